Source: an optimization exercise on an open RTL-to-GDS flow (aim: small area, a short achievable clock period and few clock cycles). Production flows keep margins and buffers that such runs may drop.
Only simulation tests tie the RTL to the original design; equivalence was not proved.
The runs stand in the order in which they began. Some may have run side by side, so a run need not build on the results above it, and the first need not be the original design.
The series may have gaps, and a smaller design here may also do less where the tests do not look.
No activity file was given, so power comes from the tool's default toggle rates.

$ cat config.mk
export PLATFORM = sky130hd
export DESIGN_NAME = ap4s_core
export DESIGN_NICKNAME = ap4s_core
export VERILOG_FILES = /design/flow/design.v
export SDC_FILE = /design/flow/constraint.sdc
export NUM_CORES = 4
export LEC_CHECK = 0
export CAP_MARGIN = 20
export CORE_MARGIN = 2
export CORE_UTILIZATION = 40
export PLACE_DENSITY = 0.6
export SLEW_MARGIN = 20
$ cat constraint.sdc
create_clock -name core_clock -period 12.0 [get_ports {clk}]
set_input_delay 2.4000 -clock core_clock [delete_from_list [all_inputs] [get_ports {clk}]]
set_output_delay 2.4000 -clock core_clock [all_outputs]
set_load 0.01 [all_outputs]
$ cat design.v
module ap4s_core (
    input  wire        clk,
    input  wire        rst,
    input  wire        req,
    input  wire        we,
    input  wire [7:0]  addr,
    input  wire [15:0] wdata,
    output reg         ack,
    output reg  [15:0] rdata
);
    localparam [3:0] E_NONE     = 4'd0;
    localparam [3:0] E_SHORT    = 4'd1;
    localparam [3:0] E_BADFCC   = 4'd2;
    localparam [3:0] E_BADDPID  = 4'd3;
    localparam [3:0] E_UNKTYPE  = 4'd4;
    localparam [3:0] E_LENGTH   = 4'd5;
    localparam [3:0] E_ALPHA    = 4'd6;
    localparam [3:0] E_ILLEGAL  = 4'd8;
    localparam [3:0] E_BUFRANGE = 4'd9;
    localparam [5:0] C0 = 6'd48;
    localparam [5:0] C1 = 6'd17;
    localparam [5:0] C2 = 6'd29;
    localparam [5:0] C3 = 6'd30;
    localparam [6:0] GF_POLY = 7'h43;
    localparam [3:0] S_IDLE  = 4'd0;
    localparam [3:0] S_ACK   = 4'd1;
    localparam [3:0] S_CMD   = 4'd2;
    localparam [3:0] S_GEN   = 4'd3;
    localparam [3:0] S_SCAN  = 4'd4;
    localparam [3:0] S_CHECK = 4'd5;
    localparam [3:0] S_EMIT  = 4'd6;
    localparam [3:0] S_PAD   = 4'd7;
    localparam [3:0] S_PAR   = 4'd8;
    localparam [3:0] S_TAIL  = 4'd9;
    reg [15:0]  res;
    reg [3:0]   stat_err;
    reg [1:0]   stat_btype;
    reg         stat_valid;
    reg         stat_ready;
    reg [6:0]   ilen;
    reg [6:0]   olen;
    reg [5:0]   acc0, acc1, acc2, acc3;
    reg [5:0]   logt [0:63];
    reg [5:0]   alog [0:63];
    reg [7:0]   ibuf [0:63];
    reg [133:0] obuf;             
    reg [3:0]   state;
    reg [15:0]  cmd;
    reg         gen_done;         
    reg [6:0]   gx;               
    reg [6:0]   gi;               
    reg [6:0]   ci;               
    reg [6:0]   op;               
    reg         fcc_ok, dpid_ok, ci_digits, ci_alpha;
    reg         numeric;
    reg [1:0]   row;              
    reg [6:0]   body_end;         
    function is_digit(input [7:0] c);
        is_digit = (c >= 8'h30) && (c <= 8'h39);
    endfunction
    function in_alpha(input [7:0] c);
        in_alpha = ((c >= 8'h30) && (c <= 8'h39)) ||
                   ((c >= 8'h41) && (c <= 8'h5A)) ||
                   ((c >= 8'h61) && (c <= 8'h7A)) ||
                   (c == 8'h20) || (c == 8'h23);
    endfunction
    function [5:0] char_index(input [7:0] c);
        reg [7:0] d;
        begin
            if ((c >= 8'h30) && (c <= 8'h39))      d = c - 8'h30;
            else if ((c >= 8'h41) && (c <= 8'h5A)) d = c - 8'h37;
            else if ((c >= 8'h61) && (c <= 8'h7A)) d = c - 8'h3D;
            else if (c == 8'h20)                   d = 8'd62;
            else                                   d = 8'd63;
            char_index = d[5:0];
        end
    endfunction
    function [3:0] n_table(input [3:0] v);
        case (v)
            4'd0: n_table = 4'h0;
            4'd1: n_table = 4'h1;
            4'd2: n_table = 4'h2;
            4'd3: n_table = 4'h4;
            4'd4: n_table = 4'h5;
            4'd5: n_table = 4'h6;
            4'd6: n_table = 4'h8;
            4'd7: n_table = 4'h9;
            4'd8: n_table = 4'hA;
            default: n_table = 4'hC;
        endcase
    endfunction
    function [5:0] c_table(input [5:0] i);
        case (i)
            6'd0:  c_table = 6'd42; 6'd1:  c_table = 6'd48; 6'd2:  c_table = 6'd49;
            6'd3:  c_table = 6'd50; 6'd4:  c_table = 6'd52; 6'd5:  c_table = 6'd53;
            6'd6:  c_table = 6'd54; 6'd7:  c_table = 6'd56; 6'd8:  c_table = 6'd57;
            6'd9:  c_table = 6'd58; 6'd10: c_table = 6'd0;  6'd11: c_table = 6'd1;
            6'd12: c_table = 6'd2;  6'd13: c_table = 6'd4;  6'd14: c_table = 6'd5;
            6'd15: c_table = 6'd6;  6'd16: c_table = 6'd8;  6'd17: c_table = 6'd9;
            6'd18: c_table = 6'd10; 6'd19: c_table = 6'd16; 6'd20: c_table = 6'd17;
            6'd21: c_table = 6'd18; 6'd22: c_table = 6'd20; 6'd23: c_table = 6'd21;
            6'd24: c_table = 6'd22; 6'd25: c_table = 6'd24; 6'd26: c_table = 6'd25;
            6'd27: c_table = 6'd26; 6'd28: c_table = 6'd32; 6'd29: c_table = 6'd33;
            6'd30: c_table = 6'd34; 6'd31: c_table = 6'd36; 6'd32: c_table = 6'd37;
            6'd33: c_table = 6'd38; 6'd34: c_table = 6'd40; 6'd35: c_table = 6'd41;
            6'd36: c_table = 6'd11; 6'd37: c_table = 6'd12; 6'd38: c_table = 6'd13;
            6'd39: c_table = 6'd14; 6'd40: c_table = 6'd15; 6'd41: c_table = 6'd19;
            6'd42: c_table = 6'd23; 6'd43: c_table = 6'd27; 6'd44: c_table = 6'd28;
            6'd45: c_table = 6'd29; 6'd46: c_table = 6'd30; 6'd47: c_table = 6'd31;
            6'd48: c_table = 6'd35; 6'd49: c_table = 6'd39; 6'd50: c_table = 6'd43;
            6'd51: c_table = 6'd44; 6'd52: c_table = 6'd45; 6'd53: c_table = 6'd46;
            6'd54: c_table = 6'd47; 6'd55: c_table = 6'd51; 6'd56: c_table = 6'd55;
            6'd57: c_table = 6'd59; 6'd58: c_table = 6'd60; 6'd59: c_table = 6'd61;
            6'd60: c_table = 6'd62; 6'd61: c_table = 6'd63; 6'd62: c_table = 6'd3;
            default: c_table = 6'd7;
        endcase
    endfunction
    function [6:0] mod63(input [6:0] s);
        mod63 = (s >= 7'd63) ? (s - 7'd63) : s;
    endfunction
    wire [3:0]  c_op  = cmd[15:12];
    wire [5:0]  c_a6  = cmd[11:6];
    wire [5:0]  c_b6  = cmd[5:0];
    wire [7:0]  c_ch  = cmd[7:0];
    wire [1:0]  c_k   = cmd[1:0];
    reg cmd_legal;
    always @(*) begin
        case (c_op)
            4'h0, 4'h1, 4'h5, 4'hE: cmd_legal = (cmd[11:0] == 12'd0);
            4'h2, 4'h3, 4'h6, 4'hB: cmd_legal = (cmd[11:6] == 6'd0);
            4'h4:                   cmd_legal = 1'b1;
            4'h7, 4'hD:             cmd_legal = (cmd[11:2] == 10'd0);
            4'h8, 4'h9, 4'hA:       cmd_legal = (cmd[11:8] == 4'd0);
            4'hC:                   cmd_legal = ((cmd & 16'h0CCC) == 16'd0);
            default:                cmd_legal = 1'b0;
        endcase
    end
    wire cmd_uses_tables = (c_op == 4'h2) || (c_op == 4'h3) || (c_op == 4'h4) ||
                           (c_op == 4'h6) || (c_op == 4'hE);
    wire cmd_needs_gen   = cmd_legal && !gen_done &&
                           ((c_op == 4'h1) || (cmd_uses_tables && !stat_ready));
    wire [6:0] mul_sum = mod63({1'b0, logt[c_a6]} + {1'b0, logt[c_b6]});
    wire [5:0] mul_res = ((c_a6 == 6'd0) || (c_b6 == 6'd0)) ? 6'd0 : alog[mul_sum[5:0]];
    reg  [5:0] lfsr_in;
    wire [5:0] lm  = acc3 ^ lfsr_in;
    wire [6:0] ls0 = mod63({1'b0, logt[lm]} + {1'b0, logt[C0]});
    wire [6:0] ls1 = mod63({1'b0, logt[lm]} + {1'b0, logt[C1]});
    wire [6:0] ls2 = mod63({1'b0, logt[lm]} + {1'b0, logt[C2]});
    wire [6:0] ls3 = mod63({1'b0, logt[lm]} + {1'b0, logt[C3]});
    wire [5:0] lp0 = (lm == 6'd0) ? 6'd0 : alog[ls0[5:0]];
    wire [5:0] lp1 = (lm == 6'd0) ? 6'd0 : alog[ls1[5:0]];
    wire [5:0] lp2 = (lm == 6'd0) ? 6'd0 : alog[ls2[5:0]];
    wire [5:0] lp3 = (lm == 6'd0) ? 6'd0 : alog[ls3[5:0]];
    wire [5:0] nacc3 = acc2 ^ lp3;
    wire [5:0] nacc2 = acc1 ^ lp2;
    wire [5:0] nacc1 = acc0 ^ lp1;
    wire [5:0] nacc0 = lp0;
    wire [7:0] obuf_idx = addr - 8'h80;
    reg [15:0] rd_val;
    always @(*) begin
        rd_val = 16'd0;
        if (addr == 8'h01)      rd_val = res;
        else if (addr == 8'h02) rd_val = {8'd0, stat_ready, stat_valid, stat_btype, stat_err};
        else if (addr == 8'h03) rd_val = {9'd0, ilen};
        else if (addr == 8'h04) rd_val = {9'd0, olen};
        else if (addr >= 8'h40 && addr <= 8'h7F) rd_val = {8'd0, ibuf[addr[5:0]]};
        else if (addr >= 8'h80 && addr <= 8'hC2) rd_val = {14'd0, obuf[2*obuf_idx +: 2]};
    end
    wire [7:0] cur_ch   = ibuf[ci[5:0]];
    wire [3:0] cur_nenc = n_table(cur_ch[3:0]);
    wire [5:0] cur_cenc = c_table(char_index(cur_ch));
    wire [6:0] cust_len = ilen - 7'd10;
    wire [5:0] pack_sym = {obuf[2*op +: 2], obuf[2*(op+7'd1) +: 2], obuf[2*(op+7'd2) +: 2]};
    wire fcc11 = (ibuf[0] == 8'h31) && (ibuf[1] == 8'h31);
    wire fcc59 = (ibuf[0] == 8'h35) && (ibuf[1] == 8'h39);
    wire fcc62 = (ibuf[0] == 8'h36) && (ibuf[1] == 8'h32);
    reg [6:0] max_digits, max_chars, row_end;
    reg [1:0] row_sel;
    always @(*) begin
        if (fcc11) begin
            row_sel = 2'd1; max_digits = 7'd0;  max_chars = 7'd0;  row_end = 7'd23;
        end else if (fcc59) begin
            row_sel = 2'd2; max_digits = 7'd8;  max_chars = 7'd5;  row_end = 7'd38;
        end else begin
            row_sel = 2'd3; max_digits = 7'd15; max_chars = 7'd10; row_end = 7'd53;
        end
    end
    wire is_numeric = (cust_len != 7'd0) && ci_digits;
    integer k;
    always @(posedge clk) begin
        if (rst) begin
            state      <= S_IDLE;
            ack        <= 1'b0;
            rdata      <= 16'd0;
            res        <= 16'd0;
            stat_err   <= 4'd0;
            stat_btype <= 2'd0;
            stat_valid <= 1'b0;
            stat_ready <= 1'b0;
            ilen       <= 7'd0;
            olen       <= 7'd0;
            acc0 <= 6'd0; acc1 <= 6'd0; acc2 <= 6'd0; acc3 <= 6'd0;
            gen_done   <= 1'b0;
        end else begin
            case (state)
            S_IDLE: begin
                gen_done <= 1'b0;
                if (req) begin
                    if (we && addr == 8'h00) begin
                        cmd   <= wdata;
                        state <= S_CMD;
                    end else begin
                        if (we) begin
                            if (addr == 8'h03) ilen <= wdata[6:0];
                            else if (addr >= 8'h40 && addr <= 8'h7F) ibuf[addr[5:0]] <= wdata[7:0];
                        end else begin
                            rdata <= rd_val;
                        end
                        ack   <= 1'b1;
                        state <= S_ACK;
                    end
                end
            end
            S_ACK: begin
                ack   <= 1'b0;
                state <= S_IDLE;
            end
            S_GEN: begin
                alog[gi[5:0]] <= gx[5:0];
                if (gi == 7'd63) begin
                    logt[0]    <= 6'd0;
                    stat_ready <= 1'b1;
                    gen_done   <= 1'b1;
                    state      <= S_CMD;
                end else begin
                    logt[gx[5:0]] <= gi[5:0];
                end
                gx <= gx[5] ? ({gx[5:0], 1'b0} ^ GF_POLY) : {gx[5:0], 1'b0};
                gi <= gi + 7'd1;
            end
            S_CMD: begin
                if (!cmd_legal) begin
                    stat_err <= E_ILLEGAL;
                    ack      <= 1'b1;
                    state    <= S_ACK;
                end else if (cmd_needs_gen) begin
                    gx    <= 7'd1;
                    gi    <= 7'd0;
                    state <= S_GEN;
                end else begin
                    ack      <= 1'b1;
                    state    <= S_ACK;
                    stat_err <= E_NONE;
                    case (c_op)
                    4'h2: res <= {10'd0, logt[c_b6]};
                    4'h3: res <= {10'd0, alog[c_b6]};
                    4'h4: res <= {10'd0, mul_res};
                    4'h5: begin
                        acc0 <= 6'd0; acc1 <= 6'd0; acc2 <= 6'd0; acc3 <= 6'd0;
                    end
                    4'h6: begin
                        acc0 <= nacc0; acc1 <= nacc1; acc2 <= nacc2; acc3 <= nacc3;
                    end
                    4'h7: begin
                        case (c_k)
                            2'd0: res <= {10'd0, acc3};
                            2'd1: res <= {10'd0, acc2};
                            2'd2: res <= {10'd0, acc1};
                            default: res <= {10'd0, acc0};
                        endcase
                    end
                    4'h8: begin
                        if (in_alpha(c_ch)) res <= {10'd0, char_index(c_ch)};
                        else stat_err <= E_ALPHA;
                    end
                    4'h9: begin
                        if (is_digit(c_ch)) res <= {12'd0, n_table(c_ch[3:0])};
                        else stat_err <= E_ALPHA;
                    end
                    4'hA: begin
                        if (in_alpha(c_ch)) res <= {10'd0, c_table(char_index(c_ch))};
                        else stat_err <= E_ALPHA;
                    end
                    4'hB: res <= {10'd0, c_b6};
                    4'hC: res <= {10'd0, cmd[9:8], cmd[5:4], cmd[1:0]};
                    4'hD: begin
                        case (c_k)
                            2'd0: res <= 16'h0800;
                            2'd1: res <= 16'h0401;
                            2'd2: res <= 16'h0442;
                            default: res <= 16'h0233;
                        endcase
                    end
                    4'hE: begin
                        ack <= 1'b0;
                        if (ilen > 7'd64) begin
                            stat_err <= E_BUFRANGE;
                            ack <= 1'b1;
                        end else if (ilen < 7'd10) begin
                            stat_err <= E_SHORT;
                            ack <= 1'b1;
                        end else begin
                            state     <= S_SCAN;
                            ci        <= 7'd0;
                            fcc_ok    <= 1'b1;
                            dpid_ok   <= 1'b1;
                            ci_digits <= 1'b1;
                            ci_alpha  <= 1'b1;
                        end
                        if (ilen > 7'd64 || ilen < 7'd10) begin
                            olen       <= 7'd0;
                            stat_valid <= 1'b0;
                            stat_btype <= 2'd0;
                        end
                    end
                    default: ;   
                    endcase
                end
            end
            S_SCAN: begin
                if (ci < 7'd2)
                    fcc_ok <= fcc_ok & is_digit(cur_ch);
                else if (ci < 7'd10)
                    dpid_ok <= dpid_ok & is_digit(cur_ch);
                else begin
                    ci_digits <= ci_digits & is_digit(cur_ch);
                    ci_alpha  <= ci_alpha & in_alpha(cur_ch);
                end
                ci <= ci + 7'd1;
                if (ci == ilen - 7'd1)
                    state <= S_CHECK;
            end
            S_CHECK: begin
                if (!fcc_ok || !dpid_ok || !(fcc11 || fcc59 || fcc62) ||
                    (is_numeric && cust_len > max_digits) ||
                    (!is_numeric && cust_len > max_chars) ||
                    (!is_numeric && !ci_alpha)) begin
                    if (!fcc_ok)                                 stat_err <= E_BADFCC;
                    else if (!dpid_ok)                           stat_err <= E_BADDPID;
                    else if (!(fcc11 || fcc59 || fcc62))         stat_err <= E_UNKTYPE;
                    else if (is_numeric && cust_len > max_digits) stat_err <= E_LENGTH;
                    else if (!is_numeric && cust_len > max_chars) stat_err <= E_LENGTH;
                    else                                         stat_err <= E_ALPHA;
                    olen       <= 7'd0;
                    stat_valid <= 1'b0;
                    stat_btype <= 2'd0;
                    ack        <= 1'b1;
                    state      <= S_ACK;
                end else begin
                    numeric  <= is_numeric;
                    row      <= row_sel;
                    body_end <= row_end;
                    ci       <= 7'd0;
                    op       <= 7'd2;
                    obuf[1:0] <= 2'd1;
                    obuf[3:2] <= 2'd3;
                    state    <= S_EMIT;
                end
            end
            S_EMIT: begin
                if (ci < 7'd10 || numeric) begin
                    obuf[2*op +: 2]          <= cur_nenc[3:2];
                    obuf[2*(op+7'd1) +: 2]   <= cur_nenc[1:0];
                    op <= op + 7'd2;
                end else begin
                    obuf[2*op +: 2]          <= cur_cenc[5:4];
                    obuf[2*(op+7'd1) +: 2]   <= cur_cenc[3:2];
                    obuf[2*(op+7'd2) +: 2]   <= cur_cenc[1:0];
                    op <= op + 7'd3;
                end
                ci <= ci + 7'd1;
                if (ci == ilen - 7'd1)
                    state <= S_PAD;
            end
            S_PAD: begin
                if (op == body_end) begin
                    acc0 <= 6'd0; acc1 <= 6'd0; acc2 <= 6'd0; acc3 <= 6'd0;
                    op    <= 7'd2;
                    state <= S_PAR;
                end else begin
                    obuf[2*op +: 2] <= 2'd3;
                    op <= op + 7'd1;
                end
            end
            S_PAR: begin
                acc0 <= nacc0; acc1 <= nacc1; acc2 <= nacc2; acc3 <= nacc3;
                op <= op + 7'd3;
                if (op + 7'd3 == body_end)
                    state <= S_TAIL;
            end
            S_TAIL: begin
                obuf[2*(body_end+7'd0)  +: 2] <= acc3[5:4];
                obuf[2*(body_end+7'd1)  +: 2] <= acc3[3:2];
                obuf[2*(body_end+7'd2)  +: 2] <= acc3[1:0];
                obuf[2*(body_end+7'd3)  +: 2] <= acc2[5:4];
                obuf[2*(body_end+7'd4)  +: 2] <= acc2[3:2];
                obuf[2*(body_end+7'd5)  +: 2] <= acc2[1:0];
                obuf[2*(body_end+7'd6)  +: 2] <= acc1[5:4];
                obuf[2*(body_end+7'd7)  +: 2] <= acc1[3:2];
                obuf[2*(body_end+7'd8)  +: 2] <= acc1[1:0];
                obuf[2*(body_end+7'd9)  +: 2] <= acc0[5:4];
                obuf[2*(body_end+7'd10) +: 2] <= acc0[3:2];
                obuf[2*(body_end+7'd11) +: 2] <= acc0[1:0];
                obuf[2*(body_end+7'd12) +: 2] <= 2'd1;
                obuf[2*(body_end+7'd13) +: 2] <= 2'd3;
                olen       <= body_end + 7'd14;
                stat_btype <= row;
                stat_valid <= 1'b1;
                stat_err   <= E_NONE;
                ack        <= 1'b1;
                state      <= S_ACK;
            end
            default: state <= S_IDLE;
            endcase
        end
    end
    always @(*) begin
        if (state == S_PAR) lfsr_in = pack_sym;
        else                lfsr_in = c_b6;
    end
endmodule
$ cat run.sh
#!/bin/bash
# synth_recipe.tcl (not shown) runs the flow's synth.tcl, then flattens the netlist and writes it again
# the make line also repeats each setting of config.mk as NAME=value (left out here)
make -C /OpenROAD-flow-scripts/flow DESIGN_CONFIG=/design/flow/config.mk WORK_HOME=/design/flow/orfs CLKGATE_MAP_FILE= SYNTH_SCRIPT=/design/flow/synth_recipe.tcl finish
==> Flow_metrics.wiki, run 1 <==
{| class="wikitable"
! Metric !! Value
|-
| Category of the critical setup timing path || flop to flop
|-
| Root buffer cell || sky130_fd_sc_hd__clkbuf_16
|-
| CP max stage cell || sky130_fd_sc_hd__nor2_2
|-
| Final-report setup violation count || 0
|-
| Post-cts repair resize count || 0
|-
| Data required time at the worst endpoint || 12.74 ns
|-
| Worst slew margin relative to its limit || 0.0620
|-
| Layout overhead on the synthesized area || 10.3%
|-
| Syn Std Cell Area || around 120000 um2
|-
| Final Util || 0.443
|-
| Final hold vios || 0
|-
| Most common flop cell mapped by yosys || sky130_fd_sc_hd__edfxtp_1
|-
| Post-synth top area cell || sky130_fd_sc_hd__edfxtp_1
|-
| Routing usage on met1 || 0.484
|-
| Share of final-layout standard cells stronger than drive strength 1 || 0.217
|-
| Cell with the most instances after synthesis || sky130_fd_sc_hd__edfxtp_1
|-
| Vias per cell || approximately 7.6
|-
| GR Overflow Total || 0
|-
| Setup crit start kind || flop
|-
| Num CTS Buffers || ~190
|-
| Slowest stage delay, CP || just over 0.9 ns
|-
| Post-CTS repair timing setup buffer count || 0
|-
| I/O pin cnt || 45
|-
| Area of the core region || between 200000 and 300000 um2
|-
| Placer Congestion || about 1.1
|-
| Cell seen most often among critical-path stages || sky130_fd_sc_hd__mux4_2
|-
| First drt pass iteration count || 11
|-
| Final routed DRC violation total || 0
|-
| Final critical delay including setup and external delays || approximately 11 ns
|-
| Clock input transition at the sequential cells of the worst setup and hold paths || 0.06 ns
|-
| Area share of the largest cell type after synthesis || 0.380
|-
| Fraction of the cycle the final worst path needs || 0.889
|-
| Buffers & Inverters on Critical Path || 5
|-
| Maximum number of pins on one net before global-route repair || approximately 130
|-
| Worst voltage drop across the vdd grid || roughly 120 uV
|-
| Global-route wire length before repair || roughly 790000 um
|-
| Area taken by multi-input logic gates || between 60000 and 70000 um2
|-
| Clock latency of the later-clocked register in the worst-skew pair || about 0.91 ns
|-
| Half-perimeter wire length of the detailed placement result || roughly 400000 um
|-
| Cell Pwr Density || approximately 95 nW/um2
|-
| Proportion of synthesized chip area in sequential cells || 0.396
|-
| Endpoint class of the critical path || flop
|-
| Synth Area per Inst || around 11 um2
|-
| Final setup skew || ~0.092 ns
|-
| Class of the worst hold path || flop to flop
|-
| Count of nets after finishing || approximately 10000
|-
| Critical Path Source || op[0]
|-
| Top cells by area, synth || sky130_fd_sc_hd__edfxtp_1, sky130_fd_sc_hd__mux4_2, sky130_fd_sc_hd__nand2_1
|-
| First DRT Iteration DRCs || slightly below 20000
|-
| Distinct cells, synth || between 100 and 150
|-
| Number of enable flip-flop cells after synthesis || ~1500
|-
| Leakage Power || approximately 42 nW
|-
| Peak-usage layer in the global routing report || met2
|-
| Wire per inst || about 41 um
|-
| Initial Util || 0.402
|-
| Outcome || complete, no violations
|-
| Number of fill cells || roughly 26000
|-
| Count of standard-cell rows || between 150 and 200
|-
| Top achievable clock speed || between 0.09 and 0.1 GHz
|-
| Syn Inst Count || between 10000 and 15000
|-
| Total negative setup slack || 0 ns
|-
| Post-DRT Antenna Nets || 0
|-
| Maximum level of the CTS H-tree || 4
|-
| Post-Place Cell Area || roughly 120000 um2
|-
| Via count || ~110k
|-
| Worst reg2reg path startpoint || op[0]
|-
| Bufs on Longest Clock Path || 4
|-
| M2 GR Usage || 0.547
|-
| Die W || between 500 and 600 um
|-
| Area of the die || slightly below 300000 um2
|-
| CTS tree || built
|-
| Worst Hold Launch || stat_err[3]
|-
| Met3 Usage GRT || 0.160
|-
| Ys async rst share || 0
|-
| Initial antenna violation count || 56
|-
| YS warnings || 1
|-
| Flop and latch count out of synthesis || between 1500 and 2000
|-
| Number of hold buffers added after CTS || 0
|-
| Summed area of non-filler cells in the final layout || about 130000 um2
|-
| Post-detailed-routing wire length || roughly 580000 um
|-
| Maxcap violations || 0
|-
| Number of port buffers || 39
|-
| Clock sinks || 1558
|-
| Slew at the pin closest to its max-slew limit || around 1.4 ns
|-
| Arrival time at the worst endpoint || approximately 11 ns
|-
| Fin. max-slew vios || 0
|-
| Unrepaired setup endpoints after global routing || no
|-
| Maximum fanout along the worst path || a little over 80
|-
| Combined global-route utilization of all metal layers || 0.381
|-
| Largest delay share family, worst path || multiplexers
|-
| Combined flip-flop and latch cell area || ~46000 um2
|-
| Commonest cells in the synthesized netlist || sky130_fd_sc_hd__edfxtp_1, sky130_fd_sc_hd__mux4_2, sky130_fd_sc_hd__nand2_1, sky130_fd_sc_hd__nor2_1, sky130_fd_sc_hd__clkbuf_1
|-
| Number of global-route vias before repair || a little under 100k
|-
| Die outline height || ~540 um
|}
-- cell type report --
| cell class | count | share of cell area |
|---|---|---|
| clock buffer | 223 | 0.0391 |
| multi-input combinational | 7732 | 0.522 |
| antenna | 30 | 0.000588 |
| sequential | 1558 | 0.359 |
| clock inverter | 111 | 0.00919 |
| tap | 3781 | 0.0370 |
| inverter | 113 | 0.00332 |
| timing repair buffer | 413 | 0.0295 |
-- cell usage in the layout (no fill, tap or decap), drive strengths merged, types with 27 or more instances in the layout --
cell type / instances
a211oi: 112
a21o: 27
a21oi: 595
a221oi: 104
a22o: 50
a22oi: 182
a31oi: 88
and2: 57
and3: 47
buf: 383
clkbuf: 226
clkdlybuf4s50: 27
clkinv: 71
dfxtp: 93
diode: 30
edfxtp: 1465
ha: 121
inv: 118
mux2: 129
mux2i: 359
mux4: 1210
nand2: 1177
nand2b: 54
nand3: 326
nand4: 104
nor2: 1069
nor2b: 82
nor3: 134
nor4: 29
o2111ai: 50
o211ai: 203
o21ai: 568
o221ai: 83
o22ai: 229
o32ai: 30
xnor2: 69
xor2: 61
-- report_power, final --
group / internal [W] / switching (W)
clock network: 0.00342 / 0.00248
logic: 0.0000910 / 0.000252
registers: 0.00588 / 0.00000447
total: 0.00940 / 0.00273
-- per-layer routing --
metal / up-vias / wire, um
li1: 40700 / -
met1: 52900 / 204000
met2: 9849 / 242000
met3: 2236 / 89900
met4: 62 / 42000
met5: - / 746
-- flip-flops by register name, summed over array words and instances, names as in the netlist, 10 cells and up, named ones only --
| register | count |
|---|---|
| ibuf | 512 |
| cmd | 16 |
| res | 10 |
| obuf | 134 |
| rdata | 11 |
| alog | 384 |
| logt | 384 |
-- worst paths after layout --
kind	slack, ns	depth (start not counted)	endpoint
worst min-delay path	0.46	2	stat_err[3]
worst min register to register	0.46	2	stat_err[3]
worst max-delay path	1.33	32	acc3[5]
worst max register to register	1.33	32	acc3[5]
-- metrics by stage --
step | setup WS (ns) | instances | total power, W | hold slack [ns]
after floorplan | 2.89 | 10300 | 0.00616 | 0.432
after global placement | 1.63 | 13600 | 0.00633 | 0.449
after detailed placement | 1.71 | 13600 | 0.00633 | 0.452
after CTS | 1.69 | 13900 | 0.0121 | 0.459
after global routing | 1.16 | 13900 | 0.0123 | 0.481
final | 1.33 | 14000 | 0.0121 | 0.464
-- worst min-delay path, cell delays in order (launching register included) --
cell,delay [ns]
sky130_fd_sc_hd__dfxtp_1,0.31
sky130_fd_sc_hd__nand2_1,0.05
sky130_fd_sc_hd__a21oi_1,0.05
-- cells by family (layout without fill, tap and decap cells) --
group,after synthesis,after routing,share of synthesized area
muxes,1698,1698,0.279
xor gates and xnor gates,130,130,0.00983
and+or+nand+nor,3172,3172,0.119
DFF,1558,1558,0.396
buffers and inverters,978,860,0.0343
AOI/OAI and AO/OA,2600,2600,0.148
other,1,36,0.0000324
adders and majority gates,126,126,0.0139
Testbench counts, summed over its fixed seeds: cycles 44,454.
==> inputs of run 2 (changes only) <==
==> design.v (replaced) <==
module ap4s_core (
    input  wire        clk,
    input  wire        rst,
    input  wire        req,
    input  wire        we,
    input  wire [7:0]  addr,
    input  wire [15:0] wdata,
    output reg         ack,
    output reg  [15:0] rdata
);
    localparam [3:0] E_NONE     = 4'd0;
    localparam [3:0] E_SHORT    = 4'd1;
    localparam [3:0] E_BADFCC   = 4'd2;
    localparam [3:0] E_BADDPID  = 4'd3;
    localparam [3:0] E_UNKTYPE  = 4'd4;
    localparam [3:0] E_LENGTH   = 4'd5;
    localparam [3:0] E_ALPHA    = 4'd6;
    localparam [3:0] E_ILLEGAL  = 4'd8;
    localparam [3:0] E_BUFRANGE = 4'd9;
    function is_digit(input [7:0] c);
        is_digit = (c[7:4] == 4'h3) && (c[3:0] <= 4'd9);
    endfunction
    function in_alpha(input [7:0] c);
        in_alpha = ((c >= 8'h30) && (c <= 8'h39)) ||
                   ((c >= 8'h41) && (c <= 8'h5A)) ||
                   ((c >= 8'h61) && (c <= 8'h7A)) ||
                   (c == 8'h20) || (c == 8'h23);
    endfunction
    function [5:0] char_index(input [7:0] c);
        reg [7:0] d;
        begin
            if ((c >= 8'h30) && (c <= 8'h39))      d = c - 8'h30;
            else if ((c >= 8'h41) && (c <= 8'h5A)) d = c - 8'h37;
            else if ((c >= 8'h61) && (c <= 8'h7A)) d = c - 8'h3D;
            else if (c == 8'h20)                   d = 8'd62;
            else                                   d = 8'd63;
            char_index = d[5:0];
        end
    endfunction
    function [3:0] n_table(input [3:0] v);
        case (v)
            4'd0: n_table = 4'h0;
            4'd1: n_table = 4'h1;
            4'd2: n_table = 4'h2;
            4'd3: n_table = 4'h4;
            4'd4: n_table = 4'h5;
            4'd5: n_table = 4'h6;
            4'd6: n_table = 4'h8;
            4'd7: n_table = 4'h9;
            4'd8: n_table = 4'hA;
            default: n_table = 4'hC;
        endcase
    endfunction
    function [5:0] c_table(input [5:0] i);
        case (i)
            6'd0:  c_table = 6'd42; 6'd1:  c_table = 6'd48; 6'd2:  c_table = 6'd49;
            6'd3:  c_table = 6'd50; 6'd4:  c_table = 6'd52; 6'd5:  c_table = 6'd53;
            6'd6:  c_table = 6'd54; 6'd7:  c_table = 6'd56; 6'd8:  c_table = 6'd57;
            6'd9:  c_table = 6'd58; 6'd10: c_table = 6'd0;  6'd11: c_table = 6'd1;
            6'd12: c_table = 6'd2;  6'd13: c_table = 6'd4;  6'd14: c_table = 6'd5;
            6'd15: c_table = 6'd6;  6'd16: c_table = 6'd8;  6'd17: c_table = 6'd9;
            6'd18: c_table = 6'd10; 6'd19: c_table = 6'd16; 6'd20: c_table = 6'd17;
            6'd21: c_table = 6'd18; 6'd22: c_table = 6'd20; 6'd23: c_table = 6'd21;
            6'd24: c_table = 6'd22; 6'd25: c_table = 6'd24; 6'd26: c_table = 6'd25;
            6'd27: c_table = 6'd26; 6'd28: c_table = 6'd32; 6'd29: c_table = 6'd33;
            6'd30: c_table = 6'd34; 6'd31: c_table = 6'd36; 6'd32: c_table = 6'd37;
            6'd33: c_table = 6'd38; 6'd34: c_table = 6'd40; 6'd35: c_table = 6'd41;
            6'd36: c_table = 6'd11; 6'd37: c_table = 6'd12; 6'd38: c_table = 6'd13;
            6'd39: c_table = 6'd14; 6'd40: c_table = 6'd15; 6'd41: c_table = 6'd19;
            6'd42: c_table = 6'd23; 6'd43: c_table = 6'd27; 6'd44: c_table = 6'd28;
            6'd45: c_table = 6'd29; 6'd46: c_table = 6'd30; 6'd47: c_table = 6'd31;
            6'd48: c_table = 6'd35; 6'd49: c_table = 6'd39; 6'd50: c_table = 6'd43;
            6'd51: c_table = 6'd44; 6'd52: c_table = 6'd45; 6'd53: c_table = 6'd46;
            6'd54: c_table = 6'd47; 6'd55: c_table = 6'd51; 6'd56: c_table = 6'd55;
            6'd57: c_table = 6'd59; 6'd58: c_table = 6'd60; 6'd59: c_table = 6'd61;
            6'd60: c_table = 6'd62; 6'd61: c_table = 6'd63; 6'd62: c_table = 6'd3;
            default: c_table = 6'd7;
        endcase
    endfunction
    function [5:0] gf_mul(input [5:0] a, input [5:0] b);
        reg [5:0] x, r;
        integer i;
        begin
            r = 6'd0;
            x = a;
            for (i = 0; i < 6; i = i + 1) begin
                if (b[i]) r = r ^ x;
                x = x[5] ? ({x[4:0], 1'b0} ^ 6'h03) : {x[4:0], 1'b0};
            end
            gf_mul = r;
        end
    endfunction
    function [5:0] log_tab(input [5:0] i);
        case (i)
            6'd0: log_tab = 6'd0; 6'd1: log_tab = 6'd0; 6'd2: log_tab = 6'd1; 6'd3: log_tab = 6'd6;
            6'd4: log_tab = 6'd2; 6'd5: log_tab = 6'd12; 6'd6: log_tab = 6'd7; 6'd7: log_tab = 6'd26;
            6'd8: log_tab = 6'd3; 6'd9: log_tab = 6'd32; 6'd10: log_tab = 6'd13; 6'd11: log_tab = 6'd35;
            6'd12: log_tab = 6'd8; 6'd13: log_tab = 6'd48; 6'd14: log_tab = 6'd27; 6'd15: log_tab = 6'd18;
            6'd16: log_tab = 6'd4; 6'd17: log_tab = 6'd24; 6'd18: log_tab = 6'd33; 6'd19: log_tab = 6'd16;
            6'd20: log_tab = 6'd14; 6'd21: log_tab = 6'd52; 6'd22: log_tab = 6'd36; 6'd23: log_tab = 6'd54;
            6'd24: log_tab = 6'd9; 6'd25: log_tab = 6'd45; 6'd26: log_tab = 6'd49; 6'd27: log_tab = 6'd38;
            6'd28: log_tab = 6'd28; 6'd29: log_tab = 6'd41; 6'd30: log_tab = 6'd19; 6'd31: log_tab = 6'd56;
            6'd32: log_tab = 6'd5; 6'd33: log_tab = 6'd62; 6'd34: log_tab = 6'd25; 6'd35: log_tab = 6'd11;
            6'd36: log_tab = 6'd34; 6'd37: log_tab = 6'd31; 6'd38: log_tab = 6'd17; 6'd39: log_tab = 6'd47;
            6'd40: log_tab = 6'd15; 6'd41: log_tab = 6'd23; 6'd42: log_tab = 6'd53; 6'd43: log_tab = 6'd51;
            6'd44: log_tab = 6'd37; 6'd45: log_tab = 6'd44; 6'd46: log_tab = 6'd55; 6'd47: log_tab = 6'd40;
            6'd48: log_tab = 6'd10; 6'd49: log_tab = 6'd61; 6'd50: log_tab = 6'd46; 6'd51: log_tab = 6'd30;
            6'd52: log_tab = 6'd50; 6'd53: log_tab = 6'd22; 6'd54: log_tab = 6'd39; 6'd55: log_tab = 6'd43;
            6'd56: log_tab = 6'd29; 6'd57: log_tab = 6'd60; 6'd58: log_tab = 6'd42; 6'd59: log_tab = 6'd21;
            6'd60: log_tab = 6'd20; 6'd61: log_tab = 6'd59; 6'd62: log_tab = 6'd57; 6'd63: log_tab = 6'd58;
            default: log_tab = 6'd0;
        endcase
    endfunction
    function [5:0] alog_tab(input [5:0] i);
        case (i)
            6'd0: alog_tab = 6'd1; 6'd1: alog_tab = 6'd2; 6'd2: alog_tab = 6'd4; 6'd3: alog_tab = 6'd8;
            6'd4: alog_tab = 6'd16; 6'd5: alog_tab = 6'd32; 6'd6: alog_tab = 6'd3; 6'd7: alog_tab = 6'd6;
            6'd8: alog_tab = 6'd12; 6'd9: alog_tab = 6'd24; 6'd10: alog_tab = 6'd48; 6'd11: alog_tab = 6'd35;
            6'd12: alog_tab = 6'd5; 6'd13: alog_tab = 6'd10; 6'd14: alog_tab = 6'd20; 6'd15: alog_tab = 6'd40;
            6'd16: alog_tab = 6'd19; 6'd17: alog_tab = 6'd38; 6'd18: alog_tab = 6'd15; 6'd19: alog_tab = 6'd30;
            6'd20: alog_tab = 6'd60; 6'd21: alog_tab = 6'd59; 6'd22: alog_tab = 6'd53; 6'd23: alog_tab = 6'd41;
            6'd24: alog_tab = 6'd17; 6'd25: alog_tab = 6'd34; 6'd26: alog_tab = 6'd7; 6'd27: alog_tab = 6'd14;
            6'd28: alog_tab = 6'd28; 6'd29: alog_tab = 6'd56; 6'd30: alog_tab = 6'd51; 6'd31: alog_tab = 6'd37;
            6'd32: alog_tab = 6'd9; 6'd33: alog_tab = 6'd18; 6'd34: alog_tab = 6'd36; 6'd35: alog_tab = 6'd11;
            6'd36: alog_tab = 6'd22; 6'd37: alog_tab = 6'd44; 6'd38: alog_tab = 6'd27; 6'd39: alog_tab = 6'd54;
            6'd40: alog_tab = 6'd47; 6'd41: alog_tab = 6'd29; 6'd42: alog_tab = 6'd58; 6'd43: alog_tab = 6'd55;
            6'd44: alog_tab = 6'd45; 6'd45: alog_tab = 6'd25; 6'd46: alog_tab = 6'd50; 6'd47: alog_tab = 6'd39;
            6'd48: alog_tab = 6'd13; 6'd49: alog_tab = 6'd26; 6'd50: alog_tab = 6'd52; 6'd51: alog_tab = 6'd43;
            6'd52: alog_tab = 6'd21; 6'd53: alog_tab = 6'd42; 6'd54: alog_tab = 6'd23; 6'd55: alog_tab = 6'd46;
            6'd56: alog_tab = 6'd31; 6'd57: alog_tab = 6'd62; 6'd58: alog_tab = 6'd63; 6'd59: alog_tab = 6'd61;
            6'd60: alog_tab = 6'd57; 6'd61: alog_tab = 6'd49; 6'd62: alog_tab = 6'd33; 6'd63: alog_tab = 6'd1;
            default: alog_tab = 6'd0;
        endcase
    endfunction
    reg [11:0]  res;
    reg [3:0]   stat_err;
    reg [1:0]   stat_btype;       
    reg         stat_ready;
    reg [6:0]   ilen;
    reg [5:0]   acc0, acc1, acc2, acc3;
    reg [7:0]   ibuf [0:63];
    reg [1:0]   od [2:64];
    reg         busy;             
    reg [4:0]   sj;               
    reg [7:0]   rp;               
    reg [7:0]   ma;               
    reg         pf_v;
    reg [7:0]   pf;
    wire stat_valid = (stat_btype != 2'd0);
    reg  [6:0] olen;
    reg  [6:0] body_end;          
    reg  [4:0] nsym_m1;
    always @(*) begin
        case (stat_btype)
            2'd1:    begin olen = 7'd37; body_end = 7'd23; nsym_m1 = 5'd6;  end
            2'd2:    begin olen = 7'd52; body_end = 7'd38; nsym_m1 = 5'd11; end
            2'd3:    begin olen = 7'd67; body_end = 7'd53; nsym_m1 = 5'd16; end
            default: begin olen = 7'd0;  body_end = 7'd53; nsym_m1 = 5'd16; end
        endcase
    end
    wire [1:0] dig [0:66];
    genvar g;
    generate
        for (g = 0; g < 67; g = g + 1) begin : g_dig
            if (g == 0 || g == 65)       assign dig[g] = 2'd1;
            else if (g == 1 || g == 52 || g == 66) assign dig[g] = 2'd3;
            else                         assign dig[g] = od[g];
        end
    endgenerate
    wire a_cmd  = (addr == 8'h00);
    wire a_ibuf = (addr[7:6] == 2'b01);
    wire a_obuf = (addr[7:6] == 2'b10) || ((addr[7:6] == 2'b11) && (addr[5:0] <= 6'h02));
    wire a_buf  = a_ibuf || a_obuf;
    wire hit    = pf_v && (addr == rp);
    always @(*) begin
        if (we) ack = req && !(a_cmd && busy);
        else    ack = req && (!a_buf || hit);
    end
    always @(*) begin
        rdata = 16'd0;
        if (a_buf)              rdata = {8'd0, pf};
        else if (addr == 8'h01) rdata = {4'd0, res};
        else if (addr == 8'h02) rdata = {8'd0, stat_ready, stat_valid, stat_btype, stat_err};
        else if (addr == 8'h03) rdata = {9'd0, ilen};
        else if (addr == 8'h04) rdata = {9'd0, olen};
    end
    wire do_wr   = req && we && !rst && !(a_cmd && busy);
    wire do_cmd  = do_wr && a_cmd;
    wire do_ibuf = do_wr && a_ibuf;
    wire rd_hit  = req && !we && a_buf && hit;
    wire rd_miss = req && !we && a_buf && !hit && !(pf_v == 1'b0 && addr == rp);
    wire [15:0] cmd  = wdata;
    wire [3:0]  c_op = cmd[15:12];
    wire [5:0]  c_a6 = cmd[11:6];
    wire [5:0]  c_b6 = cmd[5:0];
    wire [7:0]  c_ch = cmd[7:0];
    wire [1:0]  c_k  = cmd[1:0];
    reg cmd_legal;
    always @(*) begin
        case (c_op)
            4'h0, 4'h1, 4'h5, 4'hE: cmd_legal = (cmd[11:0] == 12'd0);
            4'h2, 4'h3, 4'h6, 4'hB: cmd_legal = (cmd[11:6] == 6'd0);
            4'h4:                   cmd_legal = 1'b1;
            4'h7, 4'hD:             cmd_legal = (cmd[11:2] == 10'd0);
            4'h8, 4'h9, 4'hA:       cmd_legal = (cmd[11:8] == 4'd0);
            4'hC:                   cmd_legal = ((cmd & 16'h0CCC) == 16'd0);
            default:                cmd_legal = 1'b0;
        endcase
    end
    wire [5:0] sym;
    wire [5:0] lfsr_in = busy ? sym : c_b6;
    wire [5:0] lm    = acc3 ^ lfsr_in;
    wire [5:0] nacc3 = acc2 ^ gf_mul(lm, 6'd30);
    wire [5:0] nacc2 = acc1 ^ gf_mul(lm, 6'd29);
    wire [5:0] nacc1 = acc0 ^ gf_mul(lm, 6'd17);
    wire [5:0] nacc0 = gf_mul(lm, 6'd48);
    wire [5:0] syms [0:16];
    generate
        for (g = 0; g < 17; g = g + 1) begin : g_sym
            assign syms[g] = {dig[2 + 3*g], dig[3 + 3*g], dig[4 + 3*g]};
        end
    endgenerate
    assign sym = syms[sj];
    wire [7:0] s [0:24];
    wire [24:0] sdig;
    wire [9:0]  salpha;
    generate
        for (g = 0; g < 25; g = g + 1) begin : g_s
            assign s[g] = ibuf[g];
            assign sdig[g] = is_digit(ibuf[g]);
            if (g >= 10 && g < 20) begin : g_a
                assign salpha[g - 10] = in_alpha(ibuf[g]);
            end
        end
    endgenerate
    wire [6:0] cust_len = ilen - 7'd10;
    wire fcc11 = (s[0] == 8'h31) && (s[1] == 8'h31);
    wire fcc59 = (s[0] == 8'h35) && (s[1] == 8'h39);
    wire fcc62 = (s[0] == 8'h36) && (s[1] == 8'h32);
    reg  [6:0] max_digits, max_chars;
    reg  [1:0] row_sel;
    always @(*) begin
        if (fcc11) begin
            row_sel = 2'd1; max_digits = 7'd0;  max_chars = 7'd0;
        end else if (fcc59) begin
            row_sel = 2'd2; max_digits = 7'd8;  max_chars = 7'd5;
        end else begin
            row_sel = 2'd3; max_digits = 7'd15; max_chars = 7'd10;
        end
    end
    reg        ci_digits, ci_alpha;
    integer k;
    always @(*) begin
        ci_digits = 1'b1;
        ci_alpha  = 1'b1;
        for (k = 0; k < 15; k = k + 1)
            if (k < cust_len) ci_digits = ci_digits & sdig[10 + k];
        for (k = 0; k < 10; k = k + 1)
            if (k < cust_len) ci_alpha = ci_alpha & salpha[k];
    end
    wire long_cust  = (cust_len > 7'd15);
    wire is_numeric = (cust_len != 7'd0) && ci_digits && !long_cust;
    reg [3:0] enc_err;
    always @(*) begin
        if (ilen > 7'd64)                                  enc_err = E_BUFRANGE;
        else if (ilen < 7'd10)                             enc_err = E_SHORT;
        else if (!(sdig[0] && sdig[1]))                    enc_err = E_BADFCC;
        else if (sdig[9:2] != 8'hFF)                       enc_err = E_BADDPID;
        else if (!(fcc11 || fcc59 || fcc62))               enc_err = E_UNKTYPE;
        else if (long_cust)                                enc_err = E_LENGTH;
        else if (is_numeric && cust_len > max_digits)      enc_err = E_LENGTH;
        else if (!is_numeric && cust_len > max_chars)      enc_err = E_LENGTH;
        else if (!is_numeric && !ci_alpha)                 enc_err = E_ALPHA;
        else                                               enc_err = E_NONE;
    end
    wire [1:0] body [0:49];
    generate
        for (g = 0; g < 50; g = g + 1) begin : g_body
            if (g < 20) begin : g_dpid
                wire [3:0] nn = n_table(s[g / 2][3:0]);
                assign body[g] = (g % 2 == 0) ? nn[3:2] : nn[1:0];
            end else begin : g_cust
                localparam integer J  = g - 20;
                localparam integer NC = J / 2;       
                localparam integer AC = J / 3;       
                wire [3:0] nn = n_table(s[10 + NC][3:0]);
                wire [1:0] nd = (J % 2 == 0) ? nn[3:2] : nn[1:0];
                wire [1:0] ad;
                if (AC < 10) begin : g_al
                    wire [5:0] cc = c_table(char_index(s[10 + AC]));
                    assign ad = (J % 3 == 0) ? cc[5:4] : (J % 3 == 1) ? cc[3:2] : cc[1:0];
                end else begin : g_nal
                    assign ad = 2'd3;
                end
                assign body[g] = is_numeric ? ((NC < cust_len) ? nd : 2'd3)
                                            : ((AC < cust_len) ? ad : 2'd3);
            end
        end
    endgenerate
    wire enc_go   = do_cmd && cmd_legal && (c_op == 4'hE);
    wire lfsr_end = busy && (sj == nsym_m1);
    always @(posedge clk) begin
        if (do_ibuf) ibuf[addr[5:0]] <= wdata[7:0];
    end
    integer q;
    always @(posedge clk) begin
        if (enc_go) begin
            for (q = 0; q < 50; q = q + 1) od[2 + q] <= body[q];
        end
        if (lfsr_end) begin
            case (stat_btype)
            2'd1: begin
                od[23] <= nacc3[5:4]; od[24] <= nacc3[3:2]; od[25] <= nacc3[1:0];
                od[26] <= nacc2[5:4]; od[27] <= nacc2[3:2]; od[28] <= nacc2[1:0];
                od[29] <= nacc1[5:4]; od[30] <= nacc1[3:2]; od[31] <= nacc1[1:0];
                od[32] <= nacc0[5:4]; od[33] <= nacc0[3:2]; od[34] <= nacc0[1:0];
                od[35] <= 2'd1;       od[36] <= 2'd3;
            end
            2'd2: begin
                od[38] <= nacc3[5:4]; od[39] <= nacc3[3:2]; od[40] <= nacc3[1:0];
                od[41] <= nacc2[5:4]; od[42] <= nacc2[3:2]; od[43] <= nacc2[1:0];
                od[44] <= nacc1[5:4]; od[45] <= nacc1[3:2]; od[46] <= nacc1[1:0];
                od[47] <= nacc0[5:4]; od[48] <= nacc0[3:2]; od[49] <= nacc0[1:0];
                od[50] <= 2'd1;       od[51] <= 2'd3;
            end
            default: begin
                od[53] <= nacc3[5:4]; od[54] <= nacc3[3:2]; od[55] <= nacc3[1:0];
                od[56] <= nacc2[5:4]; od[57] <= nacc2[3:2]; od[58] <= nacc2[1:0];
                od[59] <= nacc1[5:4]; od[60] <= nacc1[3:2]; od[61] <= nacc1[1:0];
                od[62] <= nacc0[5:4]; od[63] <= nacc0[3:2]; od[64] <= nacc0[1:0];
            end
            endcase
        end
    end
    wire [7:0] pf_mux = ma[7] ? {6'd0, (ma[6:0] <= 7'd66) ? dig[ma[6:0]] : 2'd0} : ibuf[ma[5:0]];
    wire       ma_unsafe = busy && ma[7] && (ma[6:0] >= body_end);
    wire       pf_inval  = do_ibuf || enc_go;
    always @(posedge clk) begin
        if (rst) begin
            rp   <= 8'h80;
            ma   <= 8'h80;
            pf_v <= 1'b0;
        end else if (enc_go) begin
            rp   <= 8'h80;
            ma   <= 8'h80;
            pf_v <= 1'b0;
        end else if (rd_miss) begin
            rp   <= addr;
            ma   <= addr;
            pf_v <= 1'b0;
        end else if (rd_hit) begin
            rp <= ma;
            if (ma_unsafe) begin
                pf_v <= 1'b0;
            end else begin
                pf   <= pf_mux;
                ma   <= ma + 8'd1;
            end
        end else if (!pf_v) begin
            if (!ma_unsafe && !pf_inval) begin
                pf   <= pf_mux;
                pf_v <= 1'b1;
                ma   <= ma + 8'd1;
            end
        end else if (pf_inval) begin
            pf_v <= 1'b0;
            ma   <= rp;
        end
    end
    always @(posedge clk) begin
        if (rst) begin
            res        <= 12'd0;
            stat_err   <= 4'd0;
            stat_btype <= 2'd0;
            stat_ready <= 1'b0;
            ilen       <= 7'd0;
            acc0 <= 6'd0; acc1 <= 6'd0; acc2 <= 6'd0; acc3 <= 6'd0;
            busy       <= 1'b0;
            sj         <= 5'd0;
        end else begin
            if (busy) begin
                acc0 <= nacc0; acc1 <= nacc1; acc2 <= nacc2; acc3 <= nacc3;
                sj <= sj + 5'd1;
                if (lfsr_end) busy <= 1'b0;
            end
            if (do_wr && addr == 8'h03) ilen <= wdata[6:0];
            if (do_cmd) begin
                if (!cmd_legal) begin
                    stat_err <= E_ILLEGAL;
                end else begin
                    stat_err <= E_NONE;
                    case (c_op)
                    4'h1: stat_ready <= 1'b1;
                    4'h2: begin stat_ready <= 1'b1; res <= {6'd0, log_tab(c_b6)}; end
                    4'h3: begin stat_ready <= 1'b1; res <= {6'd0, alog_tab(c_b6)}; end
                    4'h4: begin stat_ready <= 1'b1; res <= {6'd0, gf_mul(c_a6, c_b6)}; end
                    4'h5: begin
                        acc0 <= 6'd0; acc1 <= 6'd0; acc2 <= 6'd0; acc3 <= 6'd0;
                    end
                    4'h6: begin
                        stat_ready <= 1'b1;
                        acc0 <= nacc0; acc1 <= nacc1; acc2 <= nacc2; acc3 <= nacc3;
                    end
                    4'h7: begin
                        case (c_k)
                            2'd0: res <= {6'd0, acc3};
                            2'd1: res <= {6'd0, acc2};
                            2'd2: res <= {6'd0, acc1};
                            default: res <= {6'd0, acc0};
                        endcase
                    end
                    4'h8: begin
                        if (in_alpha(c_ch)) res <= {6'd0, char_index(c_ch)};
                        else stat_err <= E_ALPHA;
                    end
                    4'h9: begin
                        if (is_digit(c_ch)) res <= {8'd0, n_table(c_ch[3:0])};
                        else stat_err <= E_ALPHA;
                    end
                    4'hA: begin
                        if (in_alpha(c_ch)) res <= {6'd0, c_table(char_index(c_ch))};
                        else stat_err <= E_ALPHA;
                    end
                    4'hB: res <= {6'd0, c_b6};
                    4'hC: res <= {6'd0, cmd[9:8], cmd[5:4], cmd[1:0]};
                    4'hD: begin
                        case (c_k)
                            2'd0: res <= 12'h800;
                            2'd1: res <= 12'h401;
                            2'd2: res <= 12'h442;
                            default: res <= 12'h233;
                        endcase
                    end
                    4'hE: begin
                        stat_ready <= 1'b1;
                        stat_err   <= enc_err;
                        if (enc_err == E_NONE) begin
                            stat_btype <= row_sel;
                            acc0 <= 6'd0; acc1 <= 6'd0; acc2 <= 6'd0; acc3 <= 6'd0;
                            busy <= 1'b1;
                            sj   <= 5'd0;
                        end else begin
                            stat_btype <= 2'd0;
                        end
                    end
                    default: ;
                    endcase
                end
            end
        end
    end
endmodule
==> Flow_metrics.wiki, run 2 <==
{| class="wikitable"
! Metric !! Value
|-
| Worst setup slack after layout || 4.32 ns (+2.99 ns)
|-
| Post-CTS repair timing setup buffer count || 0 (unchanged)
|-
| Reg2Reg Capture Point || acc0[4]
|-
| Setup slack of the worst register-to-register path || 6.02 ns (+4.69 ns)
|-
| CP max stage cell || sky130_fd_sc_hd__nor3_1
|-
| Syn Inst Count || 5203 (-49%)
|-
| Maxcap violations || 0 (unchanged)
|-
| Count of standard-cell rows || 132 (-33%)
|-
| Combined flip-flop and latch cell area || 20300 um2 (-56%)
|-
| Number of flip-flops in the largest register || 512 (unchanged)
|-
| Ys async rst share || 0 (unchanged)
|-
| Wire per inst || 27.3 um (-34%)
|-
| Endpoint class of the critical path || output port
|-
| Area of the die || 132000 um2 (-55%)
|-
| Outcome || complete, no violations
|-
| GR Overflow Total || 0 (unchanged)
|-
| Summed area of non-filler cells in the final layout || 56400 um2 (-56%)
|-
| Met2 WL post-DR || 83200 um (-66%)
|-
| Num CTS Buffers || 79 (-58%)
|-
| End point of the worst hold path || res[10]
|-
| Worst slew margin relative to its limit || 0.138 (+0.0764)
|-
| Fin. max-slew vios || 0 (unchanged)
|-
| Category of the critical setup timing path || primary input to output port
|-
| Metal1 wirelength || 78800 um (-61%)
|-
| Top cells by area, synth || sky130_fd_sc_hd__edfxtp_1, sky130_fd_sc_hd__ha_1, sky130_fd_sc_hd__mux4_2
|-
| Final routed DRC violation total || 0 (unchanged)
|-
| Worst voltage drop across the vdd grid || 96.2 uV (-17%)
|-
| Layout overhead on the synthesized area || 8.91%
|-
| Highest routing layer actually used || met5
|-
| Number of port buffers || 39 (unchanged)
|-
| Slew at the pin closest to its max-slew limit || 1.29 ns (-0.115 ns)
|-
| Worst hold path stage count || 2 (unchanged)
|-
| Post-synth top area cell || sky130_fd_sc_hd__edfxtp_1
|-
| Clock sinks || 721 (-54%)
|-
| I/O pin cnt || 45 (unchanged)
|-
| Most common cell after layout, fill and taps aside || sky130_fd_sc_hd__edfxtp_1
|-
| Final Util || 0.438 (-0.00589)
|-
| CTS tree || built
|-
| Final hold vios || 0 (unchanged)
|-
| Data required time at the worst endpoint || 9.60 ns (-3.14 ns)
|-
| Place WS || 4.17 ns (+2.46 ns)
|-
| Placer Congestion || 1.03 (-6.2%)
|-
| Syn Std Cell Area || 51800 um2 (-55%)
|-
| Met3 wire len || 15700 um (-83%)
|-
| Commonest cells in the synthesized netlist || sky130_fd_sc_hd__edfxtp_1, sky130_fd_sc_hd__nand2_1, sky130_fd_sc_hd__nor2_1, sky130_fd_sc_hd__ha_1, sky130_fd_sc_hd__a21oi_1
|-
| Die W || 364 um (-33%)
|-
| Final-report setup violation count || 0 (unchanged)
|-
| Leakage Power || 19.4 nW (-54%)
|-
| Post-detailed-routing wire length || 187000 um (-68%)
|-
| Setup crit start kind || primary input
|-
| Post-DRT Antenna Nets || 0 (unchanged)
|-
| Most common flop cell mapped by yosys || sky130_fd_sc_hd__edfxtp_1
|-
| Number of hold buffers added after CTS || 0 (unchanged)
|-
| Distinct cells, synth || 117 (+4.5%)
|-
| Fraction of the cycle the final worst path needs || 0.640 (-0.249)
|-
| Clock latency of the later-clocked register in the worst-skew pair || 0.69 ns (-0.22 ns)
|-
| Proportion of synthesized chip area in sequential cells || 0.392 (-0.00360)
|-
| Via count || 44200 (-58%)
|-
| Arrival time at the worst endpoint || 5.28 ns (-6.13 ns)
|-
| Final setup skew || 0.0430 ns (-0.0491 ns)
|-
| Combined global-route utilization of all metal layers || 0.275 (-0.107)
|-
| Flop and latch count out of synthesis || 721 (-54%)
|-
| Bufs on Longest Clock Path || 3 (-1)
|-
| Cell with the most instances after synthesis || sky130_fd_sc_hd__edfxtp_1
|-
| Root buffer cell || sky130_fd_sc_hd__clkbuf_16
|-
| Maximum level of the CTS H-tree || 3 (-1)
|-
| Post-Place Cell Area || 53700 um2 (-56%)
|-
| Highest-count cells in the layout ignoring fill and taps || sky130_fd_sc_hd__edfxtp_1, sky130_fd_sc_hd__nand2_1, sky130_fd_sc_hd__nor2_1, sky130_fd_sc_hd__ha_1, sky130_fd_sc_hd__a21oi_1
|-
| Buffers & Inverters on Critical Path || 3 (-2)
|-
| YS warnings || 2 (+1)
|-
| First DRT Iteration DRCs || 6397 (-68%)
|-
| Number of fill cells || 12100 (-54%)
|-
| Number of global-route vias before repair || 40700 (-58%)
|-
| Clock input transition at the sequential cells of the worst setup and hold paths || 0.05 ns (about the same)
|-
| Slowest stage delay, CP || 0.69 ns (-0.23 ns)
|-
| Count of nets after finishing || 5404 (-47%)
|-
| Maximum fanout along the worst path || 11 (-87%)
|-
| Synth Area per Inst || 9.96 um2 (-12%)
|-
| R2R depth || 14 (-56%)
|-
| Maximum number of pins on one net before global-route repair || 69 (-47%)
|-
| Initial antenna violation count || 10 (-82%)
|-
| Unrepaired setup endpoints after global routing || no
|-
| Post-cts repair resize count || 0 (unchanged)
|-
| Worst reg2reg path startpoint || ilen[1]
|-
| Total negative setup slack || 0 ns (unchanged)
|-
| Class of the worst hold path || flop to flop
|-
| Cell Pwr Density || 107 nW/um2 (+13%)
|-
| Area taken by multi-input logic gates || 29300 um2 (-56%)
|-
| Initial Util || 0.402 (-0.000404)
|-
| First drt pass iteration count || 9 (-2)
|-
| Area of the core region || 129000 um2 (-55%)
|-
| Global-route wire length before repair || 275000 um (-65%)
|-
| Top achievable clock speed || 0.130 GHz (+39%)
|-
| Worst Hold Launch || res[10]
|-
| Area share of the largest cell type after synthesis || 0.341 (-0.0389)
|-
| Final critical delay including setup and external delays || 7.68 ns (-2.99 ns)
|-
| Critical-path cell list || clkdlybuf4s50_1, nor3_1, buf_4, nand3_1, nor3_1, a22oi_1, a31oi_1, clkdlybuf4s50_1
|-
| Largest delay share family, worst path || buffers and inverters
|-
| Half-perimeter wire length of the detailed placement result || 134000 um (-67%)
|-
| Share of final-layout standard cells stronger than drive strength 1 || 0.105 (-0.111)
|-
| Vias per cell || 6.44 (-15%)
|-
| Number of enable flip-flop cells after synthesis || 588 (-60%)
|-
| Die outline height || 364 um (-33%)
|}
## run 2: changes by cell type after synthesis, moves of 289 or more
cell and change:
sky130_fd_sc_hd__nand2_1 -739, sky130_fd_sc_hd__clkbuf_1 -358, sky130_fd_sc_hd__mux4_2 -1037, sky130_fd_sc_hd__a21oi_1 -289, sky130_fd_sc_hd__edfxtp_1 -877, sky130_fd_sc_hd__nor2_1 -629
## run 2: tightest hold or removal path: cells and delay by family, from the launching register on
kind | cells | cell delay [ns]
AOI/OAI and AO/OA | 2 | 0.12
DFF | 1 | 0.30
## run 2: how the worst max path moves through the flow
stage | start | cells past startpoint | endpoint
2_1_floorplan | wdata[0] | 17 | od[44][0]
3_3_place_gp | wdata[5] | 15 | flop
3_5_place_dp | wdata[5] | 15 | flop
4_1_cts | addr[4] | 8 | rdata[4]
5_1_grt | addr[4] | 8 | rdata[0]
6_report | addr[5] | 8 | rdata[4]
## run 2: cell type report
cell class	count	area share
Clock buffer	101	0.0374
Timing Repair Buffer	136	0.0194
Inverter	223	0.0149
Clock inverter	45	0.0112
Tap cell	1742	0.0386
Multi-Input combinational cell	3892	0.518
Sequential cell	721	0.360
Antenna cell	2	0.0000887
## run 2: cell families after synthesis
family          after synthesis  synth area share
simple gates               1569             0.148
compound gates             1566             0.210
flops                       721             0.392
buf+inv                     594            0.0453
fa+ha+maj                   323            0.0780
mux                         295            0.0996
xor+xnor                    134            0.0266
other cells                   1         0.0000724
## run 2: stage by stage
| step | power (W) | cells | hold WS [ns] |
|---|---|---|---|
| after global routing | 0.00620 | 6860 | 0.515 |
| after floorplan | 0.00322 | 5207 | 0.432 |
| after CTS | 0.00606 | 6859 | 0.479 |
| after global placement | 0.00350 | 6713 | 0.464 |
| final | 0.00605 | 6862 | 0.478 |
| after detailed placement | 0.00351 | 6713 | 0.466 |
## run 2: power breakdown
part	internal [W]	switching, W	total [W]
registers	0.00271	0.0000337	0.00275
logic	0.000265	0.000457	0.000723
clock network	0.00150	0.00108	0.00258
## run 2: layer usage
layer / GRT usage / vias to the layer above
li1: - / 19700
met1: 0.378 / 21900
met3: 0.0504 / 419
met4: 0.125 / 10
met5: 0 / -
met2: 0.421 / 2125
Testbench counts for the RTL of run 2, summed over its fixed seeds: cycles 16,184.
==> inputs of run 3 (changes only) <==
--- a/design.v
+++ b/design.v
@@ -18,25 +18,17 @@
     localparam [3:0] E_ILLEGAL  = 4'd8;
     localparam [3:0] E_BUFRANGE = 4'd9;
     function is_digit(input [7:0] c);
-        is_digit = (c[7:4] == 4'h3) && (c[3:0] <= 4'd9);
+        is_digit = (c[7:4] == 4'h3) && !(c[3] && (c[2] || c[1]));
+    endfunction
+    function letter5(input [4:0] c);
+        letter5 = (c != 5'd0) && !(c[4] && c[3] && (c[2] || (c[1] && c[0])));
     endfunction
     function in_alpha(input [7:0] c);
-        in_alpha = ((c >= 8'h30) && (c <= 8'h39)) ||
-                   ((c >= 8'h41) && (c <= 8'h5A)) ||
-                   ((c >= 8'h61) && (c <= 8'h7A)) ||
+        in_alpha = is_digit(c) ||
+                   ((c[7:5] == 3'b010) && letter5(c[4:0])) ||
+                   ((c[7:5] == 3'b011) && letter5(c[4:0])) ||
                    (c == 8'h20) || (c == 8'h23);
     endfunction
-    function [5:0] char_index(input [7:0] c);
-        reg [7:0] d;
-        begin
-            if ((c >= 8'h30) && (c <= 8'h39))      d = c - 8'h30;
-            else if ((c >= 8'h41) && (c <= 8'h5A)) d = c - 8'h37;
-            else if ((c >= 8'h61) && (c <= 8'h7A)) d = c - 8'h3D;
-            else if (c == 8'h20)                   d = 8'd62;
-            else                                   d = 8'd63;
-            char_index = d[5:0];
-        end
-    endfunction
     function [3:0] n_table(input [3:0] v);
         case (v)
             4'd0: n_table = 4'h0;
@@ -132,6 +124,97 @@
             default: alog_tab = 6'd0;
         endcase
     endfunction
+    function [5:0] cidx_tab(input [6:0] i);
+        case (i)
+            7'd0: cidx_tab = 6'd0; 7'd1: cidx_tab = 6'd0; 7'd2: cidx_tab = 6'd0; 7'd3: cidx_tab = 6'd0;
+            7'd4: cidx_tab = 6'd0; 7'd5: cidx_tab = 6'd0; 7'd6: cidx_tab = 6'd0; 7'd7: cidx_tab = 6'd0;
+            7'd8: cidx_tab = 6'd0; 7'd9: cidx_tab = 6'd0; 7'd10: cidx_tab = 6'd0; 7'd11: cidx_tab = 6'd0;
+            7'd12: cidx_tab = 6'd0; 7'd13: cidx_tab = 6'd0; 7'd14: cidx_tab = 6'd0; 7'd15: cidx_tab = 6'd0;
+            7'd16: cidx_tab = 6'd0; 7'd17: cidx_tab = 6'd0; 7'd18: cidx_tab = 6'd0; 7'd19: cidx_tab = 6'd0;
+            7'd20: cidx_tab = 6'd0; 7'd21: cidx_tab = 6'd0; 7'd22: cidx_tab = 6'd0; 7'd23: cidx_tab = 6'd0;
+            7'd24: cidx_tab = 6'd0; 7'd25: cidx_tab = 6'd0; 7'd26: cidx_tab = 6'd0; 7'd27: cidx_tab = 6'd0;
+            7'd28: cidx_tab = 6'd0; 7'd29: cidx_tab = 6'd0; 7'd30: cidx_tab = 6'd0; 7'd31: cidx_tab = 6'd0;
+            7'd32: cidx_tab = 6'd62; 7'd33: cidx_tab = 6'd0; 7'd34: cidx_tab = 6'd0; 7'd35: cidx_tab = 6'd63;
+            7'd36: cidx_tab = 6'd0; 7'd37: cidx_tab = 6'd0; 7'd38: cidx_tab = 6'd0; 7'd39: cidx_tab = 6'd0;
+            7'd40: cidx_tab = 6'd0; 7'd41: cidx_tab = 6'd0; 7'd42: cidx_tab = 6'd0; 7'd43: cidx_tab = 6'd0;
+            7'd44: cidx_tab = 6'd0; 7'd45: cidx_tab = 6'd0; 7'd46: cidx_tab = 6'd0; 7'd47: cidx_tab = 6'd0;
+            7'd48: cidx_tab = 6'd0; 7'd49: cidx_tab = 6'd1; 7'd50: cidx_tab = 6'd2; 7'd51: cidx_tab = 6'd3;
+            7'd52: cidx_tab = 6'd4; 7'd53: cidx_tab = 6'd5; 7'd54: cidx_tab = 6'd6; 7'd55: cidx_tab = 6'd7;
+            7'd56: cidx_tab = 6'd8; 7'd57: cidx_tab = 6'd9; 7'd58: cidx_tab = 6'd0; 7'd59: cidx_tab = 6'd0;
+            7'd60: cidx_tab = 6'd0; 7'd61: cidx_tab = 6'd0; 7'd62: cidx_tab = 6'd0; 7'd63: cidx_tab = 6'd0;
+            7'd64: cidx_tab = 6'd0; 7'd65: cidx_tab = 6'd10; 7'd66: cidx_tab = 6'd11; 7'd67: cidx_tab = 6'd12;
+            7'd68: cidx_tab = 6'd13; 7'd69: cidx_tab = 6'd14; 7'd70: cidx_tab = 6'd15; 7'd71: cidx_tab = 6'd16;
+            7'd72: cidx_tab = 6'd17; 7'd73: cidx_tab = 6'd18; 7'd74: cidx_tab = 6'd19; 7'd75: cidx_tab = 6'd20;
+            7'd76: cidx_tab = 6'd21; 7'd77: cidx_tab = 6'd22; 7'd78: cidx_tab = 6'd23; 7'd79: cidx_tab = 6'd24;
+            7'd80: cidx_tab = 6'd25; 7'd81: cidx_tab = 6'd26; 7'd82: cidx_tab = 6'd27; 7'd83: cidx_tab = 6'd28;
+            7'd84: cidx_tab = 6'd29; 7'd85: cidx_tab = 6'd30; 7'd86: cidx_tab = 6'd31; 7'd87: cidx_tab = 6'd32;
+            7'd88: cidx_tab = 6'd33; 7'd89: cidx_tab = 6'd34; 7'd90: cidx_tab = 6'd35; 7'd91: cidx_tab = 6'd0;
+            7'd92: cidx_tab = 6'd0; 7'd93: cidx_tab = 6'd0; 7'd94: cidx_tab = 6'd0; 7'd95: cidx_tab = 6'd0;
+            7'd96: cidx_tab = 6'd0; 7'd97: cidx_tab = 6'd36; 7'd98: cidx_tab = 6'd37; 7'd99: cidx_tab = 6'd38;
+            7'd100: cidx_tab = 6'd39; 7'd101: cidx_tab = 6'd40; 7'd102: cidx_tab = 6'd41; 7'd103: cidx_tab = 6'd42;
+            7'd104: cidx_tab = 6'd43; 7'd105: cidx_tab = 6'd44; 7'd106: cidx_tab = 6'd45; 7'd107: cidx_tab = 6'd46;
+            7'd108: cidx_tab = 6'd47; 7'd109: cidx_tab = 6'd48; 7'd110: cidx_tab = 6'd49; 7'd111: cidx_tab = 6'd50;
+            7'd112: cidx_tab = 6'd51; 7'd113: cidx_tab = 6'd52; 7'd114: cidx_tab = 6'd53; 7'd115: cidx_tab = 6'd54;
+            7'd116: cidx_tab = 6'd55; 7'd117: cidx_tab = 6'd56; 7'd118: cidx_tab = 6'd57; 7'd119: cidx_tab = 6'd58;
+            7'd120: cidx_tab = 6'd59; 7'd121: cidx_tab = 6'd60; 7'd122: cidx_tab = 6'd61; 7'd123: cidx_tab = 6'd0;
+            7'd124: cidx_tab = 6'd0; 7'd125: cidx_tab = 6'd0; 7'd126: cidx_tab = 6'd0; 7'd127: cidx_tab = 6'd0;
+            default: cidx_tab = 6'd0;
+        endcase
+    endfunction
+    function ge11(input [6:0] x);
+        ge11 = (x[6] | (x[5] | (x[4] | (x[3] & (x[2] | (x[1] & (x[0] & 1'b1)))))));
+    endfunction
+    function ge12(input [6:0] x);
+        ge12 = (x[6] | (x[5] | (x[4] | (x[3] & (x[2] & (x[1] | (x[0] | 1'b1)))))));
+    endfunction
+    function ge13(input [6:0] x);
+        ge13 = (x[6] | (x[5] | (x[4] | (x[3] & (x[2] & (x[1] | (x[0] & 1'b1)))))));
+    endfunction
+    function ge14(input [6:0] x);
+        ge14 = (x[6] | (x[5] | (x[4] | (x[3] & (x[2] & (x[1] & (x[0] | 1'b1)))))));
+    endfunction
+    function ge15(input [6:0] x);
+        ge15 = (x[6] | (x[5] | (x[4] | (x[3] & (x[2] & (x[1] & (x[0] & 1'b1)))))));
+    endfunction
+    function ge16(input [6:0] x);
+        ge16 = (x[6] | (x[5] | (x[4] & (x[3] | (x[2] | (x[1] | (x[0] | 1'b1)))))));
+    endfunction
+    function ge17(input [6:0] x);
+        ge17 = (x[6] | (x[5] | (x[4] & (x[3] | (x[2] | (x[1] | (x[0] & 1'b1)))))));
+    endfunction
+    function ge18(input [6:0] x);
+        ge18 = (x[6] | (x[5] | (x[4] & (x[3] | (x[2] | (x[1] & (x[0] | 1'b1)))))));
+    endfunction
+    function ge19(input [6:0] x);
+        ge19 = (x[6] | (x[5] | (x[4] & (x[3] | (x[2] | (x[1] & (x[0] & 1'b1)))))));
+    endfunction
+    function ge20(input [6:0] x);
+        ge20 = (x[6] | (x[5] | (x[4] & (x[3] | (x[2] & (x[1] | (x[0] | 1'b1)))))));
+    endfunction
+    function ge21(input [6:0] x);
+        ge21 = (x[6] | (x[5] | (x[4] & (x[3] | (x[2] & (x[1] | (x[0] & 1'b1)))))));
+    endfunction
+    function ge22(input [6:0] x);
+        ge22 = (x[6] | (x[5] | (x[4] & (x[3] | (x[2] & (x[1] & (x[0] | 1'b1)))))));
+    endfunction
+    function ge23(input [6:0] x);
+        ge23 = (x[6] | (x[5] | (x[4] & (x[3] | (x[2] & (x[1] & (x[0] & 1'b1)))))));
+    endfunction
+    function ge24(input [6:0] x);
+        ge24 = (x[6] | (x[5] | (x[4] & (x[3] & (x[2] | (x[1] | (x[0] | 1'b1)))))));
+    endfunction
+    function ge25(input [6:0] x);
+        ge25 = (x[6] | (x[5] | (x[4] & (x[3] & (x[2] | (x[1] | (x[0] & 1'b1)))))));
+    endfunction
+    function ge26(input [6:0] x);
+        ge26 = (x[6] | (x[5] | (x[4] & (x[3] & (x[2] | (x[1] & (x[0] | 1'b1)))))));
+    endfunction
+    function ge38(input [6:0] x);
+        ge38 = (x[6] | (x[5] & (x[4] | (x[3] | (x[2] & (x[1] & (x[0] | 1'b1)))))));
+    endfunction
+    function ge53(input [6:0] x);
+        ge53 = (x[6] | (x[5] & (x[4] & (x[3] | (x[2] & (x[1] | (x[0] & 1'b1)))))));
+    endfunction
     reg [11:0]  res;
     reg [3:0]   stat_err;
     reg [1:0]   stat_btype;       
@@ -141,54 +224,50 @@
     reg [7:0]   ibuf [0:63];
     reg [1:0]   od [2:64];
     reg         busy;             
+    reg         enc_ph;           
+    reg         num_r;            
+    reg         in_field;         
+    reg [4:0]   ci;               
     reg [4:0]   sj;               
     reg [7:0]   rp;               
     reg [7:0]   ma;               
     reg         pf_v;
-    reg [7:0]   pf;
+    reg [11:0]  pf;
+    wire        enc_run = busy && enc_ph;
     wire stat_valid = (stat_btype != 2'd0);
     reg  [6:0] olen;
-    reg  [6:0] body_end;          
     reg  [4:0] nsym_m1;
     always @(*) begin
         case (stat_btype)
-            2'd1:    begin olen = 7'd37; body_end = 7'd23; nsym_m1 = 5'd6;  end
-            2'd2:    begin olen = 7'd52; body_end = 7'd38; nsym_m1 = 5'd11; end
-            2'd3:    begin olen = 7'd67; body_end = 7'd53; nsym_m1 = 5'd16; end
-            default: begin olen = 7'd0;  body_end = 7'd53; nsym_m1 = 5'd16; end
+            2'd1:    begin olen = 7'd37; nsym_m1 = 5'd6;  end
+            2'd2:    begin olen = 7'd52; nsym_m1 = 5'd11; end
+            2'd3:    begin olen = 7'd67; nsym_m1 = 5'd16; end
+            default: begin olen = 7'd0;  nsym_m1 = 5'd16; end
         endcase
     end
-    wire [1:0] dig [0:66];
+    wire [1:0] dig [0:127];
     genvar g;
     generate
-        for (g = 0; g < 67; g = g + 1) begin : g_dig
-            if (g == 0 || g == 65)       assign dig[g] = 2'd1;
+        for (g = 0; g < 128; g = g + 1) begin : g_dig
+            if (g == 0 || g == 65)                 assign dig[g] = 2'd1;
             else if (g == 1 || g == 52 || g == 66) assign dig[g] = 2'd3;
-            else                         assign dig[g] = od[g];
+            else if (g < 65)                       assign dig[g] = od[g];
+            else                                   assign dig[g] = 2'd0;
         end
     endgenerate
     wire a_cmd  = (addr == 8'h00);
     wire a_ibuf = (addr[7:6] == 2'b01);
-    wire a_obuf = (addr[7:6] == 2'b10) || ((addr[7:6] == 2'b11) && (addr[5:0] <= 6'h02));
-    wire a_buf  = a_ibuf || a_obuf;
     wire hit    = pf_v && (addr == rp);
     always @(*) begin
-        if (we) ack = req && !(a_cmd && busy);
-        else    ack = req && (!a_buf || hit);
-    end
-    always @(*) begin
-        rdata = 16'd0;
-        if (a_buf)              rdata = {8'd0, pf};
-        else if (addr == 8'h01) rdata = {4'd0, res};
-        else if (addr == 8'h02) rdata = {8'd0, stat_ready, stat_valid, stat_btype, stat_err};
-        else if (addr == 8'h03) rdata = {9'd0, ilen};
-        else if (addr == 8'h04) rdata = {9'd0, olen};
+        if (we) ack = req && !busy;
+        else    ack = req && hit;
+        rdata = {4'd0, pf};
     end
-    wire do_wr   = req && we && !rst && !(a_cmd && busy);
+    wire do_wr   = req && we && !rst && !busy;
     wire do_cmd  = do_wr && a_cmd;
     wire do_ibuf = do_wr && a_ibuf;
-    wire rd_hit  = req && !we && a_buf && hit;
-    wire rd_miss = req && !we && a_buf && !hit && !(pf_v == 1'b0 && addr == rp);
+    wire rd_hit  = req && !we && hit;
+    wire rd_miss = req && !we && (addr != rp);
     wire [15:0] cmd  = wdata;
     wire [3:0]  c_op = cmd[15:12];
     wire [5:0]  c_a6 = cmd[11:6];
@@ -207,6 +286,12 @@
             default:                cmd_legal = 1'b0;
         endcase
     end
+    wire [5:0] ib_a    = enc_run ? {1'b0, ci} : ma[5:0];
+    wire [7:0] ib_q    = ibuf[ib_a];
+    wire [7:0] chx   = enc_run ? ib_q : c_ch;
+    wire [5:0] ch_ix = cidx_tab(chx[6:0]);
+    wire [5:0] ch_c  = c_table(ch_ix);
+    wire [3:0] ch_n  = n_table(chx[3:0]);
     wire [5:0] sym;
     wire [5:0] lfsr_in = busy ? sym : c_b6;
     wire [5:0] lm    = acc3 ^ lfsr_in;
@@ -214,10 +299,14 @@
     wire [5:0] nacc2 = acc1 ^ gf_mul(lm, 6'd29);
     wire [5:0] nacc1 = acc0 ^ gf_mul(lm, 6'd17);
     wire [5:0] nacc0 = gf_mul(lm, 6'd48);
-    wire [5:0] syms [0:16];
+    wire [5:0] syms [0:31];
     generate
-        for (g = 0; g < 17; g = g + 1) begin : g_sym
-            assign syms[g] = {dig[2 + 3*g], dig[3 + 3*g], dig[4 + 3*g]};
+        for (g = 0; g < 32; g = g + 1) begin : g_sym
+            if (g < 17) begin : g_s
+                assign syms[g] = {dig[2 + 3*g], dig[3 + 3*g], dig[4 + 3*g]};
+            end else begin : g_z
+                assign syms[g] = 6'd0;
+            end
         end
     endgenerate
     assign sym = syms[sj];
@@ -233,79 +322,125 @@
             end
         end
     endgenerate
-    wire [6:0] cust_len = ilen - 7'd10;
+    wire len_range  = ilen[6] && (ilen[5:0] != 6'd0);    
+    wire len_short  = (ilen[6:4] == 3'd0) && !(ilen[3] && (ilen[2] || ilen[1]));   
+    wire long_cust  = ge26(ilen);                        
+    wire cust_none  = (ilen == 7'd10);                   
+    wire [14:0] cmask = {ge25(ilen), ge24(ilen), ge23(ilen), ge22(ilen), ge21(ilen),
+                         ge20(ilen), ge19(ilen), ge18(ilen), ge17(ilen), ge16(ilen),
+                         ge15(ilen), ge14(ilen), ge13(ilen), ge12(ilen), ge11(ilen)};
     wire fcc11 = (s[0] == 8'h31) && (s[1] == 8'h31);
     wire fcc59 = (s[0] == 8'h35) && (s[1] == 8'h39);
     wire fcc62 = (s[0] == 8'h36) && (s[1] == 8'h32);
-    reg  [6:0] max_digits, max_chars;
-    reg  [1:0] row_sel;
-    always @(*) begin
-        if (fcc11) begin
-            row_sel = 2'd1; max_digits = 7'd0;  max_chars = 7'd0;
-        end else if (fcc59) begin
-            row_sel = 2'd2; max_digits = 7'd8;  max_chars = 7'd5;
-        end else begin
-            row_sel = 2'd3; max_digits = 7'd15; max_chars = 7'd10;
-        end
-    end
-    reg        ci_digits, ci_alpha;
-    integer k;
-    always @(*) begin
-        ci_digits = 1'b1;
-        ci_alpha  = 1'b1;
-        for (k = 0; k < 15; k = k + 1)
-            if (k < cust_len) ci_digits = ci_digits & sdig[10 + k];
-        for (k = 0; k < 10; k = k + 1)
-            if (k < cust_len) ci_alpha = ci_alpha & salpha[k];
-    end
-    wire long_cust  = (cust_len > 7'd15);
-    wire is_numeric = (cust_len != 7'd0) && ci_digits && !long_cust;
+    wire ci_digits = ((sdig[24:10] | ~cmask) == 15'h7FFF);
+    wire ci_alpha  = ((salpha | ~cmask[9:0]) == 10'h3FF);
+    wire is_numeric = !cust_none && ci_digits && !long_cust;   
+    wire num_ok = fcc59 ? !ge19(ilen) : fcc62 ? !long_cust : 1'b0;
+    wire alp_ok = fcc59 ? !ge16(ilen) : fcc62 ? !ge21(ilen) : cust_none;
+    wire [1:0] row_sel = fcc11 ? 2'd1 : fcc59 ? 2'd2 : 2'd3;
     reg [3:0] enc_err;
     always @(*) begin
-        if (ilen > 7'd64)                                  enc_err = E_BUFRANGE;
-        else if (ilen < 7'd10)                             enc_err = E_SHORT;
+        if (len_range)                                     enc_err = E_BUFRANGE;
+        else if (len_short)                                enc_err = E_SHORT;
         else if (!(sdig[0] && sdig[1]))                    enc_err = E_BADFCC;
         else if (sdig[9:2] != 8'hFF)                       enc_err = E_BADDPID;
         else if (!(fcc11 || fcc59 || fcc62))               enc_err = E_UNKTYPE;
         else if (long_cust)                                enc_err = E_LENGTH;
-        else if (is_numeric && cust_len > max_digits)      enc_err = E_LENGTH;
-        else if (!is_numeric && cust_len > max_chars)      enc_err = E_LENGTH;
+        else if (is_numeric ? !num_ok : !alp_ok)           enc_err = E_LENGTH;
         else if (!is_numeric && !ci_alpha)                 enc_err = E_ALPHA;
         else                                               enc_err = E_NONE;
     end
-    wire [1:0] body [0:49];
+    wire [1:0] dpid [0:19];
     generate
-        for (g = 0; g < 50; g = g + 1) begin : g_body
-            if (g < 20) begin : g_dpid
-                wire [3:0] nn = n_table(s[g / 2][3:0]);
-                assign body[g] = (g % 2 == 0) ? nn[3:2] : nn[1:0];
-            end else begin : g_cust
-                localparam integer J  = g - 20;
-                localparam integer NC = J / 2;       
-                localparam integer AC = J / 3;       
-                wire [3:0] nn = n_table(s[10 + NC][3:0]);
-                wire [1:0] nd = (J % 2 == 0) ? nn[3:2] : nn[1:0];
-                wire [1:0] ad;
-                if (AC < 10) begin : g_al
-                    wire [5:0] cc = c_table(char_index(s[10 + AC]));
-                    assign ad = (J % 3 == 0) ? cc[5:4] : (J % 3 == 1) ? cc[3:2] : cc[1:0];
-                end else begin : g_nal
-                    assign ad = 2'd3;
-                end
-                assign body[g] = is_numeric ? ((NC < cust_len) ? nd : 2'd3)
-                                            : ((AC < cust_len) ? ad : 2'd3);
-            end
+        for (g = 0; g < 20; g = g + 1) begin : g_dpid
+            wire [3:0] nn = n_table(s[g / 2][3:0]);
+            assign dpid[g] = (g % 2 == 0) ? nn[3:2] : nn[1:0];
         end
     endgenerate
+    reg [11:0] res_nx;
+    reg [3:0]  err_nx;
+    reg        rdy_set, acc_clr, acc_step;
+    always @(*) begin
+        res_nx   = res;
+        err_nx   = E_NONE;
+        rdy_set  = 1'b0;
+        acc_clr  = 1'b0;
+        acc_step = 1'b0;
+        if (!cmd_legal) begin
+            err_nx = E_ILLEGAL;
+        end else begin
+            case (c_op)
+            4'h1: rdy_set = 1'b1;
+            4'h2: begin rdy_set = 1'b1; res_nx = {6'd0, log_tab(c_b6)}; end
+            4'h3: begin rdy_set = 1'b1; res_nx = {6'd0, alog_tab(c_b6)}; end
+            4'h4: begin rdy_set = 1'b1; res_nx = {6'd0, gf_mul(c_a6, c_b6)}; end
+            4'h5: acc_clr = 1'b1;
+            4'h6: begin rdy_set = 1'b1; acc_step = 1'b1; end
+            4'h7: begin
+                case (c_k)
+                    2'd0: res_nx = {6'd0, acc3};
+                    2'd1: res_nx = {6'd0, acc2};
+                    2'd2: res_nx = {6'd0, acc1};
+                    default: res_nx = {6'd0, acc0};
+                endcase
+            end
+            4'h8: begin
+                if (in_alpha(c_ch)) res_nx = {6'd0, ch_ix};
+                else err_nx = E_ALPHA;
+            end
+            4'h9: begin
+                if (is_digit(c_ch)) res_nx = {8'd0, ch_n};
+                else err_nx = E_ALPHA;
+            end
+            4'hA: begin
+                if (in_alpha(c_ch)) res_nx = {6'd0, ch_c};
+                else err_nx = E_ALPHA;
+            end
+            4'hB: res_nx = {6'd0, c_b6};
+            4'hC: res_nx = {6'd0, cmd[9:8], cmd[5:4], cmd[1:0]};
+            4'hD: begin
+                case (c_k)
+                    2'd0: res_nx = 12'h800;
+                    2'd1: res_nx = 12'h401;
+                    2'd2: res_nx = 12'h442;
+                    default: res_nx = 12'h233;
+                endcase
+            end
+            4'hE: begin
+                rdy_set = 1'b1;
+                err_nx  = enc_err;
+            end
+            default: ;
+            endcase
+        end
+    end
+    wire [7:0] stat_enc = {1'b1, enc_ok, enc_ok ? row_sel : 2'd0, enc_err};
     wire enc_go   = do_cmd && cmd_legal && (c_op == 4'hE);
-    wire lfsr_end = busy && (sj == nsym_m1);
+    wire enc_ok   = (enc_err == E_NONE);
+    wire lfsr_run = busy && !enc_ph;
+    wire lfsr_end = lfsr_run && (sj == nsym_m1);
+    wire enc_last = enc_run && (num_r ? (ci == 5'd24) : (ci == 5'd19));
     always @(posedge clk) begin
         if (do_ibuf) ibuf[addr[5:0]] <= wdata[7:0];
     end
+    wire [1:0] nd0 = in_field ? ch_n[3:2] : 2'd3;
+    wire [1:0] nd1 = in_field ? ch_n[1:0] : 2'd3;
+    wire [1:0] ad0 = in_field ? ch_c[5:4] : 2'd3;
+    wire [1:0] ad1 = in_field ? ch_c[3:2] : 2'd3;
+    wire [1:0] ad2 = in_field ? ch_c[1:0] : 2'd3;
     integer q;
     always @(posedge clk) begin
         if (enc_go) begin
-            for (q = 0; q < 50; q = q + 1) od[2 + q] <= body[q];
+            for (q = 0; q < 20; q = q + 1) od[2 + q] <= dpid[q];
+        end
+        if (enc_run) begin
+            if (num_r) begin
+                for (q = 22; q < 50; q = q + 1) od[q] <= od[q + 2];
+                od[50] <= nd0; od[51] <= nd1;
+            end else begin
+                for (q = 22; q < 49; q = q + 1) od[q] <= od[q + 3];
+                od[49] <= ad0; od[50] <= ad1; od[51] <= ad2;
+            end
         end
         if (lfsr_end) begin
             case (stat_btype)
@@ -332,18 +467,50 @@
             endcase
         end
     end
-    wire [7:0] pf_mux = ma[7] ? {6'd0, (ma[6:0] <= 7'd66) ? dig[ma[6:0]] : 2'd0} : ibuf[ma[5:0]];
-    wire       ma_unsafe = busy && ma[7] && (ma[6:0] >= body_end);
-    wire       pf_inval  = do_ibuf || enc_go;
+    function [7:0] succ(input [7:0] x);
+        case (x)
+            8'h02:   succ = 8'h04;       
+            8'h04:   succ = 8'h80;       
+            default: succ = x + 8'd1;
+        endcase
+    endfunction
+    wire [3:0] mpos = {ge53(ma[6:0]), ge38(ma[6:0]), ge23(ma[6:0]), ge22(ma[6:0])};
+    reg [11:0] pf_mux;
+    always @(*) begin
+        pf_mux = 12'd0;
+        if (ma[7])                 pf_mux = {10'd0, dig[ma[6:0]]};
+        else if (ma[6])            pf_mux = {4'd0, ib_q};
+        else if (ma[5:3] == 3'd0) begin
+            case (ma[2:0])
+                3'd1: pf_mux = res;
+                3'd2: pf_mux = {4'd0, stat_ready, stat_valid, stat_btype, stat_err};
+                3'd3: pf_mux = {5'd0, ilen};
+                3'd4: pf_mux = {5'd0, olen};
+                default: pf_mux = 12'd0;
+            endcase
+        end
+    end
+    reg        ma_unsafe;
+    always @(*) begin
+        if (!busy)       ma_unsafe = 1'b0;
+        else if (enc_ph) ma_unsafe = (ma[7:6] == 2'b01) || (ma[7] && mpos[0]);
+        else case (stat_btype)
+            2'd1:    ma_unsafe = ma[7] && mpos[1];
+            2'd2:    ma_unsafe = ma[7] && mpos[2];
+            default: ma_unsafe = ma[7] && mpos[3];
+        endcase
+    end
+    wire pf_inval = do_wr && !a_cmd;      
     always @(posedge clk) begin
         if (rst) begin
-            rp   <= 8'h80;
-            ma   <= 8'h80;
-            pf_v <= 1'b0;
-        end else if (enc_go) begin
-            rp   <= 8'h80;
-            ma   <= 8'h80;
+            rp   <= 8'h02;
+            ma   <= 8'h02;
             pf_v <= 1'b0;
+        end else if (do_cmd) begin
+            rp   <= enc_go ? 8'h02 : 8'h01;
+            ma   <= enc_go ? 8'h04 : 8'h02;
+            pf   <= enc_go ? {4'd0, stat_enc} : res_nx;
+            pf_v <= 1'b1;
         end else if (rd_miss) begin
             rp   <= addr;
             ma   <= addr;
@@ -354,13 +521,13 @@
                 pf_v <= 1'b0;
             end else begin
                 pf   <= pf_mux;
-                ma   <= ma + 8'd1;
+                ma   <= succ(ma);
             end
         end else if (!pf_v) begin
             if (!ma_unsafe && !pf_inval) begin
                 pf   <= pf_mux;
                 pf_v <= 1'b1;
-                ma   <= ma + 8'd1;
+                ma   <= succ(ma);
             end
         end else if (pf_inval) begin
             pf_v <= 1'b0;
@@ -376,75 +543,42 @@
             ilen       <= 7'd0;
             acc0 <= 6'd0; acc1 <= 6'd0; acc2 <= 6'd0; acc3 <= 6'd0;
             busy       <= 1'b0;
-            sj         <= 5'd0;
+            enc_ph     <= 1'b0;
         end else begin
-            if (busy) begin
+            if (enc_run) begin
+                ci <= ci + 5'd1;
+                if (ci + 5'd1 == ilen[4:0]) in_field <= 1'b0;
+                if (enc_last) begin
+                    enc_ph <= 1'b0;
+                    sj     <= 5'd0;
+                    acc0 <= 6'd0; acc1 <= 6'd0; acc2 <= 6'd0; acc3 <= 6'd0;
+                end
+            end
+            if (lfsr_run) begin
                 acc0 <= nacc0; acc1 <= nacc1; acc2 <= nacc2; acc3 <= nacc3;
                 sj <= sj + 5'd1;
                 if (lfsr_end) busy <= 1'b0;
             end
             if (do_wr && addr == 8'h03) ilen <= wdata[6:0];
             if (do_cmd) begin
-                if (!cmd_legal) begin
-                    stat_err <= E_ILLEGAL;
-                end else begin
-                    stat_err <= E_NONE;
-                    case (c_op)
-                    4'h1: stat_ready <= 1'b1;
-                    4'h2: begin stat_ready <= 1'b1; res <= {6'd0, log_tab(c_b6)}; end
-                    4'h3: begin stat_ready <= 1'b1; res <= {6'd0, alog_tab(c_b6)}; end
-                    4'h4: begin stat_ready <= 1'b1; res <= {6'd0, gf_mul(c_a6, c_b6)}; end
-                    4'h5: begin
-                        acc0 <= 6'd0; acc1 <= 6'd0; acc2 <= 6'd0; acc3 <= 6'd0;
-                    end
-                    4'h6: begin
-                        stat_ready <= 1'b1;
-                        acc0 <= nacc0; acc1 <= nacc1; acc2 <= nacc2; acc3 <= nacc3;
-                    end
-                    4'h7: begin
-                        case (c_k)
-                            2'd0: res <= {6'd0, acc3};
-                            2'd1: res <= {6'd0, acc2};
-                            2'd2: res <= {6'd0, acc1};
-                            default: res <= {6'd0, acc0};
-                        endcase
-                    end
-                    4'h8: begin
-                        if (in_alpha(c_ch)) res <= {6'd0, char_index(c_ch)};
-                        else stat_err <= E_ALPHA;
-                    end
-                    4'h9: begin
-                        if (is_digit(c_ch)) res <= {8'd0, n_table(c_ch[3:0])};
-                        else stat_err <= E_ALPHA;
-                    end
-                    4'hA: begin
-                        if (in_alpha(c_ch)) res <= {6'd0, c_table(char_index(c_ch))};
-                        else stat_err <= E_ALPHA;
-                    end
-                    4'hB: res <= {6'd0, c_b6};
-                    4'hC: res <= {6'd0, cmd[9:8], cmd[5:4], cmd[1:0]};
-                    4'hD: begin
-                        case (c_k)
-                            2'd0: res <= 12'h800;
-                            2'd1: res <= 12'h401;
-                            2'd2: res <= 12'h442;
-                            default: res <= 12'h233;
-                        endcase
-                    end
-                    4'hE: begin
-                        stat_ready <= 1'b1;
-                        stat_err   <= enc_err;
-                        if (enc_err == E_NONE) begin
-                            stat_btype <= row_sel;
-                            acc0 <= 6'd0; acc1 <= 6'd0; acc2 <= 6'd0; acc3 <= 6'd0;
-                            busy <= 1'b1;
-                            sj   <= 5'd0;
-                        end else begin
-                            stat_btype <= 2'd0;
-                        end
+                res        <= res_nx;
+                stat_err   <= err_nx;
+                stat_ready <= stat_ready | rdy_set;
+                if (acc_clr) begin
+                    acc0 <= 6'd0; acc1 <= 6'd0; acc2 <= 6'd0; acc3 <= 6'd0;
+                end
+                if (acc_step) begin
+                    acc0 <= nacc0; acc1 <= nacc1; acc2 <= nacc2; acc3 <= nacc3;
+                end
+                if (enc_go) begin
+                    stat_btype <= enc_ok ? row_sel : 2'd0;
+                    if (enc_ok) begin
+                        busy     <= 1'b1;
+                        enc_ph   <= 1'b1;
+                        ci       <= 5'd10;
+                        num_r    <= is_numeric;
+                        in_field <= !cust_none;
                     end
-                    default: ;
-                    endcase
                 end
             end
         end
--- a/config.mk
+++ b/config.mk
@@ -9,4 +9,5 @@
 export CORE_MARGIN = 2
 export CORE_UTILIZATION = 40
 export PLACE_DENSITY = 0.6
+export SETUP_SLACK_MARGIN = 5
 export SLEW_MARGIN = 20
==> Flow_metrics.wiki, run 3 <==
{| class="wikitable"
! Metric !! Value
|-
| Outcome || complete, no violations
|-
| Post-synth top area cell || sky130_fd_sc_hd__edfxtp_1
|-
| Area share of the largest cell type after synthesis || 0.451 (+0.110)
|-
| Number of global-route vias before repair || 30400 (-25%)
|-
| Simple-Gate Fraction of Synth Area || 0.142 (-0.00607)
|-
| Distinct cells, synth || 104 (-11%)
|-
| Area of the core region || 99900 um2 (-23%)
|-
| Number of enable flip-flop cells after synthesis || 604 (+2.7%)
|-
| Top cells by area, synth || sky130_fd_sc_hd__edfxtp_1, sky130_fd_sc_hd__dfxtp_1, sky130_fd_sc_hd__mux4_2
|-
| Combined global-route utilization of all metal layers || 0.273 (-0.00157)
|-
| Number of hold buffers added after CTS || 0 (unchanged)
|-
| Maximum number of pins on one net before global-route repair || 95 (+38%)
|-
| Syn Std Cell Area || 40200 um2 (-22%)
|-
| Worst hold path stage count || 1 (-1)
|-
| Final routed DRC violation total || 0 (unchanged)
|-
| GR Overflow Total || 0 (unchanged)
|-
| Bufs on Longest Clock Path || 3 (unchanged)
|-
| Cell seen most often among critical-path stages || sky130_fd_sc_hd__clkdlybuf4s50_1
|-
| Endpoint class of the critical path || output port
|-
| Setup crit start kind || primary input
|-
| Summed area of non-filler cells in the final layout || 44400 um2 (-21%)
|-
| Class of the worst hold path || flop to flop
|-
| Share of final-layout standard cells stronger than drive strength 1 || 0.0953 (-0.0100)
|-
| Post-detailed-routing wire length || 144000 um (-23%)
|-
| Maximum level of the CTS H-tree || 3 (unchanged)
|-
| Half-perimeter wire length of the detailed placement result || 98100 um (-27%)
|-
| Count of standard-cell rows || 116 (-12%)
|-
| Clock sinks || 729 (+1.1%)
|-
| CTS tree || built
|-
| Die W || 321 um (-12%)
|-
| Ys async rst share || 0 (unchanged)
|-
| Die outline height || 321 um (-12%)
|-
| Slew at the pin closest to its max-slew limit || 1.16 ns (-0.124 ns)
|-
| Worst Hold Launch || stat_err[0]
|-
| Data required time at the worst endpoint || 9.60 ns (about the same)
|-
| Area of the die || 103000 um2 (-22%)
|-
| Vias per cell || 6.42 (-0.38%)
|-
| Setup slack of the worst register-to-register path || 5.19 ns (-0.83 ns)
|-
| Proportion of synthesized chip area in sequential cells || 0.513 (+0.121)
|-
| Global-route wire length before repair || 210000 um (-24%)
|-
| Fin. max-slew vios || 0 (unchanged)
|-
| Fraction of the cycle the final worst path needs || 0.581 (-0.0588)
|-
| Compound-cell area share of the yosys netlist || 0.167 (-0.0436)
|-
| Leakage Power || 15.1 nW (-22%)
|-
| Maxcap violations || 0 (unchanged)
|-
| Root buffer cell || sky130_fd_sc_hd__clkbuf_16
|-
| Mux contribution to synthesized area || 0.0860 (-0.0136)
|-
| Final-report setup violation count || 0 (unchanged)
|-
| CP max stage cell || sky130_fd_sc_hd__clkdlybuf4s50_1
|-
| Most common flop cell mapped by yosys || sky130_fd_sc_hd__edfxtp_1
|-
| Number of flip-flops in the largest register || 512 (unchanged)
|-
| Unrepaired setup endpoints after global routing || yes
|-
| Flop and latch count out of synthesis || 729 (+1.1%)
|-
| Worst voltage drop across the vdd grid || 146 uV (+51%)
|-
| Synth Area per Inst || 10.8 um2 (+8.3%)
|-
| Post-synthesis share of cell area spent on full adders, half adders and majority gates || 0.0254 (-0.0525)
|-
| Min Hold Slack || 0.472 ns (-0.00621 ns)
|-
| Xor and xnor fraction of the mapped netlist area || 0.0246 (-0.00195)
|-
| Total negative setup slack || 0 ns (unchanged)
|-
| Critical-path cell list || clkdlybuf4s50_1, nor2b_2, nand2_1, o22ai_4, clkdlybuf4s50_1
|-
| Arrival time at the worst endpoint || 4.58 ns (-0.70 ns)
|-
| Num CTS Buffers || 78 (-1.3%)
|-
| First DRT Iteration DRCs || 4594 (-28%)
|-
| Final setup skew || 0.0282 ns (-0.0148 ns)
|-
| Initial Util || 0.403 (+0.00103)
|-
| Final Power || 0.00625 W (+3.3%)
|-
| Syn Inst Count || 3729 (-28%)
|-
| R2R depth || 20 (+6)
|-
| Commonest cells in the synthesized netlist || sky130_fd_sc_hd__edfxtp_1, sky130_fd_sc_hd__nand2_1, sky130_fd_sc_hd__nor2_1, sky130_fd_sc_hd__clkbuf_1, sky130_fd_sc_hd__o21ai_0
|-
| Initial antenna violation count || 12 (+2)
|-
| Top achievable clock speed || 0.143 GHz (+10%)
|-
| Cell Pwr Density || 141 nW/um2 (+31%)
|-
| Number of port buffers || 40 (+2.6%)
|-
| Worst reg2reg path startpoint || busy
|-
| Post-DRT Antenna Nets || 0 (unchanged)
|-
| Clock input transition at the sequential cells of the worst setup and hold paths || 0.06 ns (about the same)
|-
| Maximum fanout along the worst path || 6 (-5)
|-
| Via count || 32100 (-27%)
|-
| Largest family of logic cells by synthesized area || compound AO/OA/AOI/OAI gates
|-
| Largest delay share family, worst path || buffers and inverters
|-
| YS warnings || 2 (unchanged)
|-
| Cell with the most instances after synthesis || sky130_fd_sc_hd__edfxtp_1
|-
| Layout overhead on the synthesized area || 10.4%
|-
| Most common cell after layout, fill and taps aside || sky130_fd_sc_hd__edfxtp_1
|-
| Category of the critical setup timing path || primary input to output port
|-
| Wire per inst || 28.9 um (+5.6%)
|-
| Slowest stage delay, CP || 0.72 ns (+0.03 ns)
|-
| Final hold vios || 0 (unchanged)
|-
| Placer Congestion || 0.985 (-4.5%)
|-
| Highest-count cells in the layout ignoring fill and taps || sky130_fd_sc_hd__edfxtp_1, sky130_fd_sc_hd__nand2_1, sky130_fd_sc_hd__nor2_1, sky130_fd_sc_hd__o21ai_0, sky130_fd_sc_hd__a21oi_1
|-
| Worst slew margin relative to its limit || 0.221 (+0.0827)
|-
| Count of nets after finishing || 3748 (-31%)
|-
| Final critical delay including setup and external delays || 6.98 ns (-0.706 ns)
|-
| I/O pin cnt || 45 (unchanged)
|-
| Buffers & Inverters on Critical Path || 2 (-1)
|-
| Final Util || 0.445 (+0.00717)
|-
| Reg2Reg Capture Point || pf[0]
|-
| Post-Place Cell Area || 41600 um2 (-23%)
|-
| End point of the worst hold path || stat_err[0]
|-
| First drt pass iteration count || 6 (-3)
|-
| Clock latency of the later-clocked register in the worst-skew pair || 0.66 ns (-0.03 ns)
|}
run 3: cell types whose count changed after synthesis, moves of 94 or more:
cell	change
sky130_fd_sc_hd__o21ai_0	-94
sky130_fd_sc_hd__nor2_1	-136
sky130_fd_sc_hd__mux4_2	-98
sky130_fd_sc_hd__inv_1	-105
sky130_fd_sc_hd__a21oi_1	-138
sky130_fd_sc_hd__ha_1	-242
run 3: report_power, final:
group	switching, W	leakage (nW)	internal (W)	total, W
clock network	0.00107	1.31	0.00149	0.00256
logic	0.000626	7.33	0.000296	0.000922
registers	0.0000192	6.48	0.00275	0.00277
total	0.00171	15.1	0.00453	0.00625
run 3: layout make-up:
class                           count  area [um2]
Multi-Input combinational cell   2609       18100
Fill cell                        9279       55400
Antenna cell                        4        10.0
Clock inverter                     49         628
Timing Repair Buffer              108         893
Sequential cell                   729       20600
Clock buffer                       97        2090
Tap cell                         1298        1620
Inverter                          113         433
run 3: repair_timing:
action,4_1_cts,5_1_grt
hold endpoints to repair,0,0
cloned,2,2
gates resized for setup,10,16
pin swaps,2,1
setup endpoints to repair,19,17
setup buffers,1,0
run 3: cells by family after synthesis:
kind of cell / after synthesis
buffers and inverters: 398
muxes: 250
AOI/OAI and AO/OA: 965
other: 1
xor gates and xnor gates: 113
DFF: 729
adders and majority gates: 82
and+or+nand+nor: 1191
run 3: metal layers:
layer / global-route usage / wire length, um / up-vias
met2: 0.423 / 64700 / 1860
met3: 0.0582 / 14300 / 379
met5: 0 / 66 / -
met4: 0.117 / 7080 / 10
met1: 0.371 / 58300 / 15800
li1: - / - / 14100
run 3: how the worst max path moves through the flow:
stage,start,end,cells after the start
finish,req,ack,5
global route,addr[7],ack,6
CTS,ci[0],pf[0],21
detailed placement,busy,pf[0],22
global placement,busy,pf[0],22
floorplan,wdata[0],pf[5],19
run 3: metrics by stage:
| stage | setup slack, ns | std cells |
|---|---|---|
| 2_1_floorplan | 5.26 | 3732 |
| 3_3_place_gp | 4.44 | 4852 |
| 3_5_place_dp | 4.25 | 4852 |
| 4_1_cts | 4.99 | 5001 |
| 5_1_grt | 4.96 | 5003 |
| 6_report | 5.02 | 5007 |
run 3: worst register-to-register path, stage by stage (launching register included):
cell and delay (ns):
sky130_fd_sc_hd__dfxtp_2 0.72, sky130_fd_sc_hd__nand2_8 0.43, sky130_fd_sc_hd__inv_6 0.38, sky130_fd_sc_hd__o21a_1 0.64
sky130_fd_sc_hd__a211oi_1 0.18, sky130_fd_sc_hd__nor4_1 0.75, sky130_fd_sc_hd__a22oi_1 0.21, sky130_fd_sc_hd__nor3b_4 0.24
sky130_fd_sc_hd__inv_1 0.13, sky130_fd_sc_hd__ha_1 0.32, sky130_fd_sc_hd__nand2_1 0.08, sky130_fd_sc_hd__a22o_1 0.21
sky130_fd_sc_hd__a21oi_1 0.14, sky130_fd_sc_hd__a32o_1 0.46, sky130_fd_sc_hd__inv_1 0.19, sky130_fd_sc_hd__ha_1 0.29
sky130_fd_sc_hd__mux2i_1 0.14, sky130_fd_sc_hd__o21ai_0 0.10, sky130_fd_sc_hd__a2111oi_1 0.59, sky130_fd_sc_hd__o31a_1 0.25
sky130_fd_sc_hd__o31ai_1 0.08
Testbench counts for the RTL of run 3, summed over its fixed seeds: cycles 16,192.
==> inputs of run 4 (changes only) <==
==> flow/run.sh (new file) <==
#!/bin/bash
set -e
export SETUP_SLACK_MARGIN=6.6
bash standard.sh > standard.log 2>&1
==> standard.sh (new file) <==
#!/bin/bash
# synth_recipe.tcl (not shown) runs the flow's synth.tcl, then flattens the netlist and writes it again
# the make line also repeats each setting of config.mk as NAME=value (left out here)
make -C /OpenROAD-flow-scripts/flow DESIGN_CONFIG=/design/flow/config.mk WORK_HOME=/design/flow/orfs CLKGATE_MAP_FILE= SYNTH_SCRIPT=/design/flow/synth_recipe.tcl "${@:-finish}"
--- a/config.mk
+++ b/config.mk
@@ -9,5 +9,4 @@
 export CORE_MARGIN = 2
 export CORE_UTILIZATION = 40
 export PLACE_DENSITY = 0.6
-export SETUP_SLACK_MARGIN = 5
 export SLEW_MARGIN = 20
removed: run.sh
==> Flow_metrics.wiki, run 4 <==
{| class="wikitable"
! Metric !! Value
|-
| Number of enable flip-flop cells after synthesis || 604 (unchanged)
|-
| Leakage Power || 16.0 nW (+5.9%)
|-
| Clock sinks || 729 (unchanged)
|-
| Syn Std Cell Area || 40200 um2 (unchanged)
|-
| Post-detailed-routing wire length || 150000 um (+4.1%)
|-
| Summed area of non-filler cells in the final layout || 46300 um2 (+4.3%)
|-
| Final Power || 0.00628 W (+0.47%)
|-
| Area of the die || 103000 um2 (unchanged)
|-
| Largest family of logic cells by synthesized area || compound AO/OA/AOI/OAI gates
|-
| Total negative setup slack || 0 ns (unchanged)
|-
| GR Overflow Total || 0 (unchanged)
|-
| Distinct cells, synth || 104 (unchanged)
|-
| Synth Area per Inst || 10.8 um2 (unchanged)
|-
| Most common flop cell mapped by yosys || sky130_fd_sc_hd__edfxtp_1
|-
| Clock latency of the later-clocked register in the worst-skew pair || 0.67 ns (about the same)
|-
| Top achievable clock speed || 0.167 GHz (+17%)
|-
| Class of the worst hold path || flop to flop
|-
| Metal1 wirelength || 59700 um (+2.4%)
|-
| Placer Congestion || 0.982 (-0.33%)
|-
| Place WS || 4.56 ns (+0.314 ns)
|-
| Num CTS Buffers || 77 (-1.3%)
|-
| Die outline height || 321 um (unchanged)
|-
| Worst setup slack after layout || 6.02 ns (+0.994 ns)
|-
| Met3 wire len || 15500 um (+8.4%)
|-
| Proportion of synthesized chip area in sequential cells || 0.513 (unchanged)
|-
| Bufs on Longest Clock Path || 3 (unchanged)
|-
| First DRT Iteration DRCs || 4829 (+5.1%)
|-
| Post-synth top area cell || sky130_fd_sc_hd__edfxtp_1
|-
| Maximum number of pins on one net before global-route repair || 103 (+8.4%)
|-
| Placed instance count || 4858 (+0.12%)
|-
| Wire per inst || 29.4 um (+1.9%)
|-
| YS warnings || 2 (unchanged)
|-
| Die W || 321 um (unchanged)
|-
| Cell with the most instances after synthesis || sky130_fd_sc_hd__edfxtp_1
|-
| Met2 WL post-DR || 66100 um (+2.1%)
|-
| First drt pass iteration count || 7 (+1)
|-
| Arrival time at the worst endpoint || 3.58 ns (-1.00 ns)
|-
| Share of final-layout standard cells stronger than drive strength 1 || 0.147 (+0.0514)
|-
| Setup crit start kind || primary input
|-
| Number of flip-flops in the largest register || 512 (unchanged)
|-
| Highest routing layer actually used || met5
|-
| Number of global-route vias before repair || 30400 (-0.082%)
|-
| Layout Cells excl Fill || 5117 (+2.2%)
|-
| Post-DRT Antenna Nets || 0 (unchanged)
|-
| Via count || 33200 (+3.3%)
|-
| Top cells by area, synth || sky130_fd_sc_hd__edfxtp_1, sky130_fd_sc_hd__dfxtp_1, sky130_fd_sc_hd__mux4_2
|-
| Count of nets after finishing || 3861 (+3.0%)
|-
| Slew at the pin closest to its max-slew limit || 1.21 ns (+0.0453 ns)
|-
| Ys async rst share || 0 (unchanged)
|-
| Count of standard-cell rows || 116 (unchanged)
|-
| Fin. max-slew vios || 0 (unchanged)
|-
| Data required time at the worst endpoint || 9.60 ns (about the same)
|-
| CTS tree || built
|-
| Root buffer cell || sky130_fd_sc_hd__clkbuf_16
|-
| Post-Place Cell Area || 41700 um2 (+0.31%)
|-
| Area of the core region || 99900 um2 (unchanged)
|-
| Flop and latch count out of synthesis || 729 (unchanged)
|-
| Outcome || complete, no violations
|-
| Cell Pwr Density || 135 nW/um2 (-3.7%)
|-
| Endpoint class of the critical path || output port
|-
| Maximum level of the CTS H-tree || 3 (unchanged)
|-
| Fraction of the cycle the final worst path needs || 0.498 (-0.0828)
|-
| Combined global-route utilization of all metal layers || 0.277 (+0.00426)
|-
| Category of the critical setup timing path || primary input to output port
|-
| Final critical delay including setup and external delays || 5.98 ns (-0.994 ns)
|-
| Unrepaired setup endpoints after global routing || yes
|-
| I/O pin cnt || 45 (unchanged)
|-
| Final setup skew || 0.0406 ns (+0.0124 ns)
|-
| Commonest cells in the synthesized netlist || sky130_fd_sc_hd__edfxtp_1, sky130_fd_sc_hd__nand2_1, sky130_fd_sc_hd__nor2_1, sky130_fd_sc_hd__clkbuf_1, sky130_fd_sc_hd__o21ai_0
|-
| Final-report setup violation count || 0 (unchanged)
|-
| Global-route wire length before repair || 212000 um (+1.1%)
|-
| Initial antenna violation count || 2 (-10)
|-
| Area share of the largest cell type after synthesis || 0.451 (unchanged)
|-
| Half-perimeter wire length of the detailed placement result || 99400 um (+1.4%)
|-
| Maximum fanout along the worst path || 6 (unchanged)
|-
| Vias per cell || 6.49 (+1.1%)
|-
| Layout overhead on the synthesized area || 15.2%
|-
| Clock input transition at the sequential cells of the worst setup and hold paths || 0.06 ns (about the same)
|-
| Initial Util || 0.403 (unchanged)
|-
| Maxcap violations || 0 (unchanged)
|-
| Syn Inst Count || 3729 (unchanged)
|-
| Worst voltage drop across the vdd grid || 192 uV (+32%)
|-
| Final hold vios || 0 (unchanged)
|-
| Xor and xnor fraction of the mapped netlist area || 0.0246 (unchanged)
|-
| Most common cell after layout, fill and taps aside || sky130_fd_sc_hd__edfxtp_1
|-
| Highest-count cells in the layout ignoring fill and taps || sky130_fd_sc_hd__edfxtp_1, sky130_fd_sc_hd__nand2_1, sky130_fd_sc_hd__nor2_1, sky130_fd_sc_hd__o21ai_0, sky130_fd_sc_hd__a21oi_1
|-
| Final routed DRC violation total || 0 (unchanged)
|-
| Compound-cell area share of the yosys netlist || 0.167 (unchanged)
|-
| Number of port buffers || 40 (unchanged)
|-
| Post-synthesis share of cell area spent on full adders, half adders and majority gates || 0.0254 (unchanged)
|-
| Mux contribution to synthesized area || 0.0860 (unchanged)
|-
| Simple-Gate Fraction of Synth Area || 0.142 (unchanged)
|-
| Worst slew margin relative to its limit || 0.173 (-0.0482)
|}
-- run 4: cell types whose count changed in the layout (fill, tap and decap cells not counted), sizes merged, moves of 2 or more --
cell           delta
bufbuf            +4
dlygate4sd2       -2
clkbuf           +14
diode             -2
nand3             -2
clkdlybuf4s50    -11
bufinv            -5
buf             +106
clkinvlp          +5
-- run 4: cell type report --
class / count / area, um2
clock buffer: 99 / 2050
multi-input combinational: 2610 / 18700
timing repair buffer: 218 / 2240
fill: 9124 / 53500
sequential: 729 / 20700
inverter: 113 / 460
tap: 1298 / 1620
antenna: 2 / 5.00
timing repair inverter: 3 / 21.3
clock inverter: 45 / 527
-- run 4: cell families (layout without fill, tap and decap cells) --
group                    count (synthesis)  after routing
adder cells (fa/ha/maj)                 82             82
AO/OA/AOI/OAI                          965            965
AND/OR/NAND/NOR                       1191           1196
buffers and inverters                  398            478
other                                    1              6
XOR/XNOR                               113            113
multiplexers                           250            250
flip-flops                             729            729
-- run 4: path summary, 6_finish.rpt --
kind,startpoint,to,slack (ns),cells past startpoint
worst max-delay path,addr[0],ack,6.02,6
worst min-delay path,stat_err[0],stat_err[0],0.46,1
worst max register to register,ci[0],res[0],6.71,24
worst min register to register,stat_err[0],stat_err[0],0.46,1
-- run 4: metal layers --
metal | vias to the layer above | GRT usage
li1 | 14300 | -
met1 | 16300 | 0.377
met2 | 2131 | 0.422
met3 | 470 | 0.0552
met4 | 2 | 0.140
met5 | - | 0
-- run 4: timing repair --
action                     in CTS  in global routing
setup endpoints to repair     268                264
pin swaps                      13                 18
hold endpoints to repair        0                  0
resized for setup             164                118
hold buffers                    0                  0
cloned                         10                 11
setup buffers                  46                 46
-- run 4: power by group --
group	total (W)	internal (W)	switching [W]
Combinational	0.00107	0.000388	0.000686
Sequential	0.00277	0.00275	0.0000199
Clock	0.00244	0.00136	0.00107
Total	0.00628	0.00450	0.00178
-- run 4: stage by stage --
stage	hold WS (ns)	utilization
final	0.459	0.464
after floorplan	0.427	-
after detailed placement	0.444	0.417
after CTS	0.458	0.453
after global placement	0.440	0.417
after global routing	0.472	0.464
-- run 4: worst max-delay path, stage by stage --
cell,delay [ns]
sky130_fd_sc_hd__buf_6,0.12
sky130_fd_sc_hd__xor2_4,0.16
sky130_fd_sc_hd__nor4_4,0.34
sky130_fd_sc_hd__nand2_2,0.14
sky130_fd_sc_hd__o22ai_4,0.26
sky130_fd_sc_hd__buf_6,0.16
==> inputs of run 5 (changes only) <==
--- a/design.v
+++ b/design.v
@@ -82,48 +82,6 @@
             gf_mul = r;
         end
     endfunction
-    function [5:0] log_tab(input [5:0] i);
-        case (i)
-            6'd0: log_tab = 6'd0; 6'd1: log_tab = 6'd0; 6'd2: log_tab = 6'd1; 6'd3: log_tab = 6'd6;
-            6'd4: log_tab = 6'd2; 6'd5: log_tab = 6'd12; 6'd6: log_tab = 6'd7; 6'd7: log_tab = 6'd26;
-            6'd8: log_tab = 6'd3; 6'd9: log_tab = 6'd32; 6'd10: log_tab = 6'd13; 6'd11: log_tab = 6'd35;
-            6'd12: log_tab = 6'd8; 6'd13: log_tab = 6'd48; 6'd14: log_tab = 6'd27; 6'd15: log_tab = 6'd18;
-            6'd16: log_tab = 6'd4; 6'd17: log_tab = 6'd24; 6'd18: log_tab = 6'd33; 6'd19: log_tab = 6'd16;
-            6'd20: log_tab = 6'd14; 6'd21: log_tab = 6'd52; 6'd22: log_tab = 6'd36; 6'd23: log_tab = 6'd54;
-            6'd24: log_tab = 6'd9; 6'd25: log_tab = 6'd45; 6'd26: log_tab = 6'd49; 6'd27: log_tab = 6'd38;
-            6'd28: log_tab = 6'd28; 6'd29: log_tab = 6'd41; 6'd30: log_tab = 6'd19; 6'd31: log_tab = 6'd56;
-            6'd32: log_tab = 6'd5; 6'd33: log_tab = 6'd62; 6'd34: log_tab = 6'd25; 6'd35: log_tab = 6'd11;
-            6'd36: log_tab = 6'd34; 6'd37: log_tab = 6'd31; 6'd38: log_tab = 6'd17; 6'd39: log_tab = 6'd47;
-            6'd40: log_tab = 6'd15; 6'd41: log_tab = 6'd23; 6'd42: log_tab = 6'd53; 6'd43: log_tab = 6'd51;
-            6'd44: log_tab = 6'd37; 6'd45: log_tab = 6'd44; 6'd46: log_tab = 6'd55; 6'd47: log_tab = 6'd40;
-            6'd48: log_tab = 6'd10; 6'd49: log_tab = 6'd61; 6'd50: log_tab = 6'd46; 6'd51: log_tab = 6'd30;
-            6'd52: log_tab = 6'd50; 6'd53: log_tab = 6'd22; 6'd54: log_tab = 6'd39; 6'd55: log_tab = 6'd43;
-            6'd56: log_tab = 6'd29; 6'd57: log_tab = 6'd60; 6'd58: log_tab = 6'd42; 6'd59: log_tab = 6'd21;
-            6'd60: log_tab = 6'd20; 6'd61: log_tab = 6'd59; 6'd62: log_tab = 6'd57; 6'd63: log_tab = 6'd58;
-            default: log_tab = 6'd0;
-        endcase
-    endfunction
-    function [5:0] alog_tab(input [5:0] i);
-        case (i)
-            6'd0: alog_tab = 6'd1; 6'd1: alog_tab = 6'd2; 6'd2: alog_tab = 6'd4; 6'd3: alog_tab = 6'd8;
-            6'd4: alog_tab = 6'd16; 6'd5: alog_tab = 6'd32; 6'd6: alog_tab = 6'd3; 6'd7: alog_tab = 6'd6;
-            6'd8: alog_tab = 6'd12; 6'd9: alog_tab = 6'd24; 6'd10: alog_tab = 6'd48; 6'd11: alog_tab = 6'd35;
-            6'd12: alog_tab = 6'd5; 6'd13: alog_tab = 6'd10; 6'd14: alog_tab = 6'd20; 6'd15: alog_tab = 6'd40;
-            6'd16: alog_tab = 6'd19; 6'd17: alog_tab = 6'd38; 6'd18: alog_tab = 6'd15; 6'd19: alog_tab = 6'd30;
-            6'd20: alog_tab = 6'd60; 6'd21: alog_tab = 6'd59; 6'd22: alog_tab = 6'd53; 6'd23: alog_tab = 6'd41;
-            6'd24: alog_tab = 6'd17; 6'd25: alog_tab = 6'd34; 6'd26: alog_tab = 6'd7; 6'd27: alog_tab = 6'd14;
-            6'd28: alog_tab = 6'd28; 6'd29: alog_tab = 6'd56; 6'd30: alog_tab = 6'd51; 6'd31: alog_tab = 6'd37;
-            6'd32: alog_tab = 6'd9; 6'd33: alog_tab = 6'd18; 6'd34: alog_tab = 6'd36; 6'd35: alog_tab = 6'd11;
-            6'd36: alog_tab = 6'd22; 6'd37: alog_tab = 6'd44; 6'd38: alog_tab = 6'd27; 6'd39: alog_tab = 6'd54;
-            6'd40: alog_tab = 6'd47; 6'd41: alog_tab = 6'd29; 6'd42: alog_tab = 6'd58; 6'd43: alog_tab = 6'd55;
-            6'd44: alog_tab = 6'd45; 6'd45: alog_tab = 6'd25; 6'd46: alog_tab = 6'd50; 6'd47: alog_tab = 6'd39;
-            6'd48: alog_tab = 6'd13; 6'd49: alog_tab = 6'd26; 6'd50: alog_tab = 6'd52; 6'd51: alog_tab = 6'd43;
-            6'd52: alog_tab = 6'd21; 6'd53: alog_tab = 6'd42; 6'd54: alog_tab = 6'd23; 6'd55: alog_tab = 6'd46;
-            6'd56: alog_tab = 6'd31; 6'd57: alog_tab = 6'd62; 6'd58: alog_tab = 6'd63; 6'd59: alog_tab = 6'd61;
-            6'd60: alog_tab = 6'd57; 6'd61: alog_tab = 6'd49; 6'd62: alog_tab = 6'd33; 6'd63: alog_tab = 6'd1;
-            default: alog_tab = 6'd0;
-        endcase
-    endfunction
     function [5:0] cidx_tab(input [6:0] i);
         case (i)
             7'd0: cidx_tab = 6'd0; 7'd1: cidx_tab = 6'd0; 7'd2: cidx_tab = 6'd0; 7'd3: cidx_tab = 6'd0;
@@ -215,7 +173,7 @@
     function ge53(input [6:0] x);
         ge53 = (x[6] | (x[5] & (x[4] & (x[3] | (x[2] & (x[1] | (x[0] & 1'b1)))))));
     endfunction
-    reg [11:0]  res;
+    reg [6:0]   res;              
     reg [3:0]   stat_err;
     reg [1:0]   stat_btype;       
     reg         stat_ready;
@@ -227,12 +185,14 @@
     reg         enc_ph;           
     reg         num_r;            
     reg         in_field;         
-    reg [4:0]   ci;               
-    reg [4:0]   sj;               
+    reg [4:0]   cnt;              
+    reg         gf_run;           
+    reg         gf_exp;           
+    reg [5:0]   gop;              
     reg [7:0]   rp;               
     reg [7:0]   ma;               
     reg         pf_v;
-    reg [11:0]  pf;
+    reg [8:0]   pf;               
     wire        enc_run = busy && enc_ph;
     wire stat_valid = (stat_btype != 2'd0);
     reg  [6:0] olen;
@@ -261,7 +221,16 @@
     always @(*) begin
         if (we) ack = req && !busy;
         else    ack = req && hit;
-        rdata = {4'd0, pf};
+        if (pf[8]) begin
+            case (pf[1:0])
+                2'd0: rdata = 16'h0800;
+                2'd1: rdata = 16'h0401;
+                2'd2: rdata = 16'h0442;
+                default: rdata = 16'h0233;
+            endcase
+        end else begin
+            rdata = {8'd0, pf[7:0]};
+        end
     end
     wire do_wr   = req && we && !rst && !busy;
     wire do_cmd  = do_wr && a_cmd;
@@ -286,7 +255,7 @@
             default:                cmd_legal = 1'b0;
         endcase
     end
-    wire [5:0] ib_a    = enc_run ? {1'b0, ci} : ma[5:0];
+    wire [5:0] ib_a    = enc_run ? {1'b0, cnt} : ma[5:0];
     wire [7:0] ib_q    = ibuf[ib_a];
     wire [7:0] chx   = enc_run ? ib_q : c_ch;
     wire [5:0] ch_ix = cidx_tab(chx[6:0]);
@@ -309,7 +278,7 @@
             end
         end
     endgenerate
-    assign sym = syms[sj];
+    assign sym = syms[cnt];
     wire [7:0] s [0:24];
     wire [24:0] sdig;
     wire [9:0]  salpha;
@@ -357,54 +326,50 @@
             assign dpid[g] = (g % 2 == 0) ? nn[3:2] : nn[1:0];
         end
     endgenerate
-    reg [11:0] res_nx;
+    reg [6:0]  res_nx;
     reg [3:0]  err_nx;
-    reg        rdy_set, acc_clr, acc_step;
+    reg        rdy_set, acc_clr, acc_step, gf_go;
     always @(*) begin
         res_nx   = res;
         err_nx   = E_NONE;
         rdy_set  = 1'b0;
         acc_clr  = 1'b0;
         acc_step = 1'b0;
+        gf_go    = 1'b0;
         if (!cmd_legal) begin
             err_nx = E_ILLEGAL;
         end else begin
             case (c_op)
             4'h1: rdy_set = 1'b1;
-            4'h2: begin rdy_set = 1'b1; res_nx = {6'd0, log_tab(c_b6)}; end
-            4'h3: begin rdy_set = 1'b1; res_nx = {6'd0, alog_tab(c_b6)}; end
-            4'h4: begin rdy_set = 1'b1; res_nx = {6'd0, gf_mul(c_a6, c_b6)}; end
+            4'h2: begin rdy_set = 1'b1; gf_go = 1'b1; res_nx = 7'd0; end
+            4'h3: begin rdy_set = 1'b1; gf_go = 1'b1; res_nx = 7'd1; end
+            4'h4: begin rdy_set = 1'b1; res_nx = {1'b0, gf_mul(c_a6, c_b6)}; end
             4'h5: acc_clr = 1'b1;
             4'h6: begin rdy_set = 1'b1; acc_step = 1'b1; end
             4'h7: begin
                 case (c_k)
-                    2'd0: res_nx = {6'd0, acc3};
-                    2'd1: res_nx = {6'd0, acc2};
-                    2'd2: res_nx = {6'd0, acc1};
-                    default: res_nx = {6'd0, acc0};
+                    2'd0: res_nx = {1'b0, acc3};
+                    2'd1: res_nx = {1'b0, acc2};
+                    2'd2: res_nx = {1'b0, acc1};
+                    default: res_nx = {1'b0, acc0};
                 endcase
             end
             4'h8: begin
-                if (in_alpha(c_ch)) res_nx = {6'd0, ch_ix};
+                if (in_alpha(c_ch)) res_nx = {1'b0, ch_ix};
                 else err_nx = E_ALPHA;
             end
             4'h9: begin
-                if (is_digit(c_ch)) res_nx = {8'd0, ch_n};
+                if (is_digit(c_ch)) res_nx = {3'd0, ch_n};
                 else err_nx = E_ALPHA;
             end
             4'hA: begin
-                if (in_alpha(c_ch)) res_nx = {6'd0, ch_c};
+                if (in_alpha(c_ch)) res_nx = {1'b0, ch_c};
                 else err_nx = E_ALPHA;
             end
-            4'hB: res_nx = {6'd0, c_b6};
-            4'hC: res_nx = {6'd0, cmd[9:8], cmd[5:4], cmd[1:0]};
+            4'hB: res_nx = {1'b0, c_b6};
+            4'hC: res_nx = {1'b0, cmd[9:8], cmd[5:4], cmd[1:0]};
             4'hD: begin
-                case (c_k)
-                    2'd0: res_nx = 12'h800;
-                    2'd1: res_nx = 12'h401;
-                    2'd2: res_nx = 12'h442;
-                    default: res_nx = 12'h233;
-                endcase
+                res_nx = {1'b1, 4'd0, c_k};
             end
             4'hE: begin
                 rdy_set = 1'b1;
@@ -417,9 +382,9 @@
     wire [7:0] stat_enc = {1'b1, enc_ok, enc_ok ? row_sel : 2'd0, enc_err};
     wire enc_go   = do_cmd && cmd_legal && (c_op == 4'hE);
     wire enc_ok   = (enc_err == E_NONE);
-    wire lfsr_run = busy && !enc_ph;
-    wire lfsr_end = lfsr_run && (sj == nsym_m1);
-    wire enc_last = enc_run && (num_r ? (ci == 5'd24) : (ci == 5'd19));
+    wire lfsr_run = busy && !enc_ph && !gf_run;
+    wire lfsr_end = lfsr_run && (cnt == nsym_m1);
+    wire enc_last = enc_run && (num_r ? (cnt == 5'd24) : (cnt == 5'd19));
     always @(posedge clk) begin
         if (do_ibuf) ibuf[addr[5:0]] <= wdata[7:0];
     end
@@ -475,24 +440,25 @@
         endcase
     endfunction
     wire [3:0] mpos = {ge53(ma[6:0]), ge38(ma[6:0]), ge23(ma[6:0]), ge22(ma[6:0])};
-    reg [11:0] pf_mux;
+    reg [8:0]  pf_mux;
     always @(*) begin
-        pf_mux = 12'd0;
-        if (ma[7])                 pf_mux = {10'd0, dig[ma[6:0]]};
-        else if (ma[6])            pf_mux = {4'd0, ib_q};
+        pf_mux = 9'd0;
+        if (ma[7])                 pf_mux = {7'd0, dig[ma[6:0]]};
+        else if (ma[6])            pf_mux = {1'b0, ib_q};
         else if (ma[5:3] == 3'd0) begin
             case (ma[2:0])
-                3'd1: pf_mux = res;
-                3'd2: pf_mux = {4'd0, stat_ready, stat_valid, stat_btype, stat_err};
-                3'd3: pf_mux = {5'd0, ilen};
-                3'd4: pf_mux = {5'd0, olen};
-                default: pf_mux = 12'd0;
+                3'd1: pf_mux = {res[6], 2'd0, res[5:0]};
+                3'd2: pf_mux = {1'b0, stat_ready, stat_valid, stat_btype, stat_err};
+                3'd3: pf_mux = {2'd0, ilen};
+                3'd4: pf_mux = {2'd0, olen};
+                default: pf_mux = 9'd0;
             endcase
         end
     end
     reg        ma_unsafe;
     always @(*) begin
-        if (!busy)       ma_unsafe = 1'b0;
+        if (gf_run)      ma_unsafe = (ma == 8'h01);
+        else if (!busy)  ma_unsafe = 1'b0;
         else if (enc_ph) ma_unsafe = (ma[7:6] == 2'b01) || (ma[7] && mpos[0]);
         else case (stat_btype)
             2'd1:    ma_unsafe = ma[7] && mpos[1];
@@ -508,9 +474,9 @@
             pf_v <= 1'b0;
         end else if (do_cmd) begin
             rp   <= enc_go ? 8'h02 : 8'h01;
-            ma   <= enc_go ? 8'h04 : 8'h02;
-            pf   <= enc_go ? {4'd0, stat_enc} : res_nx;
-            pf_v <= 1'b1;
+            ma   <= enc_go ? 8'h04 : gf_go ? 8'h01 : 8'h02;
+            pf   <= enc_go ? {1'b0, stat_enc} : {res_nx[6], 2'd0, res_nx[5:0]};
+            pf_v <= !gf_go;
         end else if (rd_miss) begin
             rp   <= addr;
             ma   <= addr;
@@ -536,7 +502,7 @@
     end
     always @(posedge clk) begin
         if (rst) begin
-            res        <= 12'd0;
+            res        <= 7'd0;
             stat_err   <= 4'd0;
             stat_btype <= 2'd0;
             stat_ready <= 1'b0;
@@ -544,21 +510,41 @@
             acc0 <= 6'd0; acc1 <= 6'd0; acc2 <= 6'd0; acc3 <= 6'd0;
             busy       <= 1'b0;
             enc_ph     <= 1'b0;
+            gf_run     <= 1'b0;
         end else begin
             if (enc_run) begin
-                ci <= ci + 5'd1;
-                if (ci + 5'd1 == ilen[4:0]) in_field <= 1'b0;
+                cnt <= cnt + 5'd1;
+                if (cnt + 5'd1 == ilen[4:0]) in_field <= 1'b0;
                 if (enc_last) begin
                     enc_ph <= 1'b0;
-                    sj     <= 5'd0;
+                    cnt    <= 5'd0;
                     acc0 <= 6'd0; acc1 <= 6'd0; acc2 <= 6'd0; acc3 <= 6'd0;
                 end
             end
             if (lfsr_run) begin
                 acc0 <= nacc0; acc1 <= nacc1; acc2 <= nacc2; acc3 <= nacc3;
-                sj <= sj + 5'd1;
+                cnt <= cnt + 5'd1;
                 if (lfsr_end) busy <= 1'b0;
             end
+            if (gf_run) begin
+                if (gf_exp) begin
+                    if (gop == 6'd0) begin
+                        gf_run <= 1'b0;
+                        busy   <= 1'b0;
+                    end else begin
+                        gop       <= gop - 6'd1;
+                        res[5:0]  <= {res[4:0], 1'b0} ^ {4'd0, res[5], res[5]};
+                    end
+                end else begin
+                    if (gop[5:1] == 5'd0) begin
+                        gf_run <= 1'b0;
+                        busy   <= 1'b0;
+                    end else begin
+                        gop       <= {gop[0], gop[5:1]} ^ {5'd0, gop[0]};
+                        res[5:0]  <= res[5:0] + 6'd1;
+                    end
+                end
+            end
             if (do_wr && addr == 8'h03) ilen <= wdata[6:0];
             if (do_cmd) begin
                 res        <= res_nx;
@@ -570,12 +556,18 @@
                 if (acc_step) begin
                     acc0 <= nacc0; acc1 <= nacc1; acc2 <= nacc2; acc3 <= nacc3;
                 end
+                if (gf_go) begin
+                    busy   <= 1'b1;
+                    gf_run <= 1'b1;
+                    gf_exp <= c_op[0];
+                    gop    <= c_b6;
+                end
                 if (enc_go) begin
                     stat_btype <= enc_ok ? row_sel : 2'd0;
                     if (enc_ok) begin
                         busy     <= 1'b1;
                         enc_ph   <= 1'b1;
-                        ci       <= 5'd10;
+                        cnt      <= 5'd10;
                         num_r    <= is_numeric;
                         in_field <= !cust_none;
                     end
==> flow/run.sh (replaced) <==
#!/bin/bash
set -e
export SETUP_SLACK_MARGIN=6.2
bash standard.sh > standard.log 2>&1
==> Flow_metrics.wiki, run 5 <==
{| class="wikitable"
! Metric !! Value
|-
| Outcome || complete, no violations
|-
| Total negative setup slack || 0 ns (unchanged)
|-
| Fraction of power spent switching nets || 0.281 (-0.00251)
|-
| Number of flip-flops in the largest register || 512 (unchanged)
|-
| Syn Inst Count || 3536 (-5.2%)
|-
| Number of global-route vias before repair || 29400 (-3.2%)
|-
| Fin. max-slew vios || 0 (unchanged)
|-
| Via count || 32000 (-3.8%)
|-
| Cell with the most instances after synthesis || sky130_fd_sc_hd__edfxtp_1
|-
| Largest family of logic cells by synthesized area || compound AO/OA/AOI/OAI gates
|-
| Final hold vios || 0 (unchanged)
|-
| Commonest cells in the synthesized netlist || sky130_fd_sc_hd__edfxtp_1, sky130_fd_sc_hd__nand2_1, sky130_fd_sc_hd__nor2_1, sky130_fd_sc_hd__o21ai_0, sky130_fd_sc_hd__clkbuf_1
|-
| Fraction of power consumed by the clock network || 0.393 (+0.005)
|-
| Num CTS Buffers || 76 (-1.3%)
|-
| Vias per cell || 6.51 (+0.33%)
|-
| Global-route wire length before repair || 208000 um (-2.0%)
|-
| Layout Cells excl Fill || 4907 (-4.1%)
|-
| Wire per inst || 29.8 um (+1.6%)
|-
| YS warnings || 2 (unchanged)
|-
| Leakage Power || 15.6 nW (-2.7%)
|-
| Proportion of synthesized chip area in sequential cells || 0.524 (+0.0113)
|-
| Proportion of power drawn by flip-flops and latches || 0.440 (about the same)
|-
| Switching power summed over all nets || 0.00175 W (-1.3%)
|-
| Simple-Gate Fraction of Synth Area || 0.127 (-0.0149)
|-
| Post-detailed-routing wire length || 146000 um (-2.6%)
|-
| Cell internal pwr || 0.00450 W (about the same)
|-
| Clock latency of the later-clocked register in the worst-skew pair || 0.68 ns (about the same)
|-
| Data required time at the worst endpoint || 12.42 ns (+2.82 ns)
|-
| Bufs on Longest Clock Path || 3 (unchanged)
|-
| Final setup skew || 0.0536 ns (+0.0129 ns)
|-
| Number of port buffers || 39 (-2.5%)
|-
| Fraction of the cycle the final worst path needs || 0.489 (-0.00911)
|-
| Die outline height || 317 um (-1.3%)
|-
| Post-DRT Antenna Nets || 0 (unchanged)
|-
| First DRT Iteration DRCs || 4753 (-1.6%)
|-
| Share of final-layout standard cells stronger than drive strength 1 || 0.143 (-0.00401)
|-
| Number of enable flip-flop cells after synthesis || 603 (-0.17%)
|-
| Post-synth top area cell || sky130_fd_sc_hd__edfxtp_1
|-
| Top achievable clock speed || 0.170 GHz (+1.9%)
|-
| Maxcap violations || 0 (unchanged)
|-
| Endpoint class of the critical path || flop
|-
| Xor and xnor fraction of the mapped netlist area || 0.0251 (+0.000454)
|-
| Area of the core region || 96900 um2 (-3.0%)
|-
| Setup crit start kind || flop
|-
| Worst voltage drop across the vdd grid || 95.0 uV (-50%)
|-
| GR Overflow Total || 0 (unchanged)
|-
| Half-perimeter wire length of the detailed placement result || 96600 um (-2.8%)
|-
| Die W || 317 um (-1.3%)
|-
| Highest-count cells in the layout ignoring fill and taps || sky130_fd_sc_hd__edfxtp_1, sky130_fd_sc_hd__nand2_1, sky130_fd_sc_hd__nor2_1, sky130_fd_sc_hd__o21ai_0, sky130_fd_sc_hd__a21oi_1
|-
| Combined global-route utilization of all metal layers || 0.283 (+0.00563)
|-
| Clock input transition at the sequential cells of the worst setup and hold paths || 0.07 ns (about the same)
|-
| Syn Std Cell Area || 39100 um2 (-2.7%)
|-
| Cell Pwr Density || 139 nW/um2 (+2.8%)
|-
| Maximum fanout along the worst path || 18 (+12)
|-
| Root buffer cell || sky130_fd_sc_hd__clkbuf_16
|-
| Area of the die || 100000 um2 (-2.6%)
|-
| Flop and latch count out of synthesis || 724 (-0.69%)
|-
| Area share of the largest cell type after synthesis || 0.463 (+0.0117)
|-
| Count of nets after finishing || 3680 (-4.7%)
|-
| Number of hold buffers added after CTS || 0 (unchanged)
|-
| Arrival time at the worst endpoint || 6.29 ns (+2.71 ns)
|-
| Post-synthesis share of cell area spent on full adders, half adders and majority gates || 0.0259 (+0.000445)
|-
| Final critical delay including setup and external delays || 5.87 ns (-0.109 ns)
|-
| First drt pass iteration count || 9 (+2)
|-
| Distinct cells, synth || 104 (unchanged)
|-
| Maximum number of pins on one net before global-route repair || 77 (-25%)
|-
| Slew at the pin closest to its max-slew limit || 1.27 ns (+0.0568 ns)
|-
| Compound-cell area share of the yosys netlist || 0.167 (about the same)
|-
| Layout overhead on the synthesized area || 14.7%
|-
| Placed instance count || 4670 (-3.9%)
|-
| Maximum level of the CTS H-tree || 3 (unchanged)
|-
| Class of the worst hold path || flop to flop
|-
| Synth Area per Inst || 11.1 um2 (+2.6%)
|-
| Most common flop cell mapped by yosys || sky130_fd_sc_hd__edfxtp_1
|-
| Top cells by area, synth || sky130_fd_sc_hd__edfxtp_1, sky130_fd_sc_hd__dfxtp_1, sky130_fd_sc_hd__mux4_2
|-
| Final-report setup violation count || 0 (unchanged)
|-
| Placer Congestion || 0.953 (-3.0%)
|-
| Category of the critical setup timing path || flop to flop
|-
| CTS tree || built
|-
| Final routed DRC violation total || 0 (unchanged)
|-
| I/O pin cnt || 45 (unchanged)
|-
| Combinational share of power || 0.167 (-0.004)
|-
| Initial Util || 0.404 (+0.00136)
|-
| Initial antenna violation count || 4 (+2)
|-
| Unrepaired setup endpoints after global routing || yes
|-
| Ys async rst share || 0 (unchanged)
|-
| Most common cell after layout, fill and taps aside || sky130_fd_sc_hd__edfxtp_1
|-
| Mux contribution to synthesized area || 0.0934 (+0.00745)
|-
| Clock sinks || 724 (-0.69%)
|-
| Count of standard-cell rows || 114 (-1.7%)
|-
| Worst slew margin relative to its limit || 0.147 (-0.0260)
|}
## run 5: area by class of cell
cell class / instances / area [um2]
sequential: 724 / 20500
tap: 1276 / 1600
timing repair buffer: 188 / 1890
fill: 8686 / 52000
antenna: 1 / 2.50
multi-input combinational: 2485 / 17900
clock inverter: 41 / 529
inverter: 94 / 382
clock buffer: 96 / 2050
timing repair inverter: 2 / 12.5
## run 5: worst paths after layout
kind,start,end,slack (ns),cells after the start
setup / recovery,cnt[0],pf[0],6.13,23
hold / removal,stat_err[3],stat_err[3],0.47,2
setup reg to reg,cnt[0],pf[0],6.13,23
hold reg to reg,stat_err[3],stat_err[3],0.47,2
## run 5: repair_timing
item / in CTS / in global routing
pin swaps: 10 / 30
endpoints found under the setup margin: 76 / 69
setup buffers: 23 / 54
gates cloned: 11 / 10
resized for setup: 123 / 88
## run 5: cells by family after synthesis
kind of cell    after synthesis
simple gates               1088
compound gates              933
flops                       724
buf+inv                     342
mux                         255
xor+xnor                    112
fa+ha+maj                    81
other cells                   1
## run 5: per-layer routing
| metal | share of wire | track usage |
|---|---|---|
| met5 | 0.0011 | 0.00900 |
| met1 | 0.41 | 0.400 |
| met3 | 0.11 | 0.0644 |
| met2 | 0.43 | 0.416 |
| met4 | 0.048 | 0.121 |
## run 5: worst max-delay path, stage by stage, from the launching register on
cell and delay (ns):
sky130_fd_sc_hd__edfxtp_1 0.48, sky130_fd_sc_hd__buf_12 0.22, sky130_fd_sc_hd__inv_1 0.38, sky130_fd_sc_hd__nor3_1 0.11
sky130_fd_sc_hd__a31oi_1 0.36, sky130_fd_sc_hd__a311oi_1 0.09, sky130_fd_sc_hd__or4_4 0.52, sky130_fd_sc_hd__a221oi_4 0.41
sky130_fd_sc_hd__buf_4 0.19, sky130_fd_sc_hd__buf_4 0.13, sky130_fd_sc_hd__ha_4 0.23, sky130_fd_sc_hd__inv_1 0.10
sky130_fd_sc_hd__nor3_1 0.06, sky130_fd_sc_hd__a31oi_1 0.30, sky130_fd_sc_hd__a211oi_2 0.13, sky130_fd_sc_hd__buf_4 0.19
sky130_fd_sc_hd__nor3_1 0.17, sky130_fd_sc_hd__buf_4 0.25, sky130_fd_sc_hd__mux2_2 0.37, sky130_fd_sc_hd__a32oi_1 0.25
sky130_fd_sc_hd__a31oi_4 0.15, sky130_fd_sc_hd__a21oi_2 0.22, sky130_fd_sc_hd__o21ai_2 0.08, sky130_fd_sc_hd__a31o_1 0.22
## run 5: through the flow
stage / power (W) / utilization / hold slack, ns / instance area (um2) / worst slack (ns)
after detailed placement: 0.00371 / 0.421 / 0.470 / 40700 / 4.67
after CTS: 0.00617 / 0.453 / 0.477 / 43900 / 6.11
after global routing: 0.00641 / 0.463 / 0.500 / 44900 / 6.15
after floorplan: 0.00338 / - / 0.430 / 39400 / 5.96
final: 0.00625 / 0.463 / 0.469 / 44900 / 6.13
after global placement: 0.00371 / 0.420 / 0.457 / 40700 / 4.72
## run 5: power by group through the flow
| stage | clock (W) | sequential, W | combinational, W |
|---|---|---|---|
| after floorplan | 0 | 0.00279 | 0.000583 |
| after global placement | 0 | 0.00280 | 0.000908 |
| after detailed placement | 0 | 0.00280 | 0.000910 |
| after CTS | 0.00247 | 0.00275 | 0.000954 |
| after global routing | 0.00257 | 0.00275 | 0.00108 |
| final | 0.00246 | 0.00275 | 0.00105 |
Testbench counts for the RTL of run 5, summed over its fixed seeds: cycles 16,192.
==> inputs of run 6 (changes only) <==
--- a/config.mk
+++ b/config.mk
@@ -8,5 +8,8 @@
 export CAP_MARGIN = 20
 export CORE_MARGIN = 2
 export CORE_UTILIZATION = 40
+export CTS_BUF_LIST = sky130_fd_sc_hd__clkbuf_16
+export CTS_CLUSTER_DIAMETER = 60
+export CTS_CLUSTER_SIZE = 30
 export PLACE_DENSITY = 0.6
 export SLEW_MARGIN = 20
==> Flow_metrics.wiki, run 6 <==
{| class="wikitable"
! Metric !! Value
|-
| Total negative setup slack || 0 ns (unchanged)
|-
| Final-report setup violation count || 0 (unchanged)
|-
| GR Overflow Total || 0 (unchanged)
|-
| First drt pass iteration count || 6 (-3)
|-
| Leakage Power || 15.1 nW (-2.8%)
|-
| Post-DRT Antenna Nets || 0 (unchanged)
|-
| Highest routing layer actually used || met5
|-
| CTS tree || built
|-
| Category of the critical setup timing path || flop to flop
|-
| Fraction of the cycle the final worst path needs || 0.492 (+0.00307)
|-
| Synth Area per Inst || 11.1 um2 (unchanged)
|-
| Post-Place Cell Area || 40700 um2 (unchanged)
|-
| I/O pin cnt || 45 (unchanged)
|-
| Number of enable flip-flop cells after synthesis || 603 (unchanged)
|-
| Clock sinks || 724 (unchanged)
|-
| Worst voltage drop across the vdd grid || 113 uV (+19%)
|-
| Global-route wire length before repair || 207000 um (-0.71%)
|-
| Post-synth top area cell || sky130_fd_sc_hd__edfxtp_1
|-
| Summed area of non-filler cells in the final layout || 44100 um2 (-1.8%)
|-
| Class of the worst hold path || flop to flop
|-
| Unrepaired setup endpoints after global routing || yes
|-
| Clock input transition at the sequential cells of the worst setup and hold paths || 0.08 ns (about the same)
|-
| Arrival time at the worst endpoint || 6.28 ns (about the same)
|-
| Wire per inst || 29.9 um (+0.28%)
|-
| Combined global-route utilization of all metal layers || 0.280 (-0.00309)
|-
| First DRT Iteration DRCs || 4719 (-0.72%)
|-
| Num CTS Buffers || 54 (-29%)
|-
| Data required time at the worst endpoint || 12.38 ns (-0.04 ns)
|-
| Ys async rst share || 0 (unchanged)
|-
| Die outline height || 317 um (unchanged)
|-
| Highest-count cells in the layout ignoring fill and taps || sky130_fd_sc_hd__edfxtp_1, sky130_fd_sc_hd__nand2_1, sky130_fd_sc_hd__nor2_1, sky130_fd_sc_hd__o21ai_0, sky130_fd_sc_hd__a21oi_1
|-
| Final Util || 0.455 (-0.00828)
|-
| Number of flip-flops in the largest register || 512 (unchanged)
|-
| Initial antenna violation count || 6 (+2)
|-
| Layout overhead on the synthesized area || 12.6%
|-
| Cell Pwr Density || 131 nW/um2 (-5.6%)
|-
| Final critical delay including setup and external delays || 5.91 ns (+0.0368 ns)
|-
| Maxcap violations || 0 (unchanged)
|-
| Post-detailed-routing wire length || 145000 um (-0.80%)
|-
| Via count || 31700 (-0.77%)
|-
| Placer Congestion || 0.953 (unchanged)
|-
| Outcome || complete, no violations
|-
| Area share of the largest cell type after synthesis || 0.463 (unchanged)
|-
| Number of port buffers || 39 (unchanged)
|-
| Count of nets after finishing || 3638 (-1.1%)
|-
| Proportion of synthesized chip area in sequential cells || 0.524 (unchanged)
|-
| Worst hold path stage count || 2 (unchanged)
|-
| Bufs on Longest Clock Path || 3 (unchanged)
|-
| Most common cell after layout, fill and taps aside || sky130_fd_sc_hd__edfxtp_1
|-
| Initial Util || 0.404 (unchanged)
|-
| Commonest cells in the synthesized netlist || sky130_fd_sc_hd__edfxtp_1, sky130_fd_sc_hd__nand2_1, sky130_fd_sc_hd__nor2_1, sky130_fd_sc_hd__o21ai_0, sky130_fd_sc_hd__clkbuf_1
|-
| Final routed DRC violation total || 0 (unchanged)
|-
| Final setup skew || 0.0526 ns (-0.00103 ns)
|-
| Syn Inst Count || 3536 (unchanged)
|-
| Number of fill cells || 8789 (+1.2%)
|-
| Die W || 317 um (unchanged)
|-
| YS warnings || 2 (unchanged)
|-
| Met2 WL post-DR || 62900 um (-0.34%)
|-
| Half-perimeter wire length of the detailed placement result || 96600 um (unchanged)
|-
| Number of global-route vias before repair || 29000 (-1.3%)
|-
| Final hold vios || 0 (unchanged)
|-
| Endpoint class of the critical path || flop
|-
| Syn Std Cell Area || 39100 um2 (unchanged)
|-
| Setup crit start kind || flop
|-
| Area of the core region || 96900 um2 (unchanged)
|-
| Maximum number of pins on one net before global-route repair || 77 (unchanged)
|-
| Met3 wire len || 16100 um (-4.1%)
|-
| Root buffer cell || sky130_fd_sc_hd__clkbuf_16
|-
| Area of the die || 100000 um2 (unchanged)
|-
| Most common flop cell mapped by yosys || sky130_fd_sc_hd__edfxtp_1
|-
| Top achievable clock speed || 0.169 GHz (-0.62%)
|-
| Top cells by area, synth || sky130_fd_sc_hd__edfxtp_1, sky130_fd_sc_hd__dfxtp_1, sky130_fd_sc_hd__mux4_2
|-
| Flop and latch count out of synthesis || 724 (unchanged)
|-
| Worst slew margin relative to its limit || 0.110 (-0.0368)
|-
| Fin. max-slew vios || 0 (unchanged)
|-
| Min Hold Slack || 0.482 ns (+0.0131 ns)
|-
| Clock latency of the later-clocked register in the worst-skew pair || 0.69 ns (about the same)
|-
| Cell with the most instances after synthesis || sky130_fd_sc_hd__edfxtp_1
|-
| Share of final-layout standard cells stronger than drive strength 1 || 0.135 (-0.00815)
|-
| Maximum fanout along the worst path || 46 (+28)
|-
| R2R depth || 22 (-4.3%)
|-
| Distinct cells, synth || 104 (unchanged)
|-
| Slew at the pin closest to its max-slew limit || 1.33 ns (+0.0597 ns)
|-
| Count of standard-cell rows || 114 (unchanged)
|-
| Metal1 wirelength || 59500 um (+0.27%)
|-
| Maximum level of the CTS H-tree || 2 (-1)
|-
| Vias per cell || 6.53 (+0.31%)
|}
[run 6: cell count changes in the layout (fill, tap and decap cells not counted), moves of 4 or more]
cell / delta
sky130_fd_sc_hd__inv_6: +11
sky130_fd_sc_hd__buf_4: -17
sky130_fd_sc_hd__clkbuf_8: -5
sky130_fd_sc_hd__clkbuf_16: -22
sky130_fd_sc_hd__clkinv_2: -10
sky130_fd_sc_hd__clkinv_1: -7
sky130_fd_sc_hd__clkinv_8: +8
sky130_fd_sc_hd__bufinv_16: -6
sky130_fd_sc_hd__clkbuf_1: -14
sky130_fd_sc_hd__clkinv_4: +4
[run 6: per-stage QoR]
step	worst slack (ns)	power (W)	cells
global route	6.04	0.00594	4851
detailed placement	4.67	0.00371	4670
global placement	4.72	0.00371	4669
floorplan	5.96	0.00338	3540
finish	6.09	0.00580	4854
CTS	6.07	0.00572	4805
[run 6: final timing paths]
check | to | startpoint | slack (ns)
setup / recovery | pf[4] | ma[3] | 6.09
hold / removal | stat_err[3] | stat_err[3] | 0.48
setup reg to reg | pf[4] | ma[3] | 6.09
hold reg to reg | stat_err[3] | stat_err[3] | 0.48
[run 6: where the power goes]
group / leakage [nW] / switching, W / internal, W
sequential: 6.44 / 0.0000182 / 0.00273
clock: 0.956 / 0.00107 / 0.000948
combinational: 7.75 / 0.000677 / 0.000356
[run 6: cells by family after synthesis]
logic type / share of synthesized area
flops: 0.524
compound gates: 0.167
fa+ha+maj: 0.0259
other cells: 0.0000958
buf+inv: 0.0373
simple gates: 0.127
mux: 0.0934
xor+xnor: 0.0251
[run 6: repair_timing]
item | 4_1_cts | 5_1_grt
resized for setup | 126 | 79
setup buffers | 23 | 35
endpoints found under the setup margin | 76 | 67
pin swaps | 10 | 17
cloned | 10 | 10
hold buffers | 0 | 0
[run 6: final cells by class]
class,count,area (um2),share of cell area
Multi-Input combinational cell,2484,17800,0.405
Timing Repair inverter,2,12.5,0.000284
Inverter,94,377,0.00854
Sequential cell,724,20500,0.466
Tap cell,1276,1600,0.0362
Clock inverter,48,641,0.0145
Timing Repair Buffer,169,1700,0.0387
Antenna cell,3,7.51,0.000170
Clock buffer,54,1350,0.0307
[run 6: critical path, cell delays in order, from the launching register on]
cell,delay [ns]
sky130_fd_sc_hd__dfxtp_2,0.34
sky130_fd_sc_hd__buf_8,0.32
sky130_fd_sc_hd__clkinvlp_4,0.24
sky130_fd_sc_hd__buf_4,0.22
sky130_fd_sc_hd__a31oi_1,0.42
sky130_fd_sc_hd__a311oi_1,0.16
sky130_fd_sc_hd__or4_1,0.50
sky130_fd_sc_hd__a221oi_4,0.43
sky130_fd_sc_hd__buf_4,0.19
sky130_fd_sc_hd__buf_4,0.13
sky130_fd_sc_hd__ha_4,0.22
sky130_fd_sc_hd__inv_1,0.10
sky130_fd_sc_hd__nor3_1,0.06
sky130_fd_sc_hd__a31oi_1,0.30
sky130_fd_sc_hd__a211oi_2,0.19
sky130_fd_sc_hd__or3_2,0.61
sky130_fd_sc_hd__buf_4,0.19
sky130_fd_sc_hd__and3_1,0.16
sky130_fd_sc_hd__o211ai_1,0.27
sky130_fd_sc_hd__a41o_1,0.26
sky130_fd_sc_hd__o2111ai_1,0.11
sky130_fd_sc_hd__nand2_1,0.10
sky130_fd_sc_hd__o21ai_0,0.08
[run 6: per-layer routing]
layer | vias to the layer above | global-route usage
met5 | - | 0.00900
met4 | 8 | 0.109
met3 | 363 | 0.0624
met2 | 2010 | 0.416
met1 | 15800 | 0.397
li1 | 13600 | -
==> inputs of run 7 (changes only) <==
==> flow/run.sh (replaced) <==
#!/bin/bash
set -e
export SETUP_SLACK_MARGIN=6.5
bash standard.sh > standard.log 2>&1
==> Flow_metrics.wiki, run 7 <==
{| class="wikitable"
! Metric !! Value
|-
| Total negative setup slack || 0 ns (unchanged)
|-
| Final-report setup violation count || 0 (unchanged)
|-
| Endpoint class of the critical path || output port
|-
| Count of nets after finishing || 3706 (+1.9%)
|-
| Final hold vios || 0 (unchanged)
|-
| Worst reg2reg path startpoint || ma[0]
|-
| Clock sinks || 724 (unchanged)
|-
| End point of the worst hold path || stat_err[3]
|-
| Data required time at the worst endpoint || 9.60 ns (-2.78 ns)
|-
| First DRT Iteration DRCs || 4869 (+3.2%)
|-
| Die outline height || 317 um (unchanged)
|-
| Wire per inst || 31.1 um (+3.9%)
|-
| Most common cell after layout, fill and taps aside || sky130_fd_sc_hd__edfxtp_1
|-
| Clock input transition at the sequential cells of the worst setup and hold paths || 0.07 ns (about the same)
|-
| Root buffer cell || sky130_fd_sc_hd__clkbuf_16
|-
| Cell with the most instances after synthesis || sky130_fd_sc_hd__edfxtp_1
|-
| Worst voltage drop across the vdd grid || 122 uV (+8.2%)
|-
| Final setup skew || 0.0412 ns (-0.0113 ns)
|-
| Final critical delay including setup and external delays || 5.81 ns (-0.104 ns)
|-
| Final routed DRC violation total || 0 (unchanged)
|-
| Post-DRT Antenna Nets || 0 (unchanged)
|-
| Clock latency of the later-clocked register in the worst-skew pair || 0.69 ns (about the same)
|-
| Flop and latch count out of synthesis || 724 (unchanged)
|-
| YS warnings || 2 (unchanged)
|-
| Num CTS Buffers || 56 (+3.7%)
|-
| Number of enable flip-flop cells after synthesis || 603 (unchanged)
|-
| Count of standard-cell rows || 114 (unchanged)
|-
| Number of hold buffers added after CTS || 0 (unchanged)
|-
| Syn Inst Count || 3536 (unchanged)
|-
| Die W || 317 um (unchanged)
|-
| Outcome || complete, no violations
|-
| I/O pin cnt || 45 (unchanged)
|-
| Maximum number of pins on one net before global-route repair || 74 (-3.9%)
|-
| Number of global-route vias before repair || 29700 (+2.4%)
|-
| Number of fill cells || 8712 (-0.88%)
|-
| Post-detailed-routing wire length || 153000 um (+5.4%)
|-
| Category of the critical setup timing path || primary input to output port
|-
| Ys async rst share || 0 (unchanged)
|-
| Setup crit start kind || primary input
|-
| Top cells by area, synth || sky130_fd_sc_hd__edfxtp_1, sky130_fd_sc_hd__dfxtp_1, sky130_fd_sc_hd__mux4_2
|-
| Min Hold Slack || 0.472 ns (-0.0102 ns)
|-
| Half-perimeter wire length of the detailed placement result || 102000 um (+5.8%)
|-
| Cell Pwr Density || 132 nW/um2 (+0.45%)
|-
| Share of final-layout standard cells stronger than drive strength 1 || 0.166 (+0.0318)
|-
| Syn Std Cell Area || 39100 um2 (unchanged)
|-
| Worst hold path stage count || 2 (unchanged)
|-
| Bufs on Longest Clock Path || 3 (unchanged)
|-
| Maxcap violations || 0 (unchanged)
|-
| First drt pass iteration count || 9 (+3)
|-
| Setup slack of the worst register-to-register path || 6.34 ns (+0.25 ns)
|-
| Class of the worst hold path || flop to flop
|-
| Area of the die || 100000 um2 (unchanged)
|-
| Via count || 32100 (+1.3%)
|-
| GR Overflow Total || 0 (unchanged)
|-
| Worst slew margin relative to its limit || 0.120 (+0.00981)
|-
| Layout overhead on the synthesized area || 16.1%
|-
| Number of flip-flops in the largest register || 512 (unchanged)
|-
| Commonest cells in the synthesized netlist || sky130_fd_sc_hd__edfxtp_1, sky130_fd_sc_hd__nand2_1, sky130_fd_sc_hd__nor2_1, sky130_fd_sc_hd__o21ai_0, sky130_fd_sc_hd__clkbuf_1
|-
| Leakage Power || 15.8 nW (+4.0%)
|-
| Final Util || 0.469 (+0.0140)
|-
| Most common flop cell mapped by yosys || sky130_fd_sc_hd__edfxtp_1
|-
| Top achievable clock speed || 0.172 GHz (+1.8%)
|-
| Global-route wire length before repair || 216000 um (+4.7%)
|-
| Synth Area per Inst || 11.1 um2 (unchanged)
|-
| Maximum fanout along the worst path || 3 (-93%)
|-
| Arrival time at the worst endpoint || 3.41 ns (-2.87 ns)
|-
| R2R depth || 25 (+14%)
|-
| Maximum level of the CTS H-tree || 2 (unchanged)
|-
| Vias per cell || 6.53 (about the same)
|-
| Distinct cells, synth || 104 (unchanged)
|-
| Proportion of synthesized chip area in sequential cells || 0.524 (unchanged)
|-
| CTS tree || built
|-
| Placer Congestion || 0.989 (+3.8%)
|-
| Reg2Reg Capture Point || pf[1]
|-
| Unrepaired setup endpoints after global routing || yes
|-
| Area share of the largest cell type after synthesis || 0.463 (unchanged)
|-
| Slew at the pin closest to its max-slew limit || 1.31 ns (-0.0146 ns)
|-
| Initial antenna violation count || 3 (-3)
|-
| Area of the core region || 96900 um2 (unchanged)
|-
| Post-synth top area cell || sky130_fd_sc_hd__edfxtp_1
|-
| Worst Hold Launch || stat_err[3]
|-
| Fin. max-slew vios || 0 (unchanged)
|-
| Highest-count cells in the layout ignoring fill and taps || sky130_fd_sc_hd__edfxtp_1, sky130_fd_sc_hd__nand2_1, sky130_fd_sc_hd__nor2_1, sky130_fd_sc_hd__o21ai_0, sky130_fd_sc_hd__mux2i_1
|-
| Fraction of the cycle the final worst path needs || 0.484 (-0.00866)
|-
| Combined global-route utilization of all metal layers || 0.297 (+0.0170)
|-
| Initial Util || 0.404 (unchanged)
|-
| Count of antenna diodes in the layout || 0 (-3)
|-
| Number of port buffers || 39 (unchanged)
|}
==> run 7: changes by cell type in the layout (fill, tap and decap cells not counted), sizes merged, moves of 2 or more <==
| cell | delta |
|---|---|
| buf | +59 |
| bufbuf | +9 |
| clkdlybuf4s15 | +2 |
| clkdlybuf4s50 | -3 |
| clkinv | -4 |
| clkinvlp | -3 |
| diode | -3 |
| dlymetal6s2s | +2 |
| inv | +6 |
==> run 7: worst max path at each step <==
stage               startpoint    end  slack, ns  cells past startpoint
global route           addr[2]    ack       6.16                      6
detailed placement    wdata[0]  pf[2]       4.42                     19
floorplan             wdata[1]  pf[0]       5.96                     16
finish                      we    ack       6.19                      6
global placement      wdata[0]  pf[3]       4.43                     17
CTS                    addr[5]    ack       6.19                      6
==> run 7: cells by family after synthesis <==
logic type               after synthesis  synth area share
adder cells (fa/ha/maj)               81            0.0259
AO/OA/AOI/OAI                        933             0.167
multiplexers                         255            0.0934
AND/OR/NAND/NOR                     1088             0.127
flip-flops                           724             0.524
XOR/XNOR                             112            0.0251
buffers and inverters                342            0.0373
other                                  1         0.0000958
==> run 7: metrics by stage <==
step / power, W / worst slack [ns] / cell area [um2] / instances
after global placement: 0.00374 / 4.43 / 40800 / 4680
after floorplan: 0.00338 / 5.96 / 39400 / 3540
after detailed placement: 0.00374 / 4.42 / 40800 / 4680
after CTS: 0.00593 / 6.19 / 44700 / 4886
after global routing: 0.00613 / 6.16 / 45400 / 4920
final: 0.00600 / 6.19 / 45400 / 4920
==> run 7: timing repair <==
action,in CTS,in global routing
cloned,21,5
pin swaps,27,37
setup endpoints to repair,84,81
setup buffers,80,28
resized for setup,218,92
==> run 7: worst max-delay path: stages <==
cell and delay (ns):
sky130_fd_sc_hd__dlygate4sd2_1 0.30, sky130_fd_sc_hd__nor2b_4 0.16, sky130_fd_sc_hd__and2_4 0.17, sky130_fd_sc_hd__nand3_2 0.12
sky130_fd_sc_hd__nand2_4 0.12, sky130_fd_sc_hd__buf_6 0.12
==> run 7: power by group <==
group / switching [W] / total, W / internal (W)
Sequential: 0.0000197 / 0.00275 / 0.00273
Combinational: 0.000734 / 0.00114 / 0.000408
Clock: 0.00110 / 0.00211 / 0.00101
Total: 0.00185 / 0.00600 / 0.00415
==> run 7: final cells by class <==
class,instances,area [um2],area share
flip-flops and latches,724,20500,0.452
multi-input cells,2484,18300,0.403
repair buffers,235,2490,0.0549
well taps,1276,1600,0.0351
clock buffers,58,1450,0.0319
clock inverters,47,636,0.0140
inverters,94,389,0.00856
repair inverters,2,12.5,0.000275
==> run 7: per-layer routing <==
layer | wire (um) | track usage | up-vias
li1 | - | - | 13700
met1 | 58400 | 0.390 | 15700
met2 | 67300 | 0.454 | 2197
met3 | 16100 | 0.0597 | 526
met4 | 11200 | 0.180 | 4
met5 | 27 | 0 | -
==> inputs of run 8 (changes only) <==
--- a/design.v
+++ b/design.v
@@ -185,6 +185,7 @@
     reg         enc_ph;           
     reg         num_r;            
     reg         in_field;         
+    reg [7:0]   ch_r;             
     reg [4:0]   cnt;              
     reg         gf_run;           
     reg         gf_exp;           
@@ -257,7 +258,7 @@
     end
     wire [5:0] ib_a    = enc_run ? {1'b0, cnt} : ma[5:0];
     wire [7:0] ib_q    = ibuf[ib_a];
-    wire [7:0] chx   = enc_run ? ib_q : c_ch;
+    wire [7:0] chx   = enc_run ? ch_r : c_ch;
     wire [5:0] ch_ix = cidx_tab(chx[6:0]);
     wire [5:0] ch_c  = c_table(ch_ix);
     wire [3:0] ch_n  = n_table(chx[3:0]);
@@ -384,7 +385,7 @@
     wire enc_ok   = (enc_err == E_NONE);
     wire lfsr_run = busy && !enc_ph && !gf_run;
     wire lfsr_end = lfsr_run && (cnt == nsym_m1);
-    wire enc_last = enc_run && (num_r ? (cnt == 5'd24) : (cnt == 5'd19));
+    wire enc_last = enc_run && (num_r ? (cnt == 5'd25) : (cnt == 5'd20));
     always @(posedge clk) begin
         if (do_ibuf) ibuf[addr[5:0]] <= wdata[7:0];
     end
@@ -513,8 +514,9 @@
             gf_run     <= 1'b0;
         end else begin
             if (enc_run) begin
-                cnt <= cnt + 5'd1;
-                if (cnt + 5'd1 == ilen[4:0]) in_field <= 1'b0;
+                cnt  <= cnt + 5'd1;
+                ch_r <= ib_q;
+                if (cnt == ilen[4:0]) in_field <= 1'b0;
                 if (enc_last) begin
                     enc_ph <= 1'b0;
                     cnt    <= 5'd0;
@@ -567,7 +569,8 @@
                     if (enc_ok) begin
                         busy     <= 1'b1;
                         enc_ph   <= 1'b1;
-                        cnt      <= 5'd10;
+                        cnt      <= 5'd11;
+                        ch_r     <= s[10];
                         num_r    <= is_numeric;
                         in_field <= !cust_none;
                     end
==> flow/run.sh (replaced) <==
#!/bin/bash
set -e
export SETUP_SLACK_MARGIN=6.3
bash standard.sh > standard.log 2>&1
--- a/config.mk
+++ b/config.mk
@@ -7,9 +7,9 @@
 export LEC_CHECK = 0
 export CAP_MARGIN = 20
 export CORE_MARGIN = 2
-export CORE_UTILIZATION = 40
+export CORE_UTILIZATION = 50
 export CTS_BUF_LIST = sky130_fd_sc_hd__clkbuf_16
 export CTS_CLUSTER_DIAMETER = 60
 export CTS_CLUSTER_SIZE = 30
-export PLACE_DENSITY = 0.6
+export PLACE_DENSITY = 0.65
 export SLEW_MARGIN = 20
==> Flow_metrics.wiki, run 8 <==
{| class="wikitable"
! Metric !! Value
|-
| Via count || 31400 (-2.3%)
|-
| Peak-usage layer in the global routing report || met2
|-
| Placer Congestion || 1.00 (+1.5%)
|-
| Post-detailed-routing wire length || 141000 um (-8.0%)
|-
| Proportion of synthesized chip area in sequential cells || 0.519 (-0.00509)
|-
| Share of final-layout standard cells stronger than drive strength 1 || 0.118 (-0.0488)
|-
| Top cells by area, synth || sky130_fd_sc_hd__edfxtp_1, sky130_fd_sc_hd__mux4_2, sky130_fd_sc_hd__dfxtp_1
|-
| Final routed DRC violation total || 0 (unchanged)
|-
| Cell Pwr Density || 133 nW/um2 (+1.0%)
|-
| Data required time at the worst endpoint || 9.60 ns (about the same)
|-
| Count of antenna diodes in the layout || 0 (unchanged)
|-
| Number of flip-flops in the largest register || 512 (unchanged)
|-
| Half-perimeter wire length of the detailed placement result || 99700 um (-2.5%)
|-
| Root buffer cell || sky130_fd_sc_hd__clkbuf_16
|-
| Top achievable clock speed || 0.171 GHz (-0.79%)
|-
| Endpoint class of the critical path || output port
|-
| Highest-count cells in the layout ignoring fill and taps || sky130_fd_sc_hd__edfxtp_1, sky130_fd_sc_hd__nand2_1, sky130_fd_sc_hd__nor2_1, sky130_fd_sc_hd__o21ai_0, sky130_fd_sc_hd__a21oi_1
|-
| Initial Util || 0.505 (+0.101)
|-
| CP max stage cell || sky130_fd_sc_hd__nor4_2
|-
| YS warnings || 2 (unchanged)
|-
| Flop and latch count out of synthesis || 731 (+0.97%)
|-
| I/O pin cnt || 45 (unchanged)
|-
| Slew at the pin closest to its max-slew limit || 1.10 ns (-0.216 ns)
|-
| M2 GR Usage || 0.528 (+0.0740)
|-
| Final setup skew || 0.0815 ns (+0.0403 ns)
|-
| Final Power || 0.00581 W (-3.2%)
|-
| Area share of the largest cell type after synthesis || 0.459 (-0.00387)
|-
| Initial antenna violation count || 7 (+4)
|-
| Setup crit start kind || primary input
|-
| Summed area of non-filler cells in the final layout || 43600 um2 (-4.1%)
|-
| Area of the die || 82100 um2 (-18%)
|-
| Layout overhead on the synthesized area || 9.07%
|-
| Maxcap violations || 0 (unchanged)
|-
| Count of standard-cell rows || 103 (-9.6%)
|-
| Final critical delay including setup and external delays || 5.85 ns (+0.0460 ns)
|-
| Vias per cell || 6.84 (+4.8%)
|-
| Distinct cells, synth || 107 (+2.9%)
|-
| Clock sinks || 731 (+0.97%)
|-
| Routing usage on met1 || 0.460 (+0.0699)
|-
| Largest delay share family, worst path || simple AND/OR/NAND/NOR gates
|-
| Slowest stage delay, CP || 0.35 ns (+0.05 ns)
|-
| Final hold vios || 0 (unchanged)
|-
| Critical-path cell list || clkbuf_4, xor2_1, nor4_2, nand3_1, nand2_1, buf_2
|-
| Maximum number of pins on one net before global-route repair || 111 (+50%)
|-
| Worst setup slack after layout || 6.15 ns (-0.0460 ns)
|-
| Area of the core region || 79000 um2 (-18%)
|-
| Count of nets after finishing || 3596 (-3.0%)
|-
| Category of the critical setup timing path || primary input to output port
|-
| Maximum level of the CTS H-tree || 2 (unchanged)
|-
| Combined global-route utilization of all metal layers || 0.339 (+0.0417)
|-
| Worst slew margin relative to its limit || 0.267 (+0.147)
|-
| Met3 Usage GRT || 0.0638 (+0.00416)
|-
| Final-report setup violation count || 0 (unchanged)
|-
| Class of the worst hold path || flop to flop
|-
| Commonest cells in the synthesized netlist || sky130_fd_sc_hd__edfxtp_1, sky130_fd_sc_hd__nand2_1, sky130_fd_sc_hd__nor2_1, sky130_fd_sc_hd__o21ai_0, sky130_fd_sc_hd__clkbuf_1
|-
| Final Util || 0.551 (+0.0822)
|-
| Number of enable flip-flop cells after synthesis || 610 (+1.2%)
|-
| Num CTS Buffers || 58 (+3.6%)
|-
| GR Overflow Total || 0 (unchanged)
|-
| Outcome || complete, no violations
|-
| Number of global-route vias before repair || 30000 (+1.1%)
|-
| Clock input transition at the sequential cells of the worst setup and hold paths || 0.05 ns (-0.02 ns)
|-
| Maximum fanout along the worst path || 7 (+4)
|-
| Total negative setup slack || 0 ns (unchanged)
|-
| Wire per inst || 30.7 um (-1.3%)
|-
| Synth Area per Inst || 11.2 um2 (+1.1%)
|-
| Unrepaired setup endpoints after global routing || yes
|-
| Fin. max-slew vios || 0 (unchanged)
|-
| Fraction of the cycle the final worst path needs || 0.488 (+0.00383)
|-
| Syn Inst Count || 3569 (+0.93%)
|-
| First DRT Iteration DRCs || 4316 (-11%)
|-
| Leakage Power || 14.9 nW (-5.6%)
|-
| Place WS || 4.94 ns (+0.522 ns)
|-
| Post-synth top area cell || sky130_fd_sc_hd__edfxtp_1
|-
| Most common flop cell mapped by yosys || sky130_fd_sc_hd__edfxtp_1
|-
| Ys async rst share || 0 (unchanged)
|-
| Number of port buffers || 39 (unchanged)
|-
| Cell with the most instances after synthesis || sky130_fd_sc_hd__edfxtp_1
|-
| Number of hold buffers added after CTS || 0 (unchanged)
|-
| Buffers & Inverters on Critical Path || 2 (unchanged)
|-
| Syn Std Cell Area || 39900 um2 (+2.0%)
|-
| Clock latency of the later-clocked register in the worst-skew pair || 0.70 ns (about the same)
|-
| Post-DRT Antenna Nets || 0 (unchanged)
|-
| Post-Place Cell Area || 41100 um2 (+0.68%)
|-
| Arrival time at the worst endpoint || 3.45 ns (+0.04 ns)
|-
| Most common cell after layout, fill and taps aside || sky130_fd_sc_hd__edfxtp_1
|-
| First drt pass iteration count || 8 (-1)
|-
| Die outline height || 287 um (-9.5%)
|-
| Global-route wire length before repair || 205000 um (-5.1%)
|-
| CTS tree || built
|-
| Die W || 287 um (-9.5%)
|-
| Bufs on Longest Clock Path || 3 (unchanged)
|-
| Worst voltage drop across the vdd grid || 158 uV (+29%)
|}
run 8: cell types whose count changed after synthesis, moves of 14 or more:
| cell | change |
|---|---|
| sky130_fd_sc_hd__nor2_1 | -78 |
| sky130_fd_sc_hd__a32oi_1 | -14 |
| sky130_fd_sc_hd__mux4_2 | +26 |
| sky130_fd_sc_hd__a21oi_1 | -22 |
| sky130_fd_sc_hd__xor2_1 | -18 |
| sky130_fd_sc_hd__nand2_1 | +78 |
| sky130_fd_sc_hd__and3_1 | -22 |
| sky130_fd_sc_hd__nand3_1 | +51 |
| sky130_fd_sc_hd__a211oi_1 | -26 |
| sky130_fd_sc_hd__mux2i_1 | -16 |
| sky130_fd_sc_hd__a221oi_1 | -26 |
| sky130_fd_sc_hd__buf_2 | +27 |
run 8: cells by family (layout without fill, tap and decap cells):
kind of cell	after synthesis	after routing	share of synthesized area
AO/OA/AOI/OAI	875	875	0.154
XOR/XNOR	99	99	0.0245
adder cells (fa/ha/maj)	80	80	0.0250
buffers and inverters	361	327	0.0380
flip-flops	731	731	0.519
multiplexers	268	268	0.103
other	1	5	0.0000939
AND/OR/NAND/NOR	1154	1154	0.136
run 8: final timing paths:
| path | slack, ns | cells after the start | end | from |
|---|---|---|---|---|
| max | 6.15 | 6 | ack | addr[6] |
| min | 0.47 | 2 | stat_err[0] | stat_err[0] |
| max reg2reg | 6.43 | 9 | od[53][1] | cnt[0] |
| min reg2reg | 0.47 | 2 | stat_err[0] | stat_err[0] |
run 8: worst reg2reg max path, stage by stage, from the launching register on:
cell                        delay, ns
sky130_fd_sc_hd__edfxtp_1        0.62
sky130_fd_sc_hd__inv_1           0.15
sky130_fd_sc_hd__ha_1            0.50
sky130_fd_sc_hd__a222oi_1        0.80
sky130_fd_sc_hd__o22ai_1         0.20
sky130_fd_sc_hd__a2111oi_0       0.87
sky130_fd_sc_hd__a21oi_1         0.40
sky130_fd_sc_hd__xnor2_2         0.45
sky130_fd_sc_hd__xnor3_1         0.51
sky130_fd_sc_hd__xor2_1          0.75
run 8: area by class of cell:
type                            instances  area (um2)
Sequential cell                       731       20700
Inverter                              105         405
Clock inverter                         51         658
Timing Repair inverter                  2        15.0
Clock buffer                           59        1480
Timing Repair Buffer                  110         932
Fill cell                            6648       35400
Multi-Input combinational cell       2481       18000
Tap cell                             1050        1310
run 8: layer usage:
metal / share of wire / vias to the layer above
li1: - / 13500
met1: 0.39 / 15600
met2: 0.45 / 1954
met3: 0.10 / 358
met4: 0.053 / 10
met5: 0.00050 / -
run 8: timing repair:
action                                  4_1_cts  5_1_grt
setup buffers                                10        2
pin swaps                                     4        6
resized for setup                            77       28
cloned                                        2        0
endpoints found under the setup margin       81       71
run 8: through the flow:
stage          hold WS (ns)  std cells
2_1_floorplan         0.427       3573
3_3_place_gp          0.460       4463
3_5_place_dp          0.457       4463
4_1_cts               0.468       4585
5_1_grt               0.486       4589
6_report              0.473       4589
run 8: where the power goes:
part / internal (W) / total, W / switching [W]
Combinational: 0.000314 / 0.000913 / 0.000598
Clock: 0.00102 / 0.00212 / 0.00110
Sequential: 0.00276 / 0.00278 / 0.0000205
Total: 0.00410 / 0.00581 / 0.00172
Testbench counts for the RTL of run 8, summed over its fixed seeds: cycles 16,192.
==> inputs of run 9 (changes only) <==
--- a/design.v
+++ b/design.v
@@ -185,7 +185,6 @@
     reg         enc_ph;           
     reg         num_r;            
     reg         in_field;         
-    reg [7:0]   ch_r;             
     reg [4:0]   cnt;              
     reg         gf_run;           
     reg         gf_exp;           
@@ -258,7 +257,7 @@
     end
     wire [5:0] ib_a    = enc_run ? {1'b0, cnt} : ma[5:0];
     wire [7:0] ib_q    = ibuf[ib_a];
-    wire [7:0] chx   = enc_run ? ch_r : c_ch;
+    wire [7:0] chx   = enc_run ? ib_q : c_ch;
     wire [5:0] ch_ix = cidx_tab(chx[6:0]);
     wire [5:0] ch_c  = c_table(ch_ix);
     wire [3:0] ch_n  = n_table(chx[3:0]);
@@ -385,7 +384,7 @@
     wire enc_ok   = (enc_err == E_NONE);
     wire lfsr_run = busy && !enc_ph && !gf_run;
     wire lfsr_end = lfsr_run && (cnt == nsym_m1);
-    wire enc_last = enc_run && (num_r ? (cnt == 5'd25) : (cnt == 5'd20));
+    wire enc_last = enc_run && (num_r ? (cnt == 5'd24) : (cnt == 5'd19));
     always @(posedge clk) begin
         if (do_ibuf) ibuf[addr[5:0]] <= wdata[7:0];
     end
@@ -514,9 +513,8 @@
             gf_run     <= 1'b0;
         end else begin
             if (enc_run) begin
-                cnt  <= cnt + 5'd1;
-                ch_r <= ib_q;
-                if (cnt == ilen[4:0]) in_field <= 1'b0;
+                cnt <= cnt + 5'd1;
+                if (cnt + 5'd1 == ilen[4:0]) in_field <= 1'b0;
                 if (enc_last) begin
                     enc_ph <= 1'b0;
                     cnt    <= 5'd0;
@@ -569,8 +567,7 @@
                     if (enc_ok) begin
                         busy     <= 1'b1;
                         enc_ph   <= 1'b1;
-                        cnt      <= 5'd11;
-                        ch_r     <= s[10];
+                        cnt      <= 5'd10;
                         num_r    <= is_numeric;
                         in_field <= !cust_none;
                     end
==> flow/run.sh (replaced) <==
#!/bin/bash
set -e
export SETUP_SLACK_MARGIN=6.5
bash standard.sh > standard.log 2>&1
==> Flow_metrics.wiki, run 9 <==
{| class="wikitable"
! Metric !! Value
|-
| Maximum fanout along the worst path || 8 (+1)
|-
| Critical-path cell list || buf_2, xor2_1, nor4_2, buf_4, nand3_4, nand2_4, buf_6
|-
| Data required time at the worst endpoint || 9.60 ns (about the same)
|-
| Post-Place Cell Area || 40500 um2 (-1.6%)
|-
| Post-DRT Antenna Nets || 0 (unchanged)
|-
| YS warnings || 2 (unchanged)
|-
| Half-perimeter wire length of the detailed placement result || 97300 um (-2.3%)
|-
| Clock sinks || 724 (-0.96%)
|-
| Flop and latch count out of synthesis || 724 (-0.96%)
|-
| Count of standard-cell rows || 102 (-0.97%)
|-
| Area share of the largest cell type after synthesis || 0.463 (+0.00387)
|-
| Worst reg2reg path startpoint || busy
|-
| Final setup skew || 0.0465 ns (-0.0350 ns)
|-
| Top cells by area, synth || sky130_fd_sc_hd__edfxtp_1, sky130_fd_sc_hd__dfxtp_1, sky130_fd_sc_hd__mux4_2
|-
| Slowest stage delay, CP || 0.26 ns (-0.09 ns)
|-
| First DRT Iteration DRCs || 5029 (+17%)
|-
| Number of global-route vias before repair || 30700 (+2.3%)
|-
| Clock latency of the later-clocked register in the worst-skew pair || 0.69 ns (about the same)
|-
| Wire per inst || 32.4 um (+5.6%)
|-
| Bufs on Longest Clock Path || 3 (unchanged)
|-
| Category of the critical setup timing path || primary input to output port
|-
| I/O pin cnt || 45 (unchanged)
|-
| Initial Util || 0.505 (about the same)
|-
| CP max stage cell || sky130_fd_sc_hd__nor4_2
|-
| Area of the core region || 77500 um2 (-1.9%)
|-
| Root buffer cell || sky130_fd_sc_hd__clkbuf_16
|-
| End point of the worst hold path || stat_ready
|-
| Final critical delay including setup and external delays || 5.89 ns (+0.0383 ns)
|-
| Maxcap violations || 0 (unchanged)
|-
| Fraction of the cycle the final worst path needs || 0.491 (+0.00319)
|-
| Synth Area per Inst || 11.1 um2 (-1.1%)
|-
| Post-synth top area cell || sky130_fd_sc_hd__edfxtp_1
|-
| Placed instance count || 4436 (-0.60%)
|-
| Share of final-layout standard cells stronger than drive strength 1 || 0.177 (+0.0592)
|-
| Area of the die || 80500 um2 (-1.9%)
|-
| Die outline height || 284 um (-0.98%)
|-
| Num CTS Buffers || 55 (-5.2%)
|-
| Commonest cells in the synthesized netlist || sky130_fd_sc_hd__edfxtp_1, sky130_fd_sc_hd__nand2_1, sky130_fd_sc_hd__nor2_1, sky130_fd_sc_hd__o21ai_0, sky130_fd_sc_hd__clkbuf_1
|-
| Slew at the pin closest to its max-slew limit || 1.24 ns (+0.143 ns)
|-
| Worst Hold Launch || stat_ready
|-
| Cell Pwr Density || 131 nW/um2 (-1.5%)
|-
| Summed area of non-filler cells in the final layout || 45600 um2 (+4.8%)
|-
| Ys async rst share || 0 (unchanged)
|-
| Reg2Reg Capture Point || pf[0]
|-
| Total negative setup slack || 0 ns (unchanged)
|-
| Setup crit start kind || primary input
|-
| Arrival time at the worst endpoint || 3.49 ns (+0.04 ns)
|-
| Global-route wire length before repair || 214000 um (+4.4%)
|-
| Highest-count cells in the layout ignoring fill and taps || sky130_fd_sc_hd__edfxtp_1, sky130_fd_sc_hd__nand2_1, sky130_fd_sc_hd__nor2_1, sky130_fd_sc_hd__o21ai_0
|-
| Area taken by multi-input logic gates || 18400 um2 (+2.0%)
|-
| Post-detailed-routing wire length || 153000 um (+8.4%)
|-
| Worst hold path stage count || 2 (unchanged)
|-
| Place WS || 4.17 ns (-0.768 ns)
|-
| Number of hold buffers added after CTS || 0 (unchanged)
|-
| Placer Congestion || 0.972 (-3.1%)
|-
| First drt pass iteration count || 8 (unchanged)
|-
| Outcome || complete, no violations
|-
| Class of the worst hold path || flop to flop
|-
| Via count || 32900 (+4.7%)
|-
| Vias per cell || 6.98 (+2.0%)
|-
| Final routed DRC violation total || 0 (unchanged)
|-
| Layout Cells excl Fill || 4709 (+2.6%)
|-
| Proportion of synthesized chip area in sequential cells || 0.524 (+0.00509)
|-
| Maximum number of pins on one net before global-route repair || 79 (-29%)
|-
| Number of enable flip-flop cells after synthesis || 603 (-1.1%)
|-
| Most common flop cell mapped by yosys || sky130_fd_sc_hd__edfxtp_1
|-
| GR Overflow Total || 0 (unchanged)
|-
| Count of nets after finishing || 3730 (+3.7%)
|-
| Fin. max-slew vios || 0 (unchanged)
|-
| Syn Std Cell Area || 39100 um2 (-2.0%)
|-
| R2R depth || 24 (+15)
|-
| Number of port buffers || 39 (unchanged)
|-
| Combined global-route utilization of all metal layers || 0.360 (+0.0214)
|-
| Top achievable clock speed || 0.170 GHz (-0.65%)
|-
| Unrepaired setup endpoints after global routing || yes
|-
| Maximum level of the CTS H-tree || 2 (unchanged)
|-
| Worst voltage drop across the vdd grid || 175 uV (+11%)
|-
| CTS tree || built
|-
| Setup slack of the worst register-to-register path || 6.33 ns (-0.10 ns)
|-
| Final hold vios || 0 (unchanged)
|-
| Final-report setup violation count || 0 (unchanged)
|-
| Layout overhead on the synthesized area || 16.6%
|-
| Distinct cells, synth || 104 (-2.8%)
|-
| Leakage Power || 16.0 nW (+7.7%)
|-
| Worst setup slack after layout || 6.11 ns (-0.0383 ns)
|-
| Initial antenna violation count || 5 (-2)
|-
| Number of flip-flops in the largest register || 512 (unchanged)
|-
| Worst slew margin relative to its limit || 0.170 (-0.0966)
|-
| Most common cell after layout, fill and taps aside || sky130_fd_sc_hd__edfxtp_1
|-
| Clock input transition at the sequential cells of the worst setup and hold paths || 0.07 ns (+0.02 ns)
|-
| Syn Inst Count || 3536 (-0.92%)
|-
| Die W || 284 um (-0.98%)
|-
| Combined flip-flop and latch cell area || 20500 um2 (-0.92%)
|-
| Endpoint class of the critical path || output port
|-
| Cell with the most instances after synthesis || sky130_fd_sc_hd__edfxtp_1
|-
| Number of fill cells || 6323 (-4.9%)
|}
==> run 9: cell count changes after synthesis, sizes merged, moves of 22 or more <==
| cell | previous run | this run |
|---|---|---|
| nand3 | 118 | 67 |
| a221oi | 23 | 50 |
| nor2 | 254 | 333 |
| mux4 | 112 | 86 |
| a21oi | 137 | 159 |
| a211oi | 35 | 62 |
| nand2 | 445 | 368 |
| and3 | 37 | 60 |
==> run 9: how the worst max path moves through the flow <==
| stage | start | endpoint | slack, ns | cells past startpoint |
|---|---|---|---|---|
| 2_1_floorplan | wdata[1] | pf[0] | 5.96 | 16 |
| 3_3_place_gp | cnt[0] | pf[0] | 4.27 | 18 |
| 3_5_place_dp | cnt[0] | pf[0] | 4.17 | 20 |
| 4_1_cts | addr[3] | ack | 6.15 | 8 |
| 5_1_grt | addr[5] | ack | 6.09 | 8 |
| 6_report | addr[2] | ack | 6.11 | 7 |
==> run 9: routing by layer <==
layer  up-vias  routed length, um  global-route usage
li1      13700                  -                   -
met1     16100              57700               0.488
met2      2493              67300               0.545
met3       538              17500              0.0701
met4         6              10200               0.200
met5         -                 45                   0
==> run 9: worst max-delay path, delay by kind of cell <==
kind | cells | cell delay, ns
xor+xnor | 1 | 0.17
buf+inv | 3 | 0.47
simple gates | 3 | 0.45
==> run 9: report_power, final <==
part	leakage, nW	total, W	switching, W	internal (W)
Clock	1.01	0.00210	0.00112	0.000985
Combinational	8.56	0.00114	0.000722	0.000419
Sequential	6.44	0.00275	0.0000218	0.00273
Total	16.0	0.00599	0.00186	0.00413
==> run 9: logic make-up after synthesis <==
| kind of cell | share of synthesized area |
|---|---|
| and+or+nand+nor | 0.127 |
| AOI/OAI and AO/OA | 0.167 |
| DFF | 0.524 |
| buffers and inverters | 0.0373 |
| muxes | 0.0934 |
| xor gates and xnor gates | 0.0251 |
| adders and majority gates | 0.0259 |
| other | 0.0000958 |
==> run 9: layout make-up <==
| type | count | share of cell area |
|---|---|---|
| clock inverters | 48 | 0.0158 |
| multi-input cells | 2486 | 0.403 |
| flip-flops and latches | 724 | 0.450 |
| well taps | 1040 | 0.0285 |
| repair buffers | 256 | 0.0628 |
| clock buffers | 55 | 0.0302 |
| inverters | 94 | 0.00888 |
| diodes | 2 | 0.000110 |
| repair inverters | 4 | 0.000576 |
==> run 9: what timing repair did <==
item | CTS | global route
setup endpoints to repair | 92 | 38
pin swaps | 38 | 47
setup buffers | 85 | 44
cloned | 25 | 13
gates resized for setup | 224 | 113
==> run 9: per-stage QoR <==
step | util | power, W | hold slack [ns]
2_1_floorplan | - | 0.00338 | 0.430
3_3_place_gp | 0.522 | 0.00371 | 0.450
3_5_place_dp | 0.522 | 0.00372 | 0.458
4_1_cts | 0.574 | 0.00590 | 0.476
5_1_grt | 0.589 | 0.00613 | 0.489
6_report | 0.589 | 0.00599 | 0.474
Testbench counts for the RTL of run 9, summed over its fixed seeds: cycles 16,192.
==> inputs of run 10 (changes only) <==
--- a/design.v
+++ b/design.v
@@ -185,6 +185,7 @@
     reg         enc_ph;           
     reg         num_r;            
     reg         in_field;         
+    reg [7:0]   ch_r;             
     reg [4:0]   cnt;              
     reg         gf_run;           
     reg         gf_exp;           
@@ -257,7 +258,7 @@
     end
     wire [5:0] ib_a    = enc_run ? {1'b0, cnt} : ma[5:0];
     wire [7:0] ib_q    = ibuf[ib_a];
-    wire [7:0] chx   = enc_run ? ib_q : c_ch;
+    wire [7:0] chx   = enc_run ? ch_r : c_ch;
     wire [5:0] ch_ix = cidx_tab(chx[6:0]);
     wire [5:0] ch_c  = c_table(ch_ix);
     wire [3:0] ch_n  = n_table(chx[3:0]);
@@ -384,7 +385,7 @@
     wire enc_ok   = (enc_err == E_NONE);
     wire lfsr_run = busy && !enc_ph && !gf_run;
     wire lfsr_end = lfsr_run && (cnt == nsym_m1);
-    wire enc_last = enc_run && (num_r ? (cnt == 5'd24) : (cnt == 5'd19));
+    wire enc_last = enc_run && (num_r ? (cnt == 5'd25) : (cnt == 5'd20));
     always @(posedge clk) begin
         if (do_ibuf) ibuf[addr[5:0]] <= wdata[7:0];
     end
@@ -513,8 +514,9 @@
             gf_run     <= 1'b0;
         end else begin
             if (enc_run) begin
-                cnt <= cnt + 5'd1;
-                if (cnt + 5'd1 == ilen[4:0]) in_field <= 1'b0;
+                cnt  <= cnt + 5'd1;
+                ch_r <= ib_q;
+                if (cnt == ilen[4:0]) in_field <= 1'b0;
                 if (enc_last) begin
                     enc_ph <= 1'b0;
                     cnt    <= 5'd0;
@@ -567,7 +569,8 @@
                     if (enc_ok) begin
                         busy     <= 1'b1;
                         enc_ph   <= 1'b1;
-                        cnt      <= 5'd10;
+                        cnt      <= 5'd11;
+                        ch_r     <= s[10];
                         num_r    <= is_numeric;
                         in_field <= !cust_none;
                     end
==> Flow_metrics.wiki, run 10 <==
{| class="wikitable"
! Metric !! Value
|-
| Outcome || complete, no violations
|-
| Layout overhead on the synthesized area || 10.8%
|-
| Clock latency of the later-clocked register in the worst-skew pair || 0.71 ns (+0.02 ns)
|-
| Final critical delay including setup and external delays || 5.79 ns (-0.100 ns)
|-
| Die W || 287 um (+0.99%)
|-
| Setup slack of the worst register-to-register path || 6.65 ns (+0.32 ns)
|-
| Num CTS Buffers || 57 (+3.6%)
|-
| Maxcap violations || 0 (unchanged)
|-
| Combined flip-flop and latch cell area || 20700 um2 (+0.93%)
|-
| Bufs on Longest Clock Path || 3 (unchanged)
|-
| Final routed DRC violation total || 0 (unchanged)
|-
| CP max stage cell || sky130_fd_sc_hd__nor4_2
|-
| Area share of the largest cell type after synthesis || 0.459 (-0.00387)
|-
| Post-DRT Antenna Nets || 0 (unchanged)
|-
| Wire per inst || 30.3 um (-6.4%)
|-
| Simple-Gate Fraction of Synth Area || 0.136 (+0.00905)
|-
| Data required time at the worst endpoint || 9.60 ns (about the same)
|-
| YS warnings || 2 (unchanged)
|-
| Leakage Power || 15.1 nW (-5.5%)
|-
| Area of the core region || 79000 um2 (+2.0%)
|-
| Category of the critical setup timing path || primary input to output port
|-
| Largest family of logic cells by synthesized area || compound AO/OA/AOI/OAI gates
|-
| Area of the die || 82100 um2 (+2.0%)
|-
| Distinct cells, synth || 107 (+2.9%)
|-
| Highest-count cells in the layout ignoring fill and taps || sky130_fd_sc_hd__edfxtp_1, sky130_fd_sc_hd__nand2_1, sky130_fd_sc_hd__nor2_1, sky130_fd_sc_hd__o21ai_0
|-
| Worst setup slack after layout || 6.21 ns (+0.100 ns)
|-
| Syn Std Cell Area || 39900 um2 (+2.0%)
|-
| Placed instance count || 4462 (+0.59%)
|-
| Commonest cells in the synthesized netlist || sky130_fd_sc_hd__edfxtp_1, sky130_fd_sc_hd__nand2_1, sky130_fd_sc_hd__nor2_1, sky130_fd_sc_hd__o21ai_0, sky130_fd_sc_hd__clkbuf_1
|-
| Unrepaired setup endpoints after global routing || yes
|-
| Most common flop cell mapped by yosys || sky130_fd_sc_hd__edfxtp_1
|-
| GR Overflow Total || 0 (unchanged)
|-
| Compound-cell area share of the yosys netlist || 0.154 (-0.0127)
|-
| First drt pass iteration count || 8 (unchanged)
|-
| Maximum fanout along the worst path || 4 (-4)
|-
| Via count || 31600 (-4.0%)
|-
| Vias per cell || 6.85 (-1.9%)
|-
| I/O pin cnt || 45 (unchanged)
|-
| First DRT Iteration DRCs || 4212 (-16%)
|-
| Slew at the pin closest to its max-slew limit || 1.13 ns (-0.109 ns)
|-
| Global-route wire length before repair || 203000 um (-5.2%)
|-
| Top achievable clock speed || 0.173 GHz (+1.7%)
|-
| Placer Congestion || 1.02 (+4.7%)
|-
| Number of fill cells || 6636 (+5.0%)
|-
| Setup crit start kind || primary input
|-
| Flop and latch count out of synthesis || 731 (+0.97%)
|-
| Critical-path cell list || buf_12, xor2_2, nor4_2, nand3_1, nand2_2, buf_6
|-
| Half-perimeter wire length of the detailed placement result || 96500 um (-0.88%)
|-
| Post-detailed-routing wire length || 140000 um (-8.4%)
|-
| Initial Util || 0.505 (about the same)
|-
| Post-synth top area cell || sky130_fd_sc_hd__edfxtp_1
|-
| Post-synthesis share of cell area spent on full adders, half adders and majority gates || 0.0250 (-0.000887)
|-
| Number of port buffers || 39 (unchanged)
|-
| Cell Pwr Density || 133 nW/um2 (+1.5%)
|-
| Place WS || 4.88 ns (+0.708 ns)
|-
| Layout Cells excl Fill || 4610 (-2.1%)
|-
| Final-report setup violation count || 0 (unchanged)
|-
| Combined global-route utilization of all metal layers || 0.335 (-0.0255)
|-
| Maximum level of the CTS H-tree || 2 (unchanged)
|-
| Number of enable flip-flop cells after synthesis || 610 (+1.2%)
|-
| Top cells by area, synth || sky130_fd_sc_hd__edfxtp_1, sky130_fd_sc_hd__mux4_2, sky130_fd_sc_hd__dfxtp_1
|-
| Proportion of synthesized chip area in sequential cells || 0.519 (-0.00509)
|-
| Class of the worst hold path || flop to flop
|-
| Number of hold buffers added after CTS || 0 (unchanged)
|-
| Final hold vios || 0 (unchanged)
|-
| Number of flip-flops in the largest register || 512 (unchanged)
|-
| Cell with the most instances after synthesis || sky130_fd_sc_hd__edfxtp_1
|-
| Count of nets after finishing || 3617 (-3.0%)
|-
| Number of global-route vias before repair || 30000 (-2.5%)
|-
| Endpoint class of the critical path || output port
|-
| Clock sinks || 731 (+0.97%)
|-
| Fraction of the cycle the final worst path needs || 0.482 (-0.00835)
|-
| Most common cell after layout, fill and taps aside || sky130_fd_sc_hd__edfxtp_1
|-
| Slowest stage delay, CP || 0.33 ns (+0.07 ns)
|-
| Die outline height || 287 um (+0.99%)
|-
| Synth Area per Inst || 11.2 um2 (+1.1%)
|-
| Syn Inst Count || 3569 (+0.93%)
|-
| Xor and xnor fraction of the mapped netlist area || 0.0245 (-0.000557)
|-
| Worst voltage drop across the vdd grid || 162 uV (-7.4%)
|-
| Maximum number of pins on one net before global-route repair || 111 (+41%)
|-
| Area taken by multi-input logic gates || 18300 um2 (-0.44%)
|-
| Buffers & Inverters on Critical Path || 2 (-1)
|-
| Largest delay share family, worst path || simple AND/OR/NAND/NOR gates
|-
| Count of standard-cell rows || 103 (+0.98%)
|-
| Ys async rst share || 0 (unchanged)
|-
| Share of final-layout standard cells stronger than drive strength 1 || 0.134 (-0.0432)
|-
| Root buffer cell || sky130_fd_sc_hd__clkbuf_16
|-
| Total negative setup slack || 0 ns (unchanged)
|-
| Fin. max-slew vios || 0 (unchanged)
|-
| CTS tree || built
|-
| Clock input transition at the sequential cells of the worst setup and hold paths || 0.07 ns (about the same)
|-
| Arrival time at the worst endpoint || 3.39 ns (-0.10 ns)
|-
| Mux contribution to synthesized area || 0.103 (+0.00944)
|-
| Final setup skew || 0.0984 ns (+0.0519 ns)
|-
| Initial antenna violation count || 3 (-2)
|-
| Worst slew margin relative to its limit || 0.227 (+0.0570)
|}
==> run 10: cell types whose count changed after synthesis, moves of 26 or more <==
cell	change
sky130_fd_sc_hd__nor2_1	-78
sky130_fd_sc_hd__nand3_1	+51
sky130_fd_sc_hd__a211oi_1	-26
sky130_fd_sc_hd__buf_2	+27
sky130_fd_sc_hd__nand2_1	+78
sky130_fd_sc_hd__a221oi_1	-26
sky130_fd_sc_hd__mux4_2	+26
==> run 10: per-layer routing <==
metal  routed length, um  GRT usage  vias up
li1                    -          -    13500
met1               54700      0.447    15700
met2               63200      0.523     1945
met3               13200     0.0614      433
met4                8730      0.174        0
met5                   0          0        -
==> run 10: final cells by class <==
| class | instances | share of cell area |
|---|---|---|
| Multi-Input combinational cell | 2482 | 0.413 |
| Antenna cell | 3 | 0.000170 |
| Tap cell | 1050 | 0.0297 |
| Clock inverter | 49 | 0.0178 |
| Sequential cell | 731 | 0.469 |
| Timing Repair inverter | 2 | 0.000283 |
| Timing Repair Buffer | 131 | 0.0287 |
| Inverter | 105 | 0.00916 |
| Clock buffer | 57 | 0.0322 |
==> run 10: where the power goes <==
part	internal [W]	total [W]	switching, W
Combinational	0.000336	0.000943	0.000607
Clock	0.00104	0.00218	0.00114
Sequential	0.00276	0.00278	0.0000210
==> run 10: final timing paths <==
| kind | start | endpoint | depth (start not counted) |
|---|---|---|---|
| worst max-delay path | addr[5] | ack | 6 |
| worst min-delay path | stat_err[0] | stat_err[0] | 2 |
| worst max register to register | cnt[0] | od[53][1] | 9 |
| worst min register to register | stat_err[0] | stat_err[0] | 2 |
==> run 10: worst reg2reg max path, cell delays in order (launching register included) <==
cell,delay (ns)
sky130_fd_sc_hd__edfxtp_1,0.60
sky130_fd_sc_hd__inv_1,0.15
sky130_fd_sc_hd__ha_1,0.48
sky130_fd_sc_hd__a222oi_1,0.64
sky130_fd_sc_hd__o22ai_1,0.16
sky130_fd_sc_hd__a2111oi_0,0.98
sky130_fd_sc_hd__a21oi_1,0.38
sky130_fd_sc_hd__xnor2_2,0.46
sky130_fd_sc_hd__xnor3_1,0.51
sky130_fd_sc_hd__xor2_1,0.72
==> run 10: cells by family after synthesis <==
family	Yosys count
flops	731
buf+inv	361
xor+xnor	99
compound gates	875
simple gates	1154
other cells	1
fa+ha+maj	80
mux	268
==> run 10: repair_timing <==
item	CTS	global route
pin swaps	7	13
setup buffers	20	14
endpoints found under the hold margin	0	0
setup endpoints to repair	101	90
gates resized for setup	95	85
cloned	3	1
==> run 10: metrics by stage <==
| step | total power (W) | hold slack, ns | cell area [um2] | utilization |
|---|---|---|---|---|
| after floorplan | 0.00340 | 0.427 | 40100 | - |
| after global placement | 0.00371 | 0.452 | 41200 | 0.521 |
| after detailed placement | 0.00371 | 0.450 | 41200 | 0.521 |
| after CTS | 0.00586 | 0.461 | 43800 | 0.554 |
| after global routing | 0.00606 | 0.485 | 44200 | 0.560 |
| final | 0.00590 | 0.468 | 44300 | 0.560 |
Testbench counts for the RTL of run 10, summed over its fixed seeds: cycles 16,192.
==> inputs of run 11 (changes only) <==
==> run.sh (new file) <==
#!/bin/bash
# synth_recipe.tcl (not shown) runs the flow's synth.tcl, then flattens the netlist and writes it again
# the make line also repeats each setting of config.mk as NAME=value (left out here)
make -C /OpenROAD-flow-scripts/flow DESIGN_CONFIG=/design/flow/config.mk WORK_HOME=/design/flow/orfs CLKGATE_MAP_FILE= SYNTH_SCRIPT=/design/flow/synth_recipe.tcl finish
--- a/config.mk
+++ b/config.mk
@@ -12,4 +12,5 @@
 export CTS_CLUSTER_DIAMETER = 60
 export CTS_CLUSTER_SIZE = 30
 export PLACE_DENSITY = 0.65
+export SETUP_SLACK_MARGIN = 5
 export SLEW_MARGIN = 20
removed: flow/run.sh
removed: standard.sh
==> Flow_metrics.wiki, run 11 <==
{| class="wikitable"
! Metric !! Value
|-
| Proportion of synthesized chip area in sequential cells || 0.519 (unchanged)
|-
| Clock input transition at the sequential cells of the worst setup and hold paths || 0.07 ns (about the same)
|-
| Leakage Power || 14.8 nW (-2.4%)
|-
| Cell with the most instances after synthesis || sky130_fd_sc_hd__edfxtp_1
|-
| Slowest stage delay, CP || 0.55 ns (+0.22 ns)
|-
| Number of logic stages on the critical path including buffering || 6 (unchanged)
|-
| Wire per inst || 30.8 um (+1.5%)
|-
| Layout overhead on the synthesized area || 8.38%
|-
| Setup crit start kind || primary input
|-
| Critical-path cell list || clkdlybuf4s50_1, xor2_1, nor4_1, nand3_1, nand2_1, clkdlybuf4s50_1
|-
| Placed instance count || 4462 (unchanged)
|-
| Die W || 287 um (unchanged)
|-
| Post-DRT Antenna Nets || 0 (unchanged)
|-
| Area of the core region || 79000 um2 (unchanged)
|-
| Global-route wire length before repair || 206000 um (+1.6%)
|-
| Fraction of power consumed by the clock network || 0.373 (+0.003)
|-
| Distinct cells, synth || 107 (unchanged)
|-
| Worst reg2reg path startpoint || busy
|-
| Root buffer cell || sky130_fd_sc_hd__clkbuf_16
|-
| Maximum fanout along the worst path || 7 (+3)
|-
| Final critical delay including setup and external delays || 6.83 ns (+1.04 ns)
|-
| Initial Util || 0.505 (unchanged)
|-
| Count of nets after finishing || 3580 (-1.0%)
|-
| Top cells by area, synth || sky130_fd_sc_hd__edfxtp_1, sky130_fd_sc_hd__mux4_2, sky130_fd_sc_hd__dfxtp_1
|-
| Summed area of non-filler cells in the final layout || 43300 um2 (-2.2%)
|-
| Switching power summed over all nets || 0.00171 W (-3.2%)
|-
| Worst setup slack after layout || 5.17 ns (-1.04 ns)
|-
| Cell Pwr Density || 135 nW/um2 (+1.5%)
|-
| Syn Std Cell Area || 39900 um2 (unchanged)
|-
| Fraction of power spent switching nets || 0.292 (-0.00766)
|-
| CTS tree || built
|-
| Vias per cell || 6.89 (+0.66%)
|-
| Post-cts repair resize count || 0 (-100%)
|-
| Most common cell after layout, fill and taps aside || sky130_fd_sc_hd__edfxtp_1
|-
| Num CTS Buffers || 59 (+3.5%)
|-
| Endpoint class of the critical path || output port
|-
| Buffers & Inverters on Critical Path || 2 (unchanged)
|-
| Ys async rst share || 0 (unchanged)
|-
| Total negative setup slack || 0 ns (unchanged)
|-
| Category of the critical setup timing path || primary input to output port
|-
| Final-report setup violation count || 0 (unchanged)
|-
| Highest-count cells in the layout ignoring fill and taps || sky130_fd_sc_hd__edfxtp_1, sky130_fd_sc_hd__nand2_1, sky130_fd_sc_hd__nor2_1, sky130_fd_sc_hd__o21ai_0, sky130_fd_sc_hd__mux2i_1
|-
| Outcome || complete, no violations
|-
| YS warnings || 2 (unchanged)
|-
| Area of the die || 82100 um2 (unchanged)
|-
| Cell seen most often among critical-path stages || sky130_fd_sc_hd__clkdlybuf4s50_1
|-
| Clock sinks || 731 (unchanged)
|-
| Die outline height || 287 um (unchanged)
|-
| Final hold vios || 0 (unchanged)
|-
| Area taken by multi-input logic gates || 17800 um2 (-2.6%)
|-
| Data required time at the worst endpoint || 9.60 ns (about the same)
|-
| Post-detailed-routing wire length || 141000 um (+0.80%)
|-
| Final Util || 0.548 (-0.0124)
|-
| CP max stage cell || sky130_fd_sc_hd__clkdlybuf4s50_1
|-
| Worst hold path stage count || 2 (unchanged)
|-
| Largest delay share family, worst path || buffers and inverters
|-
| Proportion of power drawn by flip-flops and latches || 0.474 (+0.003)
|-
| Number of enable flip-flop cells after synthesis || 610 (unchanged)
|-
| First DRT Iteration DRCs || 4572 (+8.5%)
|-
| Class of the worst hold path || flop to flop
|-
| Combined global-route utilization of all metal layers || 0.340 (+0.00542)
|-
| Top achievable clock speed || 0.146 GHz (-15%)
|-
| Unrepaired setup endpoints after global routing || no
|-
| Combined flip-flop and latch cell area || 20700 um2 (unchanged)
|-
| Placer Congestion || 0.985 (-3.2%)
|-
| Worst slew margin relative to its limit || 0.233 (+0.00541)
|-
| Number of hold buffers added after CTS || 0 (unchanged)
|-
| Arrival time at the worst endpoint || 4.43 ns (+1.04 ns)
|-
| Maximum number of pins on one net before global-route repair || 111 (unchanged)
|-
| Clock latency of the later-clocked register in the worst-skew pair || 0.71 ns (about the same)
|-
| Critical Path Source || addr[6]
|-
| Number of fill cells || 6708 (+1.1%)
|-
| Syn Inst Count || 3569 (unchanged)
|-
| Number of global-route vias before repair || 29900 (-0.18%)
|-
| Maxcap violations || 0 (unchanged)
|-
| Bufs on Longest Clock Path || 3 (unchanged)
|-
| Layout Cells excl Fill || 4576 (-0.74%)
|-
| Final setup skew || 0.0957 ns (-0.00267 ns)
|-
| Number of port buffers || 39 (unchanged)
|-
| Commonest cells in the synthesized netlist || sky130_fd_sc_hd__edfxtp_1, sky130_fd_sc_hd__nand2_1, sky130_fd_sc_hd__nor2_1, sky130_fd_sc_hd__o21ai_0, sky130_fd_sc_hd__clkbuf_1
|-
| Combinational share of power || 0.153 (-0.007)
|-
| Flop and latch count out of synthesis || 731 (unchanged)
|-
| Via count || 31500 (-0.086%)
|-
| First drt pass iteration count || 9 (+1)
|-
| Fraction of the cycle the final worst path needs || 0.569 (+0.0870)
|-
| Area share of the largest cell type after synthesis || 0.459 (unchanged)
|-
| Place WS || 4.85 ns (-0.0256 ns)
|-
| R2R depth || 13 (+4)
|-
| Post-synth top area cell || sky130_fd_sc_hd__edfxtp_1
|-
| Maximum level of the CTS H-tree || 2 (unchanged)
|-
| Synth Area per Inst || 11.2 um2 (unchanged)
|-
| Post-Place Cell Area || 41100 um2 (-0.25%)
|-
| Fin. max-slew vios || 0 (unchanged)
|-
| Initial antenna violation count || 3 (unchanged)
|-
| Slew at the pin closest to its max-slew limit || 1.15 ns (+0.0169 ns)
|-
| Cell internal pwr || 0.00415 W (+0.38%)
|-
| Count of standard-cell rows || 103 (unchanged)
|-
| I/O pin cnt || 45 (unchanged)
|-
| Share of final-layout standard cells stronger than drive strength 1 || 0.105 (-0.0288)
|-
| Worst Hold Launch || stat_err[0]
|-
| Half-perimeter wire length of the detailed placement result || 99000 um (+2.6%)
|-
| Final routed DRC violation total || 0 (unchanged)
|-
| Number of flip-flops in the largest register || 512 (unchanged)
|-
| Post-CTS repair timing setup buffer count || 0 (-100%)
|-
| GR Overflow Total || 0 (unchanged)
|-
| Most common flop cell mapped by yosys || sky130_fd_sc_hd__edfxtp_1
|-
| Worst voltage drop across the vdd grid || 144 uV (-11%)
|}
==> run 11: cell counts after synthesis <==
No cell type changed its count.
==> run 11: worst min-delay path: cells and delay by family, from the launching register on <==
kind | cells | cell delay, ns
DFF | 1 | 0.32
and+or+nand+nor | 1 | 0.06
AOI/OAI and AO/OA | 1 | 0.05
==> run 11: path summary, 6_finish.rpt <==
check	endpoint	slack, ns
worst min-delay path	stat_err[0]	0.48
worst max-delay path	ack	5.17
worst min register to register	stat_err[0]	0.48
worst max register to register	pf[7]	6.37
==> run 11: cell families after synthesis <==
logic type / count (synthesis) / share of synthesized area
multiplexers: 268 / 0.103
flip-flops: 731 / 0.519
buffers and inverters: 361 / 0.0380
other: 1 / 0.0000939
AND/OR/NAND/NOR: 1154 / 0.136
adder cells (fa/ha/maj): 80 / 0.0250
XOR/XNOR: 99 / 0.0245
AO/OA/AOI/OAI: 875 / 0.154
==> run 11: final cells by class <==
type                            count  share of cell area
Antenna cell                        2            0.000116
Clock buffer                       59              0.0341
Clock inverter                     53              0.0167
Inverter                          105             0.00914
Multi-Input combinational cell   2481               0.412
Sequential cell                   731               0.479
Tap cell                         1050              0.0304
Timing Repair Buffer               95              0.0186
==> run 11: metal layers <==
metal / track usage / wire length, um
met4: 0.157 / 7760
met3: 0.0753 / 15800
met1: 0.469 / 55100
met5: 0 / 23
met2: 0.514 / 62200
==> run 11: power by group through the flow <==
stage / Combinational [W] / Sequential (W) / Clock (W)
2_1_floorplan: 0.000567 / 0.00282 / 0
3_3_place_gp: 0.000865 / 0.00283 / 0
3_5_place_dp: 0.000869 / 0.00283 / 0
4_1_cts: 0.000873 / 0.00278 / 0.00220
5_1_grt: 0.000943 / 0.00278 / 0.00229
6_report: 0.000895 / 0.00278 / 0.00219
==> run 11: metrics by stage <==
step | hold slack (ns) | total power (W)
3_5_place_dp | 0.451 | 0.00370
2_1_floorplan | 0.427 | 0.00339
5_1_grt | 0.494 | 0.00602
4_1_cts | 0.464 | 0.00585
6_report | 0.477 | 0.00586
3_3_place_gp | 0.441 | 0.00370

## static timing again, ports no longer ideal
How much do the figures lean on ideal ports? The routed layouts below were timed once more, with nothing changed but the port constraints.
Step 1 sets driving cells, clkbuf_16 on the clock port and buf_2 on the other inputs (assumed; they add their load-dependent delay and slew).
Step 2 times the ports against the registers' clock, not the clock port: input delays grow and output delays shrink by t, the midpoint of the rising clock arrivals with the driver on.
Three values: no drivers, after step 1, after step 2; two values: the first two.
run	t, ns	setup WS [ns]	worst data-port slew with drivers (ns)	pins driven straight from the clock port
run 1	0.973	1.330 / 1.330 / 1.330	0.06	1
run 2	0.732	4.318 / 4.298 / 4.204	0.23	1
run 3	0.716	5.024 / 4.902 / 4.611	0.15	1
run 4	0.725	6.018 / 5.920 / 5.851	0.17	1
run 5	0.720	6.128 / 6.128 / 5.518	0.12	1
run 6	0.724	6.091 / 6.091 / 5.475	0.12	1
run 7	0.736	6.195 / 6.111 / 5.511	0.26	1
run 8	0.726	6.149 / 6.118 / 5.660	0.06	1
run 9	0.732	6.110 / 6.057 / 5.429	0.37	1
run 10	0.733	6.211 / 6.133 / 5.847	0.13	1
run 11	0.732	5.166 / 5.140 / 4.669	0.15	1
After both steps setup and hold are still met in every run listed. The setup slack of run 7, which loses most, moves by -0.084 ns with the drivers and by -0.684 ns with both steps.
